This design comes from an exercise in tuning for small area and a short achievable clock period on the open sky130 flow, not from production work.
Function was checked by simulation only, so behaviour that the tests miss may differ from the original.
The runs stand in the order in which they began. Some may have run side by side, so a run need not build on the results above it, and the first need not be the original design.
Some runs may be left out. An edit can pass the tests and still lose a function that they never use.

==> flow/design.v <==
module u16_to_f32 (
    input  wire [15:0] n,
    output reg  [31:0] f
);
    reg [4:0]  msb;
    reg [15:0] shifted;
    integer i;
    always @(*) begin
        msb = 5'd0;
        for (i = 0; i < 16; i = i + 1)
            if (n[i])
                msb = i[4:0];
        shifted = n << (5'd15 - msb);    
        if (n == 16'd0)
            f = 32'd0;
        else
            f = {1'b0, 8'd127 + {3'd0, msb}, shifted[14:0], 8'd0};
    end
endmodule
module fp32_mul (
    input  wire [31:0] x,
    input  wire [31:0] y,
    output reg  [31:0] p
);
    wire        sx = x[31];
    wire        sy = y[31];
    wire [7:0]  ex = x[30:23];
    wire [7:0]  ey = y[30:23];
    wire [23:0] mx = {1'b1, x[22:0]};
    wire [23:0] my = {1'b1, y[22:0]};
    wire        zero = (ex == 8'd0) || (ey == 8'd0);
    wire        s    = sx ^ sy;
    wire [47:0] prod = mx * my;           
    wire        top  = prod[47];
    wire [47:0] norm = top ? prod : {prod[46:0], 1'b0};
    wire [9:0]  e_n  = {2'b00, ex} + {2'b00, ey} - 10'd127 + {9'd0, top};
    wire [23:0] m24    = norm[47:24];
    wire        guard  = norm[23];
    wire        sticky = |norm[22:0];
    wire        rnd_up = guard && (sticky || m24[0]);
    wire [24:0] m_r    = {1'b0, m24} + {24'd0, rnd_up};
    wire [22:0] frac = m_r[24] ? m_r[23:1] : m_r[22:0];
    wire [9:0]  e_r  = e_n + {9'd0, m_r[24]};
    always @(*) begin
        if (zero)
            p = {s, 31'd0};
        else
            p = {s, e_r[7:0], frac};
    end
endmodule
module fp32_add (
    input  wire [31:0] x,
    input  wire [31:0] y,
    output reg  [31:0] s
);
    wire        swap  = y[30:0] > x[30:0];
    wire [31:0] greater   = swap ? y : x;
    wire [31:0] lesser = swap ? x : y;
    wire [7:0]  eb = greater[30:23];
    wire [7:0]  es = lesser[30:23];
    wire [23:0] mb = {(eb != 8'd0), greater[22:0]};
    wire [23:0] ms = {(es != 8'd0), lesser[22:0]};
    wire        sub = greater[31] ^ lesser[31];
    wire [7:0]  diff = eb - es;
    wire [49:0] ms_wide = {ms, 26'd0};
    wire [49:0] ms_sh   = (diff > 8'd49) ? 50'd0 : (ms_wide >> diff);
    wire [26:0] ms_al   = {ms_sh[49:24], |ms_sh[23:0]};
    wire [26:0] mb_al   = {mb, 3'b000};
    wire [27:0] sum = sub ? ({1'b0, mb_al} - {1'b0, ms_al})
                          : ({1'b0, mb_al} + {1'b0, ms_al});
    reg  [4:0] lz;
    integer i;
    always @(*) begin
        lz = 5'd28;
        for (i = 0; i < 28; i = i + 1)
            if (sum[i])
                lz = 5'd27 - i[4:0];
    end
    wire [27:0] norm   = sum << lz;
    wire [9:0]  e_n    = {2'b00, eb} + 10'd1 - {5'd0, lz};
    wire [23:0] m24    = norm[27:4];
    wire        guard  = norm[3];
    wire        sticky = |norm[2:0];
    wire        rnd_up = guard && (sticky || m24[0]);
    wire [24:0] m_r    = {1'b0, m24} + {24'd0, rnd_up};
    wire [22:0] frac   = m_r[24] ? m_r[23:1] : m_r[22:0];
    wire [9:0]  e_r    = e_n + {9'd0, m_r[24]};
    always @(*) begin
        if (sum == 28'd0)
            s = 32'd0;
        else
            s = {greater[31], e_r[7:0], frac};
    end
endmodule
module sht20_codec (
    input  wire        clk,
    input  wire        rst,         
    input  wire        in_valid,
    input  wire [2:0]  op,
    input  wire [7:0]  a,
    input  wire [7:0]  b,
    output reg         out_valid,
    output reg         err,
    output reg  [15:0] raw_masked,
    output reg  [31:0] val0,
    output reg  [31:0] val1,
    output reg  [7:0]  ureg_out,
    output reg         otp_dis,
    output reg         htr_en,
    output reg         eob,
    output reg         res_valid,
    output reg  [1:0]  res
);
    localparam [2:0] DEC_T    = 3'd0;
    localparam [2:0] DEC_RH   = 3'd1;
    localparam [2:0] DEC_UREG = 3'd2;
    localparam [2:0] SET_RES  = 3'd3;
    localparam [2:0] SET_HTR  = 3'd4;
    localparam [2:0] SET_BAT  = 3'd5;
    localparam [31:0] K_T0 = 32'hC23B6666;   
    localparam [31:0] K_T1 = 32'h432FB852;   
    localparam [31:0] K_F1 = 32'h3FE66666;   
    localparam [31:0] K_F0 = 32'h42000000;   
    localparam [31:0] K_H0 = 32'hC0C00000;   
    localparam [31:0] K_H1 = 32'h42FA0000;   
    reg        req_valid;
    reg [2:0]  req_op;
    reg [7:0]  req_a;
    reg [7:0]  req_b;
    always @(posedge clk) begin
        if (rst)
            req_valid <= 1'b0;
        else
            req_valid <= in_valid;
        req_op <= op;
        req_a  <= a;
        req_b  <= b;
    end
    wire [15:0] x = {req_a, req_b & 8'hFC};
    wire [31:0] xf;
    u16_to_f32 u_cvt (.n(x), .f(xf));
    wire        is_rh = (req_op == DEC_RH);
    wire [31:0] k1    = is_rh ? K_H1 : K_T1;
    wire [31:0] k0    = is_rh ? K_H0 : K_T0;
    wire [31:0] prod;
    fp32_mul u_mul_k1 (.x(k1), .y(xf), .p(prod));
    wire [31:0] scaled = (prod[30:23] == 8'd0) ? prod
                                                : {prod[31], prod[30:23] - 8'd16, prod[22:0]};
    wire [31:0] phys;                        
    fp32_add u_add_k0 (.x(k0), .y(scaled), .s(phys));
    wire [31:0] f_mul;
    fp32_mul u_mul_f1 (.x(phys), .y(K_F1), .p(f_mul));
    wire [31:0] fahr;
    fp32_add u_add_f0 (.x(f_mul), .y(K_F0), .s(fahr));
    reg [7:0] new_ureg;
    always @(*) begin
        case (req_op)
            SET_RES: new_ureg = (req_a & 8'h7E) | {req_b[1], 6'b000000, req_b[0]};
            SET_HTR: new_ureg = (req_a & 8'hFB) | {5'b00000, req_b[0], 2'b00};
            SET_BAT: new_ureg = (req_a & 8'hBF) | {1'b0, req_b[0], 6'b000000};
            default: new_ureg = req_a;
        endcase
    end
    reg       m_valid;
    reg [1:0] m_res;
    always @(*) begin
        case (new_ureg & 8'h81)
            8'h00:   begin m_valid = 1'b1; m_res = 2'b00; end
            8'h01:   begin m_valid = 1'b1; m_res = 2'b01; end
            8'h80:   begin m_valid = 1'b1; m_res = 2'b10; end
            8'h81:   begin m_valid = 1'b1; m_res = 2'b11; end
            default: begin m_valid = 1'b0; m_res = 2'b00; end
        endcase
    end
    always @(posedge clk) begin
        if (rst)
            out_valid <= 1'b0;
        else
            out_valid <= req_valid;
        err        <= 1'b0;
        raw_masked <= 16'd0;
        val0       <= 32'd0;
        val1       <= 32'd0;
        ureg_out   <= 8'd0;
        otp_dis    <= 1'b0;
        htr_en     <= 1'b0;
        eob        <= 1'b0;
        res_valid  <= 1'b0;
        res        <= 2'b00;
        case (req_op)
            DEC_T: begin
                raw_masked <= x;
                val0       <= phys;
                val1       <= fahr;
            end
            DEC_RH: begin
                raw_masked <= x;
                val0       <= phys;
            end
            DEC_UREG, SET_RES, SET_HTR, SET_BAT: begin
                ureg_out  <= new_ureg;
                otp_dis   <= new_ureg[1];
                htr_en    <= new_ureg[2];
                eob       <= new_ureg[6];
                res_valid <= m_valid;
                res       <= m_res;
            end
            default: begin
                err <= 1'b1;
            end
        endcase
    end
endmodule
==> flow/run.sh <==
#!/bin/bash
# synth_recipe.tcl (not shown) runs the flow's synth.tcl, then flattens the netlist and writes it again
# the make line also repeats each setting of config.mk as NAME=value (left out here)
make -C /OpenROAD-flow-scripts/flow DESIGN_CONFIG=/design/flow/config.mk WORK_HOME=/design/flow/orfs CLKGATE_MAP_FILE= SYNTH_SCRIPT=/design/flow/synth_recipe.tcl finish
==> flow/config.mk <==
export PLATFORM = sky130hd
export DESIGN_NAME = sht20_codec
export DESIGN_NICKNAME = sht20_codec
export VERILOG_FILES = /design/flow/design.v
export SDC_FILE = /design/flow/constraint.sdc
export NUM_CORES = 4
export LEC_CHECK = 0
export CAP_MARGIN = 20
export CORE_MARGIN = 2
export CORE_UTILIZATION = 40
export CTS_CLUSTER_DIAMETER = 40
export CTS_CLUSTER_SIZE = 10
export SLEW_MARGIN = 20
==> flow/constraint.sdc <==
create_clock -name core_clock -period 60.0 [get_ports {clk}]
set_input_delay 12.0000 -clock core_clock [delete_from_list [all_inputs] [get_ports {clk}]]
set_output_delay 12.0000 -clock core_clock [all_outputs]
set_load 0.01 [all_outputs]
==> results of run 1 <==
## per-stage QoR
step / cell area (um2) / utilization / hold WS (ns) / worst slack, ns / instances
after global placement: 46500 / 0.427 / 0.419 / 7.96 / 7285
after floorplan: 43900 / - / 0.414 / 15.88 / 5911
after global routing: 46800 / 0.430 / 0.469 / 0.881 / 7302
final: 46800 / 0.430 / 0.449 / 5.81 / 7303
after detailed placement: 46500 / 0.427 / 0.431 / 7.06 / 7285
after CTS: 46800 / 0.430 / 0.456 / 6.84 / 7301
## routing by layer
layer | vias to the layer above | global-route usage | part of all wire | wire, um
li1 | 21000 | - | - | -
met5 | - | 0 | 0 | 0
met2 | 2142 | 0.473 | 0.45 | 75300
met4 | 0 | 0.0774 | 0.027 | 4580
met3 | 275 | 0.0418 | 0.086 | 14500
met1 | 21900 | 0.413 | 0.44 | 74800
## worst paths after layout
check                                     startpoint                    to  slack, ns
worst max register to register      req_b[3]$_DFF_P_   val1[30]$_SDFF_PP0_       5.81
worst min register to register  req_valid$_SDFF_PP0_  out_valid$_SDFF_PP0_       0.45
worst min-delay path            req_valid$_SDFF_PP0_  out_valid$_SDFF_PP0_       0.45
worst max-delay path                req_b[3]$_DFF_P_   val1[30]$_SDFF_PP0_       5.81
## state kept, by name, indices dropped and copies added (netlist names), 3 cells and up
name / count
ureg_out: 8
req_a: 8
val1: 32
req_op: 3
raw_masked: 14
req_b: 8
val0: 32
## cell usage after synthesis, drive strengths merged, types with 32 or more instances
master | instances | area share
nand2b | 54 | 0.0077
fa | 347 | 0.16
and2 | 95 | 0.014
o21bai | 39 | 0.0067
xnor2 | 120 | 0.024
o21ai | 318 | 0.037
a22oi | 32 | 0.0057
o211ai | 97 | 0.017
nor2 | 510 | 0.044
nand4 | 81 | 0.012
or2 | 50 | 0.0071
nor2b | 50 | 0.0071
o21a | 49 | 0.0084
nor4 | 76 | 0.013
or3 | 60 | 0.0087
clkbuf | 160 | 0.014
dfxtp | 110 | 0.050
o22ai | 39 | 0.0058
a211oi | 89 | 0.016
buf | 78 | 0.0097
mux2i | 83 | 0.019
nand3 | 169 | 0.020
ha | 550 | 0.16
nand2 | 488 | 0.042
a31oi | 62 | 0.0093
a21o | 112 | 0.019
and3 | 78 | 0.011
a21oi | 386 | 0.045
o31ai | 36 | 0.0066
a211o | 33 | 0.0066
inv | 738 | 0.063
xor2 | 80 | 0.016
nor3 | 184 | 0.022
## layout by cell type, fill, tap and decap left out, types with 34 or more instances in the layout
cell | netlist | final
inv_1 | 728 | 728
ha_1 | 550 | 549
nor2_1 | 506 | 504
nand2_1 | 487 | 487
a21oi_1 | 377 | 375
fa_1 | 347 | 347
o21ai_0 | 257 | 254
nor3_1 | 180 | 180
nand3_1 | 167 | 167
xnor2_1 | 120 | 118
clkdlybuf4s50_1 | 0 | 115
a21o_1 | 112 | 112
dfxtp_1 | 110 | 110
o211ai_1 | 94 | 94
and2_1 | 95 | 94
mux2i_1 | 83 | 83
buf_4 | 10 | 83
a211oi_1 | 82 | 81
nand4_1 | 81 | 81
xor2_1 | 80 | 79
and3_1 | 77 | 77
nor4_1 | 65 | 65
a31oi_1 | 60 | 60
o21ai_1 | 57 | 59
or3_1 | 59 | 59
nand2b_1 | 54 | 54
nor2b_1 | 50 | 50
o21a_1 | 48 | 48
o21bai_1 | 39 | 39
o22ai_1 | 37 | 36
o31ai_1 | 34 | 34
## final cells by class
cell class,instances,area (um2),share of cell area
clock inverters,7,104,0.00222
flip-flops and latches,110,2200,0.0471
diodes,2,5.00,0.000107
clock buffers,9,225,0.00481
inverters,739,2770,0.0593
well taps,1414,1770,0.0378
repair buffers,198,1770,0.0379
multi-input cells,4824,37900,0.811
## cell families (layout without fill, tap and decap cells)
group                    Yosys count  in the layout  share of synthesized area
AND/OR/NAND/NOR                 2017           2017                      0.232
AO/OA/AOI/OAI                   1598           1598                      0.250
buffers and inverters            977            953                     0.0866
adder cells (fa/ha/maj)          897            897                      0.315
XOR/XNOR                         201            201                     0.0405
flip-flops                       110            110                     0.0502
multiplexers                     107            107                     0.0256
other                              1              6                  0.0000855
==> flow_metrics.env, run 1 <==
export IMPL_dr_pass1_iters=6
export IMPL_synth_seq_area_share=0.0502
export IMPL_grt_pass1_wl_um=260000
export IMPL_fin_crit_sh=0.903
export IMPL_routedWlPerCell_um=23.2
export IMPL_drtIter0Drc=5338
export IMPL_synth_seq_cells=110
export IMPL_netlist_instances=5908
export IMPL_setup_viol=0
export IMPL_fp_row_count=121
export IMPL_tightest_slew_ns=1.23
export IMPL_core_region_area_mm2=0.109
export IMPL_final_layout_size_suffix_gt1_frac=0.0471
export IMPL_nFillCells=11400
export IMPL_start_util=0.403
export IMPL_maxCapViolCount=0
export IMPL_clock_skew_final_ns=0.0295
export IMPL_drt_total_wl_um=169000
export IMPL_ys_flop_type="dfxtp_1"
export IMPL_synthArstFlopShare=0
export IMPL_setup_tns_ns=0
export IMPL_clock_latency_ns=0.43
export IMPL_cp_required_ns=60.29
export IMPL_avgViaCountPerCell=6.20
export IMPL_vias=45300
export IMPL_track_usage=0.295
export IMPL_numClockSinks=110
export IMPL_critPathCaptureType="flip-flop"
export IMPL_clkTransAtPathRegs_ns=0.09
export IMPL_grt_pass1_vias=43300
export IMPL_fin_crit_ns=54.19
export IMPL_antenna_found_initial=6
export IMPL_slew_violations=0
export IMPL_critPathMaxStageDelay_ns=0.91
export IMPL_clockBufferDepth=2
export IMPL_fmax_ghz=0.0185
export IMPL_avgSynthCellArea_um2=7.42
export IMPL_route_detailed_drc=0
export IMPL_rsz0062_at_grt="false"
export IMPL_path_delay_family="compound AO/OA/AOI/OAI gates"
export IMPL_arrival_ns=54.48
export IMPL_nNetsFinal=6801
export IMPL_fp_dieW_um=335
export IMPL_holdPathStages=1
export IMPL_yosys_warnings=4
export IMPL_dieHeight_um=335
export IMPL_slowest_stage="a2111oi_1"
export IMPL_synth_cell_types=133
export IMPL_cts_resized_gates=0
export IMPL_dieArea_mm2=0.112
export IMPL_htree_num_levels=3
export IMPL_ctsHoldBuffers=0
export IMPL_hold_viol=0
export IMPL_numCtsBuffers=9
export IMPL_outcome="no timing/DRC/antenna violations"
export IMPL_ant_nets=0
export IMPL_io_buffers=115
export IMPL_reg2regPathDepth=212
export IMPL_min_path_type="flip-flop to flip-flop"
export IMPL_slew_headroom=0.164
export IMPL_grt_max_degree=46
export IMPL_syn_area_mm2=0.0439
export IMPL_io_pins=118
export IMPL_worst_path_most_repeated_cell="nor2_1"
export IMPL_place_congestion=1.01
export IMPL_root_buffer="clkbuf_16"
export IMPL_synth_edf_count=0
export IMPL_cp_num_buf_inv=22
export IMPL_critPathKind="flip-flop to flip-flop"
export IMPL_cts_tree="done"
export IMPL_start_kind="flip-flop"
export IMPL_dp_hpwl_um=140000
export IMPL_syn_to_final_growth_pct=6.68
export IMPL_grt_overflow=0
export IMPL_post_cts_repair_setup_buffers=0
export IMPL_cp_depth=212
export IMPL_critPathMaxFanout=42
Power of run 1 is left out: the tool's default activity adds up to more than one toggle a clock period on the data nets, which glitch-free logic cannot reach.
==> run 2, diff against run 1 <==
==> flow/design.v (replaced) <==
module sht_norm (
    input  wire [37:0] mag,
    output wire [7:0]  e,
    output wire [22:0] f
);
    reg [4:0] lz;
    integer i;
    always @(*) begin
        lz = 5'd16;
        for (i = 21; i < 38; i = i + 1)
            if (mag[i]) lz = 37 - i;
    end
    wire [37:0] sh = mag << lz;
    wire        g   = sh[13];
    wire        st  = |sh[12:0];
    wire        up  = g & (st | sh[14]);
    wire [24:0] m   = {1'b0, sh[37:14]} + {24'd0, up};
    assign f = m[24] ? m[23:1] : m[22:0];
    assign e = 8'd134 - {3'd0, lz} + {7'd0, m[24]};
endmodule
module sht_mul (
    input  wire [13:0] n,
    output wire [37:0] q,
    output wire [20:0] h
);
    function [63:0] radd;    
        input [63:0] a, b;
        input        c;
        integer i;
        reg cy;
        begin
            cy = c;
            for (i = 0; i < 64; i = i + 1) begin
                radd[i] = a[i] ^ b[i] ^ cy;
                cy = (a[i] & b[i]) | (cy & (a[i] ^ b[i]));
            end
        end
    endfunction
    wire [13:0] nn = ~n;
    localparam [37:0] QC = (38'd1 << 22) - (38'd1 << 36) + (38'd1 << 20) - (38'd1 << 34)
                         + (38'd1 << 14) - (38'd1 << 28) + (38'd1 << 11) - (38'd1 << 25);
    wire [37:0] r0 = {n, 24'd0};
    wire [37:0] r1 = {24'd0, n} << 6;
    wire [37:0] r2 = {24'd0, n} << 4;
    wire [37:0] r3 = {24'd0, n} << 1;
    wire [37:0] r4 = {24'd0, nn} << 22;
    wire [37:0] r5 = {24'd0, nn} << 20;
    wire [37:0] r6 = {24'd0, nn} << 14;
    wire [37:0] r7 = {24'd0, nn} << 11;
    wire [37:0] a0 = r0 ^ r4 ^ r5;  wire [37:0] b0 = {(r0 & r4) | (r0 & r5) | (r4 & r5), 1'b0};
    wire [37:0] a1 = r1 ^ r2 ^ r3;  wire [37:0] b1 = {(r1 & r2) | (r1 & r3) | (r2 & r3), 1'b0};
    wire [37:0] a2 = r6 ^ r7 ^ QC;  wire [37:0] b2 = {(r6 & r7) | (r6 & QC) | (r7 & QC), 1'b0};
    wire [37:0] c0 = a0 ^ b0 ^ a1;  wire [37:0] d0 = {(a0 & b0) | (a0 & a1) | (b0 & a1), 1'b0};
    wire [37:0] c1 = b1 ^ a2 ^ b2;  wire [37:0] d1 = {(b1 & a2) | (b1 & b2) | (a2 & b2), 1'b0};
    wire [37:0] e0 = c0 ^ d0 ^ c1;  wire [37:0] f0 = {(c0 & d0) | (c0 & c1) | (d0 & c1), 1'b0};
    wire [37:0] g0 = e0 ^ f0 ^ d1;  wire [37:0] g1 = {(e0 & f0) | (e0 & d1) | (f0 & d1), 1'b0};
    wire [63:0] qs = radd({26'd0, g0}, {26'd0, g1}, 1'b0);
    assign q = qs[37:0];
    localparam [20:0] HC = (21'd1 << 2) - (21'd1 << 16);
    wire [20:0] h0 = {7'd0, n} << 7;
    wire [20:0] h1 = {7'd0, nn} << 2;
    wire [20:0] h2 = {7'd0, n};
    wire [20:0] ha = h0 ^ h1 ^ h2;  wire [20:0] hb = {(h0 & h1) | (h0 & h2) | (h1 & h2), 1'b0};
    wire [20:0] hc = ha ^ hb ^ HC;  wire [20:0] hd = {(ha & hb) | (ha & HC) | (hb & HC), 1'b0};
    wire [63:0] hs = radd({43'd0, hc}, {43'd0, hd}, 1'b0);
    assign h = hs[20:0];
endmodule
module sht_mulf (
    input  wire [7:0]  e,
    input  wire [22:0] f,
    output wire [7:0]  eo,
    output wire [22:0] fo
);
    function [63:0] radd;    
        input [63:0] a, b;
        input        c;
        integer i;
        reg cy;
        begin
            cy = c;
            for (i = 0; i < 64; i = i + 1) begin
                radd[i] = a[i] ^ b[i] ^ cy;
                cy = (a[i] & b[i]) | (cy & (a[i] ^ b[i]));
            end
        end
    endfunction
    wire [47:0] m1  = {25'd0, 1'b1, f};
    wire [63:0] y3  = radd({16'd0, m1}, {15'd0, m1, 1'b0}, 1'b0);           
    wire [63:0] y51 = radd(y3, {y3[59:0], 4'd0}, 1'b0);                     
    wire [47:0] t0  = m1 << 23;
    wire [47:0] t1  = y51[46:0] << 1;
    wire [47:0] t2  = y51[38:0] << 9;
    wire [47:0] t3  = y51[30:0] << 17;
    wire [47:0] u0  = t0 ^ t1 ^ t2;  wire [47:0] u1 = {(t0 & t1) | (t0 & t2) | (t1 & t2), 1'b0};
    wire [47:0] v0  = u0 ^ u1 ^ t3;  wire [47:0] v1 = {(u0 & u1) | (u0 & t3) | (u1 & t3), 1'b0};
    wire [63:0] ps  = radd({16'd0, v0}, {16'd0, v1}, 1'b0);
    wire [47:0] p   = ps[47:0];
    wire        top = p[47];
    wire [23:0] m24 = top ? p[47:24] : p[46:23];
    wire        g   = top ? p[23] : p[22];
    wire        st  = top ? (|f[21:0]) : (|f[20:0]);
    wire        up  = g & (st | m24[0]);
    wire [63:0] ms  = radd({40'd0, m24}, 64'd0, up);
    wire [24:0] m   = ms[24:0];
    assign fo = m[24] ? m[23:1] : m[22:0];
    assign eo = e + {7'd0, top} + {7'd0, m[24]};
endmodule
module sht_sub (
    input  wire [37:0] q,
    input  wire        rh,
    input  wire        s,
    output wire [37:0] mag
);
    localparam [37:0] KT = 38'h0BB6666000;       
    localparam [37:0] KH = 38'd98304 << 16;       
    reg  [37:0] t;
    integer i;
    always @(*) begin
        t[37] = q[37];
        for (i = 36; i >= 0; i = i - 1) t[i] = t[i+1] | q[i];
    end
    wire [37:0] keep = ~(t >> 24);
    wire [37:0] kp1  = {1'b1, keep[37:1]};
    wire [37:0] km1  = {keep[36:0], 1'b1};
    wire        g    = |(q & kp1 & ~keep);
    wire        l    = |(q & keep & ~km1);
    wire        st   = |(q & ~kp1);
    wire        up   = g & (st | l) & ~rh;
    wire [37:0] am   = (q & keep) | (~keep & {38{up}});
    wire [37:0] k    = rh ? KH : KT;
    wire [37:0] x    = am ^ {38{s}};
    wire [37:0] y    = s ? k : (~k + 38'd1);
    assign mag = x + y + {37'd0, up ^ s};
endmodule
module sht_addf (
    input  wire        sd,
    input  wire        sf,
    input  wire [7:0]  e,
    input  wire [22:0] f,
    output wire [31:0] r
);
    wire [23:0] md = {1'b1, f};
    wire [8:0]  sh = {1'b0, e} - 9'd128;    
    wire [30:0] dl = {7'd0, md} << sh[2:0];
    wire [3:0]  rs = 4'd0 - sh[3:0];
    wire [30:0] dr = {7'd0, md} >> rs;
    wire        rstk = |(md & ~({24{1'b1}} << rs));
    wire        neg = sh[8];
    wire [30:0] dint = neg ? dr : dl;
    wire        stk  = neg & rstk;
    reg  [30:0] E;
    always @(*) begin
        if (!sd)      E = dint + 31'h08000000;
        else if (sf)  E = dint - 31'h08000000;
        else          E = 31'h08000000 - dint - {30'd0, stk};
    end
    reg [4:0] lz;
    integer i;
    always @(*) begin
        lz = 5'd16;
        for (i = 14; i < 31; i = i + 1)
            if (E[i]) lz = 30 - i;
    end
    wire [30:0] n   = E << lz;
    wire        g   = n[6];
    wire        st  = (|n[5:0]) | stk;
    wire        up  = g & (st | n[7]);
    wire [24:0] m   = {1'b0, n[30:7]} + {24'd0, up};
    wire [22:0] fo  = m[24] ? m[23:1] : m[22:0];
    wire [7:0]  eo  = 8'd135 - {3'd0, lz} + {7'd0, m[24]};
    assign r = {sf, eo, fo};
endmodule
module sht20_codec (
    input  wire        clk,
    input  wire        rst,         
    input  wire        in_valid,
    input  wire [2:0]  op,
    input  wire [7:0]  a,
    input  wire [7:0]  b,
    output reg         out_valid,
    output reg         err,
    output reg  [15:0] raw_masked,
    output reg  [31:0] val0,
    output reg  [31:0] val1,
    output reg  [7:0]  ureg_out,
    output wire        otp_dis,
    output wire        htr_en,
    output wire        eob,
    output reg         res_valid,
    output wire [1:0]  res
);
    assign otp_dis = ureg_out[1];
    assign htr_en  = ureg_out[2];
    assign eob     = ureg_out[6];
    assign res     = {ureg_out[7], ureg_out[0]};
    reg        r0_v;
    reg [2:0]  r0_op;
    reg [7:0]  r0_a, r0_b;
    always @(posedge clk) begin
        r0_v  <= in_valid & ~rst;
        r0_op <= op;
        r0_a  <= a;
        r0_b  <= b;
    end
    wire [13:0] n = {r0_a, r0_b[7:2]};
    wire        is_t  = (r0_op == 3'd0);
    wire        is_rh = (r0_op == 3'd1);
    wire        is_u  = (r0_op == 3'd2) | (r0_op == 3'd3) | (r0_op == 3'd4) | (r0_op == 3'd5);
    reg [7:0] new_ureg;
    always @(*) begin
        case (r0_op)
            3'd3:    new_ureg = (r0_a & 8'h7E) | {r0_b[1], 6'b000000, r0_b[0]};
            3'd4:    new_ureg = (r0_a & 8'hFB) | {5'b00000, r0_b[0], 2'b00};
            3'd5:    new_ureg = (r0_a & 8'hBF) | {1'b0, r0_b[0], 6'b000000};
            default: new_ureg = r0_a;
        endcase
    end
    wire [37:0] q1;
    wire [20:0] h1;
    sht_mul u_mul (.n(n), .q(q1), .h(h1));
    wire s_t = (n <= 14'd4368);      
    wire s_h = (n <= 14'd786);       
    wire s_f = (n <= 14'd2710);      
    reg         r1_v, r1_t, r1_rh, r1_u, r1_sg, r1_sf;
    reg  [13:0] r1_pay;
    reg  [37:0] r1_q;
    always @(posedge clk) begin
        r1_v   <= r0_v & ~rst;
        r1_t   <= is_t;
        r1_rh  <= is_rh;
        r1_u   <= is_u;
        r1_sg  <= is_rh ? s_h : s_t;
        r1_sf  <= s_f;
        r1_pay <= is_u ? {6'd0, new_ureg} : n;
        r1_q   <= is_rh ? {1'b0, h1, 16'd0} : q1;
    end
    wire [37:0] mag2;
    sht_sub u_sub (.q(r1_q), .rh(r1_rh), .s(r1_sg), .mag(mag2));
    reg         r2_v, r2_t, r2_rh, r2_u, r2_sg, r2_sf;
    reg  [13:0] r2_pay;
    reg  [37:0] r2_mag;
    always @(posedge clk) begin
        r2_v   <= r1_v & ~rst;
        r2_t   <= r1_t;
        r2_rh  <= r1_rh;
        r2_u   <= r1_u;
        r2_sg  <= r1_sg;
        r2_sf  <= r1_sf;
        r2_pay <= r1_pay;
        r2_mag <= mag2;
    end
    wire [7:0]  e3;
    wire [22:0] f3;
    sht_norm u_norm (.mag(r2_mag), .e(e3), .f(f3));
    reg         r3_v, r3_t, r3_rh, r3_u, r3_sg, r3_sf;
    reg  [13:0] r3_pay;
    reg  [7:0]  r3_e;
    reg  [22:0] r3_f;
    always @(posedge clk) begin
        r3_v   <= r2_v & ~rst;
        r3_t   <= r2_t;
        r3_rh  <= r2_rh;
        r3_u   <= r2_u;
        r3_sg  <= r2_sg;
        r3_sf  <= r2_sf;
        r3_pay <= r2_pay;
        r3_e   <= e3;
        r3_f   <= f3;
    end
    wire [7:0]  e4;
    wire [22:0] f4;
    sht_mulf u_mulf (.e(r3_e), .f(r3_f), .eo(e4), .fo(f4));
    reg         r4_v, r4_t, r4_rh, r4_u, r4_sg, r4_sf;
    reg  [13:0] r4_pay;
    reg  [7:0]  r4_e;
    reg  [22:0] r4_f;
    reg  [31:0] r4_val0;
    always @(posedge clk) begin
        r4_v    <= r3_v & ~rst;
        r4_t    <= r3_t;
        r4_rh   <= r3_rh;
        r4_u    <= r3_u;
        r4_sg   <= r3_sg;
        r4_sf   <= r3_sf;
        r4_pay  <= r3_pay;
        r4_e    <= e4;
        r4_f    <= f4;
        r4_val0 <= {r3_sg, r3_e, r3_f};
    end
    wire [31:0] fahr;
    sht_addf u_addf (.sd(r4_sg), .sf(r4_sf), .e(r4_e), .f(r4_f), .r(fahr));
    wire meas = r4_t | r4_rh;
    always @(posedge clk) begin
        out_valid  <= r4_v & ~rst;
        err        <= ~(meas | r4_u);
        raw_masked <= meas ? {r4_pay, 2'b00} : 16'd0;
        val0       <= meas ? r4_val0 : 32'd0;
        val1       <= r4_t ? fahr : 32'd0;
        ureg_out   <= r4_u ? r4_pay[7:0] : 8'd0;
        res_valid  <= r4_u;
    end
endmodule
==> run 2 against run 1 <==
Cell area shrank 29%. Setup slack better by 28 ns. Clock-buffer cell count rose by 54. Worst hold slack worse by 0.13 ns. Via count fell by 48%. Non-clock buffer count down 47. Cell count decreased by 40%. First-iteration DRC count shrank 63%. Sequential share of layout area increased by 17 points. Register-to-register slack improved by 28 ns.
==> flow_metrics.env, run 2 <==
export IMPL_outcome="no timing/DRC/antenna violations"
export IMPL_max_flop_register="r2_mag"
export IMPL_grt_overflow=0
export IMPL_biggestRegsByFlops="r2_mag x38, r1_q x37"
export IMPL_antenna_found_initial=0
export IMPL_numClockSinks=354
export IMPL_arrival_ns=26.52
export IMPL_final_common_cell="inv_1"
export IMPL_synth_common_cells="inv_1, dfxtp_1, nand2_1, ha_1, nor2_1"
export IMPL_synthArstFlopShare=0
export IMPL_start_kind="flip-flop"
export IMPL_cts_tree="done"
export IMPL_syn_area_mm2=0.0297
export IMPL_ctsHoldBuffers=0
export IMPL_diodes=0
export IMPL_critPathMaxFanout=28
export IMPL_post_cts_repair_setup_buffers=0
export IMPL_routedWlPerCell_um=17.4
export IMPL_setup_tns_ns=0
export IMPL_ant_nets=0
export IMPL_yosys_area_top_type="dfxtp_1"
export IMPL_io_buffers=115
export IMPL_worstHoldStart="r1_pay[2]$_DFF_P_"
export IMPL_hold_viol=0
export IMPL_critPathMaxStageDelay_ns=0.58
export IMPL_holdPathStages=0
export IMPL_synth_cell_types=101
export IMPL_largest_register_ffs=38
export IMPL_met1_usage=0.269
export IMPL_synth_top_area_share=0.239
export IMPL_syn_to_final_growth_pct=12.6
export IMPL_fmax_ghz=0.0384
export IMPL_vias=23600
export IMPL_use_met2=0.330
export IMPL_yosysMostFrequentCell="inv_1"
export IMPL_clkTransAtPathRegs_ns=0.05
export IMPL_yosys_warnings=6
export IMPL_root_buffer="clkbuf_16"
export IMPL_use_met3=0.0257
export IMPL_place_congestion=0.909
export IMPL_drt_total_wl_um=76300
export IMPL_ys_flop_type="dfxtp_1"
export IMPL_avgSynthCellArea_um2=8.90
export IMPL_nNetsFinal=3901
export IMPL_top_usage_layer="met2"
export IMPL_regToRegSetupSlack_ns=33.96
export IMPL_worst_path_most_repeated_cell="fa_1"
export IMPL_critPathKind="flip-flop to flip-flop"
export IMPL_cp_required_ns=60.48
export IMPL_final_layout_size_suffix_gt1_frac=0.0779
export IMPL_synth_seq_area_share=0.239
export IMPL_min_path_type="flip-flop to flip-flop"
export IMPL_rsz0062_at_grt="false"
export IMPL_synthTopCellsByArea="dfxtp_1, fa_1, ha_1"
export IMPL_dieArea_mm2=0.0763
export IMPL_fin_crit_sh=0.434
export IMPL_synth_seq_cells=354
export IMPL_slew_violations=0
export IMPL_nFillCells=7078
export IMPL_synth_edf_count=0
export IMPL_core_region_area_mm2=0.0732
export IMPL_fp_row_count=99
export IMPL_grt_pass1_vias=23100
export IMPL_track_usage=0.198
export IMPL_slew_headroom=0.343
export IMPL_dp_hpwl_um=59600
export IMPL_dieHeight_um=276
export IMPL_avgViaCountPerCell=5.38
export IMPL_r2r_end="r4_e[2]$_DFF_P_"
export IMPL_grt_max_degree=57
export IMPL_setup_viol=0
export IMPL_clock_skew_final_ns=0.0357
export IMPL_drtIter0Drc=1976
export IMPL_rr_startpoint="r3_f[0]$_DFF_P_"
export IMPL_final_cell_mix="inv_1, dfxtp_1, nand2_1"
export IMPL_clock_latency_ns=0.59
export IMPL_numCtsBuffers=54
export IMPL_io_pins=118
export IMPL_fp_dieW_um=276
export IMPL_holdPathEnd="r2_pay[2]$_DFF_P_"
export IMPL_grt_pass1_wl_um=124000
export IMPL_route_detailed_drc=0
export IMPL_fin_crit_ns=26.04
export IMPL_critPathCaptureType="flip-flop"
export IMPL_netlist_instances=3334
export IMPL_cts_resized_gates=0
export IMPL_clockBufferDepth=3
export IMPL_tightest_slew_ns=0.985
export IMPL_maxCapViolCount=0
export IMPL_htree_num_levels=2
export IMPL_slowest_stage="fa_1"
export IMPL_start_util=0.405
export IMPL_dr_pass1_iters=6
export IMPL_reg2regPathDepth=96
## run 2: cell count changes in the layout (fill, tap and decap cells not counted), moves of 150 or more
cell and delta:
fa_1 -150, ha_1 -264, a21oi_1 -229, nor2_1 -293
nand2_1 -158, inv_1 -364, dfxtp_1 +242
## run 2: logic make-up after synthesis
family | synth area share
adder cells (fa/ha/maj) | 0.253
other | 0.000126
AND/OR/NAND/NOR | 0.151
buffers and inverters | 0.0682
XOR/XNOR | 0.0381
flip-flops | 0.239
AO/OA/AOI/OAI | 0.147
multiplexers | 0.104
## run 2: area by class of cell
cell class              count  area, um2  share of cell area
inverters                 371       1390              0.0417
well taps                 959       1200              0.0359
flip-flops and latches    354       7090               0.212
multi-input cells        2465      20600               0.616
clock inverters            24        280             0.00839
clock buffers              63       1430              0.0427
repair buffers            151       1420              0.0425
## run 2: critical path: cells and delay by family, from the launching register on
kind / cells / cell delay [ns]
XOR/XNOR: 2 / 0.26
adder cells (fa/ha/maj): 73 / 22.70
multiplexers: 1 / 0.38
AO/OA/AOI/OAI: 2 / 0.28
buffers and inverters: 18 / 1.79
flip-flops: 1 / 0.51
## run 2: stage by stage
stage	cells	hold slack [ns]	setup slack [ns]	instance area, um2	utilization
floorplan	3335	0.310	34.80	29700	-
global placement	4299	0.310	34.28	31700	0.433
detailed placement	4300	0.312	33.91	31700	0.433
CTS	4387	0.320	33.91	33400	0.456
global route	4387	0.325	32.64	33400	0.456
finish	4387	0.319	33.96	33400	0.456
## run 2: how the worst max path moves through the flow
stage | end | startpoint | slack, ns | depth (start not counted)
after floorplan | r4_e[2]$_DFF_P_ | r3_f[0]$_DFF_P_ | 34.80 | 96
after global placement | r4_e[2]$_DFF_P_ | r3_f[0]$_DFF_P_ | 34.28 | 96
after CTS | r4_e[2]$_DFF_P_ | r3_f[0]$_DFF_P_ | 33.91 | 96
final | r4_e[2]$_DFF_P_ | r3_f[0]$_DFF_P_ | 33.96 | 96
after global routing | r4_e[2]$_DFF_P_ | r3_f[0]$_DFF_P_ | 32.64 | 96
after detailed placement | r4_e[2]$_DFF_P_ | r3_f[0]$_DFF_P_ | 33.91 | 96
## run 2: metal layers
metal  routed length [um]  vias to the layer above
met5                    0                        -
met4                 1650                        0
met3                 3800                      109
met2                35800                      561
met1                35000                    11300
li1                     -                    11600
Power of run 2 is left out for the same reason.
==> run 3, diff against run 2 <==
==> flow/design.v (replaced) <==
module sht_norm (
    input  wire [37:0] mag,
    output wire [7:0]  e,
    output wire [22:0] f
);
    function [63:0] inc;
        input [63:0] x;
        input        b;
        integer i;
        reg cy;
        begin
            cy = b;
            for (i = 0; i < 64; i = i + 1) begin
                inc[i] = x[i] ^ cy;
                cy = x[i] & cy;
            end
        end
    endfunction
    reg [4:0] lz;
    integer i;
    always @(*) begin
        lz = 5'd16;
        for (i = 21; i < 38; i = i + 1)
            if (mag[i]) lz = 37 - i;
    end
    wire [37:0] sh = mag << lz;
    wire        g  = sh[13];
    wire        st = |sh[12:0];
    wire        up = g & (st | sh[14]);
    wire [63:0] m  = inc({40'd0, sh[37:14]}, up);
    assign f = m[24] ? m[23:1] : m[22:0];
    assign e = 8'd134 - {3'd0, lz} + {7'd0, m[24]};
endmodule
module sht_mulf (
    input  wire [7:0]  e,
    input  wire [22:0] f,
    input  wire [29:0] y,        
    output wire [7:0]  eo,
    output wire [22:0] fo
);
    wire        top = ({1'b1, f} >= 24'd9320676);     
    wire [47:0] p;
    sht_mulr u_r (.m({1'b1, f}), .y(y), .top(top), .p(p));
    wire [23:0] m   = p[47] ? p[47:24] : p[46:23];
    wire        g   = top ? p[23] : p[22];            
    wire        st  = top ? (|f[21:0]) : (|f[20:0]);
    wire        tie = ~g & ~st;
    assign fo = {m[22:1], m[0] & ~tie};
    assign eo = e + {7'd0, p[47]};
endmodule
module sht_mulq (
    input  wire [13:0] n,
    input  wire        big,
    output wire [37:0] q
);
    wire q_1 = ~n[0];
    wire q_2 = ~n[1];
    wire q_3 = ~n[2];
    wire q_4 = ~n[3];
    wire q_5 = ~n[4];
    wire q_6 = ~n[5];
    wire q_7 = ~n[6];
    wire q_8 = ~n[7];
    wire q_9 = ~n[8];
    wire q_10 = ~n[9];
    wire q_11 = ~n[10];
    wire q_12 = ~n[11];
    wire q_13 = ~n[12];
    wire q_14 = ~n[13];
    wire q_15 = ~big;
    wire q_16 = n[10] ^ n[7];
    wire q_17 = n[10] & n[7];
    wire q_18 = n[11] ^ n[8];
    wire q_19 = n[11] & n[8];
    wire q_20 = n[12] ^ n[9] ^ n[7];
    wire q_21 = (n[12] & n[9]) | (n[12] & n[7]) | (n[9] & n[7]);
    wire q_22 = n[13] ^ n[10] ^ n[8];
    wire q_23 = (n[13] & n[10]) | (n[13] & n[8]) | (n[10] & n[8]);
    wire q_24 = q_4 ^ q_1;
    wire q_25 = q_4 & q_1;
    wire q_26 = n[11] ^ n[9] ^ q_5;
    wire q_27 = (n[11] & n[9]) | (n[11] & q_5) | (n[9] & q_5);
    wire q_28 = ~q_2;
    wire q_29 = n[12] ^ n[10] ^ q_6;
    wire q_30 = (n[12] & n[10]) | (n[12] & q_6) | (n[10] & q_6);
    wire q_31 = ~q_3;
    wire q_32 = n[13] ^ n[11] ^ q_7;
    wire q_33 = (n[13] & n[11]) | (n[13] & q_7) | (n[11] & q_7);
    wire q_34 = q_12 ^ q_9;
    wire q_35 = q_12 & q_9;
    wire q_36 = q_13 ^ q_10 ^ q_4;
    wire q_37 = (q_13 & q_10) | (q_13 & q_4) | (q_10 & q_4);
    wire q_38 = q_14 ^ q_11 ^ q_5;
    wire q_39 = (q_14 & q_11) | (q_14 & q_5) | (q_11 & q_5);
    wire q_40 = q_3 ^ n[0];
    wire q_41 = q_3 & n[0];
    wire q_42 = q_12 ^ q_6 ^ q_4;
    wire q_43 = (q_12 & q_6) | (q_12 & q_4) | (q_6 & q_4);
    wire q_44 = ~n[1];
    wire q_45 = q_13 ^ q_7 ^ q_5;
    wire q_46 = (q_13 & q_7) | (q_13 & q_5) | (q_7 & q_5);
    wire q_47 = ~n[2];
    wire q_48 = q_14 ^ q_8 ^ q_6;
    wire q_49 = (q_14 & q_8) | (q_14 & q_6) | (q_8 & q_6);
    wire q_50 = q_9 ^ q_7;
    wire q_51 = q_9 & q_7;
    wire q_52 = q_10 ^ q_8;
    wire q_53 = q_10 & q_8;
    wire q_54 = n[5] ^ q_1;
    wire q_55 = n[5] & q_1;
    wire q_56 = n[6] ^ q_2 ^ q_17;
    wire q_57 = (n[6] & q_2) | (n[6] & q_17) | (q_2 & q_17);
    wire q_58 = q_3 ^ q_15 ^ q_19;
    wire q_59 = (q_3 & q_15) | (q_3 & q_19) | (q_15 & q_19);
    wire q_60 = ~(q_21 ^ q_22);
    wire q_61 = q_21 | q_22;
    wire q_62 = q_23 ^ q_25 ^ q_26;
    wire q_63 = (q_23 & q_25) | (q_23 & q_26) | (q_25 & q_26);
    wire q_64 = q_27 ^ q_2 ^ q_29;
    wire q_65 = (q_27 & q_2) | (q_27 & q_29) | (q_2 & q_29);
    wire q_66 = q_4 ^ q_30 ^ q_3;
    wire q_67 = (q_4 & q_30) | (q_4 & q_3) | (q_30 & q_3);
    wire q_68 = n[12] ^ q_8 ^ q_5;
    wire q_69 = (n[12] & q_8) | (n[12] & q_5) | (q_8 & q_5);
    wire q_70 = n[13] ^ q_9 ^ q_6;
    wire q_71 = (n[13] & q_9) | (n[13] & q_6) | (q_9 & q_6);
    wire q_72 = q_10 ^ q_7;
    wire q_73 = q_10 & q_7;
    wire q_74 = q_11 ^ q_8 ^ q_2;
    wire q_75 = (q_11 & q_8) | (q_11 & q_2) | (q_8 & q_2);
    wire q_76 = ~(q_3 ^ q_1);
    wire q_77 = q_3 | q_1;
    wire q_78 = ~(q_2 ^ q_35);
    wire q_79 = q_2 | q_35;
    wire q_80 = ~(q_37 ^ q_38);
    wire q_81 = q_37 | q_38;
    wire q_82 = q_39 ^ q_41 ^ q_42;
    wire q_83 = (q_39 & q_41) | (q_39 & q_42) | (q_41 & q_42);
    wire q_84 = q_43 ^ n[1] ^ q_45;
    wire q_85 = (q_43 & n[1]) | (q_43 & q_45) | (n[1] & q_45);
    wire q_86 = n[3] ^ q_46 ^ n[2];
    wire q_87 = (n[3] & q_46) | (n[3] & n[2]) | (q_46 & n[2]);
    wire q_88 = ~(n[4] ^ q_49);
    wire q_89 = n[4] | q_49;
    wire q_90 = ~(n[5] ^ q_51);
    wire q_91 = n[5] | q_51;
    wire q_92 = q_11 ^ q_9 ^ n[6];
    wire q_93 = (q_11 & q_9) | (q_11 & n[6]) | (q_9 & n[6]);
    wire q_94 = q_12 ^ q_10;
    wire q_95 = q_12 & q_10;
    wire q_96 = q_13 ^ q_11;
    wire q_97 = q_13 & q_11;
    wire q_98 = q_14 ^ q_12;
    wire q_99 = q_14 & q_12;
    wire q_100 = n[5] ^ n[2];
    wire q_101 = n[5] & n[2];
    wire q_102 = n[6] ^ n[3] ^ n[1];
    wire q_103 = (n[6] & n[3]) | (n[6] & n[1]) | (n[3] & n[1]);
    wire q_104 = n[7] ^ n[4] ^ n[2];
    wire q_105 = (n[7] & n[4]) | (n[7] & n[2]) | (n[4] & n[2]);
    wire q_106 = n[8] ^ n[5] ^ n[3];
    wire q_107 = (n[8] & n[5]) | (n[8] & n[3]) | (n[5] & n[3]);
    wire q_108 = n[9] ^ n[6] ^ n[4];
    wire q_109 = (n[9] & n[6]) | (n[9] & n[4]) | (n[6] & n[4]);
    wire q_110 = ~(q_16 ^ q_54);
    wire q_111 = q_16 | q_54;
    wire q_112 = q_18 ^ q_55 ^ q_56;
    wire q_113 = (q_18 & q_55) | (q_18 & q_56) | (q_55 & q_56);
    wire q_114 = q_20 ^ q_57 ^ q_58;
    wire q_115 = (q_20 & q_57) | (q_20 & q_58) | (q_57 & q_58);
    wire q_116 = q_24 ^ q_59 ^ q_60;
    wire q_117 = (q_24 & q_59) | (q_24 & q_60) | (q_59 & q_60);
    wire q_118 = q_28 ^ q_61 ^ q_62;
    wire q_119 = (q_28 & q_61) | (q_28 & q_62) | (q_61 & q_62);
    wire q_120 = q_31 ^ q_63 ^ q_64;
    wire q_121 = (q_31 & q_63) | (q_31 & q_64) | (q_63 & q_64);
    wire q_122 = q_32 ^ q_65 ^ q_66;
    wire q_123 = (q_32 & q_65) | (q_32 & q_66) | (q_65 & q_66);
    wire q_124 = q_33 ^ q_67 ^ q_68;
    wire q_125 = (q_33 & q_67) | (q_33 & q_68) | (q_67 & q_68);
    wire q_126 = ~(q_69 ^ q_70);
    wire q_127 = q_69 | q_70;
    wire q_128 = q_1 ^ q_71 ^ q_72;
    wire q_129 = (q_1 & q_71) | (q_1 & q_72) | (q_71 & q_72);
    wire q_130 = ~(q_73 ^ q_74);
    wire q_131 = q_73 | q_74;
    wire q_132 = q_34 ^ q_75 ^ q_76;
    wire q_133 = (q_34 & q_75) | (q_34 & q_76) | (q_75 & q_76);
    wire q_134 = q_36 ^ q_77 ^ q_78;
    wire q_135 = (q_36 & q_77) | (q_36 & q_78) | (q_77 & q_78);
    wire q_136 = q_40 ^ q_79 ^ q_80;
    wire q_137 = (q_40 & q_79) | (q_40 & q_80) | (q_79 & q_80);
    wire q_138 = q_44 ^ q_81 ^ q_82;
    wire q_139 = (q_44 & q_81) | (q_44 & q_82) | (q_81 & q_82);
    wire q_140 = q_47 ^ q_83 ^ q_84;
    wire q_141 = (q_47 & q_83) | (q_47 & q_84) | (q_83 & q_84);
    wire q_142 = q_48 ^ q_85 ^ q_86;
    wire q_143 = (q_48 & q_85) | (q_48 & q_86) | (q_85 & q_86);
    wire q_144 = q_50 ^ q_87 ^ q_88;
    wire q_145 = (q_50 & q_87) | (q_50 & q_88) | (q_87 & q_88);
    wire q_146 = q_52 ^ q_89 ^ q_90;
    wire q_147 = (q_52 & q_89) | (q_52 & q_90) | (q_89 & q_90);
    wire q_148 = q_53 ^ q_91 ^ q_92;
    wire q_149 = (q_53 & q_91) | (q_53 & q_92) | (q_91 & q_92);
    wire q_150 = n[7] ^ q_93 ^ q_94;
    wire q_151 = (n[7] & q_93) | (n[7] & q_94) | (q_93 & q_94);
    wire q_152 = n[8] ^ q_95 ^ q_96;
    wire q_153 = (n[8] & q_95) | (n[8] & q_96) | (q_95 & q_96);
    wire q_154 = n[9] ^ q_97 ^ q_98;
    wire q_155 = (n[9] & q_97) | (n[9] & q_98) | (q_97 & q_98);
    wire q_156 = q_13 ^ n[10] ^ q_99;
    wire q_157 = (q_13 & n[10]) | (q_13 & q_99) | (n[10] & q_99);
    wire q_158 = q_14 ^ n[11];
    wire q_159 = q_14 & n[11];
    wire q_160 = n[3] ^ n[0];
    wire q_161 = n[3] & n[0];
    wire q_162 = n[4] ^ n[1] ^ q_161;
    wire q_163 = (n[4] & n[1]) | (n[4] & q_161) | (n[1] & q_161);
    wire q_164 = n[0] ^ q_100 ^ q_163;
    wire q_165 = (n[0] & q_100) | (n[0] & q_163) | (q_100 & q_163);
    wire q_166 = q_101 ^ q_102 ^ q_165;
    wire q_167 = (q_101 & q_102) | (q_101 & q_165) | (q_102 & q_165);
    wire q_168 = q_103 ^ q_104 ^ q_167;
    wire q_169 = (q_103 & q_104) | (q_103 & q_167) | (q_104 & q_167);
    wire q_170 = q_105 ^ q_106 ^ q_169;
    wire q_171 = (q_105 & q_106) | (q_105 & q_169) | (q_106 & q_169);
    wire q_172 = q_107 ^ q_108 ^ q_171;
    wire q_173 = (q_107 & q_108) | (q_107 & q_171) | (q_108 & q_171);
    wire q_174 = q_109 ^ q_110 ^ q_173;
    wire q_175 = (q_109 & q_110) | (q_109 & q_173) | (q_110 & q_173);
    wire q_176 = q_111 ^ q_112 ^ q_175;
    wire q_177 = (q_111 & q_112) | (q_111 & q_175) | (q_112 & q_175);
    wire q_178 = q_113 ^ q_114 ^ q_177;
    wire q_179 = (q_113 & q_114) | (q_113 & q_177) | (q_114 & q_177);
    wire q_180 = q_115 ^ q_116 ^ q_179;
    wire q_181 = (q_115 & q_116) | (q_115 & q_179) | (q_116 & q_179);
    wire q_182 = q_117 ^ q_118 ^ q_181;
    wire q_183 = (q_117 & q_118) | (q_117 & q_181) | (q_118 & q_181);
    wire q_184 = q_119 ^ q_120 ^ q_183;
    wire q_185 = (q_119 & q_120) | (q_119 & q_183) | (q_120 & q_183);
    wire q_186 = q_121 ^ q_122 ^ q_185;
    wire q_187 = (q_121 & q_122) | (q_121 & q_185) | (q_122 & q_185);
    wire q_188 = q_123 ^ q_124 ^ q_187;
    wire q_189 = (q_123 & q_124) | (q_123 & q_187) | (q_124 & q_187);
    wire q_190 = q_125 ^ q_126 ^ q_189;
    wire q_191 = (q_125 & q_126) | (q_125 & q_189) | (q_126 & q_189);
    wire q_192 = q_127 ^ q_128;
    wire q_193 = q_127 & q_128;
    wire q_194 = q_129 ^ q_130 ^ q_193;
    wire q_195 = (q_129 & q_130) | (q_129 & q_193) | (q_130 & q_193);
    wire q_196 = q_131 ^ q_132 ^ q_195;
    wire q_197 = (q_131 & q_132) | (q_131 & q_195) | (q_132 & q_195);
    wire q_198 = q_133 ^ q_134 ^ q_197;
    wire q_199 = (q_133 & q_134) | (q_133 & q_197) | (q_134 & q_197);
    wire q_200 = q_135 ^ q_136 ^ q_199;
    wire q_201 = (q_135 & q_136) | (q_135 & q_199) | (q_136 & q_199);
    wire q_202 = q_137 ^ q_138 ^ q_201;
    wire q_203 = (q_137 & q_138) | (q_137 & q_201) | (q_138 & q_201);
    wire q_204 = q_139 ^ q_140 ^ q_203;
    wire q_205 = (q_139 & q_140) | (q_139 & q_203) | (q_140 & q_203);
    wire q_206 = q_141 ^ q_142 ^ q_205;
    wire q_207 = (q_141 & q_142) | (q_141 & q_205) | (q_142 & q_205);
    wire q_208 = q_143 ^ q_144 ^ q_207;
    wire q_209 = (q_143 & q_144) | (q_143 & q_207) | (q_144 & q_207);
    wire q_210 = q_145 ^ q_146 ^ q_209;
    wire q_211 = (q_145 & q_146) | (q_145 & q_209) | (q_146 & q_209);
    wire q_212 = q_147 ^ q_148 ^ q_211;
    wire q_213 = (q_147 & q_148) | (q_147 & q_211) | (q_148 & q_211);
    wire q_214 = q_149 ^ q_150 ^ q_213;
    wire q_215 = (q_149 & q_150) | (q_149 & q_213) | (q_150 & q_213);
    wire q_216 = q_151 ^ q_152 ^ q_215;
    wire q_217 = (q_151 & q_152) | (q_151 & q_215) | (q_152 & q_215);
    wire q_218 = q_153 ^ q_154 ^ q_217;
    wire q_219 = (q_153 & q_154) | (q_153 & q_217) | (q_154 & q_217);
    wire q_220 = q_155 ^ q_156 ^ q_219;
    wire q_221 = (q_155 & q_156) | (q_155 & q_219) | (q_156 & q_219);
    wire q_222 = q_157 ^ q_158 ^ q_221;
    wire q_223 = (q_157 & q_158) | (q_157 & q_221) | (q_158 & q_221);
    wire q_224 = n[12] ^ q_159 ^ q_223;
    wire q_225 = (n[12] & q_159) | (n[12] & q_223) | (q_159 & q_223);
    wire q_226 = ~(n[13] ^ q_225);
    wire q_227 = n[13] | q_225;
    wire q_228 = ~(q_127 ^ q_128);
    wire q_229 = q_127 | q_128;
    wire q_230 = q_129 ^ q_130 ^ q_229;
    wire q_231 = (q_129 & q_130) | (q_129 & q_229) | (q_130 & q_229);
    wire q_232 = q_131 ^ q_132 ^ q_231;
    wire q_233 = (q_131 & q_132) | (q_131 & q_231) | (q_132 & q_231);
    wire q_234 = q_133 ^ q_134 ^ q_233;
    wire q_235 = (q_133 & q_134) | (q_133 & q_233) | (q_134 & q_233);
    wire q_236 = q_135 ^ q_136 ^ q_235;
    wire q_237 = (q_135 & q_136) | (q_135 & q_235) | (q_136 & q_235);
    wire q_238 = q_137 ^ q_138 ^ q_237;
    wire q_239 = (q_137 & q_138) | (q_137 & q_237) | (q_138 & q_237);
    wire q_240 = q_139 ^ q_140 ^ q_239;
    wire q_241 = (q_139 & q_140) | (q_139 & q_239) | (q_140 & q_239);
    wire q_242 = q_141 ^ q_142 ^ q_241;
    wire q_243 = (q_141 & q_142) | (q_141 & q_241) | (q_142 & q_241);
    wire q_244 = q_143 ^ q_144 ^ q_243;
    wire q_245 = (q_143 & q_144) | (q_143 & q_243) | (q_144 & q_243);
    wire q_246 = q_145 ^ q_146 ^ q_245;
    wire q_247 = (q_145 & q_146) | (q_145 & q_245) | (q_146 & q_245);
    wire q_248 = q_147 ^ q_148 ^ q_247;
    wire q_249 = (q_147 & q_148) | (q_147 & q_247) | (q_148 & q_247);
    wire q_250 = q_149 ^ q_150 ^ q_249;
    wire q_251 = (q_149 & q_150) | (q_149 & q_249) | (q_150 & q_249);
    wire q_252 = q_151 ^ q_152 ^ q_251;
    wire q_253 = (q_151 & q_152) | (q_151 & q_251) | (q_152 & q_251);
    wire q_254 = q_153 ^ q_154 ^ q_253;
    wire q_255 = (q_153 & q_154) | (q_153 & q_253) | (q_154 & q_253);
    wire q_256 = q_155 ^ q_156 ^ q_255;
    wire q_257 = (q_155 & q_156) | (q_155 & q_255) | (q_156 & q_255);
    wire q_258 = q_157 ^ q_158 ^ q_257;
    wire q_259 = (q_157 & q_158) | (q_157 & q_257) | (q_158 & q_257);
    wire q_260 = n[12] ^ q_159 ^ q_259;
    wire q_261 = (n[12] & q_159) | (n[12] & q_259) | (q_159 & q_259);
    wire q_262 = ~(n[13] ^ q_261);
    wire q_263 = n[13] | q_261;
    wire q_264 = q_191 ? q_228 : q_192;
    wire q_265 = q_191 ? q_230 : q_194;
    wire q_266 = q_191 ? q_232 : q_196;
    wire q_267 = q_191 ? q_234 : q_198;
    wire q_268 = q_191 ? q_236 : q_200;
    wire q_269 = q_191 ? q_238 : q_202;
    wire q_270 = q_191 ? q_240 : q_204;
    wire q_271 = q_191 ? q_242 : q_206;
    wire q_272 = q_191 ? q_244 : q_208;
    wire q_273 = q_191 ? q_246 : q_210;
    wire q_274 = q_191 ? q_248 : q_212;
    wire q_275 = q_191 ? q_250 : q_214;
    wire q_276 = q_191 ? q_252 : q_216;
    wire q_277 = q_191 ? q_254 : q_218;
    wire q_278 = q_191 ? q_256 : q_220;
    wire q_279 = q_191 ? q_258 : q_222;
    wire q_280 = q_191 ? q_260 : q_224;
    wire q_281 = q_191 ? q_262 : q_226;
    wire q_282 = q_191 ? q_263 : q_227;
    assign q[0] = 1'b0;
    assign q[1] = n[0];
    assign q[2] = n[1];
    assign q[3] = n[2];
    assign q[4] = q_160;
    assign q[5] = q_162;
    assign q[6] = q_164;
    assign q[7] = q_166;
    assign q[8] = q_168;
    assign q[9] = q_170;
    assign q[10] = q_172;
    assign q[11] = q_174;
    assign q[12] = q_176;
    assign q[13] = q_178;
    assign q[14] = q_180;
    assign q[15] = q_182;
    assign q[16] = q_184;
    assign q[17] = q_186;
    assign q[18] = q_188;
    assign q[19] = q_190;
    assign q[20] = q_264;
    assign q[21] = q_265;
    assign q[22] = q_266;
    assign q[23] = q_267;
    assign q[24] = q_268;
    assign q[25] = q_269;
    assign q[26] = q_270;
    assign q[27] = q_271;
    assign q[28] = q_272;
    assign q[29] = q_273;
    assign q[30] = q_274;
    assign q[31] = q_275;
    assign q[32] = q_276;
    assign q[33] = q_277;
    assign q[34] = q_278;
    assign q[35] = q_279;
    assign q[36] = q_280;
    assign q[37] = q_281;
endmodule
module sht_mulh (
    input  wire [13:0] n,
    output wire [21:0] h
);
    wire h_1 = ~n[0];
    wire h_2 = ~n[1];
    wire h_3 = ~n[2];
    wire h_4 = ~n[3];
    wire h_5 = ~n[4];
    wire h_6 = ~n[5];
    wire h_7 = ~n[6];
    wire h_8 = ~n[7];
    wire h_9 = ~n[8];
    wire h_10 = ~n[9];
    wire h_11 = ~n[10];
    wire h_12 = ~n[11];
    wire h_13 = ~n[12];
    wire h_14 = ~n[13];
    wire h_15 = n[2] ^ h_1;
    wire h_16 = n[2] & h_1;
    wire h_17 = n[3] ^ h_2;
    wire h_18 = n[3] & h_2;
    wire h_19 = n[4] ^ h_3;
    wire h_20 = n[4] & h_3;
    wire h_21 = n[5] ^ h_4;
    wire h_22 = n[5] & h_4;
    wire h_23 = n[6] ^ h_5;
    wire h_24 = n[6] & h_5;
    wire h_25 = n[7] ^ h_6 ^ n[0];
    wire h_26 = (n[7] & h_6) | (n[7] & n[0]) | (h_6 & n[0]);
    wire h_27 = n[8] ^ h_7 ^ n[1];
    wire h_28 = (n[8] & h_7) | (n[8] & n[1]) | (h_7 & n[1]);
    wire h_29 = n[9] ^ h_8 ^ n[2];
    wire h_30 = (n[9] & h_8) | (n[9] & n[2]) | (h_8 & n[2]);
    wire h_31 = n[10] ^ h_9 ^ n[3];
    wire h_32 = (n[10] & h_9) | (n[10] & n[3]) | (h_9 & n[3]);
    wire h_33 = n[11] ^ h_10 ^ n[4];
    wire h_34 = (n[11] & h_10) | (n[11] & n[4]) | (h_10 & n[4]);
    wire h_35 = n[12] ^ h_11 ^ n[5];
    wire h_36 = (n[12] & h_11) | (n[12] & n[5]) | (h_11 & n[5]);
    wire h_37 = n[13] ^ h_12 ^ n[6];
    wire h_38 = (n[13] & h_12) | (n[13] & n[6]) | (h_12 & n[6]);
    wire h_39 = h_13 ^ n[7];
    wire h_40 = h_13 & n[7];
    wire h_41 = ~(h_14 ^ n[8]);
    wire h_42 = h_14 | n[8];
    wire h_43 = ~n[9];
    wire h_44 = ~h_15;
    wire h_45 = h_16 ^ h_17 ^ h_15;
    wire h_46 = (h_16 & h_17) | (h_16 & h_15) | (h_17 & h_15);
    wire h_47 = h_18 ^ h_19 ^ h_46;
    wire h_48 = (h_18 & h_19) | (h_18 & h_46) | (h_19 & h_46);
    wire h_49 = h_20 ^ h_21 ^ h_48;
    wire h_50 = (h_20 & h_21) | (h_20 & h_48) | (h_21 & h_48);
    wire h_51 = h_22 ^ h_23 ^ h_50;
    wire h_52 = (h_22 & h_23) | (h_22 & h_50) | (h_23 & h_50);
    wire h_53 = h_24 ^ h_25 ^ h_52;
    wire h_54 = (h_24 & h_25) | (h_24 & h_52) | (h_25 & h_52);
    wire h_55 = h_26 ^ h_27 ^ h_54;
    wire h_56 = (h_26 & h_27) | (h_26 & h_54) | (h_27 & h_54);
    wire h_57 = h_28 ^ h_29 ^ h_56;
    wire h_58 = (h_28 & h_29) | (h_28 & h_56) | (h_29 & h_56);
    wire h_59 = h_30 ^ h_31 ^ h_58;
    wire h_60 = (h_30 & h_31) | (h_30 & h_58) | (h_31 & h_58);
    wire h_61 = h_32 ^ h_33 ^ h_60;
    wire h_62 = (h_32 & h_33) | (h_32 & h_60) | (h_33 & h_60);
    wire h_63 = h_34 ^ h_35 ^ h_62;
    wire h_64 = (h_34 & h_35) | (h_34 & h_62) | (h_35 & h_62);
    wire h_65 = h_36 ^ h_37 ^ h_64;
    wire h_66 = (h_36 & h_37) | (h_36 & h_64) | (h_37 & h_64);
    wire h_67 = h_38 ^ h_39 ^ h_66;
    wire h_68 = (h_38 & h_39) | (h_38 & h_66) | (h_39 & h_66);
    wire h_69 = h_40 ^ h_41 ^ h_68;
    wire h_70 = (h_40 & h_41) | (h_40 & h_68) | (h_41 & h_68);
    wire h_71 = h_42 ^ h_43 ^ h_70;
    wire h_72 = (h_42 & h_43) | (h_42 & h_70) | (h_43 & h_70);
    wire h_73 = n[10] ^ n[9] ^ h_72;
    wire h_74 = (n[10] & n[9]) | (n[10] & h_72) | (n[9] & h_72);
    wire h_75 = ~(n[11] ^ h_74);
    wire h_76 = n[11] | h_74;
    wire h_77 = ~(n[12] ^ h_76);
    wire h_78 = n[12] | h_76;
    wire h_79 = ~(n[13] ^ h_78);
    wire h_80 = n[13] | h_78;
    wire h_81 = ~h_80;
    assign h[0] = n[0];
    assign h[1] = n[1];
    assign h[2] = h_44;
    assign h[3] = h_45;
    assign h[4] = h_47;
    assign h[5] = h_49;
    assign h[6] = h_51;
    assign h[7] = h_53;
    assign h[8] = h_55;
    assign h[9] = h_57;
    assign h[10] = h_59;
    assign h[11] = h_61;
    assign h[12] = h_63;
    assign h[13] = h_65;
    assign h[14] = h_67;
    assign h[15] = h_69;
    assign h[16] = h_71;
    assign h[17] = h_73;
    assign h[18] = h_75;
    assign h[19] = h_77;
    assign h[20] = h_79;
    assign h[21] = h_81;
endmodule
module sht_mul51 (
    input  wire [23:0] m,
    output wire [29:0] y
);
    wire y_1 = m[1] ^ m[0];
    wire y_2 = m[1] & m[0];
    wire y_3 = m[2] ^ m[1] ^ y_2;
    wire y_4 = (m[2] & m[1]) | (m[2] & y_2) | (m[1] & y_2);
    wire y_5 = m[3] ^ m[2] ^ y_4;
    wire y_6 = (m[3] & m[2]) | (m[3] & y_4) | (m[2] & y_4);
    wire y_7 = m[4] ^ m[3] ^ y_6;
    wire y_8 = (m[4] & m[3]) | (m[4] & y_6) | (m[3] & y_6);
    wire y_9 = m[5] ^ m[4] ^ y_8;
    wire y_10 = (m[5] & m[4]) | (m[5] & y_8) | (m[4] & y_8);
    wire y_11 = m[6] ^ m[5] ^ y_10;
    wire y_12 = (m[6] & m[5]) | (m[6] & y_10) | (m[5] & y_10);
    wire y_13 = m[7] ^ m[6] ^ y_12;
    wire y_14 = (m[7] & m[6]) | (m[7] & y_12) | (m[6] & y_12);
    wire y_15 = m[8] ^ m[7] ^ y_14;
    wire y_16 = (m[8] & m[7]) | (m[8] & y_14) | (m[7] & y_14);
    wire y_17 = m[9] ^ m[8] ^ y_16;
    wire y_18 = (m[9] & m[8]) | (m[9] & y_16) | (m[8] & y_16);
    wire y_19 = m[10] ^ m[9] ^ y_18;
    wire y_20 = (m[10] & m[9]) | (m[10] & y_18) | (m[9] & y_18);
    wire y_21 = m[11] ^ m[10] ^ y_20;
    wire y_22 = (m[11] & m[10]) | (m[11] & y_20) | (m[10] & y_20);
    wire y_23 = m[12] ^ m[11] ^ y_22;
    wire y_24 = (m[12] & m[11]) | (m[12] & y_22) | (m[11] & y_22);
    wire y_25 = m[13] ^ m[12] ^ y_24;
    wire y_26 = (m[13] & m[12]) | (m[13] & y_24) | (m[12] & y_24);
    wire y_27 = m[14] ^ m[13] ^ y_26;
    wire y_28 = (m[14] & m[13]) | (m[14] & y_26) | (m[13] & y_26);
    wire y_29 = m[15] ^ m[14] ^ y_28;
    wire y_30 = (m[15] & m[14]) | (m[15] & y_28) | (m[14] & y_28);
    wire y_31 = m[16] ^ m[15] ^ y_30;
    wire y_32 = (m[16] & m[15]) | (m[16] & y_30) | (m[15] & y_30);
    wire y_33 = m[17] ^ m[16] ^ y_32;
    wire y_34 = (m[17] & m[16]) | (m[17] & y_32) | (m[16] & y_32);
    wire y_35 = m[18] ^ m[17] ^ y_34;
    wire y_36 = (m[18] & m[17]) | (m[18] & y_34) | (m[17] & y_34);
    wire y_37 = m[19] ^ m[18] ^ y_36;
    wire y_38 = (m[19] & m[18]) | (m[19] & y_36) | (m[18] & y_36);
    wire y_39 = m[20] ^ m[19] ^ y_38;
    wire y_40 = (m[20] & m[19]) | (m[20] & y_38) | (m[19] & y_38);
    wire y_41 = m[21] ^ m[20] ^ y_40;
    wire y_42 = (m[21] & m[20]) | (m[21] & y_40) | (m[20] & y_40);
    wire y_43 = m[22] ^ m[21] ^ y_42;
    wire y_44 = (m[22] & m[21]) | (m[22] & y_42) | (m[21] & y_42);
    wire y_45 = m[23] ^ m[22] ^ y_44;
    wire y_46 = (m[23] & m[22]) | (m[23] & y_44) | (m[22] & y_44);
    wire y_47 = m[23] ^ y_46;
    wire y_48 = m[23] & y_46;
    wire y_49 = y_7 ^ m[0];
    wire y_50 = y_7 & m[0];
    wire y_51 = y_9 ^ y_1 ^ y_50;
    wire y_52 = (y_9 & y_1) | (y_9 & y_50) | (y_1 & y_50);
    wire y_53 = y_11 ^ y_3 ^ y_52;
    wire y_54 = (y_11 & y_3) | (y_11 & y_52) | (y_3 & y_52);
    wire y_55 = y_13 ^ y_5 ^ y_54;
    wire y_56 = (y_13 & y_5) | (y_13 & y_54) | (y_5 & y_54);
    wire y_57 = y_15 ^ y_7 ^ y_56;
    wire y_58 = (y_15 & y_7) | (y_15 & y_56) | (y_7 & y_56);
    wire y_59 = y_17 ^ y_9 ^ y_58;
    wire y_60 = (y_17 & y_9) | (y_17 & y_58) | (y_9 & y_58);
    wire y_61 = y_19 ^ y_11 ^ y_60;
    wire y_62 = (y_19 & y_11) | (y_19 & y_60) | (y_11 & y_60);
    wire y_63 = y_21 ^ y_13 ^ y_62;
    wire y_64 = (y_21 & y_13) | (y_21 & y_62) | (y_13 & y_62);
    wire y_65 = y_23 ^ y_15 ^ y_64;
    wire y_66 = (y_23 & y_15) | (y_23 & y_64) | (y_15 & y_64);
    wire y_67 = y_25 ^ y_17 ^ y_66;
    wire y_68 = (y_25 & y_17) | (y_25 & y_66) | (y_17 & y_66);
    wire y_69 = y_27 ^ y_19 ^ y_68;
    wire y_70 = (y_27 & y_19) | (y_27 & y_68) | (y_19 & y_68);
    wire y_71 = y_29 ^ y_21 ^ y_70;
    wire y_72 = (y_29 & y_21) | (y_29 & y_70) | (y_21 & y_70);
    wire y_73 = y_31 ^ y_23 ^ y_72;
    wire y_74 = (y_31 & y_23) | (y_31 & y_72) | (y_23 & y_72);
    wire y_75 = y_33 ^ y_25 ^ y_74;
    wire y_76 = (y_33 & y_25) | (y_33 & y_74) | (y_25 & y_74);
    wire y_77 = y_35 ^ y_27 ^ y_76;
    wire y_78 = (y_35 & y_27) | (y_35 & y_76) | (y_27 & y_76);
    wire y_79 = y_37 ^ y_29 ^ y_78;
    wire y_80 = (y_37 & y_29) | (y_37 & y_78) | (y_29 & y_78);
    wire y_81 = y_39 ^ y_31 ^ y_80;
    wire y_82 = (y_39 & y_31) | (y_39 & y_80) | (y_31 & y_80);
    wire y_83 = y_41 ^ y_33 ^ y_82;
    wire y_84 = (y_41 & y_33) | (y_41 & y_82) | (y_33 & y_82);
    wire y_85 = y_43 ^ y_35 ^ y_84;
    wire y_86 = (y_43 & y_35) | (y_43 & y_84) | (y_35 & y_84);
    wire y_87 = y_45 ^ y_37 ^ y_86;
    wire y_88 = (y_45 & y_37) | (y_45 & y_86) | (y_37 & y_86);
    wire y_89 = y_47 ^ y_39 ^ y_88;
    wire y_90 = (y_47 & y_39) | (y_47 & y_88) | (y_39 & y_88);
    wire y_91 = y_48 ^ y_41 ^ y_90;
    wire y_92 = (y_48 & y_41) | (y_48 & y_90) | (y_41 & y_90);
    wire y_93 = y_43 ^ y_92;
    wire y_94 = y_43 & y_92;
    wire y_95 = y_45 ^ y_94;
    wire y_96 = y_45 & y_94;
    wire y_97 = y_47 ^ y_96;
    wire y_98 = y_47 & y_96;
    wire y_99 = y_48 ^ y_98;
    wire y_100 = y_48 & y_98;
    assign y[0] = m[0];
    assign y[1] = y_1;
    assign y[2] = y_3;
    assign y[3] = y_5;
    assign y[4] = y_49;
    assign y[5] = y_51;
    assign y[6] = y_53;
    assign y[7] = y_55;
    assign y[8] = y_57;
    assign y[9] = y_59;
    assign y[10] = y_61;
    assign y[11] = y_63;
    assign y[12] = y_65;
    assign y[13] = y_67;
    assign y[14] = y_69;
    assign y[15] = y_71;
    assign y[16] = y_73;
    assign y[17] = y_75;
    assign y[18] = y_77;
    assign y[19] = y_79;
    assign y[20] = y_81;
    assign y[21] = y_83;
    assign y[22] = y_85;
    assign y[23] = y_87;
    assign y[24] = y_89;
    assign y[25] = y_91;
    assign y[26] = y_93;
    assign y[27] = y_95;
    assign y[28] = y_97;
    assign y[29] = y_99;
endmodule
module sht_mulr (
    input  wire [23:0] m,
    input  wire [29:0] y,
    input  wire        top,
    output wire [47:0] p
);
    wire r_1 = ~top;
    wire r_2 = m[0] ^ y[22];
    wire r_3 = m[0] & y[22];
    wire r_4 = m[1] ^ y[23];
    wire r_5 = m[1] & y[23];
    wire r_6 = m[2] ^ y[24];
    wire r_7 = m[2] & y[24];
    wire r_8 = m[3] ^ y[25];
    wire r_9 = m[3] & y[25];
    wire r_10 = m[4] ^ y[26];
    wire r_11 = m[4] & y[26];
    wire r_12 = m[5] ^ y[27];
    wire r_13 = m[5] & y[27];
    wire r_14 = m[6] ^ y[28];
    wire r_15 = m[6] & y[28];
    wire r_16 = m[7] ^ y[29];
    wire r_17 = m[7] & y[29];
    wire r_18 = y[21] ^ y[13];
    wire r_19 = y[21] & y[13];
    wire r_20 = y[14] ^ y[6] ^ top;
    wire r_21 = (y[14] & y[6]) | (y[14] & top) | (y[6] & top);
    wire r_22 = y[15] ^ y[7] ^ r_3;
    wire r_23 = (y[15] & y[7]) | (y[15] & r_3) | (y[7] & r_3);
    wire r_24 = y[16] ^ y[8] ^ r_5;
    wire r_25 = (y[16] & y[8]) | (y[16] & r_5) | (y[8] & r_5);
    wire r_26 = y[17] ^ y[9] ^ r_7;
    wire r_27 = (y[17] & y[9]) | (y[17] & r_7) | (y[9] & r_7);
    wire r_28 = y[18] ^ y[10] ^ r_9;
    wire r_29 = (y[18] & y[10]) | (y[18] & r_9) | (y[10] & r_9);
    wire r_30 = y[19] ^ y[11] ^ r_11;
    wire r_31 = (y[19] & y[11]) | (y[19] & r_11) | (y[11] & r_11);
    wire r_32 = y[20] ^ y[12] ^ r_13;
    wire r_33 = (y[20] & y[12]) | (y[20] & r_13) | (y[12] & r_13);
    wire r_34 = y[21] ^ y[13] ^ r_15;
    wire r_35 = (y[21] & y[13]) | (y[21] & r_15) | (y[13] & r_15);
    wire r_36 = m[8] ^ y[22] ^ y[14];
    wire r_37 = (m[8] & y[22]) | (m[8] & y[14]) | (y[22] & y[14]);
    wire r_38 = m[9] ^ y[23];
    wire r_39 = m[9] & y[23];
    wire r_40 = m[10] ^ y[24];
    wire r_41 = m[10] & y[24];
    wire r_42 = m[11] ^ y[25];
    wire r_43 = m[11] & y[25];
    wire r_44 = m[12] ^ y[26];
    wire r_45 = m[12] & y[26];
    wire r_46 = m[13] ^ y[27];
    wire r_47 = m[13] & y[27];
    wire r_48 = m[14] ^ y[28];
    wire r_49 = m[14] & y[28];
    wire r_50 = m[15] ^ y[29];
    wire r_51 = m[15] & y[29];
    wire r_52 = y[16] ^ y[8];
    wire r_53 = y[16] & y[8];
    wire r_54 = y[17] ^ y[9] ^ y[1];
    wire r_55 = (y[17] & y[9]) | (y[17] & y[1]) | (y[9] & y[1]);
    wire r_56 = y[18] ^ y[10] ^ y[2];
    wire r_57 = (y[18] & y[10]) | (y[18] & y[2]) | (y[10] & y[2]);
    wire r_58 = y[19] ^ y[11] ^ y[3];
    wire r_59 = (y[19] & y[11]) | (y[19] & y[3]) | (y[11] & y[3]);
    wire r_60 = y[20] ^ y[12] ^ y[4];
    wire r_61 = (y[20] & y[12]) | (y[20] & y[4]) | (y[12] & y[4]);
    wire r_62 = y[5] ^ r_1 ^ r_18;
    wire r_63 = (y[5] & r_1) | (y[5] & r_18) | (r_1 & r_18);
    wire r_64 = r_2 ^ r_19 ^ r_20;
    wire r_65 = (r_2 & r_19) | (r_2 & r_20) | (r_19 & r_20);
    wire r_66 = r_4 ^ r_21 ^ r_22;
    wire r_67 = (r_4 & r_21) | (r_4 & r_22) | (r_21 & r_22);
    wire r_68 = r_6 ^ r_23 ^ r_24;
    wire r_69 = (r_6 & r_23) | (r_6 & r_24) | (r_23 & r_24);
    wire r_70 = r_8 ^ r_25 ^ r_26;
    wire r_71 = (r_8 & r_25) | (r_8 & r_26) | (r_25 & r_26);
    wire r_72 = r_10 ^ r_27 ^ r_28;
    wire r_73 = (r_10 & r_27) | (r_10 & r_28) | (r_27 & r_28);
    wire r_74 = r_12 ^ r_29 ^ r_30;
    wire r_75 = (r_12 & r_29) | (r_12 & r_30) | (r_29 & r_30);
    wire r_76 = r_14 ^ r_31 ^ r_32;
    wire r_77 = (r_14 & r_31) | (r_14 & r_32) | (r_31 & r_32);
    wire r_78 = r_16 ^ r_33 ^ r_34;
    wire r_79 = (r_16 & r_33) | (r_16 & r_34) | (r_33 & r_34);
    wire r_80 = r_17 ^ r_35 ^ r_36;
    wire r_81 = (r_17 & r_35) | (r_17 & r_36) | (r_35 & r_36);
    wire r_82 = y[15] ^ r_37 ^ r_38;
    wire r_83 = (y[15] & r_37) | (y[15] & r_38) | (r_37 & r_38);
    wire r_84 = y[16] ^ r_39 ^ r_40;
    wire r_85 = (y[16] & r_39) | (y[16] & r_40) | (r_39 & r_40);
    wire r_86 = y[17] ^ r_41 ^ r_42;
    wire r_87 = (y[17] & r_41) | (y[17] & r_42) | (r_41 & r_42);
    wire r_88 = y[18] ^ r_43 ^ r_44;
    wire r_89 = (y[18] & r_43) | (y[18] & r_44) | (r_43 & r_44);
    wire r_90 = y[19] ^ r_45 ^ r_46;
    wire r_91 = (y[19] & r_45) | (y[19] & r_46) | (r_45 & r_46);
    wire r_92 = y[20] ^ r_47 ^ r_48;
    wire r_93 = (y[20] & r_47) | (y[20] & r_48) | (r_47 & r_48);
    wire r_94 = y[21] ^ r_49 ^ r_50;
    wire r_95 = (y[21] & r_49) | (y[21] & r_50) | (r_49 & r_50);
    wire r_96 = m[16] ^ y[22] ^ r_51;
    wire r_97 = (m[16] & y[22]) | (m[16] & r_51) | (y[22] & r_51);
    wire r_98 = m[17] ^ y[23];
    wire r_99 = m[17] & y[23];
    wire r_100 = m[18] ^ y[24];
    wire r_101 = m[18] & y[24];
    wire r_102 = m[19] ^ y[25];
    wire r_103 = m[19] & y[25];
    wire r_104 = m[20] ^ y[26];
    wire r_105 = m[20] & y[26];
    wire r_106 = m[21] ^ y[27];
    wire r_107 = m[21] & y[27];
    wire r_108 = m[22] ^ y[28];
    wire r_109 = m[22] & y[28];
    wire r_110 = m[23] ^ y[29];
    wire r_111 = m[23] & y[29];
    wire r_112 = y[8] ^ y[0];
    wire r_113 = y[8] & y[0];
    wire r_114 = y[9] ^ y[1] ^ r_113;
    wire r_115 = (y[9] & y[1]) | (y[9] & r_113) | (y[1] & r_113);
    wire r_116 = y[10] ^ y[2] ^ r_115;
    wire r_117 = (y[10] & y[2]) | (y[10] & r_115) | (y[2] & r_115);
    wire r_118 = y[11] ^ y[3] ^ r_117;
    wire r_119 = (y[11] & y[3]) | (y[11] & r_117) | (y[3] & r_117);
    wire r_120 = y[12] ^ y[4] ^ r_119;
    wire r_121 = (y[12] & y[4]) | (y[12] & r_119) | (y[4] & r_119);
    wire r_122 = y[13] ^ y[5] ^ r_121;
    wire r_123 = (y[13] & y[5]) | (y[13] & r_121) | (y[5] & r_121);
    wire r_124 = y[14] ^ y[6] ^ r_123;
    wire r_125 = (y[14] & y[6]) | (y[14] & r_123) | (y[6] & r_123);
    wire r_126 = y[15] ^ y[7] ^ r_125;
    wire r_127 = (y[15] & y[7]) | (y[15] & r_125) | (y[7] & r_125);
    wire r_128 = y[0] ^ r_52 ^ r_127;
    wire r_129 = (y[0] & r_52) | (y[0] & r_127) | (r_52 & r_127);
    wire r_130 = r_53 ^ r_54 ^ r_129;
    wire r_131 = (r_53 & r_54) | (r_53 & r_129) | (r_54 & r_129);
    wire r_132 = r_55 ^ r_56 ^ r_131;
    wire r_133 = (r_55 & r_56) | (r_55 & r_131) | (r_56 & r_131);
    wire r_134 = r_57 ^ r_58 ^ r_133;
    wire r_135 = (r_57 & r_58) | (r_57 & r_133) | (r_58 & r_133);
    wire r_136 = r_59 ^ r_60 ^ r_135;
    wire r_137 = (r_59 & r_60) | (r_59 & r_135) | (r_60 & r_135);
    wire r_138 = r_61 ^ r_62 ^ r_137;
    wire r_139 = (r_61 & r_62) | (r_61 & r_137) | (r_62 & r_137);
    wire r_140 = r_63 ^ r_64 ^ r_139;
    wire r_141 = (r_63 & r_64) | (r_63 & r_139) | (r_64 & r_139);
    wire r_142 = r_65 ^ r_66 ^ r_141;
    wire r_143 = (r_65 & r_66) | (r_65 & r_141) | (r_66 & r_141);
    wire r_144 = r_67 ^ r_68 ^ r_143;
    wire r_145 = (r_67 & r_68) | (r_67 & r_143) | (r_68 & r_143);
    wire r_146 = r_69 ^ r_70 ^ r_145;
    wire r_147 = (r_69 & r_70) | (r_69 & r_145) | (r_70 & r_145);
    wire r_148 = r_71 ^ r_72 ^ r_147;
    wire r_149 = (r_71 & r_72) | (r_71 & r_147) | (r_72 & r_147);
    wire r_150 = r_73 ^ r_74;
    wire r_151 = r_73 & r_74;
    wire r_152 = r_75 ^ r_76 ^ r_151;
    wire r_153 = (r_75 & r_76) | (r_75 & r_151) | (r_76 & r_151);
    wire r_154 = r_77 ^ r_78 ^ r_153;
    wire r_155 = (r_77 & r_78) | (r_77 & r_153) | (r_78 & r_153);
    wire r_156 = r_79 ^ r_80 ^ r_155;
    wire r_157 = (r_79 & r_80) | (r_79 & r_155) | (r_80 & r_155);
    wire r_158 = r_81 ^ r_82 ^ r_157;
    wire r_159 = (r_81 & r_82) | (r_81 & r_157) | (r_82 & r_157);
    wire r_160 = r_83 ^ r_84 ^ r_159;
    wire r_161 = (r_83 & r_84) | (r_83 & r_159) | (r_84 & r_159);
    wire r_162 = r_85 ^ r_86 ^ r_161;
    wire r_163 = (r_85 & r_86) | (r_85 & r_161) | (r_86 & r_161);
    wire r_164 = r_87 ^ r_88 ^ r_163;
    wire r_165 = (r_87 & r_88) | (r_87 & r_163) | (r_88 & r_163);
    wire r_166 = r_89 ^ r_90 ^ r_165;
    wire r_167 = (r_89 & r_90) | (r_89 & r_165) | (r_90 & r_165);
    wire r_168 = r_91 ^ r_92 ^ r_167;
    wire r_169 = (r_91 & r_92) | (r_91 & r_167) | (r_92 & r_167);
    wire r_170 = r_93 ^ r_94 ^ r_169;
    wire r_171 = (r_93 & r_94) | (r_93 & r_169) | (r_94 & r_169);
    wire r_172 = r_95 ^ r_96 ^ r_171;
    wire r_173 = (r_95 & r_96) | (r_95 & r_171) | (r_96 & r_171);
    wire r_174 = r_97 ^ r_98 ^ r_173;
    wire r_175 = (r_97 & r_98) | (r_97 & r_173) | (r_98 & r_173);
    wire r_176 = r_99 ^ r_100 ^ r_175;
    wire r_177 = (r_99 & r_100) | (r_99 & r_175) | (r_100 & r_175);
    wire r_178 = r_101 ^ r_102 ^ r_177;
    wire r_179 = (r_101 & r_102) | (r_101 & r_177) | (r_102 & r_177);
    wire r_180 = r_103 ^ r_104 ^ r_179;
    wire r_181 = (r_103 & r_104) | (r_103 & r_179) | (r_104 & r_179);
    wire r_182 = r_105 ^ r_106 ^ r_181;
    wire r_183 = (r_105 & r_106) | (r_105 & r_181) | (r_106 & r_181);
    wire r_184 = r_107 ^ r_108 ^ r_183;
    wire r_185 = (r_107 & r_108) | (r_107 & r_183) | (r_108 & r_183);
    wire r_186 = r_109 ^ r_110 ^ r_185;
    wire r_187 = (r_109 & r_110) | (r_109 & r_185) | (r_110 & r_185);
    wire r_188 = r_111 ^ r_187;
    wire r_189 = r_111 & r_187;
    wire r_190 = ~(r_73 ^ r_74);
    wire r_191 = r_73 | r_74;
    wire r_192 = r_75 ^ r_76 ^ r_191;
    wire r_193 = (r_75 & r_76) | (r_75 & r_191) | (r_76 & r_191);
    wire r_194 = r_77 ^ r_78 ^ r_193;
    wire r_195 = (r_77 & r_78) | (r_77 & r_193) | (r_78 & r_193);
    wire r_196 = r_79 ^ r_80 ^ r_195;
    wire r_197 = (r_79 & r_80) | (r_79 & r_195) | (r_80 & r_195);
    wire r_198 = r_81 ^ r_82 ^ r_197;
    wire r_199 = (r_81 & r_82) | (r_81 & r_197) | (r_82 & r_197);
    wire r_200 = r_83 ^ r_84 ^ r_199;
    wire r_201 = (r_83 & r_84) | (r_83 & r_199) | (r_84 & r_199);
    wire r_202 = r_85 ^ r_86 ^ r_201;
    wire r_203 = (r_85 & r_86) | (r_85 & r_201) | (r_86 & r_201);
    wire r_204 = r_87 ^ r_88 ^ r_203;
    wire r_205 = (r_87 & r_88) | (r_87 & r_203) | (r_88 & r_203);
    wire r_206 = r_89 ^ r_90 ^ r_205;
    wire r_207 = (r_89 & r_90) | (r_89 & r_205) | (r_90 & r_205);
    wire r_208 = r_91 ^ r_92 ^ r_207;
    wire r_209 = (r_91 & r_92) | (r_91 & r_207) | (r_92 & r_207);
    wire r_210 = r_93 ^ r_94 ^ r_209;
    wire r_211 = (r_93 & r_94) | (r_93 & r_209) | (r_94 & r_209);
    wire r_212 = r_95 ^ r_96 ^ r_211;
    wire r_213 = (r_95 & r_96) | (r_95 & r_211) | (r_96 & r_211);
    wire r_214 = r_97 ^ r_98 ^ r_213;
    wire r_215 = (r_97 & r_98) | (r_97 & r_213) | (r_98 & r_213);
    wire r_216 = r_99 ^ r_100 ^ r_215;
    wire r_217 = (r_99 & r_100) | (r_99 & r_215) | (r_100 & r_215);
    wire r_218 = r_101 ^ r_102 ^ r_217;
    wire r_219 = (r_101 & r_102) | (r_101 & r_217) | (r_102 & r_217);
    wire r_220 = r_103 ^ r_104 ^ r_219;
    wire r_221 = (r_103 & r_104) | (r_103 & r_219) | (r_104 & r_219);
    wire r_222 = r_105 ^ r_106 ^ r_221;
    wire r_223 = (r_105 & r_106) | (r_105 & r_221) | (r_106 & r_221);
    wire r_224 = r_107 ^ r_108 ^ r_223;
    wire r_225 = (r_107 & r_108) | (r_107 & r_223) | (r_108 & r_223);
    wire r_226 = r_109 ^ r_110 ^ r_225;
    wire r_227 = (r_109 & r_110) | (r_109 & r_225) | (r_110 & r_225);
    wire r_228 = r_111 ^ r_227;
    wire r_229 = r_111 & r_227;
    wire r_230 = r_149 ? r_190 : r_150;
    wire r_231 = r_149 ? r_192 : r_152;
    wire r_232 = r_149 ? r_194 : r_154;
    wire r_233 = r_149 ? r_196 : r_156;
    wire r_234 = r_149 ? r_198 : r_158;
    wire r_235 = r_149 ? r_200 : r_160;
    wire r_236 = r_149 ? r_202 : r_162;
    wire r_237 = r_149 ? r_204 : r_164;
    wire r_238 = r_149 ? r_206 : r_166;
    wire r_239 = r_149 ? r_208 : r_168;
    wire r_240 = r_149 ? r_210 : r_170;
    wire r_241 = r_149 ? r_212 : r_172;
    wire r_242 = r_149 ? r_214 : r_174;
    wire r_243 = r_149 ? r_216 : r_176;
    wire r_244 = r_149 ? r_218 : r_178;
    wire r_245 = r_149 ? r_220 : r_180;
    wire r_246 = r_149 ? r_222 : r_182;
    wire r_247 = r_149 ? r_224 : r_184;
    wire r_248 = r_149 ? r_226 : r_186;
    wire r_249 = r_149 ? r_228 : r_188;
    wire r_250 = r_149 ? r_229 : r_189;
    assign p[0] = 1'b0;
    assign p[1] = y[0];
    assign p[2] = y[1];
    assign p[3] = y[2];
    assign p[4] = y[3];
    assign p[5] = y[4];
    assign p[6] = y[5];
    assign p[7] = y[6];
    assign p[8] = y[7];
    assign p[9] = r_112;
    assign p[10] = r_114;
    assign p[11] = r_116;
    assign p[12] = r_118;
    assign p[13] = r_120;
    assign p[14] = r_122;
    assign p[15] = r_124;
    assign p[16] = r_126;
    assign p[17] = r_128;
    assign p[18] = r_130;
    assign p[19] = r_132;
    assign p[20] = r_134;
    assign p[21] = r_136;
    assign p[22] = r_138;
    assign p[23] = r_140;
    assign p[24] = r_142;
    assign p[25] = r_144;
    assign p[26] = r_146;
    assign p[27] = r_148;
    assign p[28] = r_230;
    assign p[29] = r_231;
    assign p[30] = r_232;
    assign p[31] = r_233;
    assign p[32] = r_234;
    assign p[33] = r_235;
    assign p[34] = r_236;
    assign p[35] = r_237;
    assign p[36] = r_238;
    assign p[37] = r_239;
    assign p[38] = r_240;
    assign p[39] = r_241;
    assign p[40] = r_242;
    assign p[41] = r_243;
    assign p[42] = r_244;
    assign p[43] = r_245;
    assign p[44] = r_246;
    assign p[45] = r_247;
    assign p[46] = r_248;
    assign p[47] = r_249;
endmodule
module sht_abs (
    input  wire [37:0] q,
    input  wire [13:0] n,
    input  wire        rh,
    input  wire        s,
    output wire [37:0] mag
);
    function [63:0] inc;     
        input [63:0] x;
        input        b;
        integer i;
        reg cy;
        begin
            cy = b;
            for (i = 0; i < 64; i = i + 1) begin
                inc[i] = x[i] ^ cy;
                cy = x[i] & cy;
            end
        end
    endfunction
    wire [13:0] kl;
    assign kl[0]  = rh | (n < 14'd2);
    assign kl[1]  = rh | (n < 14'd3);
    assign kl[2]  = rh | (n < 14'd6);
    assign kl[3]  = rh | (n < 14'd12);
    assign kl[4]  = rh | (n < 14'd24);
    assign kl[5]  = rh | (n < 14'd47);
    assign kl[6]  = rh | (n < 14'd94);
    assign kl[7]  = rh | (n < 14'd187);
    assign kl[8]  = rh | (n < 14'd373);
    assign kl[9]  = rh | (n < 14'd746);
    assign kl[10] = rh | (n < 14'd1492);
    assign kl[11] = rh | (n < 14'd2984);
    assign kl[12] = rh | (n < 14'd5968);
    assign kl[13] = rh | (n < 14'd11935);
    wire        big  = ~kl[13];
    wire [14:0] keep = {1'b1, kl};
    wire [13:0] kp1  = keep[14:1];
    wire [14:0] lq   = q[14:0] ^ 15'h2000;
    wire        g    = |(q[13:0] & kp1 & ~kl);
    wire        l    = |(lq & keep & ~{kl, 1'b1});
    wire        st   = |(q[13:0] & ~kp1);
    wire        up   = g & (st | l);
    wire        c    = up ^ s;
    wire [37:0] x    = ((q ^ {38{s}}) & {24'hFFFFFF, kl}) | ({24'd0, ~kl} & {38{c}});
    wire [63:0] sum  = inc({26'd0, x}, c);
    assign mag = {sum[37:14], sum[13] | big, sum[12:0]};
endmodule
module sht_addf (
    input  wire        sd,
    input  wire        sf,
    input  wire [7:0]  e,
    input  wire [22:0] f,
    output wire [31:0] r
);
    function [63:0] inc;
        input [63:0] x;
        input        b;
        integer i;
        reg cy;
        begin
            cy = b;
            for (i = 0; i < 64; i = i + 1) begin
                inc[i] = x[i] ^ cy;
                cy = x[i] & cy;
            end
        end
    endfunction
    wire [3:0]  sh  = e[3:0] + 4'd9;              
    wire [39:0] dx  = {16'd0, 1'b1, f} << sh;
    wire        inv = sd & ~sf;
    wire [63:0] z   = inc({24'd0, dx ^ {40{inv}}}, inv);
    wire [3:0]  hi  = z[39:36] + ((sd & sf) ? 4'hF : 4'h1);
    wire [39:0] E   = {hi, z[35:0]};
    reg [4:0] lz;
    integer i;
    always @(*) begin
        lz = 5'd16;
        for (i = 23; i < 40; i = i + 1)
            if (E[i]) lz = 39 - i;
    end
    wire [39:0] nrm = E << lz;
    wire        g   = nrm[15];
    wire        st  = |nrm[14:0];
    wire        up  = g & (st | nrm[16]);
    wire [63:0] m   = inc({40'd0, nrm[39:16]}, up);
    wire [22:0] fo  = m[24] ? m[23:1] : m[22:0];
    wire [7:0]  eo  = 8'd135 - {3'd0, lz} + {7'd0, m[24]};
    assign r = {sf, eo, fo};
endmodule
module sht20_codec (
    input  wire        clk,
    input  wire        rst,         
    input  wire        in_valid,
    input  wire [2:0]  op,
    input  wire [7:0]  a,
    input  wire [7:0]  b,
    output reg         out_valid,
    output reg         err,
    output reg  [15:0] raw_masked,
    output reg  [31:0] val0,
    output reg  [31:0] val1,
    output reg  [7:0]  ureg_out,
    output wire        otp_dis,
    output wire        htr_en,
    output wire        eob,
    output reg         res_valid,
    output wire [1:0]  res
);
    assign otp_dis = ureg_out[1];
    assign htr_en  = ureg_out[2];
    assign eob     = ureg_out[6];
    assign res     = {ureg_out[7], ureg_out[0]};
    reg        r0_v;
    reg [2:0]  r0_op;
    reg [7:0]  r0_a, r0_b;
    always @(posedge clk) begin
        r0_v  <= in_valid & ~rst;
        r0_op <= op;
        r0_a  <= a;
        r0_b  <= b;
    end
    wire [13:0] n = {r0_a, r0_b[7:2]};
    wire        is_t  = (r0_op == 3'd0);
    wire        is_rh = (r0_op == 3'd1);
    wire        is_u  = (r0_op == 3'd2) | (r0_op == 3'd3) | (r0_op == 3'd4) | (r0_op == 3'd5);
    reg [7:0] new_ureg;
    always @(*) begin
        case (r0_op)
            3'd3:    new_ureg = (r0_a & 8'h7E) | {r0_b[1], 6'b000000, r0_b[0]};
            3'd4:    new_ureg = (r0_a & 8'hFB) | {5'b00000, r0_b[0], 2'b00};
            3'd5:    new_ureg = (r0_a & 8'hBF) | {1'b0, r0_b[0], 6'b000000};
            default: new_ureg = r0_a;
        endcase
    end
    wire [37:0] q1;
    wire [21:0] h1;
    sht_mulq u_mulq (.n(n), .big(n >= 14'd11935), .q(q1));
    sht_mulh u_mulh (.n(n), .h(h1));
    reg         r1_v, r1_t, r1_rh, r1_u;
    reg  [13:0] r1_pay;                   
    reg  [37:0] r1_q;
    always @(posedge clk) begin
        r1_v   <= r0_v & ~rst;
        r1_t   <= is_t;
        r1_rh  <= is_rh;
        r1_u   <= is_u;
        r1_pay <= is_u ? {6'd0, new_ureg} : n;
        r1_q   <= is_rh ? {h1, 16'd0} : q1;
    end
    wire [37:0] mag2;
    wire s2 = r1_rh ? (r1_pay <= 14'd786) : (r1_pay <= 14'd4368);    
    sht_abs u_abs (.q(r1_q), .n(r1_pay), .rh(r1_rh), .s(s2), .mag(mag2));
    reg         r2_v, r2_t, r2_rh, r2_u, r2_sg;
    reg  [13:0] r2_pay;
    reg  [37:0] r2_mag;
    always @(posedge clk) begin
        r2_v   <= r1_v & ~rst;
        r2_t   <= r1_t;
        r2_rh  <= r1_rh;
        r2_u   <= r1_u;
        r2_sg  <= s2;
        r2_pay <= r1_pay;
        r2_mag <= mag2;
    end
    wire [7:0]  e3;
    wire [22:0] f3;
    sht_norm u_norm (.mag(r2_mag), .e(e3), .f(f3));
    reg         r3_v, r3_t, r3_rh, r3_u;
    reg  [13:0] r3_pay;
    reg  [31:0] r3_val0;
    always @(posedge clk) begin
        r3_v    <= r2_v & ~rst;
        r3_t    <= r2_t;
        r3_rh   <= r2_rh;
        r3_u    <= r2_u;
        r3_pay  <= r2_pay;
        r3_val0 <= {r2_sg, e3, f3};
    end
    wire [29:0] y4;
    sht_mul51 u_m51 (.m({1'b1, r3_val0[22:0]}), .y(y4));
    reg         r4_v, r4_t, r4_rh, r4_u;
    reg  [13:0] r4_pay;
    reg  [31:0] r4_val0;
    reg  [29:0] r4_y;
    always @(posedge clk) begin
        r4_v    <= r3_v & ~rst;
        r4_t    <= r3_t;
        r4_rh   <= r3_rh;
        r4_u    <= r3_u;
        r4_pay  <= r3_pay;
        r4_val0 <= r3_val0;
        r4_y    <= y4;
    end
    wire [7:0]  e5;
    wire [22:0] f5;
    sht_mulf u_mulf (.e(r4_val0[30:23]), .f(r4_val0[22:0]), .y(r4_y), .eo(e5), .fo(f5));
    reg         r5_v, r5_t, r5_rh, r5_u;
    reg  [13:0] r5_pay;
    reg  [31:0] r5_val0;
    reg  [7:0]  r5_e;
    reg  [22:0] r5_f;
    always @(posedge clk) begin
        r5_v    <= r4_v & ~rst;
        r5_t    <= r4_t;
        r5_rh   <= r4_rh;
        r5_u    <= r4_u;
        r5_pay  <= r4_pay;
        r5_val0 <= r4_val0;
        r5_e    <= e5;
        r5_f    <= f5;
    end
    wire [31:0] fahr;
    sht_addf u_addf (.sd(r5_val0[31]), .sf(r5_pay <= 14'd2710), .e(r5_e), .f(r5_f), .r(fahr));
    wire meas = r5_t | r5_rh;
    always @(posedge clk) begin
        out_valid  <= r5_v & ~rst;
        err        <= ~(meas | r5_u);
        raw_masked <= meas ? {r5_pay, 2'b00} : 16'd0;
        val0       <= meas ? r5_val0 : 32'd0;
        val1       <= r5_t ? fahr : 32'd0;
        ureg_out   <= r5_u ? r5_pay[7:0] : 8'd0;
        res_valid  <= r5_u;
    end
endmodule
==> run 3 against run 2 <==
Clock skew fell by 0.0087 ns. Area after synthesis decreased by 11%. Sequential share of layout area grew 6.8 points. Core utilization is 0.94 points higher. Sequential cell count grew 73. Wire length shrank 11%. Non-clock buffer count shrank 17. Global-route usage rose by 0.36 points. Cell count decreased by 15%. Die area down 11%. Setup slack better by 8.0 ns. Largest cell class unchanged.
==> flow_metrics.env, run 3 <==
export IMPL_outcome="no timing/DRC/antenna violations"
export IMPL_dp_hpwl_um=53400
export IMPL_fp_dieW_um=261
export IMPL_cp_num_buf_inv=3
export IMPL_fp_row_count=94
export IMPL_maxCapViolCount=0
export IMPL_ctsHoldBuffers=0
export IMPL_critPathMaxFanout=35
export IMPL_r2r_end="val1[25]$_SDFF_PN0_"
export IMPL_io_buffers=115
export IMPL_grt_pass1_vias=19900
export IMPL_start_util=0.403
export IMPL_biggestRegsByFlops="r2_mag x38, r1_q x37"
export IMPL_numClockSinks=427
export IMPL_routedWlPerCell_um=18.3
export IMPL_ys_flop_type="dfxtp_1"
export IMPL_largest_register_ffs=38
export IMPL_min_path_type="flip-flop to flip-flop"
export IMPL_setup_tns_ns=0
export IMPL_cp_required_ns=60.48
export IMPL_post_cts_repair_setup_buffers=0
export IMPL_synth_seq_area_share=0.324
export IMPL_htree_num_levels=3
export IMPL_cp_depth=83
export IMPL_fmax_ghz=0.0554
export IMPL_slew_headroom=0.301
export IMPL_grt_max_degree=47
export IMPL_diodes=0
export IMPL_fin_crit_sh=0.301
export IMPL_clock_skew_final_ns=0.0270
export IMPL_cts_tree="done"
export IMPL_yosys_warnings=4
export IMPL_synthTopCellsByArea="dfxtp_1, fa_1, ha_1"
export IMPL_critPathCaptureType="flip-flop"
export IMPL_antenna_found_initial=2
export IMPL_cts_resized_gates=0
export IMPL_slowest_stage="nor2b_1"
export IMPL_route_detailed_drc=0
export IMPL_max_flop_register="r2_mag"
export IMPL_netlist_instances=2729
export IMPL_final_cell_mix="dfxtp_1, inv_1, ha_1"
export IMPL_arrival_ns=18.53
export IMPL_numCtsBuffers=67
export IMPL_dieHeight_um=261
export IMPL_synthArstFlopShare=0
export IMPL_rr_startpoint="r5_pay[6]$_DFF_P_"
export IMPL_grt_overflow=0
export IMPL_worst_path_most_repeated_cell="ha_1"
export IMPL_crit_start="r5_pay[6]$_DFF_P_"
export IMPL_start_kind="flip-flop"
export IMPL_track_usage=0.201
export IMPL_final_layout_size_suffix_gt1_frac=0.0845
export IMPL_yosysMostFrequentCell="dfxtp_1"
export IMPL_nNetsFinal=3238
export IMPL_rsz0062_at_grt="false"
export IMPL_clkTransAtPathRegs_ns=0.05
export IMPL_synth_seq_cells=427
export IMPL_synth_common_cells="dfxtp_1, inv_1, ha_1, nor2_1, nand2_1"
export IMPL_path_delay_family="adder cells"
export IMPL_tightest_slew_ns=1.05
export IMPL_ant_nets=0
export IMPL_placed_area_mm2=0.0283
export IMPL_endpoint="val1[25]$_SDFF_PN0_"
export IMPL_final_common_cell="dfxtp_1"
export IMPL_regToRegSetupSlack_ns=41.95
export IMPL_vias=19600
export IMPL_slew_violations=0
export IMPL_critPathKind="flip-flop to flip-flop"
export IMPL_design_area_mm2=0.0305
export IMPL_yosys_area_top_type="dfxtp_1"
export IMPL_io_pins=118
export IMPL_dr_pass1_iters=5
export IMPL_hold_viol=0
export IMPL_dieArea_mm2=0.0680
export IMPL_drt_total_wl_um=68000
export IMPL_place_congestion=0.920
export IMPL_syn_area_mm2=0.0264
export IMPL_syn_to_final_growth_pct=15.6
export IMPL_clock_latency_ns=0.59
export IMPL_synth_top_area_share=0.324
export IMPL_critPathMaxStageDelay_ns=0.59
export IMPL_avgSynthCellArea_um2=9.67
export IMPL_root_buffer="clkbuf_16"
export IMPL_drtIter0Drc=1515
export IMPL_fin_crit_ns=18.05
export IMPL_setup_viol=0
export IMPL_synth_edf_count=0
export IMPL_core_region_area_mm2=0.0655
export IMPL_reg2regPathDepth=83
export IMPL_avgViaCountPerCell=5.27
export IMPL_synth_cell_types=87
export IMPL_clockBufferDepth=3
export IMPL_grt_pass1_wl_um=108000
## run 3: changes by cell type in the layout (fill, tap and decap cells not counted), moves of 20 or more
cell / change
nand2_1: -142
inv_1: -115
dfxtp_1: +75
o21ai_0: -45
ha_1: -44
fa_1: -34
a21o_1: -26
nor3_1: -26
a21oi_1: +25
o211ai_1: -20
## run 3: how the worst min path moves through the flow
stage,startpoint,endpoint,slack (ns),cells after the start
2_1_floorplan,r1_t$_DFF_P_,r2_t$_DFF_P_,0.31,0
4_1_cts,r3_pay[4]$_DFF_P_,r4_pay[4]$_DFF_P_,0.32,0
6_report,r3_pay[4]$_DFF_P_,r4_pay[4]$_DFF_P_,0.32,0
3_3_place_gp,r3_pay[5]$_DFF_P_,r4_pay[5]$_DFF_P_,0.31,0
5_1_grt,r4_pay[0]$_DFF_P_,r5_pay[0]$_DFF_P_,0.32,0
3_5_place_dp,r3_pay[4]$_DFF_P_,r4_pay[4]$_DFF_P_,0.31,0
## run 3: cells by family after synthesis
family | count (synthesis) | share of synthesized area
other | 1 | 0.000142
AOI/OAI and AO/OA | 451 | 0.105
adders and majority gates | 410 | 0.240
xor gates and xnor gates | 128 | 0.0439
buffers and inverters | 374 | 0.0555
DFF | 427 | 0.324
and+or+nand+nor | 704 | 0.129
muxes | 234 | 0.102
## run 3: through the flow
step	cells	util	setup WS, ns	hold WS, ns
final	3717	0.466	41.95	0.322
after global routing	3717	0.466	40.85	0.323
after CTS	3716	0.465	41.97	0.322
after detailed placement	3606	0.431	42.02	0.312
after global placement	3606	0.431	42.41	0.310
after floorplan	2730	-	43.46	0.310
## run 3: worst register-to-register path: cells and delay by family (launching register included)
kind / cells / cell delay [ns]
AO/OA/AOI/OAI: 5 / 1.04
buffers and inverters: 3 / 1.23
flip-flops: 1 / 0.33
XOR/XNOR: 4 / 0.95
adder cells (fa/ha/maj): 64 / 12.23
AND/OR/NAND/NOR: 5 / 1.77
multiplexers: 2 / 0.46
## run 3: layout make-up
type	count	area, um2
clock buffer	79	1840
tap	864	1080
fill	6155	35000
clock inverter	31	374
inverter	253	950
sequential	427	8550
multi-input combinational	1929	16400
timing repair buffer	134	1300
## run 3: per-layer routing
metal | up-vias | wire length (um) | global-route usage
met3 | 144 | 3280 | 0.0303
met1 | 9475 | 29900 | 0.262
met5 | - | 0 | 0
li1 | 9438 | - | -
met4 | 0 | 2450 | 0.0778
met2 | 526 | 32400 | 0.336
Power of run 3 is left out for the same reason.
==> run 4, diff against run 3 <==
--- a/flow/design.v
+++ b/flow/design.v
@@ -991,25 +991,53 @@
         end
     endfunction
-    wire [3:0]  sh  = e[3:0] + 4'd9;              
-    wire [39:0] dx  = {16'd0, 1'b1, f} << sh;
-    wire        inv = sd & ~sf;
-    wire [63:0] z   = inc({24'd0, dx ^ {40{inv}}}, inv);
-    wire [3:0]  hi  = z[39:36] + ((sd & sf) ? 4'hF : 4'h1);
-    wire [39:0] E   = {hi, z[35:0]};
+    wire [23:0] md  = {1'b1, f};
+    wire        e5  = (e == 8'd132);
+    wire        e6  = (e == 8'd133);
+    wire        e7  = (e == 8'd134);
+    wire        mid = ~sd & (e6 | e7);
+    wire [3:0]  k   = (~sd & e5) ? 4'd1 : (4'd3 - e[3:0] + {3'd0, ~sd});    
+    wire [23:0] src = {md[23] & ~(~sd & e5), f};
+    wire [23:0] A   = src >> k;
+    reg  [23:0] po;                        
+    integer j;
+    always @(*) begin
+        po[0] = src[0];
+        for (j = 1; j < 24; j = j + 1) po[j] = po[j-1] | src[j];
+    end
+    wire [4:0]  km1 = {1'b0, k} - 5'd1;
+    wire        G   = (k != 4'd0) & src[km1[3:0]];
+    wire        St  = (k > 4'd1) & po[km1[3:0] - 4'd1];
+    wire [24:0] V   = {1'b0, md} + (e6 ? 25'h400000 : 25'h200000);
+    reg  [23:0] X;
+    reg         c;
+    always @(*) begin
+        if (mid) begin
+            X = V[24] ? V[24:1] : V[23:0];
+            c = V[24] & V[0] & V[1];
+        end else if (sd) begin
+            X = ~A;
+            c = ~G | (~St & ~A[0]);
+        end else begin
+            X = {1'b1, A[22:0]};
+            c = G & (St | A[0]);
+        end
+    end
+    wire [63:0] mr  = inc({40'd0, X}, c);
+    wire        ovf = mr[24] & ~sd;
+    wire [23:0] W = e5 ? {1'b0, f} : (e6 ? (f[22] ? {2'b10, f[21:0]} : {2'b01, f[21:0]}) : mr[23:0]);
     reg [4:0] lz;
     integer i;
     always @(*) begin
         lz = 5'd16;
-        for (i = 23; i < 40; i = i + 1)
-            if (E[i]) lz = 39 - i;
+        for (i = 8; i < 24; i = i + 1)
+            if (W[i]) lz = 23 - i;
     end
-    wire [39:0] nrm = E << lz;
-    wire        g   = nrm[15];
-    wire        st  = |nrm[14:0];
-    wire        up  = g & (st | nrm[16]);
-    wire [63:0] m   = inc({40'd0, nrm[39:16]}, up);
-    wire [22:0] fo  = m[24] ? m[23:1] : m[22:0];
-    wire [7:0]  eo  = 8'd135 - {3'd0, lz} + {7'd0, m[24]};
-    assign r = {sf, eo, fo};
+    wire [23:0] wn = W << lz;
+    wire [7:0]  en = (e6 ? 8'd133 : (e5 ? 8'd132 : 8'd131)) - {3'd0, lz};
+    wire [7:0]  ef = mid ? (e + {7'd0, V[24]} + {7'd0, ovf}) :
+                     sd  ? 8'd131 :
+                           ((e5 ? 8'd133 : 8'd132) + {7'd0, ovf});
+    wire        nr   = sd & ~(e < 8'd131);                                 
+    assign r = nr ? {sf, en, wn[22:0]} : {sf, ef, ovf ? 23'd0 : mr[22:0]};
 endmodule
 module sht20_codec (
==> run 4 against run 3 <==
Still clean. Fmax is 34% higher. Cell area grew 3.3%. Global-route usage is 1.4 points higher. First-iteration DRC count up 6.5%. Die area is 3.7% higher. Clock-buffer cell count decreased by 1. Critical endpoint is now res[0].
==> flow_metrics.env, run 4 <==
export IMPL_numClockSinks=431
export IMPL_ctsHoldBuffers=0
export IMPL_holdPathEnd="r4_pay[13]$_DFF_P_"
export IMPL_biggestRegsByFlops="r2_mag x38, r1_q x37"
export IMPL_critPathCaptureType="primary output"
export IMPL_yosysMostFrequentCell="dfxtp_1"
export IMPL_fin_crit_ns=13.50
export IMPL_final_common_cell="dfxtp_1"
export IMPL_path_delay_family="buffers and inverters"
export IMPL_design_area_mm2=0.0315
export IMPL_drtIter0Drc=1614
export IMPL_placed_area_mm2=0.0292
export IMPL_post_cts_repair_setup_buffers=0
export IMPL_dp_hpwl_um=58300
export IMPL_io_pins=118
export IMPL_path_cells="clkdlybuf4s50_1"
export IMPL_clock_latency_ns=0.61
export IMPL_synth_seq_cells=431
export IMPL_critPathMaxFanout=2
export IMPL_multi_input_area_mm2=0.0172
export IMPL_synth_cell_types=96
export IMPL_dieArea_mm2=0.0705
export IMPL_fp_row_count=95
export IMPL_final_layout_size_suffix_gt1_frac=0.0797
export IMPL_avgViaCountPerCell=5.58
export IMPL_fmax_ghz=0.0741
export IMPL_cts_resized_gates=0
export IMPL_regToRegSetupSlack_ns=48.06
export IMPL_antenna_found_initial=1
export IMPL_slew_violations=0
export IMPL_synthArstFlopShare=0
export IMPL_setup_viol=0
export IMPL_routedWlPerCell_um=19.8
export IMPL_setup_tns_ns=0
export IMPL_cp_required_ns=48.00
export IMPL_dpl_cell_count=3750
export IMPL_place_congestion=0.947
export IMPL_slew_headroom=0.301
export IMPL_numCtsBuffers=68
export IMPL_track_usage=0.215
export IMPL_tightest_slew_ns=1.05
export IMPL_synth_common_cells="dfxtp_1, inv_1, ha_1, nand2_1, mux2i_1"
export IMPL_r2r_end="val1[26]$_SDFF_PN0_"
export IMPL_synth_edf_count=0
export IMPL_register_area_mm2=0.00863
export IMPL_reg2regPathDepth=47
export IMPL_rsz0062_at_grt="false"
export IMPL_yosys_warnings=4
export IMPL_yosys_area_top_type="dfxtp_1"
export IMPL_netlist_instances=2896
export IMPL_ant_nets=0
export IMPL_fin_crit_sh=0.225
export IMPL_grt_max_degree=56
export IMPL_largest_register_ffs=38
export IMPL_root_buffer="clkbuf_16"
export IMPL_dieHeight_um=266
export IMPL_arrival_ns=1.50
export IMPL_worstHoldStart="r3_pay[13]$_DFF_P_"
export IMPL_clkTransAtPathRegs_ns=0.05
export IMPL_slowest_stage="clkdlybuf4s50_1"
export IMPL_clockBufferDepth=3
export IMPL_route_detailed_drc=0
export IMPL_io_buffers=115
export IMPL_outcome="no timing/DRC/antenna violations"
export IMPL_syn_to_final_growth_pct=15.0
export IMPL_clock_skew_final_ns=0.0171
export IMPL_grt_pass1_wl_um=121000
export IMPL_drt_total_wl_um=76300
export IMPL_final_cell_count_no_fill=3860
export IMPL_start_kind="flip-flop"
export IMPL_start_util=0.405
export IMPL_dr_pass1_iters=6
export IMPL_core_region_area_mm2=0.0675
export IMPL_fp_dieW_um=266
export IMPL_grt_overflow=0
export IMPL_final_cell_mix="dfxtp_1, inv_1, ha_1"
export IMPL_cts_tree="done"
export IMPL_min_path_type="flip-flop to flip-flop"
export IMPL_nNetsFinal=3326
export IMPL_holdPathStages=0
export IMPL_maxCapViolCount=0
export IMPL_critPathMaxStageDelay_ns=0.56
export IMPL_ys_flop_type="dfxtp_1"
export IMPL_max_flop_register="r2_mag"
export IMPL_htree_num_levels=3
export IMPL_vias=21500
export IMPL_avgSynthCellArea_um2=9.45
export IMPL_nFillCells=6310
export IMPL_hold_viol=0
export IMPL_rr_startpoint="r5_val0[31]$_DFF_P_"
export IMPL_synth_top_area_share=0.315
export IMPL_grt_pass1_vias=21600
export IMPL_synthTopCellsByArea="dfxtp_1, fa_1, ha_1"
export IMPL_cp_num_buf_inv=1
export IMPL_syn_area_mm2=0.0274
export IMPL_diodes=0
export IMPL_critPathKind="flip-flop to primary output"
export IMPL_synth_seq_area_share=0.315
-- run 4: cell count changes after synthesis, sizes merged, moves of 13 or more --
cell / delta
nor2: -33
nor2b: -21
nor3: +18
o21ai: +16
clkbuf: +53
inv: -14
ha: -28
o211ai: +17
fa: -19
xnor2: +13
mux2i: +35
nand2: +22
mux2: -16
o221ai: +51
-- run 4: layout make-up --
cell class                      count  area share
Clock buffer                       78      0.0574
Clock inverter                     32      0.0153
Inverter                          241      0.0287
Multi-Input combinational cell   2062       0.547
Sequential cell                   431       0.274
Tap cell                          873      0.0347
Timing Repair Buffer              143      0.0432
-- run 4: per-layer routing --
layer  up-vias  track usage  share of wire
li1      10200            -              -
met1     10500        0.279           0.43
met2       692        0.365           0.48
met3       123       0.0343          0.060
met4         0       0.0721          0.027
met5         -            0              0
-- run 4: stage by stage --
stage | hold WS [ns] | utilization | worst slack [ns]
global placement | 0.311 | 0.433 | 47.15
CTS | 0.321 | 0.466 | 46.46
detailed placement | 0.312 | 0.433 | 47.13
floorplan | 0.310 | - | 47.51
finish | 0.321 | 0.466 | 46.50
global route | 0.327 | 0.466 | 46.45
-- run 4: worst max-delay path by stage --
stage          cells past startpoint           to              startpoint
4_1_cts                            1       res[0]  ureg_out[0]$_SDFF_PN0_
5_1_grt                            1       res[0]  ureg_out[0]$_SDFF_PN0_
3_5_place_dp                       1       res[1]  ureg_out[7]$_SDFF_PN0_
3_3_place_gp                       1      otp_dis  ureg_out[1]$_SDFF_PN0_
2_1_floorplan                      1  ureg_out[0]  ureg_out[0]$_SDFF_PN0_
6_report                           1       res[0]  ureg_out[0]$_SDFF_PN0_
-- run 4: logic make-up after synthesis --
logic type               share of synthesized area
AND/OR/NAND/NOR                              0.120
AO/OA/AOI/OAI                                0.154
flip-flops                                   0.315
buffers and inverters                       0.0572
adder cells (fa/ha/maj)                      0.207
multiplexers                                 0.103
XOR/XNOR                                    0.0435
other                                     0.000137
Power of run 4 is left out for the same reason.
==> run 5, diff against run 4 <==
--- a/flow/config.mk
+++ b/flow/config.mk
@@ -8,6 +8,7 @@
 export CAP_MARGIN = 20
 export CORE_MARGIN = 2
-export CORE_UTILIZATION = 40
-export CTS_CLUSTER_DIAMETER = 40
-export CTS_CLUSTER_SIZE = 10
+export CORE_UTILIZATION = 60
+export CTS_BUF_LIST = sky130_fd_sc_hd__clkbuf_8
+export CTS_CLUSTER_DIAMETER = 60
+export CTS_CLUSTER_SIZE = 20
 export SLEW_MARGIN = 20
==> run 5 against run 4 <==
Largest cell class unchanged. Non-clock buffer count rose by 6. Clock-buffer cell count fell by 39. Sequential cell count did not move. Sequential share of layout area rose by 1.6 points. Fmax fell by 0.59%. Wire length fell by 3.1%.
==> flow_metrics.env, run 5 <==
export IMPL_outcome="no timing/DRC/antenna violations"
export IMPL_fin_crit_sh=0.226
export IMPL_grt_pass1_vias=21600
export IMPL_yosys_area_top_type="dfxtp_1"
export IMPL_arrival_ns=1.58
export IMPL_critPathKind="flip-flop to primary output"
export IMPL_synth_xor_area_frac=0.0435
export IMPL_grt_overflow=0
export IMPL_hold_viol=0
export IMPL_io_pins=118
export IMPL_fp_dieW_um=218
export IMPL_synth_comb_area_leader="adder cells"
export IMPL_cp_num_buf_inv=1
export IMPL_dp_hpwl_um=56100
export IMPL_drtIter0Drc=1640
export IMPL_clkTransAtPathRegs_ns=0.11
export IMPL_clock_skew_final_ns=0.0329
export IMPL_maxCapViolCount=0
export IMPL_yosysMostFrequentCell="dfxtp_1"
export IMPL_fp_row_count=78
export IMPL_vias=21500
export IMPL_path_cells="clkdlybuf4s50_1"
export IMPL_synth_seq_cells=431
export IMPL_synthTopCellsByArea="dfxtp_1, fa_1, ha_1"
export IMPL_dieHeight_um=218
export IMPL_synth_edf_count=0
export IMPL_clockBufferDepth=3
export IMPL_synth_cell_types=96
export IMPL_finish_utilization=0.658
export IMPL_routedWlPerCell_um=20.9
export IMPL_synth_compound_area_frac=0.154
export IMPL_min_path_type="flip-flop to flip-flop"
export IMPL_avgViaCountPerCell=6.07
export IMPL_max_flop_register="r2_mag"
export IMPL_root_buffer="clkbuf_8"
export IMPL_core_region_area_mm2=0.0452
export IMPL_timing_hold_ws_ns=0.318
export IMPL_critPathCaptureType="primary output"
export IMPL_grt_max_degree=56
export IMPL_start_kind="flip-flop"
export IMPL_route_detailed_drc=0
export IMPL_post_cts_repair_setup_buffers=0
export IMPL_synthArstFlopShare=0
export IMPL_fin_crit_ns=13.58
export IMPL_numCtsBuffers=37
export IMPL_regToRegSetupSlack_ns=47.72
export IMPL_numClockSinks=431
export IMPL_critPathMaxFanout=2
export IMPL_setup_tns_ns=0
export IMPL_holdPathStages=0
export IMPL_synth_fa_ha_area_frac=0.207
export IMPL_critPathMaxStageDelay_ns=0.56
export IMPL_ys_flop_type="dfxtp_1"
export IMPL_tightest_slew_ns=1.09
export IMPL_holdPathEnd="r4_val0[29]$_DFF_P_"
export IMPL_slew_violations=0
export IMPL_slowest_stage="clkdlybuf4s50_1"
export IMPL_diodes=0
export IMPL_start_util=0.606
export IMPL_clock_latency_ns=0.66
export IMPL_syn_to_final_growth_pct=8.66
export IMPL_track_usage=0.316
export IMPL_cts_tree="done"
export IMPL_muxShareOfSynthArea=0.103
export IMPL_final_common_cell="dfxtp_1"
export IMPL_reg2regPathDepth=49
export IMPL_ant_nets=0
export IMPL_r2r_end="val1[26]$_SDFF_PN0_"
export IMPL_io_buffers=115
export IMPL_netlist_instances=2896
export IMPL_setup_slack_ns=46.42
export IMPL_dieArea_mm2=0.0473
export IMPL_path_delay_family="buffers and inverters"
export IMPL_drt_total_wl_um=73900
export IMPL_slew_headroom=0.273
export IMPL_final_cell_mix="dfxtp_1, inv_1, ha_1"
export IMPL_synth_top_area_share=0.315
export IMPL_setup_viol=0
export IMPL_cts_resized_gates=0
export IMPL_rr_startpoint="r5_val0[31]$_DFF_P_"
export IMPL_fmax_ghz=0.0737
export IMPL_final_layout_size_suffix_gt1_frac=0.0669
export IMPL_htree_num_levels=2
export IMPL_largest_register_ffs=38
export IMPL_cp_required_ns=48.00
export IMPL_dp_slack_ns=47.12
export IMPL_synth_seq_area_share=0.315
export IMPL_grt_pass1_wl_um=118000
export IMPL_avgSynthCellArea_um2=9.45
export IMPL_place_congestion=0.978
export IMPL_worstHoldStart="r3_val0[29]$_DFF_P_"
export IMPL_synth_simple_area_share=0.120
export IMPL_biggestRegsByFlops="r2_mag x38, r1_q x37"
export IMPL_syn_area_mm2=0.0274
export IMPL_rsz0062_at_grt="false"
export IMPL_nNetsFinal=3301
export IMPL_dr_pass1_iters=6
export IMPL_yosys_warnings=4
export IMPL_synth_common_cells="dfxtp_1, inv_1, ha_1, nand2_1, mux2i_1"
export IMPL_ctsHoldBuffers=0
export IMPL_antenna_found_initial=1
-- run 5: worst max-delay path by stage --
stage | end | start | depth (start not counted)
floorplan | ureg_out[0] | ureg_out[0]$_SDFF_PN0_ | 1
global placement | ureg_out[1] | ureg_out[1]$_SDFF_PN0_ | 1
detailed placement | res[0] | ureg_out[0]$_SDFF_PN0_ | 1
CTS | res[0] | ureg_out[0]$_SDFF_PN0_ | 1
global route | ureg_out[1] | ureg_out[1]$_SDFF_PN0_ | 1
finish | res[0] | ureg_out[0]$_SDFF_PN0_ | 1
-- run 5: cell families after synthesis --
group / Yosys count
other: 1
adder cells (fa/ha/maj): 369
AND/OR/NAND/NOR: 678
AO/OA/AOI/OAI: 626
flip-flops: 431
multiplexers: 251
XOR/XNOR: 136
buffers and inverters: 404
-- run 5: through the flow --
| stage | area (um2) | instances |
|---|---|---|
| floorplan | 27400 | 2897 |
| global placement | 28900 | 3482 |
| finish | 29700 | 3545 |
| detailed placement | 28900 | 3482 |
| global route | 29700 | 3545 |
| CTS | 29700 | 3544 |
-- run 5: layout make-up --
type / count / area [um2]
multi-input cells: 2062 / 17200
fillers: 3703 / 15400
flip-flops and latches: 431 / 8630
repair buffers: 149 / 1420
inverters: 241 / 905
well taps: 600 / 751
clock buffers: 39 / 537
clock inverters: 23 / 284
-- run 5: routing by layer --
metal | part of all wire | wire length (um) | vias up | GRT usage
met5 | 0 | 0 | - | 0
met4 | 0.045 | 3360 | 0 | 0.147
met3 | 0.063 | 4630 | 186 | 0.0488
met2 | 0.48 | 35100 | 771 | 0.525
met1 | 0.42 | 30800 | 10400 | 0.406
li1 | - | - | 10200 | -
Power of run 5 is left out for the same reason.
==> run 6, diff against run 5 <==
--- a/flow/config.mk
+++ b/flow/config.mk
@@ -9,6 +9,6 @@
 export CORE_MARGIN = 2
 export CORE_UTILIZATION = 60
-export CTS_BUF_LIST = sky130_fd_sc_hd__clkbuf_8
-export CTS_CLUSTER_DIAMETER = 60
-export CTS_CLUSTER_SIZE = 20
+export CTS_BUF_LIST = sky130_fd_sc_hd__clkbuf_16
+export CTS_CLUSTER_DIAMETER = 80
+export CTS_CLUSTER_SIZE = 30
 export SLEW_MARGIN = 20
==> run 6 against run 5 <==
Register-to-register slack got worse by 0.02 ns. Still clean on timing, DRC and antenna. Area after synthesis unchanged. Largest cell class unchanged. Fmax is 0.45% higher. Cell area up 1.1%.
==> flow_metrics.env, run 6 <==
export IMPL_yosys_area_top_type="dfxtp_1"
export IMPL_hold_viol=0
export IMPL_start_kind="flip-flop"
export IMPL_setup_viol=0
export IMPL_max_flop_register="r2_mag"
export IMPL_wl_met3_um=5010
export IMPL_numClockSinks=431
export IMPL_grt_pass1_wl_um=118000
export IMPL_clkTransAtPathRegs_ns=0.10
export IMPL_critPathKind="flip-flop to primary output"
export IMPL_wl_met1_um=30300
export IMPL_critPathMaxStageDelay_ns=0.56
export IMPL_multi_input_area_mm2=0.0172
export IMPL_setup_tns_ns=0
export IMPL_io_pins=118
export IMPL_critPathMaxFanout=2
export IMPL_top_layer="met4"
export IMPL_synth_edf_count=0
export IMPL_drt_total_wl_um=74000
export IMPL_fp_dieW_um=218
export IMPL_clock_latency_ns=0.61
export IMPL_dp_slack_ns=47.12
export IMPL_dieArea_mm2=0.0473
export IMPL_fin_crit_sh=0.225
export IMPL_final_cell_count_no_fill=3535
export IMPL_synth_seq_cells=431
export IMPL_path_delay_family="buffers and inverters"
export IMPL_clockBufferDepth=3
export IMPL_grt_max_degree=56
export IMPL_rsz0062_at_grt="false"
export IMPL_ys_flop_type="dfxtp_1"
export IMPL_path_cells="clkdlybuf4s50_1"
export IMPL_drtIter0Drc=1657
export IMPL_fin_crit_ns=13.52
export IMPL_ctsHoldBuffers=0
export IMPL_diodes=0
export IMPL_htree_num_levels=1
export IMPL_tightest_slew_ns=1.09
export IMPL_ant_nets=0
export IMPL_clock_skew_final_ns=0.0256
export IMPL_yosysMostFrequentCell="dfxtp_1"
export IMPL_start_util=0.606
export IMPL_synth_cell_types=96
export IMPL_final_cell_mix="dfxtp_1, inv_1, ha_1"
export IMPL_final_common_cell="dfxtp_1"
export IMPL_numCtsBuffers=29
export IMPL_antenna_found_initial=0
export IMPL_syn_area_mm2=0.0274
export IMPL_yosys_warnings=4
export IMPL_slew_violations=0
export IMPL_dr_pass1_iters=8
export IMPL_core_region_area_mm2=0.0452
export IMPL_dpl_cell_count=3482
export IMPL_outcome="no timing/DRC/antenna violations"
export IMPL_synthTopCellsByArea="dfxtp_1, fa_1, ha_1"
export IMPL_fp_row_count=78
export IMPL_post_cts_repair_setup_buffers=0
export IMPL_syn_to_final_growth_pct=9.85
export IMPL_maxCapViolCount=0
export IMPL_cp_num_buf_inv=1
export IMPL_fmax_ghz=0.0740
export IMPL_avgViaCountPerCell=6.12
export IMPL_grt_overflow=0
export IMPL_slew_headroom=0.275
export IMPL_netlist_instances=2896
export IMPL_cp_required_ns=48.00
export IMPL_synth_top_area_share=0.315
export IMPL_avgSynthCellArea_um2=9.45
export IMPL_root_buffer="clkbuf_16"
export IMPL_io_buffers=115
export IMPL_nNetsFinal=3293
export IMPL_synthArstFlopShare=0
export IMPL_cts_resized_gates=0
export IMPL_route_detailed_drc=0
export IMPL_arrival_ns=1.52
export IMPL_cts_tree="done"
export IMPL_largest_register_ffs=38
export IMPL_nFillCells=3635
export IMPL_biggestRegsByFlops="r2_mag x38, r1_q x37"
export IMPL_wl_met2_um=35400
export IMPL_synth_seq_area_share=0.315
export IMPL_synth_common_cells="dfxtp_1, inv_1, ha_1, nand2_1, mux2i_1"
export IMPL_slowest_stage="clkdlybuf4s50_1"
export IMPL_place_congestion=0.978
export IMPL_final_layout_size_suffix_gt1_frac=0.0647
export IMPL_critPathCaptureType="primary output"
export IMPL_track_usage=0.315
export IMPL_dp_hpwl_um=56100
export IMPL_dieHeight_um=218
export IMPL_vias=21600
export IMPL_register_area_mm2=0.00863
export IMPL_routedWlPerCell_um=20.9
export IMPL_min_path_type="flip-flop to flip-flop"
export IMPL_setup_slack_ns=46.48
export IMPL_grt_pass1_vias=21600
==> run 6: cell count changes in the layout (fill, tap and decap cells not counted), sizes merged <==
| cell | before | now |
|---|---|---|
| clkbuf | 39 | 29 |
| clkinvlp | 3 | 0 |
| clkinv | 10 | 12 |
| inv | 251 | 252 |
==> run 6: layout make-up <==
class | count | area share
clock inverters | 23 | 0.0140
inverters | 241 | 0.0301
multi-input cells | 2062 | 0.573
flip-flops and latches | 431 | 0.287
clock buffers | 29 | 0.0241
well taps | 600 | 0.0250
repair buffers | 149 | 0.0472
==> run 6: cells by family (layout without fill, tap and decap cells) <==
kind of cell	Yosys count	after routing	synth area share
AOI/OAI and AO/OA	626	626	0.154
xor gates and xnor gates	136	136	0.0435
adders and majority gates	369	369	0.207
buffers and inverters	404	442	0.0572
DFF	431	431	0.315
muxes	251	251	0.103
other	1	2	0.000137
and+or+nand+nor	678	678	0.120
==> run 6: metrics by stage <==
stage / instance area, um2 / hold WS [ns] / util
2_1_floorplan: 27400 / 0.310 / -
5_1_grt: 30100 / 0.329 / 0.666
3_3_place_gp: 28900 / 0.310 / 0.640
6_report: 30100 / 0.325 / 0.666
3_5_place_dp: 28900 / 0.312 / 0.640
4_1_cts: 30000 / 0.328 / 0.665
==> run 6: final timing paths <==
kind,from,to,slack (ns),depth (start not counted)
min,r2_pay[12]$_DFF_P_,r3_pay[12]$_DFF_P_,0.33,0
max reg2reg,r5_val0[31]$_DFF_P_,val1[26]$_SDFF_PN0_,47.70,49
max,ureg_out[0]$_SDFF_PN0_,res[0],46.48,1
min reg2reg,r2_pay[12]$_DFF_P_,r3_pay[12]$_DFF_P_,0.33,0
==> run 6: layer usage <==
layer	vias up	global-route usage
li1	10200	-
met1	10400	0.406
met2	885	0.531
met3	187	0.0441
met4	0	0.136
met5	-	0
Power of run 6 is left out for the same reason.
==> run 7, diff against run 6 <==
--- a/flow/design.v
+++ b/flow/design.v
@@ -245,6 +245,6 @@
     wire q_190 = q_125 ^ q_126 ^ q_189;
     wire q_191 = (q_125 & q_126) | (q_125 & q_189) | (q_126 & q_189);
-    wire q_192 = q_127 ^ q_128;
-    wire q_193 = q_127 & q_128;
+    wire q_192 = q_127 ^ q_128 ^ q_191;
+    wire q_193 = (q_127 & q_128) | (q_127 & q_191) | (q_128 & q_191);
     wire q_194 = q_129 ^ q_130 ^ q_193;
     wire q_195 = (q_129 & q_130) | (q_129 & q_193) | (q_130 & q_193);
@@ -257,6 +257,6 @@
     wire q_202 = q_137 ^ q_138 ^ q_201;
     wire q_203 = (q_137 & q_138) | (q_137 & q_201) | (q_138 & q_201);
-    wire q_204 = q_139 ^ q_140 ^ q_203;
-    wire q_205 = (q_139 & q_140) | (q_139 & q_203) | (q_140 & q_203);
+    wire q_204 = q_139 ^ q_140;
+    wire q_205 = q_139 & q_140;
     wire q_206 = q_141 ^ q_142 ^ q_205;
     wire q_207 = (q_141 & q_142) | (q_141 & q_205) | (q_142 & q_205);
@@ -281,59 +281,41 @@
     wire q_226 = ~(n[13] ^ q_225);
     wire q_227 = n[13] | q_225;
-    wire q_228 = ~(q_127 ^ q_128);
-    wire q_229 = q_127 | q_128;
-    wire q_230 = q_129 ^ q_130 ^ q_229;
-    wire q_231 = (q_129 & q_130) | (q_129 & q_229) | (q_130 & q_229);
-    wire q_232 = q_131 ^ q_132 ^ q_231;
-    wire q_233 = (q_131 & q_132) | (q_131 & q_231) | (q_132 & q_231);
-    wire q_234 = q_133 ^ q_134 ^ q_233;
-    wire q_235 = (q_133 & q_134) | (q_133 & q_233) | (q_134 & q_233);
-    wire q_236 = q_135 ^ q_136 ^ q_235;
-    wire q_237 = (q_135 & q_136) | (q_135 & q_235) | (q_136 & q_235);
-    wire q_238 = q_137 ^ q_138 ^ q_237;
-    wire q_239 = (q_137 & q_138) | (q_137 & q_237) | (q_138 & q_237);
-    wire q_240 = q_139 ^ q_140 ^ q_239;
-    wire q_241 = (q_139 & q_140) | (q_139 & q_239) | (q_140 & q_239);
-    wire q_242 = q_141 ^ q_142 ^ q_241;
-    wire q_243 = (q_141 & q_142) | (q_141 & q_241) | (q_142 & q_241);
-    wire q_244 = q_143 ^ q_144 ^ q_243;
-    wire q_245 = (q_143 & q_144) | (q_143 & q_243) | (q_144 & q_243);
-    wire q_246 = q_145 ^ q_146 ^ q_245;
-    wire q_247 = (q_145 & q_146) | (q_145 & q_245) | (q_146 & q_245);
-    wire q_248 = q_147 ^ q_148 ^ q_247;
-    wire q_249 = (q_147 & q_148) | (q_147 & q_247) | (q_148 & q_247);
-    wire q_250 = q_149 ^ q_150 ^ q_249;
-    wire q_251 = (q_149 & q_150) | (q_149 & q_249) | (q_150 & q_249);
-    wire q_252 = q_151 ^ q_152 ^ q_251;
-    wire q_253 = (q_151 & q_152) | (q_151 & q_251) | (q_152 & q_251);
-    wire q_254 = q_153 ^ q_154 ^ q_253;
-    wire q_255 = (q_153 & q_154) | (q_153 & q_253) | (q_154 & q_253);
-    wire q_256 = q_155 ^ q_156 ^ q_255;
-    wire q_257 = (q_155 & q_156) | (q_155 & q_255) | (q_156 & q_255);
-    wire q_258 = q_157 ^ q_158 ^ q_257;
-    wire q_259 = (q_157 & q_158) | (q_157 & q_257) | (q_158 & q_257);
-    wire q_260 = n[12] ^ q_159 ^ q_259;
-    wire q_261 = (n[12] & q_159) | (n[12] & q_259) | (q_159 & q_259);
-    wire q_262 = ~(n[13] ^ q_261);
-    wire q_263 = n[13] | q_261;
-    wire q_264 = q_191 ? q_228 : q_192;
-    wire q_265 = q_191 ? q_230 : q_194;
-    wire q_266 = q_191 ? q_232 : q_196;
-    wire q_267 = q_191 ? q_234 : q_198;
-    wire q_268 = q_191 ? q_236 : q_200;
-    wire q_269 = q_191 ? q_238 : q_202;
-    wire q_270 = q_191 ? q_240 : q_204;
-    wire q_271 = q_191 ? q_242 : q_206;
-    wire q_272 = q_191 ? q_244 : q_208;
-    wire q_273 = q_191 ? q_246 : q_210;
-    wire q_274 = q_191 ? q_248 : q_212;
-    wire q_275 = q_191 ? q_250 : q_214;
-    wire q_276 = q_191 ? q_252 : q_216;
-    wire q_277 = q_191 ? q_254 : q_218;
-    wire q_278 = q_191 ? q_256 : q_220;
-    wire q_279 = q_191 ? q_258 : q_222;
-    wire q_280 = q_191 ? q_260 : q_224;
-    wire q_281 = q_191 ? q_262 : q_226;
-    wire q_282 = q_191 ? q_263 : q_227;
+    wire q_228 = ~(q_139 ^ q_140);
+    wire q_229 = q_139 | q_140;
+    wire q_230 = q_141 ^ q_142 ^ q_229;
+    wire q_231 = (q_141 & q_142) | (q_141 & q_229) | (q_142 & q_229);
+    wire q_232 = q_143 ^ q_144 ^ q_231;
+    wire q_233 = (q_143 & q_144) | (q_143 & q_231) | (q_144 & q_231);
+    wire q_234 = q_145 ^ q_146 ^ q_233;
+    wire q_235 = (q_145 & q_146) | (q_145 & q_233) | (q_146 & q_233);
+    wire q_236 = q_147 ^ q_148 ^ q_235;
+    wire q_237 = (q_147 & q_148) | (q_147 & q_235) | (q_148 & q_235);
+    wire q_238 = q_149 ^ q_150 ^ q_237;
+    wire q_239 = (q_149 & q_150) | (q_149 & q_237) | (q_150 & q_237);
+    wire q_240 = q_151 ^ q_152 ^ q_239;
+    wire q_241 = (q_151 & q_152) | (q_151 & q_239) | (q_152 & q_239);
+    wire q_242 = q_153 ^ q_154 ^ q_241;
+    wire q_243 = (q_153 & q_154) | (q_153 & q_241) | (q_154 & q_241);
+    wire q_244 = q_155 ^ q_156 ^ q_243;
+    wire q_245 = (q_155 & q_156) | (q_155 & q_243) | (q_156 & q_243);
+    wire q_246 = q_157 ^ q_158 ^ q_245;
+    wire q_247 = (q_157 & q_158) | (q_157 & q_245) | (q_158 & q_245);
+    wire q_248 = n[12] ^ q_159 ^ q_247;
+    wire q_249 = (n[12] & q_159) | (n[12] & q_247) | (q_159 & q_247);
+    wire q_250 = ~(n[13] ^ q_249);
+    wire q_251 = n[13] | q_249;
+    wire q_252 = q_203 ? q_228 : q_204;
+    wire q_253 = q_203 ? q_230 : q_206;
+    wire q_254 = q_203 ? q_232 : q_208;
+    wire q_255 = q_203 ? q_234 : q_210;
+    wire q_256 = q_203 ? q_236 : q_212;
+    wire q_257 = q_203 ? q_238 : q_214;
+    wire q_258 = q_203 ? q_240 : q_216;
+    wire q_259 = q_203 ? q_242 : q_218;
+    wire q_260 = q_203 ? q_244 : q_220;
+    wire q_261 = q_203 ? q_246 : q_222;
+    wire q_262 = q_203 ? q_248 : q_224;
+    wire q_263 = q_203 ? q_250 : q_226;
+    wire q_264 = q_203 ? q_251 : q_227;
     assign q[0] = 1'b0;
     assign q[1] = n[0];
@@ -356,22 +338,22 @@
     assign q[18] = q_188;
     assign q[19] = q_190;
-    assign q[20] = q_264;
-    assign q[21] = q_265;
-    assign q[22] = q_266;
-    assign q[23] = q_267;
-    assign q[24] = q_268;
-    assign q[25] = q_269;
-    assign q[26] = q_270;
-    assign q[27] = q_271;
-    assign q[28] = q_272;
-    assign q[29] = q_273;
-    assign q[30] = q_274;
-    assign q[31] = q_275;
-    assign q[32] = q_276;
-    assign q[33] = q_277;
-    assign q[34] = q_278;
-    assign q[35] = q_279;
-    assign q[36] = q_280;
-    assign q[37] = q_281;
+    assign q[20] = q_192;
+    assign q[21] = q_194;
+    assign q[22] = q_196;
+    assign q[23] = q_198;
+    assign q[24] = q_200;
+    assign q[25] = q_202;
+    assign q[26] = q_252;
+    assign q[27] = q_253;
+    assign q[28] = q_254;
+    assign q[29] = q_255;
+    assign q[30] = q_256;
+    assign q[31] = q_257;
+    assign q[32] = q_258;
+    assign q[33] = q_259;
+    assign q[34] = q_260;
+    assign q[35] = q_261;
+    assign q[36] = q_262;
+    assign q[37] = q_263;
 endmodule
 module sht_mulh (
@@ -1074,7 +1056,8 @@
     end
     wire [13:0] n = {r0_a, r0_b[7:2]};
-    wire        is_t  = (r0_op == 3'd0);
     wire        is_rh = (r0_op == 3'd1);
     wire        is_u  = (r0_op == 3'd2) | (r0_op == 3'd3) | (r0_op == 3'd4) | (r0_op == 3'd5);
+    wire        is_e  = (r0_op == 3'd6) | (r0_op == 3'd7);
+    wire [1:0]  cls   = {is_u | is_e, is_rh | is_e};
     reg [7:0] new_ureg;
     always @(*) begin
@@ -1090,26 +1073,24 @@
     sht_mulq u_mulq (.n(n), .big(n >= 14'd11935), .q(q1));
     sht_mulh u_mulh (.n(n), .h(h1));
-    reg         r1_v, r1_t, r1_rh, r1_u;
+    reg         r1_v;
+    reg  [1:0]  r1_c;
     reg  [13:0] r1_pay;                   
     reg  [37:0] r1_q;
     always @(posedge clk) begin
         r1_v   <= r0_v & ~rst;
-        r1_t   <= is_t;
-        r1_rh  <= is_rh;
-        r1_u   <= is_u;
+        r1_c   <= cls;
         r1_pay <= is_u ? {6'd0, new_ureg} : n;
         r1_q   <= is_rh ? {h1, 16'd0} : q1;
     end
     wire [37:0] mag2;
-    wire s2 = r1_rh ? (r1_pay <= 14'd786) : (r1_pay <= 14'd4368);    
-    sht_abs u_abs (.q(r1_q), .n(r1_pay), .rh(r1_rh), .s(s2), .mag(mag2));
-    reg         r2_v, r2_t, r2_rh, r2_u, r2_sg;
+    wire s2 = (r1_c == 2'd1) ? (r1_pay <= 14'd786) : (r1_pay <= 14'd4368);    
+    sht_abs u_abs (.q(r1_q), .n(r1_pay), .rh(r1_c == 2'd1), .s(s2), .mag(mag2));
+    reg         r2_v, r2_sg;
+    reg  [1:0]  r2_c;
     reg  [13:0] r2_pay;
     reg  [37:0] r2_mag;
     always @(posedge clk) begin
         r2_v   <= r1_v & ~rst;
-        r2_t   <= r1_t;
-        r2_rh  <= r1_rh;
-        r2_u   <= r1_u;
+        r2_c   <= r1_c;
         r2_sg  <= s2;
         r2_pay <= r1_pay;
@@ -1119,12 +1100,11 @@
     wire [22:0] f3;
     sht_norm u_norm (.mag(r2_mag), .e(e3), .f(f3));
-    reg         r3_v, r3_t, r3_rh, r3_u;
+    reg         r3_v;
+    reg  [1:0]  r3_c;
     reg  [13:0] r3_pay;
     reg  [31:0] r3_val0;
     always @(posedge clk) begin
         r3_v    <= r2_v & ~rst;
-        r3_t    <= r2_t;
-        r3_rh   <= r2_rh;
-        r3_u    <= r2_u;
+        r3_c   <= r2_c;
         r3_pay  <= r2_pay;
         r3_val0 <= {r2_sg, e3, f3};
@@ -1132,5 +1112,6 @@
     wire [29:0] y4;
     sht_mul51 u_m51 (.m({1'b1, r3_val0[22:0]}), .y(y4));
-    reg         r4_v, r4_t, r4_rh, r4_u;
+    reg         r4_v;
+    reg  [1:0]  r4_c;
     reg  [13:0] r4_pay;
     reg  [31:0] r4_val0;
@@ -1138,7 +1119,5 @@
     always @(posedge clk) begin
         r4_v    <= r3_v & ~rst;
-        r4_t    <= r3_t;
-        r4_rh   <= r3_rh;
-        r4_u    <= r3_u;
+        r4_c   <= r3_c;
         r4_pay  <= r3_pay;
         r4_val0 <= r3_val0;
@@ -1148,5 +1127,6 @@
     wire [22:0] f5;
     sht_mulf u_mulf (.e(r4_val0[30:23]), .f(r4_val0[22:0]), .y(r4_y), .eo(e5), .fo(f5));
-    reg         r5_v, r5_t, r5_rh, r5_u;
+    reg         r5_v;
+    reg  [1:0]  r5_c;
     reg  [13:0] r5_pay;
     reg  [31:0] r5_val0;
@@ -1155,7 +1135,5 @@
     always @(posedge clk) begin
         r5_v    <= r4_v & ~rst;
-        r5_t    <= r4_t;
-        r5_rh   <= r4_rh;
-        r5_u    <= r4_u;
+        r5_c   <= r4_c;
         r5_pay  <= r4_pay;
         r5_val0 <= r4_val0;
@@ -1165,13 +1143,14 @@
     wire [31:0] fahr;
     sht_addf u_addf (.sd(r5_val0[31]), .sf(r5_pay <= 14'd2710), .e(r5_e), .f(r5_f), .r(fahr));
-    wire meas = r5_t | r5_rh;
+    wire meas = ~r5_c[1];
+    wire u5   = (r5_c == 2'd2);
     always @(posedge clk) begin
         out_valid  <= r5_v & ~rst;
-        err        <= ~(meas | r5_u);
+        err        <= (r5_c == 2'd3);
         raw_masked <= meas ? {r5_pay, 2'b00} : 16'd0;
         val0       <= meas ? r5_val0 : 32'd0;
-        val1       <= r5_t ? fahr : 32'd0;
-        ureg_out   <= r5_u ? r5_pay[7:0] : 8'd0;
-        res_valid  <= r5_u;
+        val1       <= (r5_c == 2'd0) ? fahr : 32'd0;
+        ureg_out   <= u5 ? r5_pay[7:0] : 8'd0;
+        res_valid  <= u5;
     end
 endmodule
==> flow/flow/run.sh (new file) <==
#!/bin/bash
# The standard layout (standard.sh, unchanged synthesis and steps), except that
# the port buffers that global placement inserts on every input and output are plain
# sky130_fd_sc_hd__buf_2 cells instead of the resizer's default pick.
set -euo pipefail
export BUFFER_PORTS_ARGS="-buffer_cell sky130_fd_sc_hd__buf_2"
bash standard.sh > standard.log 2>&1
==> flow/standard.sh (new file) <==
#!/bin/bash
# synth_recipe.tcl (not shown) runs the flow's synth.tcl, then flattens the netlist and writes it again
# the make line also repeats each setting of config.mk as NAME=value (left out here)
make -C /OpenROAD-flow-scripts/flow DESIGN_CONFIG=/design/flow/config.mk WORK_HOME=/design/flow/orfs CLKGATE_MAP_FILE= SYNTH_SCRIPT=/design/flow/synth_recipe.tcl "${@:-finish}"
--- a/flow/config.mk
+++ b/flow/config.mk
@@ -8,7 +8,7 @@
 export CAP_MARGIN = 20
 export CORE_MARGIN = 2
-export CORE_UTILIZATION = 60
-export CTS_BUF_LIST = sky130_fd_sc_hd__clkbuf_16
-export CTS_CLUSTER_DIAMETER = 80
-export CTS_CLUSTER_SIZE = 30
+export CORE_UTILIZATION = 65
+export CTS_BUF_LIST = sky130_fd_sc_hd__clkbuf_8
+export CTS_CLUSTER_DIAMETER = 60
+export CTS_CLUSTER_SIZE = 20
 export SLEW_MARGIN = 20
removed: flow/run.sh
==> run 7 against run 6 <==
Worst hold slack got worse by 0.022 ns. Register-to-register slack improved by 0.81 ns. Area after synthesis decreased by 2.9%. Still clean. Global-route usage increased by 0.84 points. Synthesized cell count decreased by 3.0%. First-iteration DRC count increased by 0.66%.
==> flow_metrics.env, run 7 <==
export IMPL_outcome="no timing/DRC/antenna violations"
export IMPL_cp_num_buf_inv=1
export IMPL_setup_viol=0
export IMPL_final_layout_size_suffix_gt1_frac=0.106
export IMPL_dr_pass1_iters=6
export IMPL_synth_fa_ha_area_frac=0.216
export IMPL_nNetsFinal=3214
export IMPL_clock_skew_final_ns=0.0427
export IMPL_cp_required_ns=48.00
export IMPL_critPathCaptureType="primary output"
export IMPL_vias=20700
export IMPL_synth_compound_area_frac=0.133
export IMPL_grt_pass1_wl_um=108000
export IMPL_critPathMaxStageDelay_ns=0.36
export IMPL_place_congestion=0.978
export IMPL_synth_seq_area_share=0.321
export IMPL_hold_viol=0
export IMPL_cp_depth=1
export IMPL_synth_seq_cells=426
export IMPL_drt_total_wl_um=68500
export IMPL_reg2regPathDepth=43
export IMPL_tightest_slew_ns=0.954
export IMPL_synth_comb_area_leader="adder cells"
export IMPL_fp_row_count=74
export IMPL_diodes=0
export IMPL_synthTopCellsByArea="dfxtp_1, fa_1, ha_1"
export IMPL_rr_startpoint="r5_e[3]$_DFF_P_"
export IMPL_path_cells="buf_2"
export IMPL_avgViaCountPerCell=6.13
export IMPL_fin_crit_sh=0.219
export IMPL_antenna_found_initial=0
export IMPL_dieHeight_um=206
export IMPL_post_cts_repair_setup_buffers=0
export IMPL_largest_register_ffs=38
export IMPL_fp_dieW_um=206
export IMPL_yosysMostFrequentCell="dfxtp_1"
export IMPL_max_flop_register="r2_mag"
export IMPL_ant_nets=0
export IMPL_ys_flop_type="dfxtp_1"
export IMPL_ctsHoldBuffers=0
export IMPL_slew_headroom=0.363
export IMPL_clockBufferDepth=3
export IMPL_synth_xor_area_frac=0.0430
export IMPL_min_path_type="flip-flop to flip-flop"
export IMPL_io_buffers=115
export IMPL_syn_area_mm2=0.0266
export IMPL_rsz0062_at_grt="false"
export IMPL_grt_overflow=0
export IMPL_critPathMaxFanout=1
export IMPL_setup_tns_ns=0
export IMPL_fmax_ghz=0.0762
export IMPL_worstHoldStart="r3_val0[26]$_DFF_P_"
export IMPL_yosys_area_top_type="dfxtp_1"
export IMPL_cts_tree="done"
export IMPL_path_delay_family="flip-flops"
export IMPL_numCtsBuffers=35
export IMPL_biggestRegsByFlops="r2_mag x38, r1_q x37"
export IMPL_crit_start="val1[4]$_SDFF_PP0_"
export IMPL_grt_pass1_vias=20200
export IMPL_synth_cell_types=91
export IMPL_arrival_ns=1.12
export IMPL_cts_resized_gates=0
export IMPL_core_region_area_mm2=0.0406
export IMPL_grt_max_degree=58
export IMPL_root_buffer="clkbuf_8"
export IMPL_drtIter0Drc=1668
export IMPL_track_usage=0.324
export IMPL_synth_edf_count=0
export IMPL_dpl_cell_count=3328
export IMPL_final_cell_mix="dfxtp_1, inv_1, ha_1"
export IMPL_htree_num_levels=2
export IMPL_io_pins=118
export IMPL_start_kind="flip-flop"
export IMPL_numClockSinks=426
export IMPL_fin_crit_ns=13.12
export IMPL_dieArea_mm2=0.0425
export IMPL_final_common_cell="dfxtp_1"
export IMPL_slew_violations=0
export IMPL_start_util=0.654
export IMPL_dp_hpwl_um=52100
export IMPL_yosys_warnings=4
export IMPL_synth_simple_area_share=0.126
export IMPL_maxCapViolCount=0
export IMPL_slowest_stage="dfxtp_1"
export IMPL_critPathKind="flip-flop to primary output"
export IMPL_synth_top_area_share=0.321
export IMPL_routedWlPerCell_um=20.2
export IMPL_holdPathStages=0
export IMPL_muxShareOfSynthArea=0.104
export IMPL_synth_common_cells="dfxtp_1, inv_1, ha_1, nand2_1, mux2i_1"
export IMPL_route_detailed_drc=0
export IMPL_clock_latency_ns=0.62
export IMPL_clkTransAtPathRegs_ns=0.11
export IMPL_netlist_instances=2810
export IMPL_avgSynthCellArea_um2=9.46
export IMPL_synthArstFlopShare=0
export IMPL_final_cell_count_no_fill=3384
export IMPL_syn_to_final_growth_pct=5.97
==> run 7: cell count changes after synthesis, sizes merged, moves of 8 or more <==
| cell | previous run | this run |
|---|---|---|
| clkbuf | 131 | 113 |
| nor2b | 82 | 61 |
| o221ai | 54 | 14 |
| mux4 | 20 | 9 |
| nor4 | 20 | 12 |
| mux2 | 42 | 61 |
| and2 | 23 | 31 |
| a21oi | 177 | 117 |
| a211oi | 24 | 39 |
| and3 | 6 | 14 |
| nor3 | 47 | 73 |
| nor2 | 167 | 175 |
==> run 7: path summary, 6_finish.rpt <==
check                   endpoint  slack [ns]
max                      val1[4]       46.88
min          r4_val0[26]$_DFF_P_        0.30
max reg2reg  val1[15]$_SDFF_PP0_       48.51
min reg2reg  r4_val0[26]$_DFF_P_        0.30
==> run 7: final cells by class <==
class,instances,area (um2)
Multi-Input combinational cell,1991,16600
Sequential cell,426,8530
Fill cell,3227,12500
Timing Repair Buffer,137,741
Clock inverter,19,241
Inverter,242,908
Tap cell,532,666
Clock buffer,37,509
==> run 7: cells by family after synthesis <==
kind of cell | Yosys count
and+or+nand+nor | 703
DFF | 426
xor gates and xnor gates | 129
adders and majority gates | 371
muxes | 257
other | 1
buffers and inverters | 394
AOI/OAI and AO/OA | 529
==> run 7: stage by stage <==
stage | cell area [um2] | hold slack, ns | util | worst slack, ns
after floorplan | 26600 | 0.310 | - | 47.51
after global placement | 27400 | 0.310 | 0.675 | 47.56
after detailed placement | 27400 | 0.312 | 0.675 | 47.54
after CTS | 28200 | 0.291 | 0.693 | 46.83
after global routing | 28200 | 0.289 | 0.693 | 46.82
final | 28200 | 0.303 | 0.693 | 46.88
==> run 7: routing by layer <==
metal / vias up / global-route usage / share of wire
li1: 9752 / - / -
met1: 9878 / 0.432 / 0.42
met2: 917 / 0.529 / 0.46
met3: 188 / 0.0539 / 0.075
met4: 0 / 0.122 / 0.037
met5: - / 0 / 0
Power of run 7 is left out for the same reason.
==> run 8, diff against run 7 <==
--- a/flow/design.v
+++ b/flow/design.v
@@ -4,14 +4,18 @@
     output wire [22:0] f
 );
-    function [63:0] inc;
+    function [63:0] inc;     
         input [63:0] x;
         input        b;
         integer i;
-        reg cy;
+        reg [15:0] gc;           
+        reg        c;
         begin
-            cy = b;
+            gc[0] = b;
+            for (i = 1; i < 16; i = i + 1)
+                gc[i] = gc[i-1] & (&x[4*i-1 -: 4]);
             for (i = 0; i < 64; i = i + 1) begin
-                inc[i] = x[i] ^ cy;
-                cy = x[i] & cy;
+                if (i % 4 == 0) c = gc[i/4];
+                inc[i] = x[i] ^ c;
+                c = c & x[i];
             end
         end
@@ -916,10 +920,14 @@
         input        b;
         integer i;
-        reg cy;
+        reg [15:0] gc;           
+        reg        c;
         begin
-            cy = b;
+            gc[0] = b;
+            for (i = 1; i < 16; i = i + 1)
+                gc[i] = gc[i-1] & (&x[4*i-1 -: 4]);
             for (i = 0; i < 64; i = i + 1) begin
-                inc[i] = x[i] ^ cy;
-                cy = x[i] & cy;
+                if (i % 4 == 0) c = gc[i/4];
+                inc[i] = x[i] ^ c;
+                c = c & x[i];
             end
         end
@@ -960,14 +968,18 @@
     output wire [31:0] r
 );
-    function [63:0] inc;
+    function [63:0] inc;     
         input [63:0] x;
         input        b;
         integer i;
-        reg cy;
+        reg [15:0] gc;           
+        reg        c;
         begin
-            cy = b;
+            gc[0] = b;
+            for (i = 1; i < 16; i = i + 1)
+                gc[i] = gc[i-1] & (&x[4*i-1 -: 4]);
             for (i = 0; i < 64; i = i + 1) begin
-                inc[i] = x[i] ^ cy;
-                cy = x[i] & cy;
+                if (i % 4 == 0) c = gc[i/4];
+                inc[i] = x[i] ^ c;
+                c = c & x[i];
             end
         end
@@ -1086,18 +1098,7 @@
     wire s2 = (r1_c == 2'd1) ? (r1_pay <= 14'd786) : (r1_pay <= 14'd4368);    
     sht_abs u_abs (.q(r1_q), .n(r1_pay), .rh(r1_c == 2'd1), .s(s2), .mag(mag2));
-    reg         r2_v, r2_sg;
-    reg  [1:0]  r2_c;
-    reg  [13:0] r2_pay;
-    reg  [37:0] r2_mag;
-    always @(posedge clk) begin
-        r2_v   <= r1_v & ~rst;
-        r2_c   <= r1_c;
-        r2_sg  <= s2;
-        r2_pay <= r1_pay;
-        r2_mag <= mag2;
-    end
     wire [7:0]  e3;
     wire [22:0] f3;
-    sht_norm u_norm (.mag(r2_mag), .e(e3), .f(f3));
+    sht_norm u_norm (.mag(mag2), .e(e3), .f(f3));
     reg         r3_v;
     reg  [1:0]  r3_c;
@@ -1105,8 +1106,8 @@
     reg  [31:0] r3_val0;
     always @(posedge clk) begin
-        r3_v    <= r2_v & ~rst;
-        r3_c   <= r2_c;
-        r3_pay  <= r2_pay;
-        r3_val0 <= {r2_sg, e3, f3};
+        r3_v    <= r1_v & ~rst;
+        r3_c    <= r1_c;
+        r3_pay  <= r1_pay;
+        r3_val0 <= {s2, e3, f3};
     end
     wire [29:0] y4;
==> run 8 against run 7 <==
Cell count grew 1.7%. Fmax about the same. Critical path depth unchanged. First-iteration DRC count up 24%. Cell area decreased by 0.90%. Global-route usage about the same. Sequential share of layout area is 3.7 points lower. Die area is 0.41% lower. Core utilization grew 0.48 points. Critical endpoint is now val1[13].
==> flow_metrics.env, run 8 <==
export IMPL_start_util=0.662
export IMPL_maxCapViolCount=0
export IMPL_dr_pass1_iters=9
export IMPL_rsz0062_at_grt="false"
export IMPL_clockBufferDepth=3
export IMPL_largest_register_ffs=37
export IMPL_netlist_instances=2880
export IMPL_critPathCaptureType="primary output"
export IMPL_dp_hpwl_um=53000
export IMPL_arrival_ns=1.13
export IMPL_critPathMaxFanout=1
export IMPL_regToRegSetupSlack_ns=48.79
export IMPL_numClockSinks=370
export IMPL_vias=21400
export IMPL_synth_edf_count=0
export IMPL_synth_seq_area_share=0.280
export IMPL_yosys_warnings=4
export IMPL_r2r_end="r3_val0[22]$_DFF_P_"
export IMPL_core_region_area_mm2=0.0400
export IMPL_synth_top_area_share=0.280
export IMPL_io_buffers=115
export IMPL_slew_violations=0
export IMPL_grt_max_degree=61
export IMPL_worstHoldStart="r3_val0[24]$_DFF_P_"
export IMPL_ys_flop_type="dfxtp_1"
export IMPL_numCtsBuffers=28
export IMPL_synth_cell_types=107
export IMPL_diodes=0
export IMPL_final_common_cell="dfxtp_1"
export IMPL_path_delay_family="flip-flops"
export IMPL_rr_startpoint="r1_pay[3]$_DFF_P_"
export IMPL_place_congestion=0.979
export IMPL_ctsHoldBuffers=0
export IMPL_clock_skew_final_ns=0.0513
export IMPL_critPathMaxStageDelay_ns=0.34
export IMPL_synthArstFlopShare=0
export IMPL_cts_resized_gates=0
export IMPL_final_cell_mix="dfxtp_1, inv_1, nand2_1"
export IMPL_synth_seq_cells=370
export IMPL_grt_overflow=0
export IMPL_slowest_stage="dfxtp_1"
export IMPL_post_cts_repair_setup_buffers=0
export IMPL_yosysMostFrequentCell="dfxtp_1"
export IMPL_final_layout_size_suffix_gt1_frac=0.112
export IMPL_setup_slack_ns=46.87
export IMPL_synth_common_cells="dfxtp_1, inv_1, nand2_1, nor2_1, ha_1"
export IMPL_fp_row_count=73
export IMPL_syn_area_mm2=0.0265
export IMPL_root_buffer="clkbuf_8"
export IMPL_io_pins=118
export IMPL_slew_headroom=0.346
export IMPL_cp_required_ns=48.00
export IMPL_yosys_area_top_type="dfxtp_1"
export IMPL_htree_num_levels=1
export IMPL_cts_tree="done"
export IMPL_synthTopCellsByArea="dfxtp_1, fa_1, ha_1"
export IMPL_routedWlPerCell_um=19.9
export IMPL_dp_slack_ns=47.53
export IMPL_max_flop_register="r1_q"
export IMPL_avgSynthCellArea_um2=9.20
export IMPL_antenna_found_initial=1
export IMPL_nNetsFinal=3264
export IMPL_syn_to_final_growth_pct=5.45
export IMPL_crit_start="val1[13]$_SDFF_PP0_"
export IMPL_outcome="no timing/DRC/antenna violations"
export IMPL_drtIter0Drc=2061
export IMPL_fin_crit_sh=0.219
export IMPL_setup_viol=0
export IMPL_grt_pass1_vias=21000
export IMPL_avgViaCountPerCell=6.20
export IMPL_tightest_slew_ns=0.978
export IMPL_hold_viol=0
export IMPL_dieHeight_um=206
export IMPL_cp_num_buf_inv=1
export IMPL_start_kind="flip-flop"
export IMPL_fp_dieW_um=206
export IMPL_dieArea_mm2=0.0424
export IMPL_clkTransAtPathRegs_ns=0.11
export IMPL_fmax_ghz=0.0762
export IMPL_min_path_type="flip-flop to flip-flop"
export IMPL_drt_total_wl_um=68400
export IMPL_ant_nets=0
export IMPL_reg2regPathDepth=36
export IMPL_holdPathStages=0
export IMPL_route_detailed_drc=0
export IMPL_clock_latency_ns=0.66
export IMPL_setup_tns_ns=0
export IMPL_grt_pass1_wl_um=110000
export IMPL_fin_crit_ns=13.13
export IMPL_track_usage=0.324
export IMPL_holdPathEnd="r4_val0[24]$_DFF_P_"
export IMPL_path_cells="buf_2"
export IMPL_critPathKind="flip-flop to primary output"
run 8: kinds of logic after synthesis:
| logic type | Yosys count | share of synthesized area |
|---|---|---|
| adder cells (fa/ha/maj) | 351 | 0.207 |
| buffers and inverters | 404 | 0.0626 |
| AND/OR/NAND/NOR | 788 | 0.148 |
| flip-flops | 370 | 0.280 |
| XOR/XNOR | 149 | 0.0501 |
| AO/OA/AOI/OAI | 582 | 0.146 |
| multiplexers | 235 | 0.106 |
| other | 1 | 0.000142 |
run 8: worst max-delay path by stage:
stage | endpoint | slack [ns] | cells after the start
finish | val1[13] | 46.87 | 1
global placement | ureg_out[6] | 47.55 | 1
detailed placement | ureg_out[2] | 47.53 | 1
floorplan | ureg_out[0] | 47.51 | 1
CTS | val1[2] | 46.82 | 1
global route | val0[15] | 46.81 | 1
run 8: final cells by class:
class                   instances  area (um2)
fillers                      3195       12100
well taps                     525         657
multi-input cells            2107       17500
clock buffers                  30         413
repair buffers                144         806
clock inverters                15         235
inverters                     252         946
flip-flops and latches        370        7410
run 8: metrics by stage:
stage           util  instances  hold slack, ns  area [um2]
2_1_floorplan      -       2881           0.310       26500
3_3_place_gp   0.681       3397           0.310       27300
3_5_place_dp   0.681       3397           0.312       27300
4_1_cts        0.698       3442           0.333       27900
5_1_grt        0.698       3443           0.337       27900
6_report       0.698       3443           0.332       27900
run 8: routing by layer:
layer  track usage  part of all wire
met5             0           0.00019
met4         0.111             0.037
met3        0.0415             0.066
met2         0.565              0.49
met1         0.413              0.41
Power of run 8 is left out for the same reason.
==> run 9, diff against run 8 <==
--- a/flow/config.mk
+++ b/flow/config.mk
@@ -6,4 +6,5 @@
 export NUM_CORES = 4
 export LEC_CHECK = 0
+export ABC_AREA = 1
 export CAP_MARGIN = 20
 export CORE_MARGIN = 2
==> run 9 against run 8 <==
Still clean. Non-clock buffer count shrank 19. Setup slack lost 0.027 ns. Worst hold slack is essentially flat. Register-to-register slack lost 0.17 ns. Wire length shrank 1.7%. Clock skew grew 0.019 ns. Core utilization shrank 0.26 points. Sequential cell count is the same. Critical path depth is the same. Die area shrank 3.7%. Fmax shrank 0.20%. Critical path type unchanged.
==> flow_metrics.env, run 9 <==
export IMPL_start_kind="flip-flop"
export IMPL_clkTransAtPathRegs_ns=0.11
export IMPL_synth_xor_area_frac=0.0411
export IMPL_fin_crit_ns=13.16
export IMPL_synth_seq_area_share=0.291
export IMPL_outcome="no timing/DRC/antenna violations"
export IMPL_path_delay_family="flip-flops"
export IMPL_syn_area_mm2=0.0255
export IMPL_synthTopCellsByArea="dfxtp_1, fa_1, nand2_1"
export IMPL_tightest_slew_ns=1.04
export IMPL_min_path_type="flip-flop to flip-flop"
export IMPL_netlist_instances=3411
export IMPL_arrival_ns=1.16
export IMPL_grt_pass1_wl_um=109000
export IMPL_grt_pass1_vias=22000
export IMPL_synth_simple_area_share=0.263
export IMPL_ant_nets=0
export IMPL_syn_to_final_growth_pct=5.47
export IMPL_core_region_area_mm2=0.0386
export IMPL_maxCapViolCount=0
export IMPL_final_common_cell="nand2_1"
export IMPL_io_buffers=115
export IMPL_critPathCaptureType="primary output"
export IMPL_track_usage=0.329
export IMPL_drt_total_wl_um=67300
export IMPL_cts_resized_gates=0
export IMPL_root_buffer="clkbuf_8"
export IMPL_synth_fa_ha_area_frac=0.211
export IMPL_antenna_found_initial=0
export IMPL_htree_num_levels=1
export IMPL_synth_common_cells="nand2_1, inv_1, dfxtp_1, nand3_1, nor2_1"
export IMPL_dieArea_mm2=0.0408
export IMPL_setup_viol=0
export IMPL_synth_top_area_share=0.291
export IMPL_numCtsBuffers=28
export IMPL_cp_required_ns=48.00
export IMPL_clockBufferDepth=3
export IMPL_cp_num_buf_inv=1
export IMPL_start_util=0.659
export IMPL_final_layout_size_suffix_gt1_frac=0.0770
export IMPL_fp_row_count=72
export IMPL_dieHeight_um=202
export IMPL_critPathMaxStageDelay_ns=0.35
export IMPL_slew_headroom=0.306
export IMPL_nNetsFinal=3815
export IMPL_clock_skew_final_ns=0.0699
export IMPL_timing_hold_ws_ns=0.332
export IMPL_place_congestion=0.962
export IMPL_critPathMaxFanout=2
export IMPL_slowest_stage="dfxtp_1"
export IMPL_path_cells="buf_2"
export IMPL_yosys_area_top_type="dfxtp_1"
export IMPL_synthArstFlopShare=0
export IMPL_vias=22500
export IMPL_numClockSinks=370
export IMPL_slew_violations=0
export IMPL_synth_comb_area_leader="simple AND/OR/NAND/NOR gates"
export IMPL_route_detailed_drc=0
export IMPL_routedWlPerCell_um=16.9
export IMPL_diodes=0
export IMPL_ys_flop_type="dfxtp_1"
export IMPL_io_pins=118
export IMPL_fmax_ghz=0.0760
export IMPL_rsz0062_at_grt="false"
export IMPL_drtIter0Drc=1643
export IMPL_dp_hpwl_um=53000
export IMPL_fin_crit_sh=0.219
export IMPL_avgSynthCellArea_um2=7.47
export IMPL_final_cell_mix="nand2_1, inv_1, dfxtp_1"
export IMPL_yosys_warnings=4
export IMPL_grt_overflow=0
export IMPL_synth_edf_count=0
export IMPL_dr_pass1_iters=6
export IMPL_largest_register_ffs=37
export IMPL_dpl_cell_count=3941
export IMPL_cts_tree="done"
export IMPL_fp_dieW_um=202
export IMPL_synth_cell_types=66
export IMPL_critPathKind="flip-flop to primary output"
export IMPL_synth_seq_cells=370
export IMPL_hold_viol=0
export IMPL_synth_compound_area_frac=0.0915
export IMPL_muxShareOfSynthArea=0.00329
export IMPL_post_cts_repair_setup_buffers=0
export IMPL_grt_max_degree=59
export IMPL_ctsHoldBuffers=0
export IMPL_yosysMostFrequentCell="nand2_1"
export IMPL_clock_latency_ns=0.67
export IMPL_max_flop_register="r1_q"
export IMPL_setup_tns_ns=0
export IMPL_final_cell_count_no_fill=3987
export IMPL_avgViaCountPerCell=5.64
## run 9: worst paths after layout
path | from | to | slack, ns | cells past startpoint
worst max-delay path | ureg_out[6]$_SDFF_PN0_ | ureg_out[6] | 46.84 | 1
worst min-delay path | r4_c[1]$_DFF_P_ | r5_c[1]$_DFF_P_ | 0.33 | 0
worst max register to register | r0_b[3]$_DFF_P_ | r1_q[37]$_DFF_P_ | 48.62 | 49
worst min register to register | r4_c[1]$_DFF_P_ | r5_c[1]$_DFF_P_ | 0.33 | 0
## run 9: through the flow
stage               utilization  worst slack, ns  instance area (um2)
floorplan                     -            47.51                25500
global placement          0.678            47.57                26200
detailed placement        0.678            47.54                26200
CTS                       0.695            46.80                26900
global route              0.695            46.78                26900
finish                    0.695            46.84                26900
## run 9: cell families after synthesis
family / after synthesis
DFF: 370
buffers and inverters: 632
other: 1
xor gates and xnor gates: 112
and+or+nand+nor: 1542
adders and majority gates: 339
AOI/OAI and AO/OA: 407
muxes: 8
## run 9: cell type report
type                       instances  area, um2
inverter                         519       1950
sequential                       370       7410
tap                              518        648
multi-input combinational       2410      15500
fill                            3204      11800
timing repair buffer             125        654
clock inverter                    15        258
clock buffer                      30        413
## run 9: metal layers
metal / track usage / up-vias / part of all wire
met1: 0.411 / 10500 / 0.41
li1: - / 10900 / -
met2: 0.571 / 799 / 0.49
met5: 0 / - / 0
met3: 0.0390 / 206 / 0.055
met4: 0.153 / 0 / 0.044
Power of run 9 is left out for the same reason.
==> run 10, diff against run 9 <==
--- a/flow/design.v
+++ b/flow/design.v
@@ -46,10 +46,10 @@
     wire [47:0] p;
     sht_mulr u_r (.m({1'b1, f}), .y(y), .top(top), .p(p));
-    wire [23:0] m   = p[47] ? p[47:24] : p[46:23];
+    wire [23:0] m   = top ? p[47:24] : p[46:23];
     wire        g   = top ? p[23] : p[22];            
     wire        st  = top ? (|f[21:0]) : (|f[20:0]);
     wire        tie = ~g & ~st;
     assign fo = {m[22:1], m[0] & ~tie};
-    assign eo = e + {7'd0, p[47]};
+    assign eo = e + {7'd0, top};
 endmodule
 module sht_mulq (
@@ -1128,29 +1128,15 @@
     wire [22:0] f5;
     sht_mulf u_mulf (.e(r4_val0[30:23]), .f(r4_val0[22:0]), .y(r4_y), .eo(e5), .fo(f5));
-    reg         r5_v;
-    reg  [1:0]  r5_c;
-    reg  [13:0] r5_pay;
-    reg  [31:0] r5_val0;
-    reg  [7:0]  r5_e;
-    reg  [22:0] r5_f;
-    always @(posedge clk) begin
-        r5_v    <= r4_v & ~rst;
-        r5_c   <= r4_c;
-        r5_pay  <= r4_pay;
-        r5_val0 <= r4_val0;
-        r5_e    <= e5;
-        r5_f    <= f5;
-    end
     wire [31:0] fahr;
-    sht_addf u_addf (.sd(r5_val0[31]), .sf(r5_pay <= 14'd2710), .e(r5_e), .f(r5_f), .r(fahr));
-    wire meas = ~r5_c[1];
-    wire u5   = (r5_c == 2'd2);
+    sht_addf u_addf (.sd(r4_val0[31]), .sf(r4_pay <= 14'd2710), .e(e5), .f(f5), .r(fahr));
+    wire meas = ~r4_c[1];
+    wire u5   = (r4_c == 2'd2);
     always @(posedge clk) begin
-        out_valid  <= r5_v & ~rst;
-        err        <= (r5_c == 2'd3);
-        raw_masked <= meas ? {r5_pay, 2'b00} : 16'd0;
-        val0       <= meas ? r5_val0 : 32'd0;
-        val1       <= (r5_c == 2'd0) ? fahr : 32'd0;
-        ureg_out   <= u5 ? r5_pay[7:0] : 8'd0;
+        out_valid  <= r4_v & ~rst;
+        err        <= (r4_c == 2'd3);
+        raw_masked <= meas ? {r4_pay, 2'b00} : 16'd0;
+        val0       <= meas ? r4_val0 : 32'd0;
+        val1       <= (r4_c == 2'd0) ? fahr : 32'd0;
+        ureg_out   <= u5 ? r4_pay[7:0] : 8'd0;
         res_valid  <= u5;
     end
==> run 10 against run 9 <==
Non-clock buffer count rose by 2. Register-to-register slack got worse by 2.4 ns. Core utilization barely moved. Synthesized cell count fell by 7.1%. Die area fell by 7.9%. Wire length barely moved. Area after synthesis fell by 8.1%. Sequential cell count fell by 80. First-iteration DRC count rose by 28%. Cell count fell by 7.2%. Clock skew fell by 0.043 ns. Critical path depth rose by 53. Critical endpoint is now val1[26]$_SDFF_PP0_. Largest cell class unchanged.
==> flow_metrics.env, run 10 <==
export IMPL_outcome="no timing/DRC/antenna violations"
export IMPL_cts_tree="done"
export IMPL_clkTransAtPathRegs_ns=0.11
export IMPL_synth_cell_types=71
export IMPL_fp_row_count=69
export IMPL_root_buffer="clkbuf_8"
export IMPL_holdPathEnd="r4_c[1]$_DFF_P_"
export IMPL_reg2regPathDepth=54
export IMPL_synth_xor_area_frac=0.0369
export IMPL_cts_resized_gates=0
export IMPL_muxShareOfSynthArea=0.00523
export IMPL_grt_max_degree=57
export IMPL_fmax_ghz=0.0723
export IMPL_clockBufferDepth=3
export IMPL_dr_pass1_iters=6
export IMPL_synthTopCellsByArea="dfxtp_1, fa_1, nand2_1"
export IMPL_antenna_found_initial=0
export IMPL_io_buffers=115
export IMPL_route_detailed_drc=0
export IMPL_holdPathStages=0
export IMPL_fin_crit_sh=0.230
export IMPL_synth_edf_count=0
export IMPL_ant_nets=0
export IMPL_tightest_slew_ns=0.979
export IMPL_register_area_mm2=0.00581
export IMPL_max_flop_register="r1_q"
export IMPL_dpl_cell_count=3654
export IMPL_slew_violations=0
export IMPL_place_congestion=0.999
export IMPL_synth_simple_area_share=0.224
export IMPL_hold_viol=0
export IMPL_clock_skew_final_ns=0.0264
export IMPL_yosys_area_top_type="dfxtp_1"
export IMPL_slew_headroom=0.340
export IMPL_yosys_warnings=4
export IMPL_syn_area_mm2=0.0234
export IMPL_worstHoldStart="r3_c[1]$_DFF_P_"
export IMPL_avgSynthCellArea_um2=7.39
export IMPL_final_cell_count_no_fill=3699
export IMPL_final_common_cell="nand2_1"
export IMPL_synth_seq_cells=290
export IMPL_use_met3=0.0437
export IMPL_nFillCells=2906
export IMPL_synth_fa_ha_area_frac=0.244
export IMPL_final_layout_size_suffix_gt1_frac=0.0874
export IMPL_core_region_area_mm2=0.0356
export IMPL_critPathKind="flip-flop to flip-flop"
export IMPL_critPathMaxStageDelay_ns=0.84
export IMPL_start_util=0.659
export IMPL_finish_utilization=0.696
export IMPL_timing_hold_ws_ns=0.327
export IMPL_dieArea_mm2=0.0376
export IMPL_fp_dieW_um=194
export IMPL_fin_crit_ns=13.83
export IMPL_netlist_instances=3170
export IMPL_setup_viol=0
export IMPL_start_kind="flip-flop"
export IMPL_met1_usage=0.428
export IMPL_cp_required_ns=60.54
export IMPL_largest_register_ffs=37
export IMPL_synth_seq_area_share=0.248
export IMPL_ctsHoldBuffers=0
export IMPL_dp_hpwl_um=53800
export IMPL_slowest_stage="clkinv_1"
export IMPL_synth_top_area_share=0.248
export IMPL_htree_num_levels=1
export IMPL_synth_common_cells="nand2_1, inv_1, dfxtp_1, nor2_1, o21ai_0"
export IMPL_grt_overflow=0
export IMPL_track_usage=0.355
export IMPL_critPathCaptureType="flip-flop"
export IMPL_drt_total_wl_um=67300
export IMPL_regToRegSetupSlack_ns=46.17
export IMPL_ys_flop_type="dfxtp_1"
export IMPL_critPathMaxFanout=30
export IMPL_dieHeight_um=194
export IMPL_drtIter0Drc=2100
export IMPL_top_usage_layer="met2"
export IMPL_routedWlPerCell_um=18.2
export IMPL_rr_startpoint="r4_val0[4]$_DFF_P_"
export IMPL_crit_start="r4_val0[4]$_DFF_P_"
export IMPL_avgViaCountPerCell=5.77
export IMPL_io_pins=118
export IMPL_diodes=0
export IMPL_syn_to_final_growth_pct=5.61
export IMPL_clock_latency_ns=0.62
export IMPL_grt_pass1_vias=21000
export IMPL_numClockSinks=290
export IMPL_rsz0062_at_grt="false"
export IMPL_multi_input_area_mm2=0.0150
export IMPL_yosysMostFrequentCell="nand2_1"
export IMPL_min_path_type="flip-flop to flip-flop"
export IMPL_setup_tns_ns=0
export IMPL_nNetsFinal=3598
export IMPL_use_met2=0.625
export IMPL_synthArstFlopShare=0
export IMPL_r2r_end="val1[26]$_SDFF_PP0_"
export IMPL_numCtsBuffers=26
export IMPL_final_cell_mix="nand2_1, inv_1, dfxtp_1"
export IMPL_maxCapViolCount=0
export IMPL_synth_comb_area_leader="adder cells"
export IMPL_vias=21300
export IMPL_arrival_ns=14.36
export IMPL_grt_pass1_wl_um=107000
export IMPL_post_cts_repair_setup_buffers=0
export IMPL_synth_compound_area_frac=0.128
-- run 10: metal layers --
layer,part of all wire,routed length (um)
met1,0.39,26100
met2,0.49,32800
met3,0.067,4540
met4,0.056,3740
met5,0,0
-- run 10: layout make-up --
| type | instances | area share |
|---|---|---|
| clock inverters | 17 | 0.00870 |
| clock buffers | 28 | 0.0156 |
| multi-input cells | 2213 | 0.605 |
| repair buffers | 127 | 0.0269 |
| well taps | 461 | 0.0233 |
| flip-flops and latches | 290 | 0.235 |
| inverters | 563 | 0.0855 |
-- run 10: worst max-delay path by stage --
stage / slack (ns) / cells past startpoint / to
after detailed placement: 46.73 / 54 / val1[26]$_SDFF_PP0_
after global routing: 45.22 / 54 / val1[26]$_SDFF_PP0_
final: 46.17 / 54 / val1[26]$_SDFF_PP0_
after global placement: 47.21 / 54 / val1[26]$_SDFF_PP0_
after CTS: 46.45 / 54 / val1[26]$_SDFF_PP0_
after floorplan: 47.51 / 1 / ureg_out[0]
-- run 10: critical path, delay by kind of cell, from the launching register on --
family                     cells  cell delay, ns
buffers and inverters         11            2.97
xor gates and xnor gates       1            0.25
adders and majority gates     13            4.95
and+or+nand+nor               17            2.30
DFF                            1            0.37
AOI/OAI and AO/OA             12            2.86
-- run 10: cell families (layout without fill, tap and decap cells) --
kind of cell | Yosys count | in the layout
and+or+nand+nor | 1227 | 1227
adders and majority gates | 355 | 355
other | 1 | 2
AOI/OAI and AO/OA | 521 | 521
xor gates and xnor gates | 96 | 96
muxes | 12 | 12
buffers and inverters | 668 | 735
DFF | 290 | 290
-- run 10: stage by stage --
stage / setup slack (ns) / area [um2]
detailed placement: 46.73 / 24100
finish: 46.17 / 24700
floorplan: 47.51 / 23400
global route: 45.22 / 24700
global placement: 47.21 / 24100
CTS: 46.45 / 24700
Power of run 10 is left out for the same reason.
==> run 11, diff against run 10 <==
--- a/flow/design.v
+++ b/flow/design.v
@@ -37,11 +37,9 @@
 endmodule
 module sht_mulf (
-    input  wire [7:0]  e,
     input  wire [22:0] f,
     input  wire [29:0] y,        
-    output wire [7:0]  eo,
+    input  wire        top,      
     output wire [22:0] fo
 );
-    wire        top = ({1'b1, f} >= 24'd9320676);     
     wire [47:0] p;
     sht_mulr u_r (.m({1'b1, f}), .y(y), .top(top), .p(p));
@@ -51,5 +49,4 @@
     wire        tie = ~g & ~st;
     assign fo = {m[22:1], m[0] & ~tie};
-    assign eo = e + {7'd0, top};
 endmodule
 module sht_mulq (
@@ -747,6 +744,6 @@
     wire r_136 = r_59 ^ r_60 ^ r_135;
     wire r_137 = (r_59 & r_60) | (r_59 & r_135) | (r_60 & r_135);
-    wire r_138 = r_61 ^ r_62 ^ r_137;
-    wire r_139 = (r_61 & r_62) | (r_61 & r_137) | (r_62 & r_137);
+    wire r_138 = r_61 ^ r_62;
+    wire r_139 = r_61 & r_62;
     wire r_140 = r_63 ^ r_64 ^ r_139;
     wire r_141 = (r_63 & r_64) | (r_63 & r_139) | (r_64 & r_139);
@@ -759,6 +756,6 @@
     wire r_148 = r_71 ^ r_72 ^ r_147;
     wire r_149 = (r_71 & r_72) | (r_71 & r_147) | (r_72 & r_147);
-    wire r_150 = r_73 ^ r_74;
-    wire r_151 = r_73 & r_74;
+    wire r_150 = r_73 ^ r_74 ^ r_149;
+    wire r_151 = (r_73 & r_74) | (r_73 & r_149) | (r_74 & r_149);
     wire r_152 = r_75 ^ r_76 ^ r_151;
     wire r_153 = (r_75 & r_76) | (r_75 & r_151) | (r_76 & r_151);
@@ -773,46 +770,46 @@
     wire r_162 = r_85 ^ r_86 ^ r_161;
     wire r_163 = (r_85 & r_86) | (r_85 & r_161) | (r_86 & r_161);
-    wire r_164 = r_87 ^ r_88 ^ r_163;
-    wire r_165 = (r_87 & r_88) | (r_87 & r_163) | (r_88 & r_163);
-    wire r_166 = r_89 ^ r_90 ^ r_165;
-    wire r_167 = (r_89 & r_90) | (r_89 & r_165) | (r_90 & r_165);
-    wire r_168 = r_91 ^ r_92 ^ r_167;
-    wire r_169 = (r_91 & r_92) | (r_91 & r_167) | (r_92 & r_167);
-    wire r_170 = r_93 ^ r_94 ^ r_169;
-    wire r_171 = (r_93 & r_94) | (r_93 & r_169) | (r_94 & r_169);
-    wire r_172 = r_95 ^ r_96 ^ r_171;
-    wire r_173 = (r_95 & r_96) | (r_95 & r_171) | (r_96 & r_171);
-    wire r_174 = r_97 ^ r_98 ^ r_173;
-    wire r_175 = (r_97 & r_98) | (r_97 & r_173) | (r_98 & r_173);
-    wire r_176 = r_99 ^ r_100 ^ r_175;
-    wire r_177 = (r_99 & r_100) | (r_99 & r_175) | (r_100 & r_175);
-    wire r_178 = r_101 ^ r_102 ^ r_177;
-    wire r_179 = (r_101 & r_102) | (r_101 & r_177) | (r_102 & r_177);
-    wire r_180 = r_103 ^ r_104 ^ r_179;
-    wire r_181 = (r_103 & r_104) | (r_103 & r_179) | (r_104 & r_179);
-    wire r_182 = r_105 ^ r_106 ^ r_181;
-    wire r_183 = (r_105 & r_106) | (r_105 & r_181) | (r_106 & r_181);
-    wire r_184 = r_107 ^ r_108 ^ r_183;
-    wire r_185 = (r_107 & r_108) | (r_107 & r_183) | (r_108 & r_183);
-    wire r_186 = r_109 ^ r_110 ^ r_185;
-    wire r_187 = (r_109 & r_110) | (r_109 & r_185) | (r_110 & r_185);
-    wire r_188 = r_111 ^ r_187;
-    wire r_189 = r_111 & r_187;
-    wire r_190 = ~(r_73 ^ r_74);
-    wire r_191 = r_73 | r_74;
-    wire r_192 = r_75 ^ r_76 ^ r_191;
-    wire r_193 = (r_75 & r_76) | (r_75 & r_191) | (r_76 & r_191);
-    wire r_194 = r_77 ^ r_78 ^ r_193;
-    wire r_195 = (r_77 & r_78) | (r_77 & r_193) | (r_78 & r_193);
-    wire r_196 = r_79 ^ r_80 ^ r_195;
-    wire r_197 = (r_79 & r_80) | (r_79 & r_195) | (r_80 & r_195);
-    wire r_198 = r_81 ^ r_82 ^ r_197;
-    wire r_199 = (r_81 & r_82) | (r_81 & r_197) | (r_82 & r_197);
-    wire r_200 = r_83 ^ r_84 ^ r_199;
-    wire r_201 = (r_83 & r_84) | (r_83 & r_199) | (r_84 & r_199);
-    wire r_202 = r_85 ^ r_86 ^ r_201;
-    wire r_203 = (r_85 & r_86) | (r_85 & r_201) | (r_86 & r_201);
-    wire r_204 = r_87 ^ r_88 ^ r_203;
-    wire r_205 = (r_87 & r_88) | (r_87 & r_203) | (r_88 & r_203);
+    wire r_164 = ~(r_61 ^ r_62);
+    wire r_165 = r_61 | r_62;
+    wire r_166 = r_63 ^ r_64 ^ r_165;
+    wire r_167 = (r_63 & r_64) | (r_63 & r_165) | (r_64 & r_165);
+    wire r_168 = r_65 ^ r_66 ^ r_167;
+    wire r_169 = (r_65 & r_66) | (r_65 & r_167) | (r_66 & r_167);
+    wire r_170 = r_67 ^ r_68 ^ r_169;
+    wire r_171 = (r_67 & r_68) | (r_67 & r_169) | (r_68 & r_169);
+    wire r_172 = r_69 ^ r_70 ^ r_171;
+    wire r_173 = (r_69 & r_70) | (r_69 & r_171) | (r_70 & r_171);
+    wire r_174 = r_71 ^ r_72 ^ r_173;
+    wire r_175 = (r_71 & r_72) | (r_71 & r_173) | (r_72 & r_173);
+    wire r_176 = r_73 ^ r_74 ^ r_175;
+    wire r_177 = (r_73 & r_74) | (r_73 & r_175) | (r_74 & r_175);
+    wire r_178 = r_75 ^ r_76 ^ r_177;
+    wire r_179 = (r_75 & r_76) | (r_75 & r_177) | (r_76 & r_177);
+    wire r_180 = r_77 ^ r_78 ^ r_179;
+    wire r_181 = (r_77 & r_78) | (r_77 & r_179) | (r_78 & r_179);
+    wire r_182 = r_79 ^ r_80 ^ r_181;
+    wire r_183 = (r_79 & r_80) | (r_79 & r_181) | (r_80 & r_181);
+    wire r_184 = r_81 ^ r_82 ^ r_183;
+    wire r_185 = (r_81 & r_82) | (r_81 & r_183) | (r_82 & r_183);
+    wire r_186 = r_83 ^ r_84 ^ r_185;
+    wire r_187 = (r_83 & r_84) | (r_83 & r_185) | (r_84 & r_185);
+    wire r_188 = r_85 ^ r_86 ^ r_187;
+    wire r_189 = (r_85 & r_86) | (r_85 & r_187) | (r_86 & r_187);
+    wire r_190 = r_137 ? r_164 : r_138;
+    wire r_191 = r_137 ? r_166 : r_140;
+    wire r_192 = r_137 ? r_168 : r_142;
+    wire r_193 = r_137 ? r_170 : r_144;
+    wire r_194 = r_137 ? r_172 : r_146;
+    wire r_195 = r_137 ? r_174 : r_148;
+    wire r_196 = r_137 ? r_176 : r_150;
+    wire r_197 = r_137 ? r_178 : r_152;
+    wire r_198 = r_137 ? r_180 : r_154;
+    wire r_199 = r_137 ? r_182 : r_156;
+    wire r_200 = r_137 ? r_184 : r_158;
+    wire r_201 = r_137 ? r_186 : r_160;
+    wire r_202 = r_137 ? r_188 : r_162;
+    wire r_203 = r_137 ? r_189 : r_163;
+    wire r_204 = r_87 ^ r_88;
+    wire r_205 = r_87 & r_88;
     wire r_206 = r_89 ^ r_90 ^ r_205;
     wire r_207 = (r_89 & r_90) | (r_89 & r_205) | (r_90 & r_205);
@@ -839,25 +836,44 @@
     wire r_228 = r_111 ^ r_227;
     wire r_229 = r_111 & r_227;
-    wire r_230 = r_149 ? r_190 : r_150;
-    wire r_231 = r_149 ? r_192 : r_152;
-    wire r_232 = r_149 ? r_194 : r_154;
-    wire r_233 = r_149 ? r_196 : r_156;
-    wire r_234 = r_149 ? r_198 : r_158;
-    wire r_235 = r_149 ? r_200 : r_160;
-    wire r_236 = r_149 ? r_202 : r_162;
-    wire r_237 = r_149 ? r_204 : r_164;
-    wire r_238 = r_149 ? r_206 : r_166;
-    wire r_239 = r_149 ? r_208 : r_168;
-    wire r_240 = r_149 ? r_210 : r_170;
-    wire r_241 = r_149 ? r_212 : r_172;
-    wire r_242 = r_149 ? r_214 : r_174;
-    wire r_243 = r_149 ? r_216 : r_176;
-    wire r_244 = r_149 ? r_218 : r_178;
-    wire r_245 = r_149 ? r_220 : r_180;
-    wire r_246 = r_149 ? r_222 : r_182;
-    wire r_247 = r_149 ? r_224 : r_184;
-    wire r_248 = r_149 ? r_226 : r_186;
-    wire r_249 = r_149 ? r_228 : r_188;
-    wire r_250 = r_149 ? r_229 : r_189;
+    wire r_230 = ~(r_87 ^ r_88);
+    wire r_231 = r_87 | r_88;
+    wire r_232 = r_89 ^ r_90 ^ r_231;
+    wire r_233 = (r_89 & r_90) | (r_89 & r_231) | (r_90 & r_231);
+    wire r_234 = r_91 ^ r_92 ^ r_233;
+    wire r_235 = (r_91 & r_92) | (r_91 & r_233) | (r_92 & r_233);
+    wire r_236 = r_93 ^ r_94 ^ r_235;
+    wire r_237 = (r_93 & r_94) | (r_93 & r_235) | (r_94 & r_235);
+    wire r_238 = r_95 ^ r_96 ^ r_237;
+    wire r_239 = (r_95 & r_96) | (r_95 & r_237) | (r_96 & r_237);
+    wire r_240 = r_97 ^ r_98 ^ r_239;
+    wire r_241 = (r_97 & r_98) | (r_97 & r_239) | (r_98 & r_239);
+    wire r_242 = r_99 ^ r_100 ^ r_241;
+    wire r_243 = (r_99 & r_100) | (r_99 & r_241) | (r_100 & r_241);
+    wire r_244 = r_101 ^ r_102 ^ r_243;
+    wire r_245 = (r_101 & r_102) | (r_101 & r_243) | (r_102 & r_243);
+    wire r_246 = r_103 ^ r_104 ^ r_245;
+    wire r_247 = (r_103 & r_104) | (r_103 & r_245) | (r_104 & r_245);
+    wire r_248 = r_105 ^ r_106 ^ r_247;
+    wire r_249 = (r_105 & r_106) | (r_105 & r_247) | (r_106 & r_247);
+    wire r_250 = r_107 ^ r_108 ^ r_249;
+    wire r_251 = (r_107 & r_108) | (r_107 & r_249) | (r_108 & r_249);
+    wire r_252 = r_109 ^ r_110 ^ r_251;
+    wire r_253 = (r_109 & r_110) | (r_109 & r_251) | (r_110 & r_251);
+    wire r_254 = r_111 ^ r_253;
+    wire r_255 = r_111 & r_253;
+    wire r_256 = r_203 ? r_230 : r_204;
+    wire r_257 = r_203 ? r_232 : r_206;
+    wire r_258 = r_203 ? r_234 : r_208;
+    wire r_259 = r_203 ? r_236 : r_210;
+    wire r_260 = r_203 ? r_238 : r_212;
+    wire r_261 = r_203 ? r_240 : r_214;
+    wire r_262 = r_203 ? r_242 : r_216;
+    wire r_263 = r_203 ? r_244 : r_218;
+    wire r_264 = r_203 ? r_246 : r_220;
+    wire r_265 = r_203 ? r_248 : r_222;
+    wire r_266 = r_203 ? r_250 : r_224;
+    wire r_267 = r_203 ? r_252 : r_226;
+    wire r_268 = r_203 ? r_254 : r_228;
+    wire r_269 = r_203 ? r_255 : r_229;
     assign p[0] = 1'b0;
     assign p[1] = y[0];
@@ -882,30 +898,30 @@
     assign p[20] = r_134;
     assign p[21] = r_136;
-    assign p[22] = r_138;
-    assign p[23] = r_140;
-    assign p[24] = r_142;
-    assign p[25] = r_144;
-    assign p[26] = r_146;
-    assign p[27] = r_148;
-    assign p[28] = r_230;
-    assign p[29] = r_231;
-    assign p[30] = r_232;
-    assign p[31] = r_233;
-    assign p[32] = r_234;
-    assign p[33] = r_235;
-    assign p[34] = r_236;
-    assign p[35] = r_237;
-    assign p[36] = r_238;
-    assign p[37] = r_239;
-    assign p[38] = r_240;
-    assign p[39] = r_241;
-    assign p[40] = r_242;
-    assign p[41] = r_243;
-    assign p[42] = r_244;
-    assign p[43] = r_245;
-    assign p[44] = r_246;
-    assign p[45] = r_247;
-    assign p[46] = r_248;
-    assign p[47] = r_249;
+    assign p[22] = r_190;
+    assign p[23] = r_191;
+    assign p[24] = r_192;
+    assign p[25] = r_193;
+    assign p[26] = r_194;
+    assign p[27] = r_195;
+    assign p[28] = r_196;
+    assign p[29] = r_197;
+    assign p[30] = r_198;
+    assign p[31] = r_199;
+    assign p[32] = r_200;
+    assign p[33] = r_201;
+    assign p[34] = r_202;
+    assign p[35] = r_256;
+    assign p[36] = r_257;
+    assign p[37] = r_258;
+    assign p[38] = r_259;
+    assign p[39] = r_260;
+    assign p[40] = r_261;
+    assign p[41] = r_262;
+    assign p[42] = r_263;
+    assign p[43] = r_264;
+    assign p[44] = r_265;
+    assign p[45] = r_266;
+    assign p[46] = r_267;
+    assign p[47] = r_268;
 endmodule
 module sht_abs (
@@ -1118,5 +1134,10 @@
     reg  [31:0] r4_val0;
     reg  [29:0] r4_y;
+    reg         r4_top;                   
+    reg  [7:0]  r4_ed;                    
+    wire        top4 = ({1'b1, r3_val0[22:0]} >= 24'd9320676);
     always @(posedge clk) begin
+        r4_top  <= top4;
+        r4_ed   <= r3_val0[30:23] + {7'd0, top4};
         r4_v    <= r3_v & ~rst;
         r4_c   <= r3_c;
@@ -1127,5 +1148,6 @@
     wire [7:0]  e5;
     wire [22:0] f5;
-    sht_mulf u_mulf (.e(r4_val0[30:23]), .f(r4_val0[22:0]), .y(r4_y), .eo(e5), .fo(f5));
+    sht_mulf u_mulf (.f(r4_val0[22:0]), .y(r4_y), .top(r4_top), .fo(f5));
+    assign e5 = r4_ed;
     wire [31:0] fahr;
     sht_addf u_addf (.sd(r4_val0[31]), .sf(r4_pay <= 14'd2710), .e(e5), .f(f5), .r(fahr));
==> run 11 against run 10 <==
Core utilization is 0.23 points lower. Register-to-register slack better by 2.4 ns. Clock skew is 0.0027 ns lower. First-iteration DRC count is 27% lower. Clock-buffer cell count is 2 higher. Synthesized cell count is 5.3% higher. Cell area is 4.8% higher. Die area is 4.5% higher. Cell count is 5.7% higher. Via count is 3.5% higher.
==> flow_metrics.env, run 11 <==
export IMPL_outcome="no timing/DRC/antenna violations"
export IMPL_crit_start="ureg_out[2]$_SDFF_PN0_"
export IMPL_synth_common_cells="nand2_1, inv_1, dfxtp_1, nand3_1, nor2_1"
export IMPL_clkTransAtPathRegs_ns=0.12
export IMPL_min_path_type="flip-flop to flip-flop"
export IMPL_nNetsFinal=3774
export IMPL_root_buffer="clkbuf_8"
export IMPL_muxShareOfSynthArea=0.00419
export IMPL_max_flop_register="r1_q"
export IMPL_setup_tns_ns=0
export IMPL_tightest_slew_ns=0.858
export IMPL_largest_register_ffs=37
export IMPL_cp_num_buf_inv=1
export IMPL_rr_startpoint="r0_b[3]$_DFF_P_"
export IMPL_path_delay_family="flip-flops"
export IMPL_syn_to_final_growth_pct=5.83
export IMPL_diodes=0
export IMPL_rsz0062_at_grt="false"
export IMPL_yosysMostFrequentCell="nand2_1"
export IMPL_synth_comb_area_leader="simple AND/OR/NAND/NOR gates"
export IMPL_route_detailed_drc=0
export IMPL_hold_viol=0
export IMPL_numCtsBuffers=28
export IMPL_critPathMaxFanout=2
export IMPL_htree_num_levels=1
export IMPL_grt_max_degree=56
export IMPL_synth_seq_cells=299
export IMPL_setup_viol=0
export IMPL_ctsHoldBuffers=0
export IMPL_critPathCaptureType="primary output"
export IMPL_dieHeight_um=198
export IMPL_place_congestion=0.949
export IMPL_synth_edf_count=0
export IMPL_clock_skew_final_ns=0.0238
export IMPL_routedWlPerCell_um=16.7
export IMPL_grt_overflow=0
export IMPL_vias=22100
export IMPL_nFillCells=3203
export IMPL_synth_top_area_share=0.244
export IMPL_yosys_area_top_type="dfxtp_1"
export IMPL_arrival_ns=1.17
export IMPL_fp_dieW_um=198
export IMPL_grt_pass1_wl_um=106000
export IMPL_dp_hpwl_um=52300
export IMPL_numClockSinks=299
export IMPL_clock_latency_ns=0.67
export IMPL_dieArea_mm2=0.0393
export IMPL_cp_depth=1
export IMPL_io_pins=118
export IMPL_synth_xor_area_frac=0.0361
export IMPL_drt_total_wl_um=65300
export IMPL_cts_tree="done"
export IMPL_critPathMaxStageDelay_ns=0.36
export IMPL_synth_simple_area_share=0.250
export IMPL_synth_compound_area_frac=0.114
export IMPL_final_common_cell="nand2_1"
export IMPL_netlist_instances=3337
export IMPL_grt_pass1_vias=21800
export IMPL_io_buffers=115
export IMPL_synthArstFlopShare=0
export IMPL_slew_violations=0
export IMPL_start_kind="flip-flop"
export IMPL_multi_input_area_mm2=0.0158
export IMPL_fin_crit_ns=13.17
export IMPL_avgSynthCellArea_um2=7.34
export IMPL_syn_area_mm2=0.0245
export IMPL_avgViaCountPerCell=5.65
export IMPL_path_cells="buf_2"
export IMPL_post_cts_repair_setup_buffers=0
export IMPL_drtIter0Drc=1527
export IMPL_synth_cell_types=72
export IMPL_final_cell_mix="nand2_1, inv_1, dfxtp_1"
export IMPL_track_usage=0.337
export IMPL_fp_row_count=71
export IMPL_clockBufferDepth=3
export IMPL_core_region_area_mm2=0.0374
export IMPL_reg2regPathDepth=49
export IMPL_antenna_found_initial=0
export IMPL_endpoint="ureg_out[2]"
export IMPL_fmax_ghz=0.0759
export IMPL_cts_resized_gates=0
export IMPL_regToRegSetupSlack_ns=48.57
export IMPL_synth_fa_ha_area_frac=0.240
export IMPL_yosys_warnings=4
export IMPL_final_layout_size_suffix_gt1_frac=0.0847
export IMPL_start_util=0.655
export IMPL_cp_required_ns=48.00
export IMPL_ant_nets=0
export IMPL_ys_flop_type="dfxtp_1"
export IMPL_fin_crit_sh=0.220
export IMPL_holdPathStages=0
export IMPL_register_area_mm2=0.00599
export IMPL_maxCapViolCount=0
export IMPL_slowest_stage="dfxtp_1"
export IMPL_dr_pass1_iters=8
export IMPL_critPathKind="flip-flop to primary output"
export IMPL_synth_seq_area_share=0.244
export IMPL_synthTopCellsByArea="dfxtp_1, fa_1, nand2_1"
export IMPL_r2r_end="r1_q[37]$_DFF_P_"
export IMPL_slew_headroom=0.426
## run 11: cell type report
cell class / instances / share of cell area
Clock buffer: 30 / 0.0159
Clock inverter: 19 / 0.0113
Inverter: 561 / 0.0812
Multi-Input combinational cell: 2362 / 0.610
Sequential cell: 299 / 0.231
Tap cell: 511 / 0.0247
Timing Repair Buffer: 128 / 0.0260
## run 11: kinds of logic after synthesis
family / Yosys count
simple gates: 1392
buf+inv: 677
compound gates: 489
fa+ha+maj: 372
flops: 299
xor+xnor: 97
mux: 10
other cells: 1
## run 11: metrics by stage
stage	hold slack, ns	util	instance area (um2)	setup WS (ns)	cells
finish	0.330	0.693	25900	46.83	3910
global route	0.346	0.693	25900	46.77	3910
CTS	0.334	0.693	25900	46.78	3910
detailed placement	0.312	0.674	25200	47.54	3861
global placement	0.311	0.674	25200	47.58	3861
floorplan	0.310	-	24500	47.51	3338
## run 11: worst min path at each step
stage	startpoint	endpoint	slack, ns
2_1_floorplan	r3_c[0]$_DFF_P_	r4_c[0]$_DFF_P_	0.31
3_3_place_gp	r3_c[0]$_DFF_P_	r4_c[0]$_DFF_P_	0.31
3_5_place_dp	r3_pay[2]$_DFF_P_	r4_pay[2]$_DFF_P_	0.31
4_1_cts	r3_pay[11]$_DFF_P_	r4_pay[11]$_DFF_P_	0.33
5_1_grt	r3_c[0]$_DFF_P_	r4_c[0]$_DFF_P_	0.35
6_report	r3_pay[11]$_DFF_P_	r4_pay[11]$_DFF_P_	0.33
## run 11: layer usage
layer / track usage / vias up / wire length (um) / part of all wire
met4: 0.148 / 0 / 2880 / 0.044
li1: - / 10700 / - / -
met3: 0.0392 / 196 / 3830 / 0.059
met1: 0.404 / 10400 / 26100 / 0.40
met2: 0.608 / 769 / 32500 / 0.50
met5: 0 / - / 0 / 0
Power of run 11 is left out for the same reason.
==> run 12, diff against run 11 <==
--- a/flow/design.v
+++ b/flow/design.v
@@ -34,5 +34,16 @@
     wire [63:0] m  = inc({40'd0, sh[37:14]}, up);
     assign f = m[24] ? m[23:1] : m[22:0];
-    assign e = 8'd134 - {3'd0, lz} + {7'd0, m[24]};
+    wire [7:0]  nlz = ~{3'd0, lz};
+    reg  [7:0]  ex;
+    reg         cy;
+    integer k;
+    always @(*) begin                        
+        cy = m[24];
+        for (k = 0; k < 8; k = k + 1) begin
+            ex[k] = nlz[k] ^ ((8'd135 >> k) & 1'b1) ^ cy;
+            cy = (nlz[k] & ((8'd135 >> k) & 1'b1)) | (cy & (nlz[k] ^ ((8'd135 >> k) & 1'b1)));
+        end
+    end
+    assign e = ex;
 endmodule
 module sht_mulf (
@@ -1001,4 +1012,17 @@
         end
     endfunction
+    function [7:0] add8;     
+        input [7:0] a, b;
+        input       c;
+        integer i;
+        reg cy;
+        begin
+            cy = c;
+            for (i = 0; i < 8; i = i + 1) begin
+                add8[i] = a[i] ^ b[i] ^ cy;
+                cy = (a[i] & b[i]) | (cy & (a[i] ^ b[i]));
+            end
+        end
+    endfunction
     wire [23:0] md  = {1'b1, f};
     wire        e5  = (e == 8'd132);
@@ -1018,5 +1042,6 @@
     wire        G   = (k != 4'd0) & src[km1[3:0]];
     wire        St  = (k > 4'd1) & po[km1[3:0] - 4'd1];
-    wire [24:0] V   = {1'b0, md} + (e6 ? 25'h400000 : 25'h200000);
+    wire [3:0]  vh  = {1'b0, md[23:21]} + (e6 ? 4'd2 : 4'd1);
+    wire [24:0] V   = {vh, md[20:0]};
     reg  [23:0] X;
     reg         c;
@@ -1044,6 +1069,6 @@
     end
     wire [23:0] wn = W << lz;
-    wire [7:0]  en = (e6 ? 8'd133 : (e5 ? 8'd132 : 8'd131)) - {3'd0, lz};
-    wire [7:0]  ef = mid ? (e + {7'd0, V[24]} + {7'd0, ovf}) :
+    wire [7:0]  en = add8(e6 ? 8'd133 : (e5 ? 8'd132 : 8'd131), ~{3'd0, lz}, 1'b1);
+    wire [7:0]  ef = mid ? add8(e, {7'd0, V[24]}, ovf) :
                      sd  ? 8'd131 :
                            ((e5 ? 8'd133 : 8'd132) + {7'd0, ovf});
--- a/flow/config.mk
+++ b/flow/config.mk
@@ -9,5 +9,5 @@
 export CAP_MARGIN = 20
 export CORE_MARGIN = 2
-export CORE_UTILIZATION = 65
+export CORE_UTILIZATION = 75
 export CTS_BUF_LIST = sky130_fd_sc_hd__clkbuf_8
 export CTS_CLUSTER_DIAMETER = 60
==> run 12 against run 11 <==
Still clean on timing, DRC and antenna. Fmax increased by 0.44%. Sequential share of layout area up 0.42 points. Clock skew rose by 0.0056 ns. Sequential cell count shrank 3. Non-clock buffer count down 6. Global-route usage grew 8.3 points. Setup slack improved by 0.057 ns. Die area down 14%. First-iteration DRC count increased by 66%. Wire length up 9.7%. Cell area decreased by 2.8%. Critical path type unchanged. Critical endpoint is now val1[28].
==> flow_metrics.env, run 12 <==
export IMPL_outcome="no timing/DRC/antenna violations"
export IMPL_antenna_found_initial=0
export IMPL_ant_nets=0
export IMPL_critPathMaxStageDelay_ns=0.36
export IMPL_hold_viol=0
export IMPL_regToRegSetupSlack_ns=47.30
export IMPL_clkTransAtPathRegs_ns=0.11
export IMPL_setup_viol=0
export IMPL_fmax_ghz=0.0762
export IMPL_avgSynthCellArea_um2=7.44
export IMPL_biggestRegsByFlops="r1_q x37, val1 x32"
export IMPL_nNetsFinal=3691
export IMPL_post_cts_repair_setup_buffers=0
export IMPL_ys_flop_type="dfxtp_1"
export IMPL_critPathKind="flip-flop to primary output"
export IMPL_cts_resized_gates=0
export IMPL_synthTopCellsByArea="dfxtp_1, fa_1, ha_1"
export IMPL_synth_edf_count=0
export IMPL_multi_input_area_mm2=0.0155
export IMPL_nFillCells=2051
export IMPL_core_region_area_mm2=0.0316
export IMPL_synth_cell_types=68
export IMPL_synth_seq_cells=296
export IMPL_io_buffers=115
export IMPL_arrival_ns=1.12
export IMPL_htree_num_levels=1
export IMPL_yosys_area_top_type="dfxtp_1"
export IMPL_cp_required_ns=48.00
export IMPL_grt_max_degree=57
export IMPL_track_usage=0.420
export IMPL_worstHoldStart="r3_pay[7]$_DFF_P_"
export IMPL_grt_pass1_wl_um=113000
export IMPL_place_congestion=1.04
export IMPL_crit_start="val1[28]$_SDFF_PP0_"
export IMPL_synth_seq_area_share=0.245
export IMPL_fp_dieW_um=183
export IMPL_netlist_instances=3249
export IMPL_slew_headroom=0.295
export IMPL_final_cell_mix="nand2_1, inv_1, dfxtp_1"
export IMPL_synth_top_area_share=0.245
export IMPL_r2r_end="r1_q[37]$_DFF_P_"
export IMPL_register_area_mm2=0.00593
export IMPL_diodes=0
export IMPL_grt_pass1_vias=22900
export IMPL_drt_total_wl_um=71700
export IMPL_largest_register_ffs=37
export IMPL_syn_to_final_growth_pct=4.36
export IMPL_final_layout_size_suffix_gt1_frac=0.0818
export IMPL_setup_tns_ns=0
export IMPL_dp_hpwl_um=55000
export IMPL_yosysMostFrequentCell="nand2_1"
export IMPL_drtIter0Drc=2540
export IMPL_critPathCaptureType="primary output"
export IMPL_synthArstFlopShare=0
export IMPL_synth_common_cells="nand2_1, inv_1, dfxtp_1, nand3_1, nor2_1"
export IMPL_reg2regPathDepth=50
export IMPL_clockBufferDepth=3
export IMPL_tightest_slew_ns=1.05
export IMPL_cts_tree="done"
export IMPL_vias=22900
export IMPL_final_common_cell="nand2_1"
export IMPL_grt_overflow=0
export IMPL_critPathMaxFanout=1
export IMPL_slowest_stage="dfxtp_1"
export IMPL_dieHeight_um=183
export IMPL_numClockSinks=296
export IMPL_dr_pass1_iters=8
export IMPL_holdPathStages=0
export IMPL_route_detailed_drc=0
export IMPL_io_pins=118
export IMPL_slew_violations=0
export IMPL_clock_skew_final_ns=0.0294
export IMPL_fin_crit_sh=0.219
export IMPL_rr_startpoint="r0_b[3]$_DFF_P_"
export IMPL_path_delay_family="flip-flops"
export IMPL_root_buffer="clkbuf_8"
export IMPL_ctsHoldBuffers=0
export IMPL_cp_num_buf_inv=1
export IMPL_syn_area_mm2=0.0242
export IMPL_clock_latency_ns=0.60
export IMPL_max_flop_register="r1_q"
export IMPL_min_path_type="flip-flop to flip-flop"
export IMPL_fp_row_count=65
export IMPL_fin_crit_ns=13.12
export IMPL_start_util=0.764
export IMPL_routedWlPerCell_um=19.4
export IMPL_path_cells="buf_2"
export IMPL_numCtsBuffers=23
export IMPL_rsz0062_at_grt="false"
export IMPL_maxCapViolCount=0
export IMPL_dieArea_mm2=0.0337
export IMPL_endpoint="val1[28]"
export IMPL_cp_depth=1
export IMPL_start_kind="flip-flop"
export IMPL_avgViaCountPerCell=6.20
export IMPL_yosys_warnings=4
## run 12: worst min path at each step
stage                               to  slack (ns)
floorplan              r4_c[0]$_DFF_P_        0.31
global placement     r4_pay[6]$_DFF_P_        0.31
detailed placement  r4_pay[11]$_DFF_P_        0.31
CTS                 r4_pay[12]$_DFF_P_        0.33
global route         r4_pay[7]$_DFF_P_        0.33
finish               r4_pay[7]$_DFF_P_        0.33
## run 12: cells by family (layout without fill, tap and decap cells)
family	Yosys count	count (layout)	share of synthesized area
and+or+nand+nor	1310	1310	0.238
buffers and inverters	671	720	0.112
AOI/OAI and AO/OA	483	483	0.116
adders and majority gates	382	382	0.249
DFF	296	296	0.245
xor gates and xnor gates	91	91	0.0330
muxes	15	15	0.00632
other	1	2	0.000155
## run 12: area by class of cell
cell class                      instances  area share
Inverter                              561      0.0836
Sequential cell                       296       0.235
Clock inverter                         12     0.00620
Multi-Input combinational cell       2283       0.617
Clock buffer                           25      0.0136
Tap cell                              402      0.0199
Timing Repair Buffer                  122      0.0249
## run 12: stage by stage
stage / util / area [um2] / hold WS, ns / setup slack, ns / std cells
after floorplan: - / 24200 / 0.310 / 47.51 / 3250
after global placement: 0.781 / 24700 / 0.311 / 47.53 / 3664
after detailed placement: 0.781 / 24700 / 0.312 / 47.53 / 3664
after CTS: 0.797 / 25200 / 0.332 / 46.88 / 3701
after global routing: 0.797 / 25200 / 0.334 / 46.83 / 3701
final: 0.797 / 25200 / 0.327 / 46.88 / 3701
## run 12: worst register-to-register path, delay by kind of cell (launching register included)
kind                       cells  cell delay, ns
DFF                            1            0.85
and+or+nand+nor               10            2.00
adders and majority gates     20            7.17
AOI/OAI and AO/OA              9            1.80
buffers and inverters         11            0.80
## run 12: routing by layer
metal | wire length [um] | track usage | vias to the layer above
li1 | - | - | 10500
met1 | 26000 | 0.480 | 10700
met2 | 35300 | 0.741 | 1362
met3 | 5950 | 0.0677 | 386
met4 | 4520 | 0.251 | 0
met5 | 0 | 0 | -
Power of run 12 is left out for the same reason.
==> run 13, diff against run 12 <==
--- a/flow/design.v
+++ b/flow/design.v
@@ -991,5 +991,6 @@
     input  wire        sd,
     input  wire        sf,
-    input  wire [7:0]  e,
+    input  wire [7:0]  ec,       
+    input  wire        top,
     input  wire [22:0] f,
     output wire [31:0] r
@@ -1026,9 +1027,10 @@
     endfunction
     wire [23:0] md  = {1'b1, f};
-    wire        e5  = (e == 8'd132);
-    wire        e6  = (e == 8'd133);
-    wire        e7  = (e == 8'd134);
+    wire [7:0]  e   = add8(ec, 8'd0, top);
+    wire        e5  = top ? (ec == 8'd131) : (ec == 8'd132);
+    wire        e6  = top ? (ec == 8'd132) : (ec == 8'd133);
+    wire        e7  = top ? (ec == 8'd133) : (ec == 8'd134);
     wire        mid = ~sd & (e6 | e7);
-    wire [3:0]  k   = (~sd & e5) ? 4'd1 : (4'd3 - e[3:0] + {3'd0, ~sd});    
+    wire [3:0]  k   = (~sd & e5) ? 4'd1 : (4'd3 - ec[3:0] - {3'd0, top} + {3'd0, ~sd});    
     wire [23:0] src = {md[23] & ~(~sd & e5), f};
     wire [23:0] A   = src >> k;
@@ -1060,5 +1062,6 @@
     wire [63:0] mr  = inc({40'd0, X}, c);
     wire        ovf = mr[24] & ~sd;
-    wire [23:0] W = e5 ? {1'b0, f} : (e6 ? (f[22] ? {2'b10, f[21:0]} : {2'b01, f[21:0]}) : mr[23:0]);
+    wire [23:0] W = (sd & e5) ? {1'b0, f} :
+                    (sd & e6) ? (f[22] ? {2'b10, f[21:0]} : {2'b01, f[21:0]}) : mr[23:0];
     reg [4:0] lz;
     integer i;
@@ -1074,5 +1077,5 @@
                            ((e5 ? 8'd133 : 8'd132) + {7'd0, ovf});
     wire        nr   = sd & ~(e < 8'd131);                                 
-    assign r = nr ? {sf, en, wn[22:0]} : {sf, ef, ovf ? 23'd0 : mr[22:0]};
+    assign r = {sf, nr ? en : ef, wn[22:0]};
 endmodule
 module sht20_codec (
@@ -1160,9 +1163,7 @@
     reg  [29:0] r4_y;
     reg         r4_top;                   
-    reg  [7:0]  r4_ed;                    
     wire        top4 = ({1'b1, r3_val0[22:0]} >= 24'd9320676);
     always @(posedge clk) begin
         r4_top  <= top4;
-        r4_ed   <= r3_val0[30:23] + {7'd0, top4};
         r4_v    <= r3_v & ~rst;
         r4_c   <= r3_c;
@@ -1171,10 +1172,9 @@
         r4_y    <= y4;
     end
-    wire [7:0]  e5;
     wire [22:0] f5;
     sht_mulf u_mulf (.f(r4_val0[22:0]), .y(r4_y), .top(r4_top), .fo(f5));
-    assign e5 = r4_ed;
     wire [31:0] fahr;
-    sht_addf u_addf (.sd(r4_val0[31]), .sf(r4_pay <= 14'd2710), .e(e5), .f(f5), .r(fahr));
+    sht_addf u_addf (.sd(r4_val0[31]), .sf(r4_pay <= 14'd2710), .ec(r4_val0[30:23]), .top(r4_top),
+                     .f(f5), .r(fahr));
     wire meas = ~r4_c[1];
     wire u5   = (r4_c == 2'd2);
==> run 13 against run 12 <==
Sequential cell count fell by 8. First-iteration DRC count rose by 9.4%. Critical endpoint is now raw_masked[9]. Area after synthesis fell by 0.78%. Worst hold slack got worse by 0.0061 ns. Cell count fell by 0.24%. Fmax barely moved. Non-clock buffer count rose by 8. Still clean. Critical path depth did not move.
==> flow_metrics.env, run 13 <==
export IMPL_outcome="no timing/DRC/antenna violations"
export IMPL_slew_violations=0
export IMPL_netlist_instances=3241
export IMPL_ys_flop_type="dfxtp_1"
export IMPL_yosysMostFrequentCell="nand2_1"
export IMPL_post_cts_repair_setup_buffers=0
export IMPL_synth_xor_area_frac=0.0321
export IMPL_synth_comb_area_leader="adder cells"
export IMPL_max_flop_register="r1_q"
export IMPL_final_layout_size_suffix_gt1_frac=0.0842
export IMPL_yosys_area_top_type="dfxtp_1"
export IMPL_dieArea_mm2=0.0334
export IMPL_hold_viol=0
export IMPL_synth_fa_ha_area_frac=0.255
export IMPL_yosys_warnings=4
export IMPL_synth_seq_cells=288
export IMPL_synth_common_cells="nand2_1, inv_1, dfxtp_1, nor2_1, nand3_1"
export IMPL_slew_headroom=0.275
export IMPL_route_detailed_drc=0
export IMPL_critPathMaxFanout=1
export IMPL_place_congestion=1.01
export IMPL_setup_tns_ns=0
export IMPL_grt_pass1_vias=23400
export IMPL_start_kind="flip-flop"
export IMPL_syn_area_mm2=0.0240
export IMPL_min_path_type="flip-flop to flip-flop"
export IMPL_placed_area_mm2=0.0246
export IMPL_numCtsBuffers=22
export IMPL_ant_nets=0
export IMPL_synth_compound_area_frac=0.120
export IMPL_vias=23200
export IMPL_htree_num_levels=1
export IMPL_dr_pass1_iters=10
export IMPL_slowest_stage="dfxtp_1"
export IMPL_design_area_mm2=0.0250
export IMPL_fin_crit_ns=13.11
export IMPL_cts_tree="done"
export IMPL_cts_resized_gates=0
export IMPL_drt_total_wl_um=74100
export IMPL_start_util=0.760
export IMPL_grt_overflow=0
export IMPL_clockBufferDepth=3
export IMPL_avgSynthCellArea_um2=7.40
export IMPL_synthTopCellsByArea="dfxtp_1, fa_1, ha_1"
export IMPL_core_region_area_mm2=0.0316
export IMPL_track_usage=0.442
export IMPL_path_delay_family="flip-flops"
export IMPL_routedWlPerCell_um=20.1
export IMPL_critPathMaxStageDelay_ns=0.36
export IMPL_antenna_found_initial=4
export IMPL_largest_register_ffs=37
export IMPL_setup_viol=0
export IMPL_path_cells="buf_2"
export IMPL_fp_dieW_um=183
export IMPL_final_cell_mix="nand2_1, inv_1, dfxtp_1"
export IMPL_maxCapViolCount=0
export IMPL_root_buffer="clkbuf_8"
export IMPL_fp_row_count=65
export IMPL_muxShareOfSynthArea=0.00470
export IMPL_cp_required_ns=48.00
export IMPL_critPathKind="flip-flop to primary output"
export IMPL_clock_latency_ns=0.61
export IMPL_synthArstFlopShare=0
export IMPL_dp_hpwl_um=53600
export IMPL_grt_max_degree=57
export IMPL_clkTransAtPathRegs_ns=0.12
export IMPL_io_pins=118
export IMPL_fmax_ghz=0.0763
export IMPL_numClockSinks=288
export IMPL_syn_to_final_growth_pct=4.37
export IMPL_synth_top_area_share=0.241
export IMPL_rsz0062_at_grt="false"
export IMPL_arrival_ns=1.11
export IMPL_synth_seq_area_share=0.241
export IMPL_ctsHoldBuffers=0
export IMPL_grt_pass1_wl_um=117000
export IMPL_fin_crit_sh=0.219
export IMPL_nNetsFinal=3693
export IMPL_clock_skew_final_ns=0.0379
export IMPL_synth_simple_area_share=0.235
export IMPL_synth_edf_count=0
export IMPL_biggestRegsByFlops="r1_q x37, val1 x32"
export IMPL_cp_num_buf_inv=1
export IMPL_avgViaCountPerCell=6.27
export IMPL_tightest_slew_ns=1.08
export IMPL_synth_cell_types=70
export IMPL_critPathCaptureType="primary output"
export IMPL_final_common_cell="nand2_1"
export IMPL_dieHeight_um=183
export IMPL_io_buffers=115
export IMPL_drtIter0Drc=2778
## run 13: cell types whose count changed after synthesis, moves of 10 or more
| cell | before | now |
|---|---|---|
| a21oi_1 | 92 | 82 |
| o21ai_0 | 190 | 229 |
| nand2_1 | 628 | 643 |
| o22ai_1 | 22 | 7 |
| o21ai_2 | 4 | 17 |
| nand3_1 | 284 | 244 |
## run 13: routing by layer
layer  vias up  global-route usage  routed length (um)
met5         -                   0                  44
met4         6               0.331                6650
met3       606               0.121                6970
met2      1529               0.748               35100
met1     10600               0.473               25300
li1      10400                   -                   -
## run 13: cell families (layout without fill, tap and decap cells)
kind of cell | count (synthesis) | in the layout
AOI/OAI and AO/OA | 500 | 500
xor gates and xnor gates | 87 | 87
adders and majority gates | 389 | 389
buffers and inverters | 671 | 718
DFF | 288 | 288
muxes | 11 | 11
other | 1 | 3
and+or+nand+nor | 1294 | 1294
## run 13: through the flow
step | utilization | cells | hold WS, ns | setup WS (ns)
CTS | 0.792 | 3690 | 0.328 | 46.90
finish | 0.793 | 3692 | 0.321 | 46.89
global route | 0.793 | 3691 | 0.327 | 46.68
floorplan | - | 3242 | 0.310 | 47.51
detailed placement | 0.779 | 3659 | 0.314 | 47.55
global placement | 0.779 | 3659 | 0.311 | 47.56
## run 13: path summary, 6_finish.rpt
check / to / depth (start not counted) / slack [ns] / start
worst max-delay path: raw_masked[9] / 1 / 46.89 / raw_masked[9]$_SDFF_PP0_
worst min-delay path: r4_val0[30]$_DFF_P_ / 0 / 0.32 / r3_val0[30]$_DFF_P_
worst max register to register: val1[28]$_SDFF_PP0_ / 65 / 47.64 / r4_top$_DFF_P_
worst min register to register: r4_val0[30]$_DFF_P_ / 0 / 0.32 / r3_val0[30]$_DFF_P_
## run 13: cell type report
type / count / area (um2)
Clock buffer: 22 / 303
Tap cell: 402 / 503
Fill cell: 2071 / 6540
Timing Repair Buffer: 130 / 696
Antenna cell: 1 / 2.50
Multi-Input combinational cell: 2283 / 15500
Inverter: 557 / 2100
Clock inverter: 9 / 116
Sequential cell: 288 / 5770
Power of run 13 is left out for the same reason.
==> run 14, diff against run 13 <==
--- a/flow/design.v
+++ b/flow/design.v
@@ -33,5 +33,5 @@
     wire        up = g & (st | sh[14]);
     wire [63:0] m  = inc({40'd0, sh[37:14]}, up);
-    assign f = m[24] ? m[23:1] : m[22:0];
+    assign f = m[22:0];           
     wire [7:0]  nlz = ~{3'd0, lz};
     reg  [7:0]  ex;
==> run 14 against run 13 <==
Worst hold slack gained 0.014 ns. Sequential cell count unchanged. First-iteration DRC count down 0.83%. Critical path depth stayed put. Setup slack got worse by 0.067 ns. Cell area is 1.3% lower. Core utilization up 1.2 points. Global-route usage down 0.28 points. Area after synthesis decreased by 2.2%.
==> flow_metrics.env, run 14 <==
export IMPL_nFillCells=1949
export IMPL_routedWlPerCell_um=19.7
export IMPL_nNetsFinal=3634
export IMPL_dp_hpwl_um=52900
export IMPL_cp_depth=1
export IMPL_grt_pass1_wl_um=116000
export IMPL_biggestRegsByFlops="r1_q x37, val1 x32"
export IMPL_holdPathStages=0
export IMPL_synth_common_cells="nand2_1, inv_1, dfxtp_1, nor2_1, o21ai_0"
export IMPL_fp_dieW_um=181
export IMPL_place_congestion=0.963
export IMPL_drtIter0Drc=2755
export IMPL_rsz0062_at_grt="false"
export IMPL_grt_pass1_vias=23000
export IMPL_netlist_instances=3177
export IMPL_hold_viol=0
export IMPL_clkTransAtPathRegs_ns=0.12
export IMPL_start_kind="flip-flop"
export IMPL_ant_nets=0
export IMPL_yosys_area_top_type="dfxtp_1"
export IMPL_final_common_cell="nand2_1"
export IMPL_syn_to_final_growth_pct=5.36
export IMPL_critPathMaxStageDelay_ns=0.38
export IMPL_core_region_area_mm2=0.0307
export IMPL_post_cts_repair_setup_buffers=0
export IMPL_critPathKind="flip-flop to primary output"
export IMPL_critPathMaxFanout=1
export IMPL_multi_input_area_mm2=0.0151
export IMPL_avgSynthCellArea_um2=7.38
export IMPL_path_delay_family="flip-flops"
export IMPL_dieArea_mm2=0.0327
export IMPL_synth_seq_cells=288
export IMPL_cts_resized_gates=0
export IMPL_synth_seq_area_share=0.246
export IMPL_drt_total_wl_um=71700
export IMPL_slew_headroom=0.303
export IMPL_start_util=0.764
export IMPL_antenna_found_initial=2
export IMPL_clock_skew_final_ns=0.0278
export IMPL_io_pins=118
export IMPL_dr_pass1_iters=8
export IMPL_maxCapViolCount=0
export IMPL_fin_crit_ns=13.18
export IMPL_largest_register_ffs=37
export IMPL_clockBufferDepth=3
export IMPL_yosys_warnings=4
export IMPL_clock_latency_ns=0.62
export IMPL_tightest_slew_ns=1.04
export IMPL_synth_top_area_share=0.246
export IMPL_dieHeight_um=181
export IMPL_grt_overflow=0
export IMPL_route_detailed_drc=0
export IMPL_timing_hold_ws_ns=0.334
export IMPL_final_cell_mix="nand2_1, inv_1, dfxtp_1"
export IMPL_fp_row_count=64
export IMPL_slew_violations=0
export IMPL_final_layout_size_suffix_gt1_frac=0.0751
export IMPL_synthArstFlopShare=0
export IMPL_cp_required_ns=48.00
export IMPL_numClockSinks=288
export IMPL_critPathCaptureType="primary output"
export IMPL_register_area_mm2=0.00577
export IMPL_reg2regPathDepth=51
export IMPL_io_buffers=115
export IMPL_cts_tree="done"
export IMPL_yosysMostFrequentCell="nand2_1"
export IMPL_max_flop_register="r1_q"
export IMPL_syn_area_mm2=0.0234
export IMPL_setup_tns_ns=0
export IMPL_fmax_ghz=0.0759
export IMPL_vias=22700
export IMPL_avgViaCountPerCell=6.24
export IMPL_min_path_type="flip-flop to flip-flop"
export IMPL_root_buffer="clkbuf_8"
export IMPL_synthTopCellsByArea="dfxtp_1, fa_1, ha_1"
export IMPL_grt_max_degree=59
export IMPL_htree_num_levels=1
export IMPL_outcome="no timing/DRC/antenna violations"
export IMPL_slowest_stage="dfxtp_1"
export IMPL_ctsHoldBuffers=0
export IMPL_fin_crit_sh=0.220
export IMPL_path_cells="buf_2"
export IMPL_diodes=0
export IMPL_cp_num_buf_inv=1
export IMPL_synth_edf_count=0
export IMPL_synth_cell_types=64
export IMPL_numCtsBuffers=25
export IMPL_setup_viol=0
export IMPL_arrival_ns=1.18
export IMPL_ys_flop_type="dfxtp_1"
export IMPL_track_usage=0.439
## run 14: cell types whose count changed in the layout (fill, tap and decap cells not counted), sizes merged, moves of 5 or more
cell	before	now
nand3	253	242
nand4	25	20
nor3	24	31
or2	35	22
o21ai	311	294
a211oi	12	5
nand2	665	641
inv	558	567
o211ai	14	19
## run 14: final timing paths
| kind | to | start | slack (ns) |
|---|---|---|---|
| worst max-delay path | val0[4] | val0[4]$_SDFF_PP0_ | 46.82 |
| worst min-delay path | r4_pay[12]$_DFF_P_ | r3_pay[12]$_DFF_P_ | 0.33 |
| worst max register to register | r1_q[37]$_DFF_P_ | r0_b[5]$_DFF_P_ | 47.69 |
| worst min register to register | r4_pay[12]$_DFF_P_ | r3_pay[12]$_DFF_P_ | 0.33 |
## run 14: kinds of logic (layout without fill, tap and decap cells)
| logic type | Yosys count | count (layout) | synth area share |
|---|---|---|---|
| buffers and inverters | 675 | 734 | 0.113 |
| AOI/OAI and AO/OA | 485 | 485 | 0.117 |
| other | 1 | 2 | 0.000160 |
| DFF | 288 | 288 | 0.246 |
| adders and majority gates | 388 | 388 | 0.261 |
| muxes | 7 | 7 | 0.00310 |
| xor gates and xnor gates | 88 | 88 | 0.0337 |
| and+or+nand+nor | 1245 | 1245 | 0.227 |
## run 14: area by class of cell
cell class / instances / share of cell area
Clock inverter: 15 / 0.00902
Timing Repair Buffer: 129 / 0.0276
Sequential cell: 288 / 0.234
Tap cell: 396 / 0.0201
Clock buffer: 25 / 0.0139
Inverter: 565 / 0.0859
Multi-Input combinational cell: 2215 / 0.610
## run 14: routing by layer
metal | part of all wire | vias up | track usage
li1 | - | 10200 | -
met1 | 0.35 | 10400 | 0.490
met2 | 0.48 | 1555 | 0.743
met3 | 0.090 | 511 | 0.0966
met4 | 0.084 | 2 | 0.310
met5 | 0.00018 | - | 0
## run 14: metrics by stage
step | util | setup slack (ns) | instances | cell area, um2
2_1_floorplan | - | 47.51 | 3178 | 23400
3_3_place_gp | 0.786 | 47.56 | 3593 | 24100
3_5_place_dp | 0.786 | 47.55 | 3593 | 24100
4_1_cts | 0.805 | 46.84 | 3633 | 24700
5_1_grt | 0.805 | 46.77 | 3633 | 24700
6_report | 0.805 | 46.82 | 3633 | 24700
Power of run 14 is left out for the same reason.

==> what the ideal ports hide <==
Ports are ideal in the flow. The routed layouts listed here were re-timed in OpenROAD. Step 1 (the two cells are an assumption about what drives the block):
set clk [get_ports {clk}]
set_driving_cell -lib_cell sky130_fd_sc_hd__clkbuf_16 $clk
set_driving_cell -lib_cell sky130_fd_sc_hd__buf_2 [delete_from_list [all_inputs] $clk]
Step 2 also shifts input and output timing later by t, the mid clock arrival at the registers, as if the neighbouring blocks saw the same clock. Slacks: ideal / step 1 / step 2; pairs: ideal / step 1.
run | shift t [ns] | slack for setup (ns) | worst setup path at the end
run 1 | 0.489 | 5.809 / 5.809 / 5.809 | register to register
run 2 | 0.627 | 33.957 / 33.957 / 33.957 | register to register
run 3 | 0.635 | 41.952 / 41.952 / 41.952 | register to register
run 4 | 0.661 | 46.504 / 46.443 / 47.104 | register to output
run 5 | 0.701 | 46.423 / 46.367 / 47.068 | register to output
run 6 | 0.656 | 46.484 / 46.426 / 47.082 | register to output
run 7 | 0.655 | 46.881 / 46.830 / 47.485 | register to output
run 8 | 0.691 | 46.871 / 46.818 / 47.509 | register to output
run 9 | 0.686 | 46.844 / 46.792 / 47.479 | register to output
run 10 | 0.663 | 46.175 / 46.175 / 46.175 | register to register
run 11 | 0.717 | 46.828 / 46.771 / 47.488 | register to output
run 12 | 0.635 | 46.885 / 46.832 / 47.301 | register to register
run 13 | 0.641 | 46.889 / 46.838 / 47.479 | register to output
run 14 | 0.661 | 46.822 / 46.771 / 47.432 | register to output
After both steps setup and hold are still met in every run listed.
